This design comes from an exercise in tuning for small area, a short achievable clock period and few clock cycles per item on the open sky130 flow, not from production work.
Where RTL was checked, it was by simulation tests only, not by an equivalence proof against the original.
Order is by start time. A run may have started before the one above it ended, and the first run may already hold edits.
Some runs may be left out. An edit can pass the tests and still lose a function that they never use.
Only the layout flow was run in runs 2, 4 to 7 and 14; the RTL was not checked for function there.
No activity file was given, so power comes from the tool's default toggle rates.

==> design.v <==
module eo_pktcipher (
    input  wire       clk,
    input  wire       rst,
    input  wire       start,
    input  wire       dec,
    input  wire [7:0] key,
    input  wire [6:0] len,
    output wire       ready,
    input  wire       in_valid,
    input  wire [7:0] in_byte,
    output wire       in_ready,
    output reg        out_valid,
    output reg  [7:0] out_byte
);
    localparam [2:0] S_IDLE  = 3'd0,
                     S_LOAD  = 3'd1,
                     S_SCAN  = 3'd2,
                     S_RUN   = 3'd3,
                     S_REV   = 3'd4,
                     S_SEND  = 3'd5;
    reg [2:0] state;
    reg       dec_r;
    reg [7:0] key_r;
    reg [6:0] len_r;
    reg       bypass;
    reg [7:0] buf_mem [0:63];
    reg [6:0] cnt;       
    reg [6:0] i_ptr;     
    reg [6:0] j_ptr;     
    reg [6:0] lo, hi;    
    reg [7:0] first_byte;
    assign ready    = (state == S_IDLE);
    assign in_ready = (state == S_LOAD);
    function divides;
        input [7:0] k;
        input [7:0] b;
        begin
            divides = (k != 8'd0) && ((b % k) == 8'd0);
        end
    endfunction
    function [6:0] deint_pos;
        input [6:0] j;
        input [6:0] n;
        begin
            if (j[0] == 1'b0)
                deint_pos = j >> 1;
            else
                deint_pos = n - 7'd1 - (j >> 1);
        end
    endfunction
    wire [7:0] scan_byte = buf_mem[i_ptr[5:0]];
    wire [7:0] run_byte  = buf_mem[j_ptr[5:0]];
    wire       send_perm = (dec_r == bypass);
    wire [6:0] send_pos  = send_perm ? deint_pos(cnt, len_r) : cnt;
    wire [7:0] send_byte = buf_mem[send_pos[5:0]];
    wire [6:0] load_pos  = deint_pos(cnt, len_r);
    always @(posedge clk) begin
        if (rst) begin
            state     <= S_IDLE;
            out_valid <= 1'b0;
            out_byte  <= 8'd0;
        end else begin
            out_valid <= 1'b0;
            case (state)
                S_IDLE: begin
                    if (start) begin
                        dec_r  <= dec;
                        key_r  <= key;
                        len_r  <= len;
                        bypass <= (len <= 7'd2);
                        cnt    <= 7'd0;
                        state  <= S_LOAD;
                    end
                end
                S_LOAD: begin
                    if (in_valid) begin
                        if (cnt == 7'd0)
                            first_byte <= in_byte;
                        if (cnt == 7'd1 && first_byte == 8'hFF && in_byte == 8'hFF)
                            bypass <= 1'b1;
                        if (dec_r)
                            buf_mem[load_pos[5:0]] <= in_byte ^ 8'h80;
                        else
                            buf_mem[cnt[5:0]] <= in_byte;
                        cnt <= cnt + 7'd1;
                        if (cnt == len_r - 7'd1) begin
                            i_ptr <= 7'd0;
                            state <= S_SCAN;
                        end
                    end
                end
                S_SCAN: begin
                    if (bypass || i_ptr >= len_r) begin
                        cnt   <= 7'd0;
                        state <= S_SEND;
                    end else if (divides(key_r, scan_byte)) begin
                        j_ptr <= i_ptr + 7'd1;
                        state <= S_RUN;
                    end else begin
                        i_ptr <= i_ptr + 7'd1;
                    end
                end
                S_RUN: begin
                    if (j_ptr < len_r && divides(key_r, run_byte)) begin
                        j_ptr <= j_ptr + 7'd1;
                    end else begin
                        lo    <= i_ptr;
                        hi    <= j_ptr - 7'd1;
                        state <= S_REV;
                    end
                end
                S_REV: begin
                    if (lo < hi) begin
                        buf_mem[lo[5:0]] <= buf_mem[hi[5:0]];
                        buf_mem[hi[5:0]] <= buf_mem[lo[5:0]];
                        lo <= lo + 7'd1;
                        hi <= hi - 7'd1;
                    end else begin
                        i_ptr <= j_ptr;
                        state <= S_SCAN;
                    end
                end
                S_SEND: begin
                    out_valid <= 1'b1;
                    if (send_perm)
                        out_byte <= send_byte ^ 8'h80;
                    else
                        out_byte <= send_byte;
                    cnt <= cnt + 7'd1;
                    if (cnt == len_r - 7'd1)
                        state <= S_IDLE;
                end
                default: state <= S_IDLE;
            endcase
        end
    end
endmodule
==> run.sh <==
#!/bin/bash
# synth_recipe.tcl (not shown) runs the flow's synth.tcl, then flattens the netlist and writes it again
# the make line also repeats each setting of config.mk as NAME=value (left out here)
make -C /OpenROAD-flow-scripts/flow DESIGN_CONFIG=/design/flow/config.mk WORK_HOME=/design/flow/orfs CLKGATE_MAP_FILE= SYNTH_SCRIPT=/design/flow/synth_recipe.tcl finish
==> config.mk <==
export PLATFORM = sky130hd
export DESIGN_NAME = eo_pktcipher
export DESIGN_NICKNAME = eo_pktcipher
export VERILOG_FILES = /design/flow/design.v
export SDC_FILE = /design/flow/constraint.sdc
export NUM_CORES = 4
export LEC_CHECK = 0
export CAP_MARGIN = 20
export CORE_MARGIN = 2
export CORE_UTILIZATION = 40
export PLACE_DENSITY = 0.6
export SLEW_MARGIN = 20
==> constraint.sdc <==
create_clock -name core_clock -period 15.0 [get_ports {clk}]
set_input_delay 3.0000 -clock core_clock [delete_from_list [all_inputs] [get_ports {clk}]]
set_output_delay 3.0000 -clock core_clock [all_outputs]
set_load 0.01 [all_outputs]
==> results_dict.tcl, run 1 <==
set metrics [dict create \
    status "finished clean" \
    clk_pin_slew_ns 0.07 \
    power_density_nw_per_um2 144 \
    cp_common_cell "ha_1" \
    start_util_pct 40.2 \
    die_x_um 365 \
    arrival_ns 14.99 \
    async_flop_share_pct 0 \
    place_hpwl_mm 168 \
    endpoint_kind "flip-flop" \
    yosysUniqueCellTypes 80 \
    drive_gt1_share_pct 22.1 \
    yosysWarnings 1 \
    cp-start-kind "flip-flop" \
    synth.largest_area_cell "edfxtp_1" \
    hp-start "out_byte[4]" \
    cts_buffer_depth 3 \
    min_to "out_byte[4]" \
    area_growth_pct 11.3 \
    crit_buf_inv 5 \
    layout_min_cycle_time_ns 14.38 \
    core-area_um2 129000 \
    synth_enable_flop_cells 572 \
    layout_commonest_cell "nor2_1" \
    whs_path_depth 2 \
    yosysSeqAreaShare_pct 34.4 \
    final_cells 6713 \
    grt_pass1_vias 42768 \
    die-area_um2 133000 \
    h-tree-depth 3 \
    clk_latency_ns 0.77 \
    crit_type "flip-flop to flip-flop" \
    p_leak_nw 20.1 \
    grt_util_all_layers_pct 36.4 \
    ios 39 \
    cp_data_required_time_ns 15.62 \
    finalSetupTns_ns 0 \
    drc 0 \
    yosysTopAreaCellShare_pct 33.0 \
    syn_nets 5143 \
    num_vias 47473 \
    finClkSkew_ns 0.0695 \
    grt_overflow 0 \
    ant_nets 0 \
    maxCapViolCount 0 \
    utilization_pct 44.8 \
    maxSlewHeadroom_pct 11.1 \
    grt_max_degree 123 \
    setup_viol 0 \
    drtIter0Drc 8095 \
    firstDrtPassIters 8 \
    pre_cts_slack_ns 0.0389 \
    synth-seq-cells 608 \
    hold_viol 0 \
    nFillCells 11924 \
    cts_root_buffer "clkbuf_16" \
    final_cell_mix "575 x nor2_1, 572 x edfxtp_1, 557 x a21oi_1" \
    ir_worst_vdd_mv 0.130 \
    cp_top_family "compound AO/OA/AOI/OAI gates" \
    synth_flop_cell "edfxtp_1" \
    antenna_found_initial 20 \
    finalCritPeriodShare_pct 95.8 \
    die_y_um 365 \
    multi_input_area_um2 32300 \
    tightest_slew_ns 1.33 \
    critPathSlowestCell "or4_4" \
    hp-class "flip-flop to flip-flop" \
    syn_area_per_cell_um2 10.4 \
    rr_worst_depth 60 \
    reg2reg_setup_slack_ns 0.62 \
    fmax_mhz 69.6 \
    clkSinkCount 608 \
    totalWireLength_mm 246 \
    dp.cells 6555 \
    critical_path.max_stage_delay_ns 0.53 \
    nNetsFinal 5048 \
    synth.area.top_cells "edfxtp_1 33%, mux4_2 23%, a21oi_1 5.4%, mux2i_1 4.3%, nor2_1 4.3%" \
    seq_area_um2 17900 \
    avgRoutedWirePerCell_um 36.6 \
    rows 132 \
    grt_first_pass_wirelength_mm 340 \
    cts_buffers 76 \
    synthesis.area_um2 52000 \
    finalWeightedCongestion 1.11 \
    drv_slew 0 \
    synthCells 5002 \
    critPathMaxFanout 10 \
    cts_tree "built" \
    port_buffers 38 \
    vias_per_cell 7.07 \
    fin_ws_ns 0.623 \
    power_mw 8.32 \
]
cell type report:
| type | count | share of cell area, % |
|---|---|---|
| Antenna cell | 3 | 0.0130 |
| Clock buffer | 88 | 3.38 |
| Clock inverter | 51 | 1.01 |
| Inverter | 82 | 0.532 |
| Multi-Input combinational cell | 3834 | 55.9 |
| Sequential cell | 608 | 31.0 |
| Tap cell | 1742 | 3.76 |
| Timing Repair Buffer | 305 | 4.45 |
logic make-up after synthesis:
family / synth area share (%)
simple gates: 12.6
compound gates: 15.7
mux: 29.1
flops: 34.4
buf+inv: 4.23
fa+ha+maj: 2.76
xor+xnor: 1.15
Yosys cell counts, types with 12 or more instances:
cell type and n:
dfxtp_1 36, o22ai_1 38, nor2b_1 22, a211oi_1 148
edfxtp_1 572, a31oi_1 67, nand2_1 509, clkbuf_1 377
nor2_1 591, and2_1 113, ha_1 110, and3_1 25
mux2_2 60, o21ai_0 162, a22oi_1 63, a211o_1 12
o31ai_1 13, a311oi_1 66, buf_2 46, or3_1 16
a21o_1 25, nand3b_1 12, o21a_1 36, o211ai_1 15
a21oi_1 563, nand4_1 12, xnor2_1 41, inv_1 78
nand3_1 73, nor3_1 65, xor2_1 27, nand2b_1 27
a221oi_1 12, mux2i_1 222, o21bai_1 20, mux4_2 539
buf_1 46
worst max path at each step:
stage / start / to / slack [ns] / cells past startpoint
final: flip-flop / flip-flop / 0.62 / 60
after global routing: flip-flop / flip-flop / -0.03 / 60
after CTS: flip-flop / flip-flop / 0.005 / 60
after detailed placement: flip-flop / flip-flop / 0.04 / 60
after global placement: flip-flop / flip-flop / 0.17 / 60
after floorplan: flip-flop / flip-flop / 0.40 / 62
where the power goes:
group / switching [mW] / total, mW / internal [mW]
Clock: 0.867 / 1.96 / 1.09
Sequential: 0.0952 / 2.00 / 1.91
Combinational: 2.80 / 4.36 / 1.55
worst reg2reg max path: cells and delay by family, from the launching register on:
family                     cells  cell delay (ns)
muxes                          7             2.07
adders and majority gates      8             2.31
buffers and inverters          5             0.72
AOI/OAI and AO/OA             29             5.35
and+or+nand+nor               10             3.28
DFF                            1             0.39
xor gates and xnor gates       1             0.13
sequential cells by signal (all words and copies together) (netlist names), named ones only:
register / count
buf_mem: 512
first_byte: 8
key_r: 8
out_byte: 8
cnt: 7
hi: 7
i_ptr: 7
j_ptr: 7
len_r: 7
lo: 7
state: 3
bypass: 1
dec_r: 1
out_valid: 1
stage by stage:
stage / cell area [um2] / hold slack, ns
floorplan: 52000 / 0.481
CTS: 57600 / 0.461
finish: 57900 / 0.456
global route: 57900 / 0.469
detailed placement: 55000 / 0.453
global placement: 55000 / 0.449
timing repair:
item | in CTS | in global routing
setup endpoints to repair | 6 | 55
gates resized for setup | 0 | 24
pin swaps | 0 | 7
hold buffers | 0 | 0
setup buffers | 1 | 14
layer usage:
layer / global-route usage, % / wire length, um
met1: 46.3 / 86800
met2: 51.2 / 101000
met3: 14.9 / 38800
met4: 22.6 / 19200
met5: 0 / 209
Testbench counts, summed over its fixed seeds: cycles 117,103, bytes 34,425.
==> run 2: changes to the inputs <==
==> design.v (replaced) <==
module eo_pktcipher (
    input  wire       clk,
    input  wire       rst,
    input  wire       start,
    input  wire       dec,
    input  wire [7:0] key,
    input  wire [6:0] len,
    output wire       ready,
    input  wire       in_valid,
    input  wire [7:0] in_byte,
    output wire       in_ready,
    output reg        out_valid,
    output reg  [7:0] out_byte
);
    function [14:0] keytab;
        input [6:0] h;
        begin
            case (h)
            7'd0: keytab = {7'd0, 8'd255};
            7'd1: keytab = {7'd85, 8'd85};
            7'd2: keytab = {7'd102, 8'd51};
            7'd3: keytab = {7'd91, 8'd36};
            7'd4: keytab = {7'd28, 8'd28};
            7'd5: keytab = {7'd81, 8'd23};
            7'd6: keytab = {7'd98, 8'd19};
            7'd7: keytab = {7'd119, 8'd17};
            7'd8: keytab = {7'd120, 8'd15};
            7'd9: keytab = {7'd13, 8'd13};
            7'd10: keytab = {7'd30, 8'd12};
            7'd11: keytab = {7'd83, 8'd11};
            7'd12: keytab = {7'd20, 8'd10};
            7'd13: keytab = {7'd9, 8'd9};
            7'd14: keytab = {7'd26, 8'd8};
            7'd15: keytab = {7'd111, 8'd8};
            7'd16: keytab = {7'd112, 8'd7};
            7'd17: keytab = {7'd69, 8'd7};
            7'd18: keytab = {7'd86, 8'd6};
            7'd19: keytab = {7'd75, 8'd6};
            7'd20: keytab = {7'd12, 8'd6};
            7'd21: keytab = {7'd65, 8'd5};
            7'd22: keytab = {7'd82, 8'd5};
            7'd23: keytab = {7'd103, 8'd5};
            7'd24: keytab = {7'd104, 8'd5};
            7'd25: keytab = {7'd125, 8'd5};
            7'd26: keytab = {7'd14, 8'd4};
            7'd27: keytab = {7'd67, 8'd4};
            7'd28: keytab = {7'd4, 8'd4};
            7'd29: keytab = {7'd121, 8'd4};
            7'd30: keytab = {7'd10, 8'd4};
            7'd31: keytab = {7'd95, 8'd4};
            7'd32: keytab = {7'd96, 8'd3};
            7'd33: keytab = {7'd53, 8'd3};
            7'd34: keytab = {7'd70, 8'd3};
            7'd35: keytab = {7'd59, 8'd3};
            7'd36: keytab = {7'd124, 8'd3};
            7'd37: keytab = {7'd49, 8'd3};
            7'd38: keytab = {7'd66, 8'd3};
            7'd39: keytab = {7'd87, 8'd3};
            7'd40: keytab = {7'd88, 8'd3};
            7'd41: keytab = {7'd109, 8'd3};
            7'd42: keytab = {7'd126, 8'd3};
            7'd43: keytab = {7'd51, 8'd2};
            7'd44: keytab = {7'd116, 8'd2};
            7'd45: keytab = {7'd105, 8'd2};
            7'd46: keytab = {7'd122, 8'd2};
            7'd47: keytab = {7'd79, 8'd2};
            7'd48: keytab = {7'd80, 8'd2};
            7'd49: keytab = {7'd37, 8'd2};
            7'd50: keytab = {7'd54, 8'd2};
            7'd51: keytab = {7'd43, 8'd2};
            7'd52: keytab = {7'd108, 8'd2};
            7'd53: keytab = {7'd33, 8'd2};
            7'd54: keytab = {7'd50, 8'd2};
            7'd55: keytab = {7'd71, 8'd2};
            7'd56: keytab = {7'd72, 8'd2};
            7'd57: keytab = {7'd93, 8'd2};
            7'd58: keytab = {7'd110, 8'd2};
            7'd59: keytab = {7'd35, 8'd2};
            7'd60: keytab = {7'd100, 8'd2};
            7'd61: keytab = {7'd89, 8'd2};
            7'd62: keytab = {7'd106, 8'd2};
            7'd63: keytab = {7'd63, 8'd2};
            7'd64: keytab = {7'd64, 8'd1};
            7'd65: keytab = {7'd21, 8'd1};
            7'd66: keytab = {7'd38, 8'd1};
            7'd67: keytab = {7'd27, 8'd1};
            7'd68: keytab = {7'd92, 8'd1};
            7'd69: keytab = {7'd17, 8'd1};
            7'd70: keytab = {7'd34, 8'd1};
            7'd71: keytab = {7'd55, 8'd1};
            7'd72: keytab = {7'd56, 8'd1};
            7'd73: keytab = {7'd77, 8'd1};
            7'd74: keytab = {7'd94, 8'd1};
            7'd75: keytab = {7'd19, 8'd1};
            7'd76: keytab = {7'd84, 8'd1};
            7'd77: keytab = {7'd73, 8'd1};
            7'd78: keytab = {7'd90, 8'd1};
            7'd79: keytab = {7'd47, 8'd1};
            7'd80: keytab = {7'd48, 8'd1};
            7'd81: keytab = {7'd5, 8'd1};
            7'd82: keytab = {7'd22, 8'd1};
            7'd83: keytab = {7'd11, 8'd1};
            7'd84: keytab = {7'd76, 8'd1};
            7'd85: keytab = {7'd1, 8'd1};
            7'd86: keytab = {7'd18, 8'd1};
            7'd87: keytab = {7'd39, 8'd1};
            7'd88: keytab = {7'd40, 8'd1};
            7'd89: keytab = {7'd61, 8'd1};
            7'd90: keytab = {7'd78, 8'd1};
            7'd91: keytab = {7'd3, 8'd1};
            7'd92: keytab = {7'd68, 8'd1};
            7'd93: keytab = {7'd57, 8'd1};
            7'd94: keytab = {7'd74, 8'd1};
            7'd95: keytab = {7'd31, 8'd1};
            7'd96: keytab = {7'd32, 8'd1};
            7'd97: keytab = {7'd117, 8'd1};
            7'd98: keytab = {7'd6, 8'd1};
            7'd99: keytab = {7'd123, 8'd1};
            7'd100: keytab = {7'd60, 8'd1};
            7'd101: keytab = {7'd113, 8'd1};
            7'd102: keytab = {7'd2, 8'd1};
            7'd103: keytab = {7'd23, 8'd1};
            7'd104: keytab = {7'd24, 8'd1};
            7'd105: keytab = {7'd45, 8'd1};
            7'd106: keytab = {7'd62, 8'd1};
            7'd107: keytab = {7'd115, 8'd1};
            7'd108: keytab = {7'd52, 8'd1};
            7'd109: keytab = {7'd41, 8'd1};
            7'd110: keytab = {7'd58, 8'd1};
            7'd111: keytab = {7'd15, 8'd1};
            7'd112: keytab = {7'd16, 8'd1};
            7'd113: keytab = {7'd101, 8'd1};
            7'd114: keytab = {7'd118, 8'd1};
            7'd115: keytab = {7'd107, 8'd1};
            7'd116: keytab = {7'd44, 8'd1};
            7'd117: keytab = {7'd97, 8'd1};
            7'd118: keytab = {7'd114, 8'd1};
            7'd119: keytab = {7'd7, 8'd1};
            7'd120: keytab = {7'd8, 8'd1};
            7'd121: keytab = {7'd29, 8'd1};
            7'd122: keytab = {7'd46, 8'd1};
            7'd123: keytab = {7'd99, 8'd1};
            7'd124: keytab = {7'd36, 8'd1};
            7'd125: keytab = {7'd25, 8'd1};
            7'd126: keytab = {7'd42, 8'd1};
            7'd127: keytab = {7'd127, 8'd1};
            endcase
        end
    endfunction
    function [5:0] ffs64;
        input [63:0] v;
        reg   [7:0]  any;
        reg   [2:0]  sub [0:7];
        reg   [2:0]  g;
        integer      i, b;
        begin
            for (i = 0; i < 8; i = i + 1) begin
                any[i] = |v[8*i +: 8];
                sub[i] = 3'd0;
                for (b = 7; b >= 0; b = b - 1)
                    if (v[8*i + b]) sub[i] = b[2:0];
            end
            g = 3'd0;
            for (i = 7; i >= 0; i = i - 1)
                if (any[i]) g = i[2:0];
            ffs64 = {g, sub[g]};
        end
    endfunction
    function [5:0] fls64;
        input [63:0] v;
        reg   [7:0]  any;
        reg   [2:0]  sub [0:7];
        reg   [2:0]  g;
        integer      i, b;
        begin
            for (i = 0; i < 8; i = i + 1) begin
                any[i] = |v[8*i +: 8];
                sub[i] = 3'd0;
                for (b = 0; b < 8; b = b + 1)
                    if (v[8*i + b]) sub[i] = b[2:0];
            end
            g = 3'd0;
            for (i = 0; i < 8; i = i + 1)
                if (any[i]) g = i[2:0];
            fls64 = {g, sub[g]};
        end
    endfunction
    function [63:0] gtmask;
        input [5:0] p;
        integer x;
        begin
            for (x = 0; x < 64; x = x + 1)
                gtmask[x] = (x > p);
        end
    endfunction
    reg [7:0]  mem [0:63];
    reg [63:0] flg;
    reg       ready_r, in_ready_r;
    reg       acc_q, xv_q;
    reg [7:0] key_q, byte_q;
    reg [6:0] len_q;
    reg       dec_q;
    assign ready    = ready_r;
    assign in_ready = in_ready_r;
    reg        ld_v;             
    reg [6:0]  ld_base, ld_n, ld_cnt;
    reg        ld_dec, ld_byp, ld_b0ff, ld_tog;
    reg [5:0]  ld_wlo, ld_whi;
    reg [6:0]  wptr;             
    reg [6:0]  p_inv, p_tm;
    reg [7:0]  p_lim;
    reg        p_knz;
    reg        pd_v;
    reg [6:0]  pd_base, pd_n;
    reg        pd_dec, pd_byp;
    reg [6:0]  o_rem;
    reg [5:0]  o_plo, o_phi;
    reg        o_tog, o_inter, o_swap, o_flip;
    reg [6:0]  o_base, o_end;
    reg [5:0]  o_bm1;
    reg [6:0]  fp;               
    wire [6:0] b_eff   = acc_q ? wptr  : ld_base;
    wire [6:0] n_eff   = acc_q ? len_q : ld_n;
    wire       dec_eff = acc_q ? dec_q : ld_dec;
    wire [6:0] t_eff   = acc_q ? 7'd0  : (ld_cnt + {6'd0, xv_q});    
    wire [6:0] rem     = n_eff - t_eff;                              
    wire       rem_gt1 = (rem > 7'd1);
    wire       rem_gt0 = (rem != 7'd0);
    wire [6:0] rb      = b_eff - fp;
    wire [6:0] s_cur   = rb + t_eff;
    wire [6:0] s_nxt   = rb + t_eff + 7'd1;
    wire [6:0] s_end   = rb + n_eff - 7'd1;
    wire       ok_cur  = dec_eff ? (t_eff == 7'd0 ? !rb[6] : !s_end[6]) : !s_cur[6];
    wire       ok_nxt  = dec_eff ? !s_end[6] : !s_nxt[6];
    wire [6:0] w_fp    = wptr - fp;
    wire       ok_new  = !w_fp[6];
    wire       ld_done = ld_v && (ld_cnt == ld_n);
    wire       pop     = pd_v && (o_rem == 7'd0);
    wire       ld_mv   = ld_done && (!pd_v || pop);
    wire       ld_v_d  = acc_q || (ld_v && !ld_mv);
    wire       pd_v_d  = ld_mv || (pd_v && !pop);
    wire       room    = !(ld_v_d && pd_v_d);
    wire       acc_now  = start && ready_r;
    wire       xfer_now = in_valid && in_ready_r;
    always @(posedge clk) begin
        key_q  <= key;
        len_q  <= len;
        dec_q  <= dec;
        byte_q <= in_byte;
        if (rst) begin
            ready_r    <= 1'b1;
            in_ready_r <= 1'b0;
            acc_q      <= 1'b0;
            xv_q       <= 1'b0;
        end else begin
            acc_q <= acc_now;
            xv_q  <= xfer_now;
            if (acc_now)
                in_ready_r <= ok_new;
            else if (xfer_now)
                in_ready_r <= rem_gt1 && ok_nxt;
            else
                in_ready_r <= rem_gt0 && ok_cur;
            ready_r <= !acc_now && room && !rem_gt1 && !(rem_gt0 && !xfer_now);
        end
    end
    wire       use_hi = ld_dec && ld_tog;
    wire [5:0] wslot  = use_hi ? ld_whi : ld_wlo;
    wire [7:0] bx     = byte_q ^ {ld_dec, 7'd0};
    wire [7:0] prod   = bx * {p_inv, 1'b1};
    wire [7:0] kodd = key_q[0] ? key_q :
                      key_q[1] ? {1'd0, key_q[7:1]} :
                      key_q[2] ? {2'd0, key_q[7:2]} :
                      key_q[3] ? {3'd0, key_q[7:3]} :
                      key_q[4] ? {4'd0, key_q[7:4]} :
                      key_q[5] ? {5'd0, key_q[7:5]} :
                      key_q[6] ? {6'd0, key_q[7:6]} : {7'd0, key_q[7]};
    wire [6:0] ktm  = key_q[0] ? 7'h00 : key_q[1] ? 7'h01 : key_q[2] ? 7'h03 :
                      key_q[3] ? 7'h07 : key_q[4] ? 7'h0f : key_q[5] ? 7'h1f :
                      key_q[6] ? 7'h3f : 7'h7f;
    wire [14:0] ktab = keytab(kodd[7:1]);
    reg        w2_v, w2_lz;
    reg [5:0]  w2_slot;
    reg [7:0]  w2_byte, w2_prod;
    always @(posedge clk) begin
        if (acc_q) begin
            p_inv <= ktab[14:8];
            p_lim <= ktab[7:0];
            p_tm  <= ktm;
            p_knz <= |key_q;
        end
        w2_slot <= wslot;
        w2_byte <= byte_q;
        w2_prod <= prod;
        w2_lz   <= p_knz && ((bx & {1'b0, p_tm}) == 8'd0);
        if (w2_v) begin
            mem[w2_slot] <= w2_byte;
            flg[w2_slot] <= w2_lz && (w2_prod <= p_lim);
        end
        if (rst) begin
            w2_v    <= 1'b0;
            ld_v    <= 1'b0;
            ld_n    <= 7'd0;
            ld_cnt  <= 7'd0;
            wptr    <= 7'd0;
            pd_v    <= 1'b0;
        end else begin
            w2_v <= xv_q;
            if (acc_q) begin
                ld_base <= wptr;
                ld_n    <= len_q;
                ld_dec  <= dec_q;
                ld_cnt  <= 7'd0;
                ld_byp  <= (len_q <= 7'd2);
                ld_tog  <= 1'b0;
                ld_wlo  <= wptr[5:0];
                ld_whi  <= wptr[5:0] + len_q[5:0] - 6'd1;
                wptr    <= wptr + len_q;
            end else if (xv_q) begin
                ld_cnt <= ld_cnt + 7'd1;
                ld_tog <= ld_tog ^ ld_dec;
                if (use_hi)
                    ld_whi <= ld_whi - 6'd1;
                else
                    ld_wlo <= ld_wlo + 6'd1;
                if (ld_cnt == 7'd0)
                    ld_b0ff <= (byte_q == 8'hFF);
                if (ld_cnt == 7'd1 && ld_b0ff && byte_q == 8'hFF)
                    ld_byp <= 1'b1;
            end
            ld_v <= ld_v_d;
            pd_v <= pd_v_d;
            if (ld_mv) begin
                pd_base <= ld_base;
                pd_n    <= ld_n;
                pd_dec  <= ld_dec;
                pd_byp  <= ld_byp;
            end
        end
    end
    reg        s1_v, s1_fwd, s1_last;
    reg [5:0]  s1_p;
    wire       o_hi = o_inter && o_tog;
    always @(posedge clk) begin
        if (rst) begin
            o_rem <= 7'd0;
            s1_v  <= 1'b0;
        end else if (o_rem != 7'd0) begin
            s1_v    <= 1'b1;
            s1_p    <= o_hi ? o_phi : o_plo;
            s1_fwd  <= !o_hi;
            s1_last <= (o_rem == 7'd1);
            if (o_hi)
                o_phi <= o_phi - 6'd1;
            else
                o_plo <= o_plo + 6'd1;
            o_tog <= o_tog ^ o_inter;
            o_rem <= o_rem - 7'd1;
        end else if (pop) begin
            s1_v    <= 1'b1;
            s1_p    <= pd_base[5:0];
            s1_fwd  <= 1'b1;
            s1_last <= (pd_n == 7'd1);
            o_rem   <= pd_n - 7'd1;
            o_plo   <= pd_base[5:0] + 6'd1;
            o_phi   <= pd_base[5:0] + pd_n[5:0] - 6'd1;
            o_inter <= (pd_dec == pd_byp);
            o_tog   <= (pd_dec == pd_byp);
            o_swap  <= !pd_byp;
            o_flip  <= !pd_byp;
            o_base  <= pd_base;
            o_end   <= pd_base + pd_n;
            o_bm1   <= pd_base[5:0] - 6'd1;
        end else begin
            s1_v <= 1'b0;
        end
    end
    wire [63:0] stop_up = ~flg | (64'd1 << o_end[5:0]);
    wire [63:0] stop_dn = ~flg | (64'd1 << o_bm1);
    wire [63:0] gt      = gtmask(s1_p);
    wire [63:0] lt      = ~gt & ~(64'd1 << s1_p);
    wire [63:0] cu      = stop_up & gt;
    wire [63:0] cd      = stop_dn & lt;
    wire [5:0]  xu      = (|cu) ? ffs64(cu) : ffs64(stop_up);
    wire [5:0]  xd      = (|cd) ? fls64(cd) : fls64(stop_dn);
    wire        s1_swp  = o_swap && flg[s1_p];
    reg        s2_v, s2_fwd, s2_last, s2_swp, s2_flip;
    reg [5:0]  s2_p, s2_a, s2_b;
    reg [6:0]  s2_base, s2_end;
    always @(posedge clk) begin
        s2_p    <= s1_p;
        s2_a    <= s1_swp ? xd + 6'd1 : s1_p;
        s2_b    <= xu - 6'd1;
        s2_swp  <= s1_swp;
        s2_fwd  <= s1_fwd;
        s2_last <= s1_last;
        s2_flip <= o_flip;
        s2_base <= o_base;
        s2_end  <= o_end;
        if (rst)
            s2_v <= 1'b0;
        else
            s2_v <= s1_v;
    end
    reg        s3_v, s3_flip;
    reg [5:0]  s3_rd;
    wire [6:0] a_abs = {s2_base[6] ^ (s2_a < s2_base[5:0]), s2_a};
    always @(posedge clk) begin
        s3_rd   <= s2_swp ? (s2_a + s2_b - s2_p) : s2_p;
        s3_flip <= s2_flip;
        if (rst) begin
            s3_v <= 1'b0;
            fp   <= 7'd0;
        end else begin
            s3_v <= s2_v;
            if (s2_v && s2_last)
                fp <= s2_end;
            else if (s2_v && s2_fwd)
                fp <= a_abs - 7'd1;
        end
    end
    always @(posedge clk) begin
        out_byte <= mem[s3_rd] ^ {s3_flip, 7'd0};
        if (rst)
            out_valid <= 1'b0;
        else
            out_valid <= s3_v;
    end
endmodule
==> run 2 against run 1 <==
Critical path type unchanged. Clock power rose by 11%. Sequential power up about 40%. Critical path depth is 49 lower. Setup slack better by 9.3 ns. Clock skew is 0.037 ns lower. Sequential share of layout area is 18 points higher. Global-route usage decreased by 13 points. Flip-flop and latch count is 216 higher. Die area fell by 17%. Fmax rose to 2.8 times the previous value.
==> results_dict.tcl, run 2 <==
set metrics [dict create \
    hold_viol 0 \
    rsz0062_at_grt "false" \
    finClkSkew_ns 0.0326 \
    critPathSlowestCell "a211oi_1" \
    antenna_found_initial 3 \
    synthesis.area_um2 43100 \
    vias_per_cell 6.08 \
    status "finished clean" \
    crit_type "flip-flop to flip-flop" \
    largest_reg_flops 512 \
    combPwrFrac_pct 38.6 \
    drv_slew 0 \
    pre_cts_slack_ns 9.43 \
    ctsHoldBuffers 0 \
    async_flop_share_pct 0 \
    grt_first_pass_wirelength_mm 193 \
    totalWireLength_mm 131 \
    path_cells "nand2b_1 -> o21ai_0 -> a2bb2o_4 -> or4_4 -> nor4_1 -> nand2_1 -> a211oi_1 -> nor3_2 -> or4_1 -> mux2_2 -> o211ai_2" \
    cts_root_buffer "clkbuf_16" \
    num_vias 30232 \
    maxSlewHeadroom_pct 24.1 \
    area_growth_pct 11.3 \
    ios 39 \
    dpl_cell_area_um2 45000 \
    fmax_mhz 196 \
    power_density_nw_per_um2 169 \
    drtIter0Drc 3638 \
    start_util_pct 40.3 \
    die_x_um 332 \
    synth.largest_area_cell "edfxtp_1" \
    cts-resized-gates 0 \
    pwr-share-clk_pct 26.8 \
    cts_tree "built" \
    maxCapViolCount 0 \
    cp_data_required_time_ns 15.60 \
    finalCritPeriodShare_pct 34.0 \
    yosysUniqueCellTypes 103 \
    synth_flop_cell "edfxtp_1" \
    die_y_um 332 \
    layout_commonest_cell "edfxtp_1" \
    core-area_um2 107000 \
    ir_worst_vdd_mv 0.172 \
    yosysMostFrequentCell "edfxtp_1" \
    place_hpwl_mm 90.4 \
    power.switching_mw 2.87 \
    syn_nets 3646 \
    drive_gt1_share_pct 13.6 \
    synth_enable_flop_cells 681 \
    fin_ws_ns 9.90 \
    port_buffers 38 \
    clk_pin_slew_ns 0.06 \
    firstDrtPassIters 8 \
    reg_top3 "mem x512, flg x64" \
    post-cts-setup-buffers 0 \
    finalSetupTns_ns 0 \
    yosysSeqAreaShare_pct 54.1 \
    critical_path.max_stage_delay_ns 0.74 \
    p_sw_share_pct 35.5 \
    cts_buffers 89 \
    drc 0 \
    arrival_ns 5.71 \
    critPathMaxFanout 17 \
    grt_max_degree 129 \
    synth_common_cells "681 x edfxtp_1, 297 x nand2_1, 268 x nor2_1, 194 x o21ai_0" \
    seqPwrFrac_pct 34.6 \
    grt_overflow 0 \
    rows 120 \
    p_leak_nw 16.5 \
    avgRoutedWirePerCell_um 26.3 \
    ant_nets 0 \
    setup_viol 0 \
    clkSinkCount 824 \
    finalWeightedCongestion 1.01 \
    hp-class "flip-flop to flip-flop" \
    nNetsFinal 3672 \
    synth-seq-cells 824 \
    synthCells 3468 \
    clk_latency_ns 0.69 \
    tightest_slew_ns 1.13 \
    grt_pass1_vias 29374 \
    h-tree-depth 3 \
    cts_buffer_depth 3 \
    grt_util_all_layers_pct 23.4 \
    die-area_um2 110000 \
    endpoint_kind "flip-flop" \
    final_cell_mix "681 x edfxtp_1, 297 x nand2_1, 265 x nor2_1" \
    cp-start-kind "flip-flop" \
    internal-power_mw 5.22 \
    syn_area_per_cell_um2 12.4 \
    final_area_um2 48000 \
    synth.area.top_cells "edfxtp_1 47%, mux4_2 9.9%, dfxtp_1 6.6%, ha_1 3.7%, nand2_1 2.6%" \
    yosysTopAreaCellShare_pct 47.4 \
    yosysWarnings 5 \
    layout_min_cycle_time_ns 5.10 \
    utilization_pct 44.8 \
]
run 2: changes by cell type in the layout (fill, tap and decap cells not counted), sizes merged, moves of 105 or more:
cell,delta
mux2i,-181
a211oi,-115
dfxtp,+107
edfxtp,+109
nand2,-212
inv,+105
a21oi,-428
nor2,-321
buf,-205
mux4,-350
run 2: cell families after synthesis:
| family | Yosys count | synth area share (%) |
|---|---|---|
| fa+ha+maj | 150 | 4.77 |
| mux | 267 | 11.8 |
| xor+xnor | 132 | 2.71 |
| flops | 824 | 54.1 |
| simple gates | 942 | 10.8 |
| compound gates | 799 | 12.5 |
| buf+inv | 354 | 3.36 |
run 2: power groups by stage:
stage	sequential [mW]	clock, mW	combinational [mW]
CTS	2.80	2.21	3.11
finish	2.80	2.17	3.12
detailed placement	2.85	0	3.09
global placement	2.85	0	3.08
floorplan	2.77	0	2.27
global route	2.82	2.30	3.37
run 2: cell type report:
class,count,area [um2]
multi-input cells,2290,18400
flip-flops and latches,824,23300
well taps,1403,1760
fillers,9690,59100
inverters,189,709
repair buffers,100,858
diodes,1,2.50
clock buffers,117,2460
clock inverters,50,469
run 2: worst max-delay path, delay by kind of cell (launching register included):
kind | cells | cell delay (ns)
simple gates | 6 | 2.65
flops | 1 | 0.61
mux | 1 | 0.29
compound gates | 4 | 1.46
run 2: stage by stage:
step	power (mW)	hold slack (ns)	std cells
finish	8.09	0.326	4974
global route	8.49	0.342	4974
CTS	8.12	0.327	4973
detailed placement	5.94	0.313	4806
global placement	5.92	0.314	4806
floorplan	5.05	0.310	3468
run 2: worst paths after layout:
check	startpoint	to	slack, ns	cells after the start
max reg2reg	o_bm1[4]	s2_a[5]	9.90	11
min	s2_flip	s3_flip	0.33	0
max	o_bm1[4]	s2_a[5]	9.90	11
min reg2reg	s2_flip	s3_flip	0.33	0
run 2: metal layers:
| metal | share of wire (%) | wire (um) | GRT usage [%] | up-vias |
|---|---|---|---|---|
| met4 | 4.5 | 5920 | 9.74 | 2 |
| li1 | - | - | - | 13334 |
| met3 | 8.6 | 11200 | 5.15 | 371 |
| met5 | 0.0099 | 13 | 0 | - |
| met1 | 41 | 53700 | 31.3 | 15044 |
| met2 | 46 | 60100 | 37.0 | 1481 |
==> run 3: changes to the inputs <==
--- a/design.v
+++ b/design.v
@@ -148,52 +148,76 @@
         end
     endfunction
-    function [5:0] ffs64;
-        input [63:0] v;
-        reg   [7:0]  any;
-        reg   [2:0]  sub [0:7];
-        reg   [2:0]  g;
-        integer      i, b;
+    function [3:0] ffs8;
+        input [7:0] v;
         begin
-            for (i = 0; i < 8; i = i + 1) begin
-                any[i] = |v[8*i +: 8];
-                sub[i] = 3'd0;
-                for (b = 7; b >= 0; b = b - 1)
-                    if (v[8*i + b]) sub[i] = b[2:0];
-            end
-            g = 3'd0;
-            for (i = 7; i >= 0; i = i - 1)
-                if (any[i]) g = i[2:0];
-            ffs64 = {g, sub[g]};
+            ffs8[3] = |v;
+            ffs8[2] = ~|v[3:0];
+            ffs8[1] = ffs8[2] ? ~|v[5:4] : ~|v[1:0];
+            ffs8[0] = ffs8[2] ? (ffs8[1] ? ~v[6] : ~v[4]) : (ffs8[1] ? ~v[2] : ~v[0]);
         end
     endfunction
-    function [5:0] fls64;
-        input [63:0] v;
-        reg   [7:0]  any;
-        reg   [2:0]  sub [0:7];
-        reg   [2:0]  g;
-        integer      i, b;
+    function [3:0] fls8;
+        input [7:0] v;
         begin
-            for (i = 0; i < 8; i = i + 1) begin
-                any[i] = |v[8*i +: 8];
-                sub[i] = 3'd0;
-                for (b = 0; b < 8; b = b + 1)
-                    if (v[8*i + b]) sub[i] = b[2:0];
-            end
-            g = 3'd0;
-            for (i = 0; i < 8; i = i + 1)
-                if (any[i]) g = i[2:0];
-            fls64 = {g, sub[g]};
+            fls8[3] = |v;
+            fls8[2] = |v[7:4];
+            fls8[1] = fls8[2] ? |v[7:6] : |v[3:2];
+            fls8[0] = fls8[2] ? (fls8[1] ? v[7] : v[5]) : (fls8[1] ? v[3] : v[1]);
         end
     endfunction
-    function [63:0] gtmask;
-        input [5:0] p;
-        integer x;
+    function [7:0] abv8;         
+        input [2:0] i;
+        abv8 = 8'hFE << i;
+    endfunction
+    function [7:0] blw8;         
+        input [2:0] i;
+        blw8 = ~(8'hFF << i);
+    endfunction
+    function [7:0] dec8;
+        input [2:0] i;
+        dec8 = 8'h01 << i;
+    endfunction
+    function [7:0] grp;          
+        input [63:0] z;
+        input [2:0]  g;
+        case (g)
+            3'd0:    grp = z[7:0];
+            3'd1:    grp = z[15:8];
+            3'd2:    grp = z[23:16];
+            3'd3:    grp = z[31:24];
+            3'd4:    grp = z[39:32];
+            3'd5:    grp = z[47:40];
+            3'd6:    grp = z[55:48];
+            default: grp = z[63:56];
+        endcase
+    endfunction
+    function [7:0] search1;
+        input        up;
+        input [63:0] z;
+        input [5:0]  p;
+        input [5:0]  m;
+        reg   [7:0]  any, zg, near, fwd, bwd;
+        reg   [2:0]  gp, po, gs;
+        reg   [3:0]  t0, t1, t2;
+        integer      i;
         begin
-            for (x = 0; x < 64; x = x + 1)
-                gtmask[x] = (x > p);
+            gp = p[5:3];
+            po = p[2:0];
+            for (i = 0; i < 8; i = i + 1)
+                any[i] = (|z[8*i +: 8]) | (m[5:3] == i);
+            zg   = grp(z, gp) | (m[5:3] == gp ? dec8(m[2:0]) : 8'd0);
+            near = zg & (up ? abv8(po) : blw8(po));
+            fwd  = any & (up ? abv8(gp) : blw8(gp));
+            bwd  = any & (up ? blw8(gp) : abv8(gp));
+            t0 = up ? ffs8(near) : fls8(near);
+            t1 = up ? ffs8(fwd)  : fls8(fwd);
+            t2 = up ? ffs8(bwd)  : fls8(bwd);
+            gs = t1[3] ? t1[2:0] : t2[3] ? t2[2:0] : gp;
+            search1 = {t0, gs, (m[5:3] == gs)};
         end
     endfunction
     reg [7:0]  mem [0:63];
     reg [63:0] flg;
+    reg       rst_q;
     reg       ready_r, in_ready_r;
     reg       acc_q, xv_q;
@@ -214,8 +238,8 @@
     reg [6:0]  pd_base, pd_n;
     reg        pd_dec, pd_byp;
-    reg [6:0]  o_rem;
-    reg [5:0]  o_plo, o_phi;
-    reg        o_tog, o_inter, o_swap, o_flip;
-    reg [6:0]  o_base, o_end;
+    reg [6:0]  o_rem, o_plo;
+    reg [5:0]  o_phi;
+    reg        o_tog, o_inter, o_swap;
+    reg [6:0]  o_end;
     reg [5:0]  o_bm1;
     reg [6:0]  fp;               
@@ -240,5 +264,5 @@
     wire       ld_v_d  = acc_q || (ld_v && !ld_mv);
     wire       pd_v_d  = ld_mv || (pd_v && !pop);
-    wire       room    = !(ld_v_d && pd_v_d);
+    wire       room    = !(ld_v_d && pd_v_d) && !rst_q;
     wire       acc_now  = start && ready_r;
     wire       xfer_now = in_valid && in_ready_r;
@@ -248,4 +272,5 @@
         dec_q  <= dec;
         byte_q <= in_byte;
+        rst_q  <= rst;
         if (rst) begin
             ready_r    <= 1'b1;
@@ -257,9 +282,9 @@
             xv_q  <= xfer_now;
             if (acc_now)
-                in_ready_r <= ok_new;
+                in_ready_r <= ok_new && !rst_q;
             else if (xfer_now)
                 in_ready_r <= rem_gt1 && ok_nxt;
             else
-                in_ready_r <= rem_gt0 && ok_cur;
+                in_ready_r <= rem_gt0 && ok_cur && !rst_q;
             ready_r <= !acc_now && room && !rem_gt1 && !(rem_gt0 && !xfer_now);
         end
@@ -298,5 +323,5 @@
             flg[w2_slot] <= w2_lz && (w2_prod <= p_lim);
         end
-        if (rst) begin
+        if (rst_q) begin
             w2_v    <= 1'b0;
             ld_v    <= 1'b0;
@@ -340,13 +365,13 @@
     end
     reg        s1_v, s1_fwd, s1_last;
-    reg [5:0]  s1_p;
+    reg [6:0]  s1_p;             
     wire       o_hi = o_inter && o_tog;
     always @(posedge clk) begin
-        if (rst) begin
+        if (rst_q) begin
             o_rem <= 7'd0;
             s1_v  <= 1'b0;
         end else if (o_rem != 7'd0) begin
             s1_v    <= 1'b1;
-            s1_p    <= o_hi ? o_phi : o_plo;
+            s1_p    <= o_hi ? {1'b0, o_phi} : o_plo;
             s1_fwd  <= !o_hi;
             s1_last <= (o_rem == 7'd1);
@@ -354,20 +379,18 @@
                 o_phi <= o_phi - 6'd1;
             else
-                o_plo <= o_plo + 6'd1;
+                o_plo <= o_plo + 7'd1;
             o_tog <= o_tog ^ o_inter;
             o_rem <= o_rem - 7'd1;
         end else if (pop) begin
             s1_v    <= 1'b1;
-            s1_p    <= pd_base[5:0];
+            s1_p    <= pd_base;
             s1_fwd  <= 1'b1;
             s1_last <= (pd_n == 7'd1);
             o_rem   <= pd_n - 7'd1;
-            o_plo   <= pd_base[5:0] + 6'd1;
+            o_plo   <= pd_base + 7'd1;
             o_phi   <= pd_base[5:0] + pd_n[5:0] - 6'd1;
             o_inter <= (pd_dec == pd_byp);
             o_tog   <= (pd_dec == pd_byp);
             o_swap  <= !pd_byp;
-            o_flip  <= !pd_byp;
-            o_base  <= pd_base;
             o_end   <= pd_base + pd_n;
             o_bm1   <= pd_base[5:0] - 6'd1;
@@ -376,54 +399,63 @@
         end
     end
-    wire [63:0] stop_up = ~flg | (64'd1 << o_end[5:0]);
-    wire [63:0] stop_dn = ~flg | (64'd1 << o_bm1);
-    wire [63:0] gt      = gtmask(s1_p);
-    wire [63:0] lt      = ~gt & ~(64'd1 << s1_p);
-    wire [63:0] cu      = stop_up & gt;
-    wire [63:0] cd      = stop_dn & lt;
-    wire [5:0]  xu      = (|cu) ? ffs64(cu) : ffs64(stop_up);
-    wire [5:0]  xd      = (|cd) ? fls64(cd) : fls64(stop_dn);
-    wire        s1_swp  = o_swap && flg[s1_p];
-    reg        s2_v, s2_fwd, s2_last, s2_swp, s2_flip;
-    reg [5:0]  s2_p, s2_a, s2_b;
-    reg [6:0]  s2_base, s2_end;
+    wire [5:0] p1     = s1_p[5:0];
+    wire       f1     = flg[p1];
+    wire [7:0] su     = search1(1'b1, ~flg, p1, o_end[5:0]);
+    wire [7:0] sd     = search1(1'b0, ~flg, p1, o_bm1);
+    reg        s2_v, s2_swp, s2_flip;
+    reg [5:0]  s2_p;
+    reg [7:0]  s2_su, s2_sd;
+    reg [2:0]  s2_mu, s2_md;
     always @(posedge clk) begin
-        s2_p    <= s1_p;
-        s2_a    <= s1_swp ? xd + 6'd1 : s1_p;
-        s2_b    <= xu - 6'd1;
-        s2_swp  <= s1_swp;
-        s2_fwd  <= s1_fwd;
-        s2_last <= s1_last;
-        s2_flip <= o_flip;
-        s2_base <= o_base;
-        s2_end  <= o_end;
-        if (rst)
+        s2_p    <= p1;
+        s2_swp  <= o_swap && f1;
+        s2_flip <= o_swap;
+        s2_su   <= su;
+        s2_sd   <= sd;
+        s2_mu   <= o_end[2:0];
+        s2_md   <= o_bm1[2:0];
+        if (rst_q) begin
             s2_v <= 1'b0;
-        else
+            fp   <= 7'd0;
+        end else begin
             s2_v <= s1_v;
+            if (s1_v && s1_last)
+                fp <= o_end;
+            else if (s1_v && s1_fwd && !(o_swap && f1))
+                fp <= s1_p;
+        end
     end
-    reg        s3_v, s3_flip;
-    reg [5:0]  s3_rd;
-    wire [6:0] a_abs = {s2_base[6] ^ (s2_a < s2_base[5:0]), s2_a};
+    wire [7:0] zu  = grp(~flg, s2_su[3:1]) | (s2_su[0] ? dec8(s2_mu) : 8'd0);
+    wire [7:0] zd  = grp(~flg, s2_sd[3:1]) | (s2_sd[0] ? dec8(s2_md) : 8'd0);
+    wire [3:0] fu  = ffs8(zu);
+    wire [3:0] fd  = fls8(zd);
+    wire [5:0] xu  = s2_su[7] ? {s2_p[5:3], s2_su[6:4]} : {s2_su[3:1], fu[2:0]};
+    wire [5:0] xd  = s2_sd[7] ? {s2_p[5:3], s2_sd[6:4]} : {s2_sd[3:1], fd[2:0]};
+    reg        s3_v, s3_swp, s3_flip;
+    reg [5:0]  s3_p, s3_xu, s3_xd;
     always @(posedge clk) begin
-        s3_rd   <= s2_swp ? (s2_a + s2_b - s2_p) : s2_p;
+        s3_p    <= s2_p;
+        s3_xu   <= xu;
+        s3_xd   <= xd;
+        s3_swp  <= s2_swp;
         s3_flip <= s2_flip;
-        if (rst) begin
+        if (rst_q)
             s3_v <= 1'b0;
-            fp   <= 7'd0;
-        end else begin
+        else
             s3_v <= s2_v;
-            if (s2_v && s2_last)
-                fp <= s2_end;
-            else if (s2_v && s2_fwd)
-                fp <= a_abs - 7'd1;
-        end
     end
+    reg        s4_v, s4_flip;
+    reg [5:0]  s4_rd;
     always @(posedge clk) begin
-        out_byte <= mem[s3_rd] ^ {s3_flip, 7'd0};
-        if (rst)
-            out_valid <= 1'b0;
+        s4_rd   <= s3_swp ? (s3_xu + s3_xd - s3_p) : s3_p;
+        s4_flip <= s3_flip;
+        if (rst_q)
+            s4_v <= 1'b0;
         else
-            out_valid <= s3_v;
+            s4_v <= s3_v;
+    end
+    always @(posedge clk) begin
+        out_byte <= mem[s4_rd] ^ {s4_flip, 7'd0};
+        out_valid <= s4_v && !rst && !rst_q;
     end
 endmodule
==> run 3 against run 2 <==
Fmax grew 6.0%. Via count down 19%. Utilization is 0.33 points higher. Critical path depth up 7. Largest power group is now registers.
==> results_dict.tcl, run 3 <==
set metrics [dict create \
    status "finished clean" \
    syn_area_per_cell_um2 13.8 \
    cts_buffer_depth 3 \
    grt_pass1_vias 24218 \
    yosysMostFrequentCell "edfxtp_1" \
    cp_data_required_time_ns 15.56 \
    path_cells "buf_4 -> o21ai_0 -> ha_1 -> a21o_1 -> a21o_1 -> a21o_1 -> a21o_1 -> xor2_1 -> inv_1 -> ha_1 -> inv_1 -> ha_1 -> nand3_1 -> o21ai_0 -> xnor3_1 -> and2_1 -> a2111o_1 -> a311oi_2" \
    die_x_um 319 \
    nFillCells 8644 \
    yosysWarnings 1 \
    cts_root_buffer "clkbuf_16" \
    clk_pin_slew_ns 0.06 \
    hold_viol 0 \
    finalWeightedCongestion 0.933 \
    critPathMaxFanout 74 \
    yosysUniqueCellTypes 84 \
    post-cts-setup-buffers 0 \
    reg2reg_from "acc_q" \
    crit_type "flip-flop to flip-flop" \
    grt_util_all_layers_pct 19.7 \
    ir_worst_vdd_mv 0.110 \
    fin_ws_ns 10.19 \
    seqPwrFrac_pct 37.9 \
    cts_tree "built" \
    synth-seq-cells 835 \
    drive_gt1_share_pct 14.4 \
    internal-power_mw 5.23 \
    critical_path.max_stage_delay_ns 0.68 \
    ios 39 \
    power_density_nw_per_um2 175 \
    endpoint_kind "flip-flop" \
    ant_nets 0 \
    setup_viol 0 \
    place_hpwl_mm 67.6 \
    tightest_slew_ns 1.16 \
    synthesis.area_um2 39800 \
    num_vias 24533 \
    synth_enable_flop_cells 676 \
    synth_common_cells "676 x edfxtp_1, 204 x nand2_1, 198 x nor2_1, 194 x mux4_2, 187 x inv_1" \
    critPathLaunch "acc_q" \
    cts_buffers 88 \
    finalSetupTns_ns 0 \
    area_growth_pct 11.7 \
    diodes 0 \
    drv_slew 0 \
    maxCapViolCount 0 \
    synth_flop_cell "edfxtp_1" \
    final_cell_mix "676 x edfxtp_1, 204 x nand2_1, 198 x nor2_1" \
    grt_overflow 0 \
    arrival_ns 5.38 \
    die_y_um 319 \
    grt_first_pass_wirelength_mm 153 \
    maxSlewHeadroom_pct 22.6 \
    cp-start-kind "flip-flop" \
    vias_per_cell 5.77 \
    drc 0 \
    yosysTopAreaCellShare_pct 51.0 \
    critPathSlowestCell "buf_4" \
    pwr-share-clk_pct 29.1 \
    finalCritPeriodShare_pct 32.1 \
    reg_top3 "mem x512, flg x64" \
    avgRoutedWirePerCell_um 23.8 \
    clkSinkCount 835 \
    ctsHoldBuffers 0 \
    hp-start "s2_swp" \
    p_sw_share_pct 32.8 \
    synth.largest_area_cell "edfxtp_1" \
    die-area_um2 102000 \
    utilization_pct 45.2 \
    core-area_um2 98400 \
    rsz0062_at_grt "false" \
    h-tree-depth 3 \
    combPwrFrac_pct 33.0 \
    firstDrtPassIters 6 \
    power.switching_mw 2.55 \
    layout_min_cycle_time_ns 4.81 \
    p_leak_nw 15.4 \
    hp-class "flip-flop to flip-flop" \
    grt_max_degree 75 \
    layout_commonest_cell "edfxtp_1" \
    pre_cts_slack_ns 10.15 \
    start_util_pct 40.4 \
    cp_common_cell "a21o_1" \
    syn_nets 3049 \
    fmax_mhz 208 \
    synthCells 2878 \
    finClkSkew_ns 0.0413 \
    antenna_found_initial 2 \
    totalWireLength_mm 101 \
    cts-resized-gates 0 \
    yosysSeqAreaShare_pct 59.0 \
    async_flop_share_pct 0 \
    drtIter0Drc 2787 \
    nNetsFinal 3060 \
    synth.area.top_cells "edfxtp_1 51%, mux4_2 11%, dfxtp_1 8.0%, ha_1 3.7%, nand2_1 1.9%" \
    clk_latency_ns 0.68 \
    port_buffers 38 \
    rows 115 \
    largest_reg_flops 512 \
]
run 3: cell types whose count changed after synthesis, sizes merged, moves of 33 or more:
cell / before / now
a21oi: 135 / 98
a22oi: 37 / 4
nand2: 297 / 204
nor2: 270 / 198
o21a: 50 / 5
o21ai: 214 / 87
run 3: worst max-delay path: cells and delay by family (launching register included):
family / cells / cell delay, ns
DFF: 1 / 0.31
adders and majority gates: 3 / 0.92
and+or+nand+nor: 2 / 0.24
AOI/OAI and AO/OA: 8 / 1.95
buffers and inverters: 3 / 0.79
xor gates and xnor gates: 2 / 0.48
run 3: power groups by stage:
stage          Combinational, mW  Sequential (mW)  Clock, mW
4_1_cts                     2.58             2.95       2.31
5_1_grt                     2.80             2.98       2.40
2_1_floorplan               2.00             2.83          0
6_report                    2.57             2.94       2.27
3_5_place_dp                2.56             3.00          0
3_3_place_gp                2.53             2.99          0
run 3: cell families (layout without fill, tap and decap cells):
group	Yosys count	after routing	share of synthesized area (%)
compound gates	448	448	7.63
xor+xnor	127	127	2.87
fa+ha+maj	143	143	4.95
buf+inv	334	421	3.44
flops	835	835	59.0
mux	289	289	13.6
simple gates	702	702	8.51
run 3: final cells by class:
cell class | instances | area, um2 | area share (%)
sequential | 835 | 23500 | 52.9
multi-input combinational | 1709 | 14900 | 33.6
clock buffer | 112 | 2440 | 5.48
tap | 1287 | 1610 | 3.62
inverter | 189 | 709 | 1.60
clock inverter | 54 | 631 | 1.42
timing repair buffer | 66 | 611 | 1.37
run 3: layer usage:
metal	global-route usage, %	vias to the layer above	share of wire (%)
met5	0	-	0.013
met4	5.53	2	2.2
met3	2.79	158	6.5
met2	32.0	952	48
met1	27.6	12480	43
li1	-	10941	-
run 3: path summary, 6_finish.rpt:
check          endpoint  slack, ns  cells past startpoint
max          in_ready_r      10.19                     18
min              s3_swp       0.33                      0
max reg2reg  in_ready_r      10.19                     18
min reg2reg      s3_swp       0.33                      0
run 3: through the flow:
stage	std cells	power, mW	cell area [um2]	hold slack [ns]
final	4252	7.77	44400	0.325
after global routing	4252	8.17	44400	0.331
after CTS	4251	7.84	44400	0.327
after detailed placement	4085	5.56	41400	0.312
after global placement	4084	5.52	41300	0.313
after floorplan	2878	4.83	39800	0.310
Testbench counts for the RTL of run 3, summed over its fixed seeds: cycles 45,961, bytes 34,425.
==> run 4: changes to the inputs <==
--- a/design.v
+++ b/design.v
@@ -227,6 +227,8 @@
     assign ready    = ready_r;
     assign in_ready = in_ready_r;
+    reg [6:0]  c_base, c_n, c_tk, c_rem;
+    reg        c_dec;
     reg        ld_v;             
-    reg [6:0]  ld_base, ld_n, ld_cnt;
+    reg [6:0]  ld_base, ld_n, ld_cnt, ld_tlo, ld_tup;
     reg        ld_dec, ld_byp, ld_b0ff, ld_tog;
     reg [5:0]  ld_wlo, ld_whi;
@@ -236,29 +238,25 @@
     reg        p_knz;
     reg        pd_v;
-    reg [6:0]  pd_base, pd_n;
+    reg [6:0]  pd_base, pd_n, pd_tlo, pd_tup;
     reg        pd_dec, pd_byp;
-    reg [6:0]  o_rem, o_plo;
-    reg [5:0]  o_phi;
-    reg        o_tog, o_inter, o_swap;
-    reg [6:0]  o_end;
-    reg [5:0]  o_bm1;
     reg [6:0]  fp;               
-    wire [6:0] b_eff   = acc_q ? wptr  : ld_base;
-    wire [6:0] n_eff   = acc_q ? len_q : ld_n;
-    wire       dec_eff = acc_q ? dec_q : ld_dec;
-    wire [6:0] t_eff   = acc_q ? 7'd0  : (ld_cnt + {6'd0, xv_q});    
-    wire [6:0] rem     = n_eff - t_eff;                              
-    wire       rem_gt1 = (rem > 7'd1);
-    wire       rem_gt0 = (rem != 7'd0);
-    wire [6:0] rb      = b_eff - fp;
-    wire [6:0] s_cur   = rb + t_eff;
-    wire [6:0] s_nxt   = rb + t_eff + 7'd1;
-    wire [6:0] s_end   = rb + n_eff - 7'd1;
-    wire       ok_cur  = dec_eff ? (t_eff == 7'd0 ? !rb[6] : !s_end[6]) : !s_cur[6];
-    wire       ok_nxt  = dec_eff ? !s_end[6] : !s_nxt[6];
-    wire [6:0] w_fp    = wptr - fp;
-    wire       ok_new  = !w_fp[6];
+    function ok;
+        input [6:0] x;
+        reg   [6:0] d;
+        begin
+            d  = x - fp;
+            ok = !d[6];
+        end
+    endfunction
+    wire [6:0] c_h     = (c_n + 7'd1) >> 1;
+    wire [6:0] c_tk1   = c_tk + 7'd1;
+    wire       ok_cur  = ok(c_dec ? c_base + c_h + {1'b0, c_tk[6:1]}  : c_base + c_tk);
+    wire       ok_nxt  = ok(c_dec ? c_base + c_h + {1'b0, c_tk1[6:1]} : c_base + c_tk1);
+    wire       ok_new  = ok(wptr);
+    wire       rem_gt1 = (c_rem > 7'd1);
+    wire       rem_eq1 = (c_rem == 7'd1);
+    wire       rem_eq0 = (c_rem == 7'd0);
     wire       ld_done = ld_v && (ld_cnt == ld_n);
-    wire       pop     = pd_v && (o_rem == 7'd0);
+    wire       pop;
     wire       ld_mv   = ld_done && (!pd_v || pop);
     wire       ld_v_d  = acc_q || (ld_v && !ld_mv);
@@ -274,5 +272,5 @@
         rst_q  <= rst;
         if (rst) begin
-            ready_r    <= 1'b1;
+            ready_r    <= 1'b0;
             in_ready_r <= 1'b0;
             acc_q      <= 1'b0;
@@ -282,10 +280,22 @@
             xv_q  <= xfer_now;
             if (acc_now)
-                in_ready_r <= ok_new && !rst_q;
+                in_ready_r <= ok_new;
             else if (xfer_now)
                 in_ready_r <= rem_gt1 && ok_nxt;
             else
-                in_ready_r <= rem_gt0 && ok_cur && !rst_q;
-            ready_r <= !acc_now && room && !rem_gt1 && !(rem_gt0 && !xfer_now);
+                in_ready_r <= !rem_eq0 && ok_cur && !rst_q;
+            ready_r <= !acc_now && room && (rem_eq0 || (rem_eq1 && xfer_now));
+        end
+        if (rst_q) begin
+            c_rem <= 7'd0;
+        end else if (acc_now) begin
+            c_base <= wptr;
+            c_n    <= len;
+            c_dec  <= dec;
+            c_tk   <= 7'd0;
+            c_rem  <= len;
+        end else if (xfer_now) begin
+            c_tk   <= c_tk1;
+            c_rem  <= c_rem - 7'd1;
         end
     end
@@ -305,7 +315,10 @@
                       key_q[6] ? 7'h3f : 7'h7f;
     wire [14:0] ktab = keytab(kodd[7:1]);
-    reg        w2_v, w2_lz;
+    reg        w2_v, w2_lz, w2_hi;
     reg [5:0]  w2_slot;
     reg [7:0]  w2_byte, w2_prod;
+    wire       w2_f    = w2_lz && (w2_prod <= p_lim);
+    wire [6:0] tlo_d   = (w2_v && !w2_hi) ? (w2_f ? ld_tlo + 7'd1 : 7'd0) : ld_tlo;
+    wire [6:0] tup_d   = (w2_v &&  w2_hi) ? (w2_f ? ld_tup + 7'd1 : 7'd0) : ld_tup;
     always @(posedge clk) begin
         if (acc_q) begin
@@ -318,8 +331,9 @@
         w2_byte <= byte_q;
         w2_prod <= prod;
+        w2_hi   <= use_hi;
         w2_lz   <= p_knz && ((bx & {1'b0, p_tm}) == 8'd0);
         if (w2_v) begin
             mem[w2_slot] <= w2_byte;
-            flg[w2_slot] <= w2_lz && (w2_prod <= p_lim);
+            flg[w2_slot] <= w2_f;
         end
         if (rst_q) begin
@@ -339,18 +353,24 @@
                 ld_byp  <= (len_q <= 7'd2);
                 ld_tog  <= 1'b0;
+                ld_tlo  <= 7'd0;
+                ld_tup  <= 7'd0;
                 ld_wlo  <= wptr[5:0];
-                ld_whi  <= wptr[5:0] + len_q[5:0] - 6'd1;
+                ld_whi  <= wptr[5:0] + len_q[6:1] + {5'd0, len_q[0]};
                 wptr    <= wptr + len_q;
-            end else if (xv_q) begin
-                ld_cnt <= ld_cnt + 7'd1;
-                ld_tog <= ld_tog ^ ld_dec;
-                if (use_hi)
-                    ld_whi <= ld_whi - 6'd1;
-                else
-                    ld_wlo <= ld_wlo + 6'd1;
-                if (ld_cnt == 7'd0)
-                    ld_b0ff <= (byte_q == 8'hFF);
-                if (ld_cnt == 7'd1 && ld_b0ff && byte_q == 8'hFF)
-                    ld_byp <= 1'b1;
+            end else begin
+                ld_tlo <= tlo_d;
+                ld_tup <= tup_d;
+                if (xv_q) begin
+                    ld_cnt <= ld_cnt + 7'd1;
+                    ld_tog <= ld_tog ^ ld_dec;
+                    if (use_hi)
+                        ld_whi <= ld_whi + 6'd1;
+                    else
+                        ld_wlo <= ld_wlo + 6'd1;
+                    if (ld_cnt == 7'd0)
+                        ld_b0ff <= (byte_q == 8'hFF);
+                    if (ld_cnt == 7'd1 && ld_b0ff && byte_q == 8'hFF)
+                        ld_byp <= 1'b1;
+                end
             end
             ld_v <= ld_v_d;
@@ -361,10 +381,26 @@
                 pd_dec  <= ld_dec;
                 pd_byp  <= ld_byp;
+                pd_tlo  <= tlo_d;
+                pd_tup  <= tup_d;
             end
         end
     end
-    reg        s1_v, s1_fwd, s1_last;
+    reg [6:0]  o_rem, o_plo, o_lcnt, o_y, o_ca, o_cb;
+    reg [5:0]  o_phi, o_bm1, o_bh, o_bhm1, o_cp, o_cpc;
+    reg [6:0]  o_end;
+    reg        o_alt, o_tog, o_hasc, o_swap, o_dec, o_cx;
+    wire [6:0] pd_h    = (pd_n + 7'd1) >> 1;
+    wire [5:0] pd_bh   = pd_base[5:0] + pd_h[5:0];
+    wire       pd_alt  = (pd_dec == pd_byp);
+    wire       pd_cx   = pd_dec && !pd_byp && (pd_tlo != 7'd0) && (pd_tup != 7'd0);
+    wire       pd_cx0  = pd_cx && (pd_tlo == pd_h);      
+    wire [5:0] pd_cp   = pd_base[5:0] + pd_n[5:0] - pd_tup[5:0];
+    wire       o_hi    = o_alt ? o_tog : (o_lcnt == 7'd0);
+    wire       o_lower = !o_hi;
+    wire       o_cross = o_cx && (o_y >= o_ca) && (o_y <= o_cb);
+    reg        s1_v, s1_fwd, s1_last, s1_cross;
     reg [6:0]  s1_p;             
-    wire       o_hi = o_inter && o_tog;
+    reg [5:0]  s1_mu, s1_md, s1_cp;
+    assign pop = pd_v && (o_rem == 7'd0);
     always @(posedge clk) begin
         if (rst_q) begin
@@ -372,27 +408,68 @@
             s1_v  <= 1'b0;
         end else if (o_rem != 7'd0) begin
-            s1_v    <= 1'b1;
-            s1_p    <= o_hi ? {1'b0, o_phi} : o_plo;
-            s1_fwd  <= !o_hi;
-            s1_last <= (o_rem == 7'd1);
+            s1_v     <= 1'b1;
+            s1_p     <= o_hi ? {1'b0, o_phi} : o_plo;
+            s1_fwd   <= !o_hi;
+            s1_last  <= (o_rem == 7'd1);
+            s1_mu    <= (o_dec && o_lower) ? o_bh : o_end[5:0];
+            s1_md    <= (o_dec && o_hi) ? o_bhm1 : o_bm1;
+            s1_cross <= o_cross;
+            s1_cp    <= o_cp;
             if (o_hi)
-                o_phi <= o_phi - 6'd1;
+                o_phi <= o_hasc ? o_phi + 6'd1 : o_phi - 6'd1;
             else
                 o_plo <= o_plo + 7'd1;
-            o_tog <= o_tog ^ o_inter;
+            if (!o_hi && o_lcnt != 7'd0)
+                o_lcnt <= o_lcnt - 7'd1;
+            o_tog <= !o_tog;
             o_rem <= o_rem - 7'd1;
+            o_y   <= o_y + 7'd1;
+            if (o_cross) begin
+                if (o_cpc > 6'd1) begin
+                    o_cp  <= o_cp + 6'd1;
+                    o_cpc <= o_cpc - 6'd1;
+                end else if (o_cpc == 6'd1) begin
+                    o_cp  <= o_bhm1;
+                    o_cpc <= 6'd0;
+                end else begin
+                    o_cp  <= o_cp - 6'd1;
+                end
+            end
         end else if (pop) begin
-            s1_v    <= 1'b1;
-            s1_p    <= pd_base;
-            s1_fwd  <= 1'b1;
-            s1_last <= (pd_n == 7'd1);
-            o_rem   <= pd_n - 7'd1;
-            o_plo   <= pd_base + 7'd1;
-            o_phi   <= pd_base[5:0] + pd_n[5:0] - 6'd1;
-            o_inter <= (pd_dec == pd_byp);
-            o_tog   <= (pd_dec == pd_byp);
-            o_swap  <= !pd_byp;
-            o_end   <= pd_base + pd_n;
-            o_bm1   <= pd_base[5:0] - 6'd1;
+            s1_v     <= 1'b1;
+            s1_p     <= pd_base;
+            s1_fwd   <= 1'b1;
+            s1_last  <= (pd_n == 7'd1);
+            s1_mu    <= (pd_dec && !pd_byp) ? pd_bh : pd_base[5:0] + pd_n[5:0];
+            s1_md    <= pd_base[5:0] - 6'd1;
+            s1_cross <= pd_cx0;
+            s1_cp    <= pd_cp;
+            o_rem    <= pd_n - 7'd1;
+            o_plo    <= pd_base + 7'd1;
+            o_phi    <= pd_byp ? pd_bh : pd_base[5:0] + pd_n[5:0] - 6'd1;
+            o_hasc   <= pd_byp;
+            o_alt    <= pd_alt;
+            o_tog    <= 1'b1;
+            o_lcnt   <= (pd_dec ? pd_h : pd_n) - 7'd1;
+            o_swap   <= !pd_byp;
+            o_dec    <= pd_dec && !pd_byp;
+            o_end    <= pd_base + pd_n;
+            o_bm1    <= pd_base[5:0] - 6'd1;
+            o_bh     <= pd_bh;
+            o_bhm1   <= pd_bh - 6'd1;
+            o_y      <= 7'd1;
+            o_ca     <= pd_h - pd_tlo;
+            o_cb     <= pd_h + pd_tup - 7'd1;
+            o_cx     <= pd_cx;
+            if (pd_cx0 && pd_tup == 7'd1) begin
+                o_cp  <= pd_bh - 6'd1;
+                o_cpc <= 6'd0;
+            end else if (pd_cx0) begin
+                o_cp  <= pd_cp + 6'd1;
+                o_cpc <= pd_tup[5:0] - 6'd1;
+            end else begin
+                o_cp  <= pd_cp;
+                o_cpc <= pd_tup[5:0];
+            end
         end else begin
             s1_v <= 1'b0;
@@ -401,18 +478,20 @@
     wire [5:0] p1     = s1_p[5:0];
     wire       f1     = flg[p1];
-    wire [7:0] su     = search1(1'b1, ~flg, p1, o_end[5:0]);
-    wire [7:0] sd     = search1(1'b0, ~flg, p1, o_bm1);
-    reg        s2_v, s2_swp, s2_flip;
-    reg [5:0]  s2_p;
+    wire [7:0] su     = search1(1'b1, ~flg, p1, s1_mu);
+    wire [7:0] sd     = search1(1'b0, ~flg, p1, s1_md);
+    reg        s2_v, s2_swp, s2_flip, s2_cross;
+    reg [5:0]  s2_p, s2_cp;
     reg [7:0]  s2_su, s2_sd;
     reg [2:0]  s2_mu, s2_md;
     always @(posedge clk) begin
-        s2_p    <= p1;
-        s2_swp  <= o_swap && f1;
-        s2_flip <= o_swap;
-        s2_su   <= su;
-        s2_sd   <= sd;
-        s2_mu   <= o_end[2:0];
-        s2_md   <= o_bm1[2:0];
+        s2_p     <= p1;
+        s2_swp   <= o_swap && f1;
+        s2_flip  <= o_swap;
+        s2_su    <= su;
+        s2_sd    <= sd;
+        s2_mu    <= s1_mu[2:0];
+        s2_md    <= s1_md[2:0];
+        s2_cross <= s1_cross;
+        s2_cp    <= s1_cp;
         if (rst_q) begin
             s2_v <= 1'b0;
@@ -432,12 +511,14 @@
     wire [5:0] xu  = s2_su[7] ? {s2_p[5:3], s2_su[6:4]} : {s2_su[3:1], fu[2:0]};
     wire [5:0] xd  = s2_sd[7] ? {s2_p[5:3], s2_sd[6:4]} : {s2_sd[3:1], fd[2:0]};
-    reg        s3_v, s3_swp, s3_flip;
-    reg [5:0]  s3_p, s3_xu, s3_xd;
+    reg        s3_v, s3_swp, s3_flip, s3_cross;
+    reg [5:0]  s3_p, s3_xu, s3_xd, s3_cp;
     always @(posedge clk) begin
-        s3_p    <= s2_p;
-        s3_xu   <= xu;
-        s3_xd   <= xd;
-        s3_swp  <= s2_swp;
-        s3_flip <= s2_flip;
+        s3_p     <= s2_p;
+        s3_xu    <= xu;
+        s3_xd    <= xd;
+        s3_swp   <= s2_swp;
+        s3_flip  <= s2_flip;
+        s3_cross <= s2_cross;
+        s3_cp    <= s2_cp;
         if (rst_q)
             s3_v <= 1'b0;
@@ -448,5 +529,5 @@
     reg [5:0]  s4_rd;
     always @(posedge clk) begin
-        s4_rd   <= s3_swp ? (s3_xu + s3_xd - s3_p) : s3_p;
+        s4_rd   <= s3_cross ? s3_cp : s3_swp ? (s3_xu + s3_xd - s3_p) : s3_p;
         s4_flip <= s3_flip;
         if (rst_q)
==> flow/run.sh (new file) <==
#!/bin/bash
# Layout flow: the standard ORFS flow (standard synthesis included), with
# the port buffers inserted at placement made buf_4 cells instead of the
# default pick. Each tool's output goes to the ORFS logs under orfs/logs/;
# make's own output is kept in flow_make.log.
set -euo pipefail
export BUFFER_PORTS_ARGS="-buffer_cell sky130_fd_sc_hd__buf_4"
bash standard.sh > flow_make.log 2>&1
==> standard.sh (new file) <==
#!/bin/bash
# synth_recipe.tcl (not shown) runs the flow's synth.tcl, then flattens the netlist and writes it again
# the make line also repeats each setting of config.mk as NAME=value (left out here)
make -C /OpenROAD-flow-scripts/flow DESIGN_CONFIG=/design/flow/config.mk WORK_HOME=/design/flow/orfs CLKGATE_MAP_FILE= SYNTH_SCRIPT=/design/flow/synth_recipe.tcl "${@:-finish}"
removed: run.sh
==> run 4 against run 3 <==
Largest cell class unchanged. Largest power group unchanged. Flip-flop and latch count increased by 146. Synthesized area increased by 21%. Still clean on timing, DRC and antenna. Global-route usage is 0.84 points lower. Fmax up 12%. Sequential power rose by 27%. Non-clock buffer count up 9. First-iteration DRC count rose by 4.2%. Die area rose by 21%. Critical path depth rose by 3. Via count rose by 21%. Final cell count up 26%.
==> results_dict.tcl, run 4 <==
set metrics [dict create \
    clkSinkCount 981 \
    ios 39 \
    yosysMostFrequentCell "edfxtp_1" \
    hold_ws_ns 0.328 \
    synth.area.top_cells "edfxtp_1 50%, mux4_2 9.1%, dfxtp_1 7.5%, ha_1 4.6%, xnor2_1 2.4%" \
    yosysUniqueCellTypes 93 \
    ant_nets 0 \
    nNetsFinal 3914 \
    async_flop_share_pct 0 \
    grt_first_pass_wirelength_mm 179 \
    cp-start-kind "flip-flop" \
    drv_slew 0 \
    hold_viol 0 \
    power_mw 9.45 \
    critPathLaunch "c_n[0]" \
    p_leak_nw 18.7 \
    cts_buffers 104 \
    yosysSeqAreaShare_pct 57.3 \
    critical_path.max_stage_delay_ns 0.42 \
    firstDrtPassIters 6 \
    hp-start "s3_flip" \
    critPathSlowestCell "fa_1" \
    grt_overflow 0 \
    cts-resized-gates 0 \
    arrival_ns 4.83 \
    cp_common_cell "a21oi_1" \
    cts_buffer_depth 3 \
    vias_per_cell 5.53 \
    power_density_nw_per_um2 177 \
    path_cells "ha_1 -> xor2_1 -> inv_1 -> fa_1 -> nand2b_1 -> nand2b_1 -> a21oi_1 -> xnor2_1 -> ha_1 -> o21ai_0 -> a21oi_1 -> a21oi_1 -> mux2_2 -> ha_1 -> a21o_1 -> a21oi_1 -> o21ai_0 -> xnor2_1 -> o21ai_0 -> nand4b_1 -> o221ai_1" \
    avgRoutedWirePerCell_um 21.5 \
    antenna_found_initial 2 \
    layout_commonest_cell "edfxtp_1" \
    status "finished clean" \
    cts_tree "built" \
    port_buffers 38 \
    cts_root_buffer "clkbuf_16" \
    clk_latency_ns 0.70 \
    syn_area_per_cell_um2 13.1 \
    post-cts-setup-buffers 0 \
    synth_enable_flop_cells 800 \
    drive_gt1_share_pct 13.2 \
    ir_worst_vdd_mv 0.124 \
    crit_type "flip-flop to flip-flop" \
    start_util_pct 40.2 \
    grt_max_degree 87 \
    layout_min_cycle_time_ns 4.29 \
    clk_pin_slew_ns 0.06 \
    synth.largest_area_cell "edfxtp_1" \
    fmax_mhz 233 \
    place_hpwl_mm 78.7 \
    die_y_um 351 \
    die_x_um 351 \
    synthesis.area_um2 48200 \
    core-area_um2 120000 \
    totalWireLength_mm 116 \
    rows 127 \
    h-tree-depth 3 \
    tightest_slew_ns 1.16 \
    ctsHoldBuffers 0 \
    drtIter0Drc 2905 \
    endpoint_kind "flip-flop" \
    hp-class "flip-flop to flip-flop" \
    grt_pass1_vias 28996 \
    reg_top3 "mem x512, flg x64" \
    reg2reg_from "c_n[0]" \
    die-area_um2 123000 \
    num_vias 29733 \
    yosysWarnings 1 \
    area_growth_pct 11.0 \
    finalWeightedCongestion 0.876 \
    finalSetupTns_ns 0 \
    final_cell_mix "800 x edfxtp_1, 262 x nor2_1, 251 x nand2_1" \
    yosysTopAreaCellShare_pct 49.8 \
    synth-seq-cells 981 \
    critPathMaxFanout 3 \
    cp_data_required_time_ns 15.54 \
    finClkSkew_ns 0.0450 \
    largest_reg_flops 512 \
    grt_util_all_layers_pct 18.9 \
    synth_flop_cell "edfxtp_1" \
    maxCapViolCount 0 \
    diodes 0 \
    syn_nets 3906 \
    setup_viol 0 \
    maxSlewHeadroom_pct 22.9 \
    drc 0 \
    rsz0062_at_grt "false" \
    synth_common_cells "800 x edfxtp_1, 265 x nor2_1, 251 x nand2_1, 199 x inv_1, 194 x mux4_2" \
    synthCells 3668 \
    finalCritPeriodShare_pct 28.6 \
]
-- run 4: cell count changes after synthesis, sizes merged, moves of 38 or more --
cell and change:
a21oi +66, edfxtp +124, ha +60, nand2 +48
nand3 +46, nor2 +68, o21ai +38, xnor2 +54
-- run 4: routing by layer --
metal	global-route usage [%]	vias to the layer above	share of wire (%)
met5	0	-	0
met4	4.86	0	2.3
met3	2.95	181	5.8
met2	29.8	891	46
met1	27.1	14773	45
li1	-	13888	-
-- run 4: per-stage QoR --
step	utilization, %	std cells	instance area, um2	worst slack [ns]
2_1_floorplan	-	3668	48200	10.68
3_3_place_gp	41.8	5182	50100	10.16
3_5_place_dp	41.8	5182	50100	10.12
4_1_cts	44.6	5377	53500	10.72
5_1_grt	44.7	5377	53500	10.41
6_report	44.7	5377	53500	10.71
-- run 4: cell type report --
| type | instances | area (um2) |
|---|---|---|
| clock inverters | 51 | 399 |
| repair buffers | 75 | 576 |
| flip-flops and latches | 981 | 27700 |
| fillers | 10836 | 66300 |
| inverters | 203 | 762 |
| multi-input cells | 2311 | 19100 |
| well taps | 1612 | 2020 |
| clock buffers | 144 | 2960 |
-- run 4: worst max-delay path, delay by kind of cell, from the launching register on --
kind	cells	cell delay (ns)
buf+inv	1	0.09
mux	1	0.27
fa+ha+maj	4	1.29
xor+xnor	3	0.66
compound gates	9	1.02
flops	1	0.41
simple gates	3	0.40
-- run 4: path summary, 6_finish.rpt --
check	to	cells past startpoint	slack [ns]
worst max-delay path	in_ready_r	21	10.71
worst min-delay path	s4_flip	0	0.33
worst max register to register	in_ready_r	21	10.71
worst min register to register	s4_flip	0	0.33
-- run 4: cell families after synthesis --
group,after synthesis,share of synthesized area [%]
flip-flops,981,57.3
AND/OR/NAND/NOR,942,9.41
multiplexers,302,11.4
adder cells (fa/ha/maj),210,5.93
XOR/XNOR,207,3.76
buffers and inverters,376,3.13
AO/OA/AOI/OAI,650,9.03
-- run 4: report_power, final --
part / internal, mW / switching, mW
logic: 1.46 / 1.75
clock network: 1.43 / 1.07
registers: 3.32 / 0.409
==> run 5: changes to the inputs <==
--- a/design.v
+++ b/design.v
@@ -227,8 +227,6 @@
     assign ready    = ready_r;
     assign in_ready = in_ready_r;
-    reg [6:0]  c_base, c_n, c_tk, c_rem;
-    reg        c_dec;
     reg        ld_v;             
-    reg [6:0]  ld_base, ld_n, ld_cnt, ld_tlo, ld_tup;
+    reg [6:0]  ld_base, ld_n, ld_cnt;
     reg        ld_dec, ld_byp, ld_b0ff, ld_tog;
     reg [5:0]  ld_wlo, ld_whi;
@@ -238,25 +236,29 @@
     reg        p_knz;
     reg        pd_v;
-    reg [6:0]  pd_base, pd_n, pd_tlo, pd_tup;
+    reg [6:0]  pd_base, pd_n;
     reg        pd_dec, pd_byp;
+    reg [6:0]  o_rem, o_plo;
+    reg [5:0]  o_phi;
+    reg        o_tog, o_inter, o_swap;
+    reg [6:0]  o_end;
+    reg [5:0]  o_bm1;
     reg [6:0]  fp;               
-    function ok;
-        input [6:0] x;
-        reg   [6:0] d;
-        begin
-            d  = x - fp;
-            ok = !d[6];
-        end
-    endfunction
-    wire [6:0] c_h     = (c_n + 7'd1) >> 1;
-    wire [6:0] c_tk1   = c_tk + 7'd1;
-    wire       ok_cur  = ok(c_dec ? c_base + c_h + {1'b0, c_tk[6:1]}  : c_base + c_tk);
-    wire       ok_nxt  = ok(c_dec ? c_base + c_h + {1'b0, c_tk1[6:1]} : c_base + c_tk1);
-    wire       ok_new  = ok(wptr);
-    wire       rem_gt1 = (c_rem > 7'd1);
-    wire       rem_eq1 = (c_rem == 7'd1);
-    wire       rem_eq0 = (c_rem == 7'd0);
+    wire [6:0] b_eff   = acc_q ? wptr  : ld_base;
+    wire [6:0] n_eff   = acc_q ? len_q : ld_n;
+    wire       dec_eff = acc_q ? dec_q : ld_dec;
+    wire [6:0] t_eff   = acc_q ? 7'd0  : (ld_cnt + {6'd0, xv_q});    
+    wire [6:0] rem     = n_eff - t_eff;                              
+    wire       rem_gt1 = (rem > 7'd1);
+    wire       rem_gt0 = (rem != 7'd0);
+    reg  [6:0] rbq, rwq;
+    wire [6:0] rb      = acc_q ? rwq : rbq;
+    wire [6:0] s_cur   = rb + t_eff;
+    wire [6:0] s_nxt   = rb + t_eff + 7'd1;
+    wire [6:0] s_end   = rb + n_eff - 7'd1;
+    wire       ok_cur  = dec_eff ? (t_eff == 7'd0 ? !rb[6] : !s_end[6]) : !s_cur[6];
+    wire       ok_nxt  = dec_eff ? !s_end[6] : !s_nxt[6];
+    wire       ok_new  = !rwq[6];
     wire       ld_done = ld_v && (ld_cnt == ld_n);
-    wire       pop;
+    wire       pop     = pd_v && (o_rem == 7'd0);
     wire       ld_mv   = ld_done && (!pd_v || pop);
     wire       ld_v_d  = acc_q || (ld_v && !ld_mv);
@@ -271,6 +273,8 @@
         byte_q <= in_byte;
         rst_q  <= rst;
+        rbq    <= b_eff - fp;
+        rwq    <= wptr - fp;
         if (rst) begin
-            ready_r    <= 1'b0;
+            ready_r    <= 1'b1;
             in_ready_r <= 1'b0;
             acc_q      <= 1'b0;
@@ -280,22 +284,10 @@
             xv_q  <= xfer_now;
             if (acc_now)
-                in_ready_r <= ok_new;
+                in_ready_r <= ok_new && !rst_q;
             else if (xfer_now)
                 in_ready_r <= rem_gt1 && ok_nxt;
             else
-                in_ready_r <= !rem_eq0 && ok_cur && !rst_q;
-            ready_r <= !acc_now && room && (rem_eq0 || (rem_eq1 && xfer_now));
-        end
-        if (rst_q) begin
-            c_rem <= 7'd0;
-        end else if (acc_now) begin
-            c_base <= wptr;
-            c_n    <= len;
-            c_dec  <= dec;
-            c_tk   <= 7'd0;
-            c_rem  <= len;
-        end else if (xfer_now) begin
-            c_tk   <= c_tk1;
-            c_rem  <= c_rem - 7'd1;
+                in_ready_r <= rem_gt0 && ok_cur && !rst_q;
+            ready_r <= !acc_now && room && !rem_gt1 && !(rem_gt0 && !xfer_now);
         end
     end
@@ -315,10 +307,7 @@
                       key_q[6] ? 7'h3f : 7'h7f;
     wire [14:0] ktab = keytab(kodd[7:1]);
-    reg        w2_v, w2_lz, w2_hi;
+    reg        w2_v, w2_lz;
     reg [5:0]  w2_slot;
     reg [7:0]  w2_byte, w2_prod;
-    wire       w2_f    = w2_lz && (w2_prod <= p_lim);
-    wire [6:0] tlo_d   = (w2_v && !w2_hi) ? (w2_f ? ld_tlo + 7'd1 : 7'd0) : ld_tlo;
-    wire [6:0] tup_d   = (w2_v &&  w2_hi) ? (w2_f ? ld_tup + 7'd1 : 7'd0) : ld_tup;
     always @(posedge clk) begin
         if (acc_q) begin
@@ -331,9 +320,8 @@
         w2_byte <= byte_q;
         w2_prod <= prod;
-        w2_hi   <= use_hi;
         w2_lz   <= p_knz && ((bx & {1'b0, p_tm}) == 8'd0);
         if (w2_v) begin
             mem[w2_slot] <= w2_byte;
-            flg[w2_slot] <= w2_f;
+            flg[w2_slot] <= w2_lz && (w2_prod <= p_lim);
         end
         if (rst_q) begin
@@ -353,24 +341,18 @@
                 ld_byp  <= (len_q <= 7'd2);
                 ld_tog  <= 1'b0;
-                ld_tlo  <= 7'd0;
-                ld_tup  <= 7'd0;
                 ld_wlo  <= wptr[5:0];
-                ld_whi  <= wptr[5:0] + len_q[6:1] + {5'd0, len_q[0]};
+                ld_whi  <= wptr[5:0] + len_q[5:0] - 6'd1;
                 wptr    <= wptr + len_q;
-            end else begin
-                ld_tlo <= tlo_d;
-                ld_tup <= tup_d;
-                if (xv_q) begin
-                    ld_cnt <= ld_cnt + 7'd1;
-                    ld_tog <= ld_tog ^ ld_dec;
-                    if (use_hi)
-                        ld_whi <= ld_whi + 6'd1;
-                    else
-                        ld_wlo <= ld_wlo + 6'd1;
-                    if (ld_cnt == 7'd0)
-                        ld_b0ff <= (byte_q == 8'hFF);
-                    if (ld_cnt == 7'd1 && ld_b0ff && byte_q == 8'hFF)
-                        ld_byp <= 1'b1;
-                end
+            end else if (xv_q) begin
+                ld_cnt <= ld_cnt + 7'd1;
+                ld_tog <= ld_tog ^ ld_dec;
+                if (use_hi)
+                    ld_whi <= ld_whi - 6'd1;
+                else
+                    ld_wlo <= ld_wlo + 6'd1;
+                if (ld_cnt == 7'd0)
+                    ld_b0ff <= (byte_q == 8'hFF);
+                if (ld_cnt == 7'd1 && ld_b0ff && byte_q == 8'hFF)
+                    ld_byp <= 1'b1;
             end
             ld_v <= ld_v_d;
@@ -381,127 +363,75 @@
                 pd_dec  <= ld_dec;
                 pd_byp  <= ld_byp;
-                pd_tlo  <= tlo_d;
-                pd_tup  <= tup_d;
             end
         end
     end
-    reg [6:0]  o_rem, o_plo, o_lcnt, o_y, o_ca, o_cb;
-    reg [5:0]  o_phi, o_bm1, o_bh, o_bhm1, o_cp, o_cpc;
-    reg [6:0]  o_end;
-    reg        o_alt, o_tog, o_hasc, o_swap, o_dec, o_cx;
-    wire [6:0] pd_h    = (pd_n + 7'd1) >> 1;
-    wire [5:0] pd_bh   = pd_base[5:0] + pd_h[5:0];
-    wire       pd_alt  = (pd_dec == pd_byp);
-    wire       pd_cx   = pd_dec && !pd_byp && (pd_tlo != 7'd0) && (pd_tup != 7'd0);
-    wire       pd_cx0  = pd_cx && (pd_tlo == pd_h);      
-    wire [5:0] pd_cp   = pd_base[5:0] + pd_n[5:0] - pd_tup[5:0];
-    wire       o_hi    = o_alt ? o_tog : (o_lcnt == 7'd0);
-    wire       o_lower = !o_hi;
-    wire       o_cross = o_cx && (o_y >= o_ca) && (o_y <= o_cb);
-    reg        s1_v, s1_fwd, s1_last, s1_cross;
-    reg [6:0]  s1_p;             
-    reg [5:0]  s1_mu, s1_md, s1_cp;
-    assign pop = pd_v && (o_rem == 7'd0);
+    reg        s1_v, s1_swp;
+    reg [5:0]  s1_p;
+    wire       o_hi   = o_inter && o_tog;
+    wire       o_idle = (o_rem == 7'd0);
+    wire [6:0] p0 = o_idle ? pd_base : o_hi ? {1'b0, o_phi} : o_plo;
+    wire       f0 = (o_idle ? !pd_byp : o_swap) && flg[p0[5:0]];
     always @(posedge clk) begin
+        if (rst_q)
+            fp <= 7'd0;
+        else if (!o_idle) begin
+            if (o_rem == 7'd1)
+                fp <= o_end;
+            else if (!o_hi && !f0)
+                fp <= o_plo;
+        end else if (pop) begin
+            if (pd_n == 7'd1)
+                fp <= pd_base + 7'd1;
+            else if (!f0)
+                fp <= pd_base;
+        end
         if (rst_q) begin
             o_rem <= 7'd0;
             s1_v  <= 1'b0;
-        end else if (o_rem != 7'd0) begin
-            s1_v     <= 1'b1;
-            s1_p     <= o_hi ? {1'b0, o_phi} : o_plo;
-            s1_fwd   <= !o_hi;
-            s1_last  <= (o_rem == 7'd1);
-            s1_mu    <= (o_dec && o_lower) ? o_bh : o_end[5:0];
-            s1_md    <= (o_dec && o_hi) ? o_bhm1 : o_bm1;
-            s1_cross <= o_cross;
-            s1_cp    <= o_cp;
+        end else if (!o_idle) begin
+            s1_v    <= 1'b1;
+            s1_p    <= p0[5:0];
+            s1_swp  <= f0;
             if (o_hi)
-                o_phi <= o_hasc ? o_phi + 6'd1 : o_phi - 6'd1;
+                o_phi <= o_phi - 6'd1;
             else
                 o_plo <= o_plo + 7'd1;
-            if (!o_hi && o_lcnt != 7'd0)
-                o_lcnt <= o_lcnt - 7'd1;
-            o_tog <= !o_tog;
+            o_tog <= o_tog ^ o_inter;
             o_rem <= o_rem - 7'd1;
-            o_y   <= o_y + 7'd1;
-            if (o_cross) begin
-                if (o_cpc > 6'd1) begin
-                    o_cp  <= o_cp + 6'd1;
-                    o_cpc <= o_cpc - 6'd1;
-                end else if (o_cpc == 6'd1) begin
-                    o_cp  <= o_bhm1;
-                    o_cpc <= 6'd0;
-                end else begin
-                    o_cp  <= o_cp - 6'd1;
-                end
-            end
         end else if (pop) begin
-            s1_v     <= 1'b1;
-            s1_p     <= pd_base;
-            s1_fwd   <= 1'b1;
-            s1_last  <= (pd_n == 7'd1);
-            s1_mu    <= (pd_dec && !pd_byp) ? pd_bh : pd_base[5:0] + pd_n[5:0];
-            s1_md    <= pd_base[5:0] - 6'd1;
-            s1_cross <= pd_cx0;
-            s1_cp    <= pd_cp;
-            o_rem    <= pd_n - 7'd1;
-            o_plo    <= pd_base + 7'd1;
-            o_phi    <= pd_byp ? pd_bh : pd_base[5:0] + pd_n[5:0] - 6'd1;
-            o_hasc   <= pd_byp;
-            o_alt    <= pd_alt;
-            o_tog    <= 1'b1;
-            o_lcnt   <= (pd_dec ? pd_h : pd_n) - 7'd1;
-            o_swap   <= !pd_byp;
-            o_dec    <= pd_dec && !pd_byp;
-            o_end    <= pd_base + pd_n;
-            o_bm1    <= pd_base[5:0] - 6'd1;
-            o_bh     <= pd_bh;
-            o_bhm1   <= pd_bh - 6'd1;
-            o_y      <= 7'd1;
-            o_ca     <= pd_h - pd_tlo;
-            o_cb     <= pd_h + pd_tup - 7'd1;
-            o_cx     <= pd_cx;
-            if (pd_cx0 && pd_tup == 7'd1) begin
-                o_cp  <= pd_bh - 6'd1;
-                o_cpc <= 6'd0;
-            end else if (pd_cx0) begin
-                o_cp  <= pd_cp + 6'd1;
-                o_cpc <= pd_tup[5:0] - 6'd1;
-            end else begin
-                o_cp  <= pd_cp;
-                o_cpc <= pd_tup[5:0];
-            end
+            s1_v    <= 1'b1;
+            s1_p    <= p0[5:0];
+            s1_swp  <= f0;
+            o_rem   <= pd_n - 7'd1;
+            o_plo   <= pd_base + 7'd1;
+            o_phi   <= pd_base[5:0] + pd_n[5:0] - 6'd1;
+            o_inter <= (pd_dec == pd_byp);
+            o_tog   <= (pd_dec == pd_byp);
+            o_swap  <= !pd_byp;
+            o_end   <= pd_base + pd_n;
+            o_bm1   <= pd_base[5:0] - 6'd1;
         end else begin
             s1_v <= 1'b0;
         end
     end
-    wire [5:0] p1     = s1_p[5:0];
-    wire       f1     = flg[p1];
-    wire [7:0] su     = search1(1'b1, ~flg, p1, s1_mu);
-    wire [7:0] sd     = search1(1'b0, ~flg, p1, s1_md);
-    reg        s2_v, s2_swp, s2_flip, s2_cross;
-    reg [5:0]  s2_p, s2_cp;
+    wire [5:0] p1     = s1_p;
+    wire [7:0] su     = search1(1'b1, ~flg, p1, o_end[5:0]);
+    wire [7:0] sd     = search1(1'b0, ~flg, p1, o_bm1);
+    reg        s2_v, s2_swp, s2_flip;
+    reg [5:0]  s2_p;
     reg [7:0]  s2_su, s2_sd;
     reg [2:0]  s2_mu, s2_md;
     always @(posedge clk) begin
-        s2_p     <= p1;
-        s2_swp   <= o_swap && f1;
-        s2_flip  <= o_swap;
-        s2_su    <= su;
-        s2_sd    <= sd;
-        s2_mu    <= s1_mu[2:0];
-        s2_md    <= s1_md[2:0];
-        s2_cross <= s1_cross;
-        s2_cp    <= s1_cp;
-        if (rst_q) begin
+        s2_p    <= p1;
+        s2_swp  <= s1_swp;
+        s2_flip <= o_swap;
+        s2_su   <= su;
+        s2_sd   <= sd;
+        s2_mu   <= o_end[2:0];
+        s2_md   <= o_bm1[2:0];
+        if (rst_q)
             s2_v <= 1'b0;
-            fp   <= 7'd0;
-        end else begin
+        else
             s2_v <= s1_v;
-            if (s1_v && s1_last)
-                fp <= o_end;
-            else if (s1_v && s1_fwd && !(o_swap && f1))
-                fp <= s1_p;
-        end
     end
     wire [7:0] zu  = grp(~flg, s2_su[3:1]) | (s2_su[0] ? dec8(s2_mu) : 8'd0);
@@ -511,14 +441,12 @@
     wire [5:0] xu  = s2_su[7] ? {s2_p[5:3], s2_su[6:4]} : {s2_su[3:1], fu[2:0]};
     wire [5:0] xd  = s2_sd[7] ? {s2_p[5:3], s2_sd[6:4]} : {s2_sd[3:1], fd[2:0]};
-    reg        s3_v, s3_swp, s3_flip, s3_cross;
-    reg [5:0]  s3_p, s3_xu, s3_xd, s3_cp;
+    reg        s3_v, s3_swp, s3_flip;
+    reg [5:0]  s3_p, s3_xu, s3_xd;
     always @(posedge clk) begin
-        s3_p     <= s2_p;
-        s3_xu    <= xu;
-        s3_xd    <= xd;
-        s3_swp   <= s2_swp;
-        s3_flip  <= s2_flip;
-        s3_cross <= s2_cross;
-        s3_cp    <= s2_cp;
+        s3_p    <= s2_p;
+        s3_xu   <= xu;
+        s3_xd   <= xd;
+        s3_swp  <= s2_swp;
+        s3_flip <= s2_flip;
         if (rst_q)
             s3_v <= 1'b0;
@@ -527,7 +455,9 @@
     end
     reg        s4_v, s4_flip;
-    reg [5:0]  s4_rd;
+    reg [5:0]  s4_rd, s4_rdn;    
+    wire [5:0] rd3 = s3_swp ? (s3_xu + s3_xd - s3_p) : s3_p;
     always @(posedge clk) begin
-        s4_rd   <= s3_cross ? s3_cp : s3_swp ? (s3_xu + s3_xd - s3_p) : s3_p;
+        s4_rd   <= rd3;
+        s4_rdn  <= ~rd3;
         s4_flip <= s3_flip;
         if (rst_q)
@@ -536,6 +466,9 @@
             s4_v <= s3_v;
     end
+    wire [7:0] rd_lo = mem[s4_rd];
+    wire [7:0] rd_hi = mem[~s4_rdn];
     always @(posedge clk) begin
-        out_byte <= mem[s4_rd] ^ {s4_flip, 7'd0};
+        out_byte[3:0] <= rd_lo[3:0];
+        out_byte[7:4] <= rd_hi[7:4] ^ {s4_flip, 3'd0};
         out_valid <= s4_v && !rst && !rst_q;
     end
==> run 5 against run 4 <==
Final area decreased by 15%. Via count decreased by 14%. Largest power group unchanged. Non-clock buffer count unchanged. Routed wire length decreased by 11%. Clock power decreased by 8.0%. Critical path depth decreased by 20. Total power decreased by 15%. Sequential power decreased by 17%. Utilization increased by 0.32 points.
==> results_dict.tcl, run 5 <==
set metrics [dict create \
    status "finished clean" \
    largest_reg_flops 512 \
    start_util_pct 40.2 \
    r2r_end "fp[5]" \
    finalWeightedCongestion 0.912 \
    path_depth 1 \
    maxSlewHeadroom_pct 25.9 \
    yosysWarnings 1 \
    rr_worst_depth 12 \
    post-cts-setup-buffers 0 \
    synth_common_cells "674 x edfxtp_1, 241 x nor2_1, 239 x nand2_1, 185 x mux4_2, 179 x dfxtp_1" \
    fmax_mhz 226 \
    clk_pin_slew_ns 0.07 \
    hp-start "s3_flip" \
    rows 117 \
    seqPwrFrac_pct 38.3 \
    place_hpwl_mm 69.8 \
    layout_min_cycle_time_ns 4.42 \
    drive_gt1_share_pct 15.3 \
    ir_worst_vdd_mv 0.0931 \
    final_cell_mix "674 x edfxtp_1, 240 x nor2_1, 239 x nand2_1" \
    vias_per_cell 5.59 \
    grt_pass1_vias 24879 \
    reg_top3 "mem x512, flg x64" \
    dpl_cell_area_um2 42500 \
    arrival_ns 1.42 \
    power_mw 8.07 \
    power_density_nw_per_um2 177 \
    grt_util_all_layers_pct 19.9 \
    avgRoutedWirePerCell_um 22.8 \
    internal-power_mw 5.35 \
    area_growth_pct 11.8 \
    yosysSeqAreaShare_pct 58.4 \
    finalSetupTns_ns 0 \
    clk_latency_ns 0.67 \
    critical_path.max_stage_delay_ns 0.55 \
    finClkSkew_ns 0.0453 \
    final_cells 4548 \
    yosysMostFrequentCell "edfxtp_1" \
    finalCritPeriodShare_pct 29.5 \
    cp-start-kind "flip-flop" \
    synth_flop_cell "edfxtp_1" \
    totalWireLength_mm 104 \
    clkSinkCount 853 \
    cts_tree "built" \
    maxCapViolCount 0 \
    cts_buffer_depth 3 \
    crit_type "flip-flop to output port" \
    reg2reg_setup_slack_ns 11.02 \
    synth.largest_area_cell "edfxtp_1" \
    synth_enable_flop_cells 674 \
    syn_nets 3252 \
    yosysTopAreaCellShare_pct 49.6 \
    synth-seq-cells 853 \
    hold_viol 0 \
    critPathMaxFanout 1 \
    die_x_um 323 \
    critPathLaunch "out_byte[7]" \
    nNetsFinal 3264 \
    grt_first_pass_wirelength_mm 157 \
    hp-class "flip-flop to flip-flop" \
    p_sw_share_pct 33.7 \
    crit_buf_inv 1 \
    layout_commonest_cell "edfxtp_1" \
    die-area_um2 105000 \
    whs_path_depth 0 \
    cts_buffers 91 \
    yosysUniqueCellTypes 87 \
    ctsHoldBuffers 0 \
    cp_data_required_time_ns 12.00 \
    synth.area.top_cells "edfxtp_1 50%, mux4_2 10%, dfxtp_1 8.8%, ha_1 3.5%, nor2_1 2.2%" \
    ios 39 \
    cp_top_family "flip-flops" \
    setup_viol 0 \
    p_leak_nw 16.0 \
    reg2reg_from "o_rem[0]" \
    rsz0062_at_grt "false" \
    die_y_um 323 \
    ant_nets 0 \
    grt_max_degree 69 \
    h-tree-depth 3 \
    antenna_found_initial 5 \
    dp.cells 4374 \
    combPwrFrac_pct 33.1 \
    synthCells 3087 \
    drtIter0Drc 2801 \
    synthesis.area_um2 40800 \
    drc 0 \
    critPathSlowestCell "dfxtp_1" \
    min_to "s4_flip" \
    drv_slew 0 \
    num_vias 25435 \
    port_buffers 38 \
    async_flop_share_pct 0 \
    firstDrtPassIters 5 \
    path_cells "buf_4" \
    cts-resized-gates 0 \
    pwr-share-clk_pct 28.6 \
    grt_overflow 0 \
    endpoint_kind "output port" \
    final_area_um2 45600 \
    tightest_slew_ns 1.08 \
    power.switching_mw 2.72 \
    cts_root_buffer "clkbuf_16" \
    core-area_um2 101000 \
    syn_area_per_cell_um2 13.2 \
]
[run 5: cell count changes after synthesis, sizes merged, moves of 22 or more]
cell	change
edfxtp	-126
ha	-65
a21oi	-43
buf	-34
xnor2	-31
nor2	-23
o22ai	-22
xor2	-22
[run 5: final cells by class]
type | count | area (um2)
fill | 9067 | 55800
multi-input combinational | 1896 | 15700
clock inverter | 54 | 614
antenna | 3 | 7.51
inverter | 182 | 686
tap | 1368 | 1710
sequential | 853 | 23900
timing repair buffer | 75 | 563
clock buffer | 117 | 2500
[run 5: worst reg2reg max path, stage by stage (launching register included)]
cell       delay (ns)
dfxtp_1          0.34
inv_1            0.08
ha_1             0.20
or4b_1           0.77
o21ai_2          0.66
and2_4           0.29
inv_4            0.09
mux2i_1          0.13
a2111oi_1        0.44
nor3_1           0.20
a211oi_2         0.37
nor2_2           0.10
o31ai_1          0.24
[run 5: how the worst max path moves through the flow]
stage                             end  slack, ns
final                     out_byte[7]      10.58
after global routing      out_byte[7]      10.57
after CTS                 out_byte[7]      10.53
after detailed placement        fp[5]      11.05
after global placement     in_ready_r      11.10
after floorplan            in_ready_r      10.76
[run 5: layer usage]
| metal | part of all wire [%] | up-vias | track usage, % |
|---|---|---|---|
| met2 | 46 | 896 | 31.4 |
| met1 | 44 | 12732 | 28.4 |
| li1 | - | 11648 | - |
| met3 | 6.9 | 157 | 2.96 |
| met5 | 0.0077 | - | 0 |
| met4 | 2.5 | 2 | 6.40 |
[run 5: through the flow]
stage / hold WS, ns / util (%) / setup WS, ns
after floorplan: 0.310 / - / 10.76
after global placement: 0.310 / 41.9 / 11.10
after detailed placement: 0.318 / 41.9 / 11.05
after CTS: 0.313 / 45.0 / 10.53
after global routing: 0.322 / 45.0 / 10.57
final: 0.306 / 45.0 / 10.58
[run 5: power groups by stage]
stage	Clock [mW]	Combinational (mW)	Sequential, mW
final	2.31	2.67	3.09
after global routing	2.45	2.93	3.12
after CTS	2.36	2.68	3.09
after detailed placement	0	2.66	3.14
after global placement	0	2.65	3.14
after floorplan	0	2.12	2.92
[run 5: cells by family (layout without fill, tap and decap cells)]
family	after synthesis	in the layout	synth area share, %
buffers and inverters	338	428	3.19
muxes	288	288	12.9
adders and majority gates	137	137	4.62
AOI/OAI and AO/OA	502	502	8.13
and+or+nand+nor	814	814	9.44
DFF	853	853	58.4
other	0	3	0
xor gates and xnor gates	155	155	3.36
==> run 6: changes to the inputs <==
--- a/design.v
+++ b/design.v
@@ -468,8 +468,12 @@
     wire [7:0] rd_lo = mem[s4_rd];
     wire [7:0] rd_hi = mem[~s4_rdn];
+    reg  [7:0] s5_byte;
+    reg        s5_v;
     always @(posedge clk) begin
-        out_byte[3:0] <= rd_lo[3:0];
-        out_byte[7:4] <= rd_hi[7:4] ^ {s4_flip, 3'd0};
-        out_valid <= s4_v && !rst && !rst_q;
+        s5_byte[3:0] <= rd_lo[3:0];
+        s5_byte[7:4] <= rd_hi[7:4] ^ {s4_flip, 3'd0};
+        s5_v         <= s4_v && !rst && !rst_q;
+        out_byte     <= s5_byte;
+        out_valid    <= s5_v && !rst;
     end
 endmodule
==> run 6 against run 5 <==
Synthesized cell count is 0.49% lower. Routed wire length increased by 1.1%. Clock skew shrank 0.0022 ns. Register-to-register slack worse by 0.78 ns. Total power is 1.9% higher. Die area hardly changed. Sequential power is essentially flat. First-iteration DRC count shrank 11%. Global-route usage up 0.29 points. Final area increased by 0.23%. Utilization rose by 0.10 points. Largest power group unchanged.
==> results_dict.tcl, run 6 <==
set metrics [dict create \
    finalWeightedCongestion 0.916 \
    firstDrtPassIters 5 \
    combPwrFrac_pct 34.0 \
    cp-start-kind "flip-flop" \
    die-area_um2 105000 \
    p_sw_share_pct 34.0 \
    cp_common_cell "inv_1" \
    port_buffers 38 \
    critPathSlowestCell "nand2_1" \
    post-cts-setup-buffers 0 \
    area_growth_pct 12.0 \
    power_density_nw_per_um2 180 \
    layout_commonest_cell "edfxtp_1" \
    drtIter0Drc 2502 \
    yosysWarnings 1 \
    place_hpwl_mm 69.7 \
    hp-class "flip-flop to flip-flop" \
    pwr-share-clk_pct 28.5 \
    cp_data_required_time_ns 15.58 \
    maxSlewHeadroom_pct 26.1 \
    fmax_mhz 210 \
    vias_per_cell 5.59 \
    h-tree-depth 3 \
    maxCapViolCount 0 \
    cts_tree "built" \
    yosysUniqueCellTypes 94 \
    endpoint_kind "flip-flop" \
    finalCritPeriodShare_pct 31.7 \
    tightest_slew_ns 1.11 \
    syn_nets 3237 \
    nNetsFinal 3255 \
    hold_viol 0 \
    synth_common_cells "674 x edfxtp_1, 255 x nor2_1, 228 x nand2_1, 188 x dfxtp_1, 185 x inv_1" \
    synthesis.area_um2 40800 \
    totalWireLength_mm 105 \
    synth-seq-cells 862 \
    critPathMaxFanout 16 \
    rsz0062_at_grt "false" \
    die_y_um 323 \
    grt_overflow 0 \
    yosysSeqAreaShare_pct 58.8 \
    grt_first_pass_wirelength_mm 159 \
    yosysMostFrequentCell "edfxtp_1" \
    crit_type "flip-flop to flip-flop" \
    drive_gt1_share_pct 15.5 \
    grt_max_degree 74 \
    cts_buffers 91 \
    cts-resized-gates 0 \
    final_cell_mix "674 x edfxtp_1, 255 x nor2_1, 227 x nand2_1" \
    synth_enable_flop_cells 674 \
    synth.area.top_cells "edfxtp_1 50%, mux4_2 9.8%, dfxtp_1 9.2%, ha_1 3.5%, nor2_1 2.3%" \
    clkSinkCount 862 \
    hold_ws_ns 0.305 \
    yosysTopAreaCellShare_pct 49.6 \
    clk_latency_ns 0.69 \
    num_vias 25360 \
    antenna_found_initial 2 \
    ios 39 \
    syn_area_per_cell_um2 13.3 \
    synth.largest_area_cell "edfxtp_1" \
    critical_path.max_stage_delay_ns 0.73 \
    synth_flop_cell "edfxtp_1" \
    ant_nets 0 \
    reg_top3 "mem x512, flg x64" \
    p_leak_nw 16.0 \
    rows 117 \
    ir_worst_vdd_mv 0.0943 \
    die_x_um 323 \
    finClkSkew_ns 0.0431 \
    internal-power_mw 5.43 \
    diodes 0 \
    finalSetupTns_ns 0 \
    synthCells 3072 \
    setup_viol 0 \
    status "finished clean" \
    clk_pin_slew_ns 0.06 \
    cts_buffer_depth 3 \
    seqPwrFrac_pct 37.5 \
    avgRoutedWirePerCell_um 23.1 \
    power.switching_mw 2.80 \
    ctsHoldBuffers 0 \
    cts_root_buffer "clkbuf_16" \
    largest_reg_flops 512 \
    drc 0 \
    async_flop_share_pct 0 \
    grt_pass1_vias 24659 \
    layout_min_cycle_time_ns 4.76 \
    arrival_ns 5.34 \
    start_util_pct 40.2 \
    path_cells "inv_1 -> ha_1 -> nor3b_2 -> nand3_1 -> nand2_1 -> inv_1 -> or3_1 -> and4_1 -> and4bb_1 -> o211ai_4 -> o311ai_4 -> o22ai_1 -> a21oi_1" \
    drv_slew 0 \
    core-area_um2 101000 \
    grt_util_all_layers_pct 20.2 \
]
-- run 6: cell count changes after synthesis, sizes merged, moves of 8 or more --
| cell | before | now |
|---|---|---|
| mux2 | 41 | 53 |
| and3 | 30 | 20 |
| nand2 | 239 | 228 |
| a21oi | 121 | 142 |
| mux2i | 62 | 53 |
| nor2 | 243 | 256 |
| dfxtp | 179 | 188 |
| o21ai | 114 | 106 |
| o22ai | 11 | 27 |
| clkbuf | 117 | 107 |
| a211oi | 34 | 25 |
-- run 6: final cells by class --
class                   count  area (um2)
inverters                 188         708
multi-input cells        1873       15500
well taps                1368        1710
fillers                  9030       55700
clock inverters            40         539
flip-flops and latches    862       24000
repair buffers             74         556
clock buffers             132        2650
-- run 6: final timing paths --
check	start	to	slack, ns	cells past startpoint
setup / recovery	o_rem[1]	fp[1]	10.24	13
hold reg to reg	s3_flip	s4_flip	0.31	0
setup reg to reg	o_rem[1]	fp[1]	10.24	13
hold / removal	s3_flip	s4_flip	0.31	0
-- run 6: cells by family (layout without fill, tap and decap cells) --
family,Yosys count,count (layout),synth area share (%)
compound gates,517,517,8.52
xor+xnor,153,153,3.32
fa+ha+maj,138,138,4.65
buf+inv,337,434,3.18
flops,862,862,58.8
mux,284,284,12.6
simple gates,781,781,8.94
-- run 6: critical path: cells and delay by family, from the launching register on --
family / cells / cell delay (ns)
AOI/OAI and AO/OA: 4 / 0.90
DFF: 1 / 0.33
and+or+nand+nor: 6 / 2.71
adders and majority gates: 1 / 0.21
buffers and inverters: 2 / 0.52
-- run 6: power groups by stage --
stage          registers, mW  logic (mW)  clock network (mW)
6_report                3.09        2.80                2.35
3_3_place_gp            3.14        2.78                   0
4_1_cts                 3.09        2.81                2.39
2_1_floorplan           2.96        2.16                   0
5_1_grt                 3.12        3.05                2.49
3_5_place_dp            3.14        2.79                   0
-- run 6: per-layer routing --
metal / track usage, % / vias up / part of all wire, %
met4: 6.79 / 0 / 3.1
met5: 0 / - / 0
met3: 2.89 / 180 / 6.3
met2: 31.7 / 887 / 47
met1: 28.8 / 12737 / 44
li1: - / 11556 / -
-- run 6: per-stage QoR --
step / cell area [um2] / cells / setup WS [ns] / util [%] / power, mW
floorplan: 40800 / 3072 / 10.63 / - / 5.11
global placement: 42500 / 4365 / 10.36 / 41.9 / 5.92
detailed placement: 42500 / 4365 / 10.31 / 41.9 / 5.93
CTS: 45700 / 4537 / 10.30 / 45.1 / 8.29
global route: 45700 / 4537 / 9.81 / 45.1 / 8.65
finish: 45700 / 4537 / 10.24 / 45.1 / 8.23
==> run 7: changes to the inputs <==
--- a/design.v
+++ b/design.v
@@ -441,11 +441,10 @@
     wire [5:0] xu  = s2_su[7] ? {s2_p[5:3], s2_su[6:4]} : {s2_su[3:1], fu[2:0]};
     wire [5:0] xd  = s2_sd[7] ? {s2_p[5:3], s2_sd[6:4]} : {s2_sd[3:1], fd[2:0]};
-    reg        s3_v, s3_swp, s3_flip;
-    reg [5:0]  s3_p, s3_xu, s3_xd;
+    reg        s3_v, s3_flip;
+    reg [5:0]  s3_rd, s3_rdn;    
+    wire [5:0] rd2 = s2_swp ? (xu + xd - s2_p) : s2_p;
     always @(posedge clk) begin
-        s3_p    <= s2_p;
-        s3_xu   <= xu;
-        s3_xd   <= xd;
-        s3_swp  <= s2_swp;
+        s3_rd   <= rd2;
+        s3_rdn  <= ~rd2;
         s3_flip <= s2_flip;
         if (rst_q)
@@ -454,26 +453,14 @@
             s3_v <= s2_v;
     end
-    reg        s4_v, s4_flip;
-    reg [5:0]  s4_rd, s4_rdn;    
-    wire [5:0] rd3 = s3_swp ? (s3_xu + s3_xd - s3_p) : s3_p;
+    wire [7:0] rd_lo = mem[s3_rd];
+    wire [7:0] rd_hi = mem[~s3_rdn];
+    reg  [7:0] s4_byte;
+    reg        s4_v;
     always @(posedge clk) begin
-        s4_rd   <= rd3;
-        s4_rdn  <= ~rd3;
-        s4_flip <= s3_flip;
-        if (rst_q)
-            s4_v <= 1'b0;
-        else
-            s4_v <= s3_v;
-    end
-    wire [7:0] rd_lo = mem[s4_rd];
-    wire [7:0] rd_hi = mem[~s4_rdn];
-    reg  [7:0] s5_byte;
-    reg        s5_v;
-    always @(posedge clk) begin
-        s5_byte[3:0] <= rd_lo[3:0];
-        s5_byte[7:4] <= rd_hi[7:4] ^ {s4_flip, 3'd0};
-        s5_v         <= s4_v && !rst && !rst_q;
-        out_byte     <= s5_byte;
-        out_valid    <= s5_v && !rst;
+        s4_byte[3:0] <= rd_lo[3:0];
+        s4_byte[7:4] <= rd_hi[7:4] ^ {s3_flip, 3'd0};
+        s4_v         <= s3_v && !rst && !rst_q;
+        out_byte     <= s4_byte;
+        out_valid    <= s4_v && !rst;
     end
 endmodule
==> run 7 against run 6 <==
First-iteration DRC count rose by 20%. Setup slack improved by 0.11 ns. Critical path type unchanged. Largest cell class unchanged. Synthesized cell count fell by 0.85%. Utilization fell by 0.16 points. Flip-flop and latch count fell by 21. Die area fell by 1.3%. Clock skew rose by 0.0046 ns. Non-clock buffer count fell by 8.
==> results_dict.tcl, run 7 <==
set metrics [dict create \
    finalSetupTns_ns 0 \
    multi_input_area_um2 15400 \
    clk_latency_ns 0.69 \
    yosysUniqueCellTypes 91 \
    grt.busiest_layer "met2" \
    yosysTopAreaCellShare_pct 50.2 \
    die_x_um 321 \
    clkSinkCount 841 \
    grt_pass1_vias 24783 \
    cp-start-kind "flip-flop" \
    drc 0 \
    final_cell_mix "674 x edfxtp_1, 240 x nor2_1, 198 x o21ai_0" \
    r2r_end "fp[1]" \
    tightest_slew_ns 1.10 \
    cp_common_cell "a2111oi_0" \
    use_met2_pct 32.6 \
    post-cts-setup-buffers 0 \
    crit_type "flip-flop to flip-flop" \
    layout_commonest_cell "edfxtp_1" \
    synth.largest_area_cell "edfxtp_1" \
    grt_use_met3_pct 3.40 \
    rows 116 \
    whs_path_depth 0 \
    synth_enable_flop_cells 674 \
    cts-resized-gates 0 \
    die_y_um 321 \
    power_mw 8.03 \
    syn_nets 3219 \
    setup_viol 0 \
    ios 39 \
    ctsHoldBuffers 0 \
    firstDrtPassIters 6 \
    largest_reg_flops 512 \
    port_buffers 38 \
    yosysMostFrequentCell "edfxtp_1" \
    critical_path.max_stage_delay_ns 0.79 \
    maxSlewHeadroom_pct 26.3 \
    synth-seq-cells 841 \
    utilization_pct 44.9 \
    core-area_um2 100000 \
    clk_pin_slew_ns 0.06 \
    syn_area_per_cell_um2 13.2 \
    finalCritPeriodShare_pct 31.0 \
    arrival_ns 5.16 \
    cts_root_buffer "clkbuf_16" \
    crit_buf_inv 2 \
    synthCells 3046 \
    status "finished clean" \
    hp-class "flip-flop to flip-flop" \
    layout_min_cycle_time_ns 4.65 \
    p_leak_nw 15.6 \
    reg2reg_setup_slack_ns 10.35 \
    finClkSkew_ns 0.0477 \
    place_hpwl_mm 70.4 \
    rr_worst_depth 13 \
    synthesis.area_um2 40300 \
    synth_flop_cell "edfxtp_1" \
    h-tree-depth 3 \
    use_met1_pct 29.1 \
    ir_worst_vdd_mv 0.106 \
    reg2reg_from "o_rem[0]" \
    fmax_mhz 215 \
    finalWeightedCongestion 0.895 \
    totalWireLength_mm 107 \
    endpoint_kind "flip-flop" \
    antenna_found_initial 3 \
    yosysSeqAreaShare_pct 58.5 \
    cts_buffers 90 \
    yosysWarnings 1 \
    area_growth_pct 11.5 \
    cts_tree "built" \
    rsz0062_at_grt "false" \
    start_util_pct 40.3 \
    cp_top_family "compound AO/OA/AOI/OAI gates" \
    synth.area.top_cells "edfxtp_1 50%, mux4_2 9.8%, dfxtp_1 8.3%, ha_1 3.7%, o21ai_0 2.5%" \
    hp-start "s4_byte[6]" \
    path_cells "inv_1 -> ha_1 -> or4b_1 -> o21ai_2 -> nand2_2 -> clkinv_4 -> mux2i_1 -> a2111oi_0 -> a2111oi_0 -> o211a_1 -> a221o_1 -> o22ai_1 -> a21oi_1" \
    die-area_um2 103000 \
    grt_overflow 0 \
    critPathSlowestCell "o21ai_2" \
    critPathMaxFanout 24 \
    seq_area_um2 23600 \
    nNetsFinal 3232 \
    min_to "out_byte[6]" \
    drv_slew 0 \
    vias_per_cell 5.73 \
    cp_data_required_time_ns 15.52 \
    grt_util_all_layers_pct 20.6 \
    reg_top3 "mem x512, flg x64" \
    drtIter0Drc 2997 \
    num_vias 25433 \
    power_density_nw_per_um2 179 \
    ant_nets 0 \
    synth_common_cells "674 x edfxtp_1, 241 x nor2_1, 198 x o21ai_0, 196 x nand2_1, 183 x inv_1" \
    grt_first_pass_wirelength_mm 160 \
    grt_max_degree 74 \
    cts_buffer_depth 3 \
    drive_gt1_share_pct 15.1 \
    maxCapViolCount 0 \
    nFillCells 8856 \
    async_flop_share_pct 0 \
    hold_viol 0 \
    avgRoutedWirePerCell_um 24.0 \
]
## run 7: worst max path at each step
stage | to | slack, ns | start | cells after the start
global route | fp[1] | 10.01 | o_rem[0] | 13
detailed placement | fp[1] | 10.45 | o_rem[0] | 13
finish | fp[1] | 10.35 | o_rem[0] | 13
floorplan | in_ready_r | 10.68 | acc_q | 16
global placement | fp[1] | 10.45 | o_rem[0] | 13
CTS | fp[1] | 10.44 | o_rem[0] | 13
## run 7: cell type report
cell class,count,share of cell area (%)
inverters,188,1.58
repair buffers,66,1.10
multi-input cells,1872,34.4
clock inverters,43,1.14
diodes,1,0.00557
clock buffers,127,5.61
well taps,1298,3.62
flip-flops and latches,841,52.6
## run 7: per-stage QoR
step                worst slack [ns]  cell area [um2]  hold WS (ns)  instances
global placement               10.45            41900         0.312       4265
detailed placement             10.45            41900         0.312       4265
global route                   10.01            44900         0.339       4435
CTS                            10.44            44900         0.326       4435
finish                         10.35            44900         0.326       4436
floorplan                      10.68            40300         0.310       3046
## run 7: worst register-to-register path: cells and delay by family (launching register included)
| family | cells | cell delay, ns |
|---|---|---|
| buffers and inverters | 2 | 0.27 |
| multiplexers | 1 | 0.08 |
| AO/OA/AOI/OAI | 7 | 2.51 |
| flip-flops | 1 | 0.35 |
| AND/OR/NAND/NOR | 2 | 1.09 |
| adder cells (fa/ha/maj) | 1 | 0.20 |
## run 7: logic make-up (layout without fill, tap and decap cells)
family	after synthesis	count (layout)	share of synthesized area, %
AOI/OAI and AO/OA	558	558	8.76
xor gates and xnor gates	146	146	3.21
adders and majority gates	145	145	4.97
buffers and inverters	333	424	3.18
DFF	841	841	58.5
muxes	286	286	12.7
other	0	1	0
and+or+nand+nor	737	737	8.66
## run 7: layer usage
layer  part of all wire (%)  up-vias
li1                       -    11508
met1                     43    12713
met2                     46     1000
met3                    7.3      210
met4                    3.0        2
met5                  0.018        -
## run 7: report_power, final
group          leakage [nW]  switching (mW)  internal [mW]
Combinational          6.68            1.50           1.25
Clock                  1.46           0.970           1.28
Sequential             7.49           0.311           2.73
Total                  15.6            2.78           5.25
==> run 8: changes to the inputs <==
--- a/design.v
+++ b/design.v
@@ -366,10 +366,9 @@
         end
     end
-    reg        s1_v, s1_swp;
+    reg        s1_v;
     reg [5:0]  s1_p;
     wire       o_hi   = o_inter && o_tog;
     wire       o_idle = (o_rem == 7'd0);
-    wire [6:0] p0 = o_idle ? pd_base : o_hi ? {1'b0, o_phi} : o_plo;
-    wire       f0 = (o_idle ? !pd_byp : o_swap) && flg[p0[5:0]];
+    wire       flo = o_swap && flg[o_plo[5:0]];
     always @(posedge clk) begin
         if (rst_q)
@@ -378,12 +377,8 @@
             if (o_rem == 7'd1)
                 fp <= o_end;
-            else if (!o_hi && !f0)
+            else if (!o_hi && !flo)
                 fp <= o_plo;
-        end else if (pop) begin
-            if (pd_n == 7'd1)
-                fp <= pd_base + 7'd1;
-            else if (!f0)
-                fp <= pd_base;
-        end
+        end else if (pop && pd_n == 7'd1)
+            fp <= pd_base + 7'd1;
         if (rst_q) begin
             o_rem <= 7'd0;
@@ -391,6 +386,5 @@
         end else if (!o_idle) begin
             s1_v    <= 1'b1;
-            s1_p    <= p0[5:0];
-            s1_swp  <= f0;
+            s1_p    <= o_hi ? o_phi : o_plo[5:0];
             if (o_hi)
                 o_phi <= o_phi - 6'd1;
@@ -401,6 +395,5 @@
         end else if (pop) begin
             s1_v    <= 1'b1;
-            s1_p    <= p0[5:0];
-            s1_swp  <= f0;
+            s1_p    <= pd_base[5:0];
             o_rem   <= pd_n - 7'd1;
             o_plo   <= pd_base + 7'd1;
@@ -424,5 +417,5 @@
     always @(posedge clk) begin
         s2_p    <= p1;
-        s2_swp  <= s1_swp;
+        s2_swp  <= o_swap && flg[p1];
         s2_flip <= o_swap;
         s2_su   <= su;
==> run 8 against run 7 <==
Total power down 1.0%. Synthesized cell count is 3.0% lower. Clock-buffer cell count shrank 11. Clock skew is 0.0082 ns lower. Hold slack improved by 0.0033 ns. Die area increased by 1.2%. Clock power is essentially flat. Critical path depth up 1. Sequential share of layout area is 0.81 points lower. Final cell count shrank 0.52%. Sequential power about the same. Synthesized area grew 1.2%. Critical path type unchanged. Largest power group unchanged.
==> results_dict.tcl, run 8 <==
set metrics [dict create \
    status "finished clean" \
    synthesis.area_um2 40800 \
    cts-resized-gates 0 \
    avgRoutedWirePerCell_um 24.6 \
    finalWeightedCongestion 0.900 \
    hp-class "flip-flop to flip-flop" \
    ir_worst_vdd_mv 0.151 \
    dp.cells 4244 \
    drc 0 \
    synthCells 2955 \
    cts_buffers 91 \
    hold_viol 0 \
    critical_path.max_stage_delay_ns 1.01 \
    cp_top_family "multiplexers" \
    cts_tree "built" \
    critPathSlowestCell "dfxtp_1" \
    crit_buf_inv 0 \
    rsz0062_at_grt "false" \
    antenna_found_initial 2 \
    endpoint_kind "flip-flop" \
    grt_pass1_vias 25660 \
    firstDrtPassIters 5 \
    area_growth_pct 11.7 \
    start_util_pct 40.2 \
    layout_commonest_cell "edfxtp_1" \
    nNetsFinal 3142 \
    critPathMaxFanout 23 \
    finalCritPeriodShare_pct 28.8 \
    cts_root_buffer "clkbuf_16" \
    die_x_um 323 \
    grt_util_all_layers_pct 20.9 \
    core-area_um2 101000 \
    vias_per_cell 5.76 \
    dpl_cell_area_um2 42500 \
    nFillCells 8905 \
    ctsHoldBuffers 0 \
    num_vias 25407 \
    finalSetupTns_ns 0 \
    cp-start-kind "flip-flop" \
    post-cts-setup-buffers 0 \
    grt_first_pass_wirelength_mm 164 \
    synth-seq-cells 840 \
    layout_min_cycle_time_ns 4.31 \
    yosysUniqueCellTypes 81 \
    pwr-share-clk_pct 28.5 \
    grt_overflow 0 \
    multi_input_area_um2 16000 \
    power_mw 7.95 \
    cts_buffer_depth 3 \
    synth.area.top_cells "edfxtp_1 50%, mux4_2 12%, dfxtp_1 8.2%, ha_1 3.7%, nor2_1 2.0%" \
    fmax_mhz 232 \
    final_cell_mix "673 x edfxtp_1, 219 x nor2_1, 218 x mux4_2" \
    diodes 0 \
    synth_enable_flop_cells 673 \
    h-tree-depth 3 \
    final_cells 4413 \
    synth_flop_cell "edfxtp_1" \
    synth_common_cells "673 x edfxtp_1, 220 x nor2_1, 218 x mux4_2, 182 x nand2_1, 176 x inv_1" \
    maxCapViolCount 0 \
    die-area_um2 105000 \
    drv_slew 0 \
    syn_nets 3128 \
    clk_pin_slew_ns 0.06 \
    path_cells "mux4_2 -> mux2i_1 -> a31oi_1 -> nand2_1 -> nand2_1 -> a22o_1 -> fa_1 -> ha_1 -> a21o_1 -> a21oi_1 -> o21bai_1 -> a21oi_1 -> xnor2_1 -> mux2_2" \
    reg_top3 "mem x512, flg x64" \
    finClkSkew_ns 0.0395 \
    yosysMostFrequentCell "edfxtp_1" \
    die_y_um 323 \
    crit_type "flip-flop to flip-flop" \
    tightest_slew_ns 1.11 \
    setup_viol 0 \
    largest_reg_flops 512 \
    port_buffers 38 \
    totalWireLength_mm 108 \
    yosysSeqAreaShare_pct 57.8 \
    cp_data_required_time_ns 15.53 \
    grt_max_degree 69 \
    drive_gt1_share_pct 17.1 \
    p_sw_share_pct 33.2 \
    combPwrFrac_pct 33.5 \
    seq_area_um2 23600 \
    maxSlewHeadroom_pct 26.0 \
    power_density_nw_per_um2 174 \
    yosysWarnings 1 \
    rows 117 \
    power.switching_mw 2.64 \
    final_area_um2 45600 \
    yosysTopAreaCellShare_pct 49.6 \
    async_flop_share_pct 0 \
    arrival_ns 4.85 \
    place_hpwl_mm 73.3 \
    synth.largest_area_cell "edfxtp_1" \
    seqPwrFrac_pct 38.0 \
    ant_nets 0 \
    syn_area_per_cell_um2 13.8 \
    p_leak_nw 15.9 \
    clk_latency_ns 0.68 \
    drtIter0Drc 2601 \
    ios 39 \
    internal-power_mw 5.31 \
    clkSinkCount 840 \
    hold_ws_ns 0.329 \
]
run 8: cell types whose count changed in the layout (fill, tap and decap cells not counted), moves of 15 or more:
cell,previous run,this run
o21ai_0,198,68
mux4_2,176,218
nor2_1,240,219
and3_1,25,9
a22o_1,3,52
nor2b_1,29,44
nand3_1,64,41
run 8: cell families (layout without fill, tap and decap cells):
| kind of cell | count (synthesis) | after routing | share of synthesized area [%] |
|---|---|---|---|
| AO/OA/AOI/OAI | 459 | 459 | 7.79 |
| XOR/XNOR | 124 | 124 | 2.70 |
| adder cells (fa/ha/maj) | 145 | 145 | 4.91 |
| buffers and inverters | 335 | 425 | 3.18 |
| flip-flops | 840 | 840 | 57.8 |
| multiplexers | 330 | 330 | 15.0 |
| AND/OR/NAND/NOR | 722 | 722 | 8.63 |
run 8: layout make-up:
type	instances	area share [%]
tap	1368	3.76
timing repair buffer	77	1.27
sequential	840	51.8
clock buffer	116	5.40
inverter	179	1.47
multi-input combinational	1780	35.0
clock inverter	53	1.30
run 8: power groups by stage:
| stage | Sequential [mW] | Combinational, mW | Clock [mW] |
|---|---|---|---|
| 5_1_grt | 3.06 | 2.89 | 2.41 |
| 4_1_cts | 3.03 | 2.67 | 2.31 |
| 3_3_place_gp | 3.07 | 2.64 | 0 |
| 2_1_floorplan | 2.85 | 2.10 | 0 |
| 3_5_place_dp | 3.07 | 2.66 | 0 |
| 6_report | 3.02 | 2.66 | 2.26 |
run 8: metal layers:
layer,global-route usage (%),part of all wire [%]
met5,0,0
met4,6.25,2.7
met3,3.78,6.9
met2,34.1,48
met1,28.5,42
run 8: final timing paths:
path,start,endpoint,slack [ns],cells past startpoint
hold / removal,s4_byte[0],out_byte[0],0.33,0
hold reg to reg,s4_byte[0],out_byte[0],0.33,0
setup / recovery,s2_su[1],s3_rd[5],10.69,14
setup reg to reg,s2_su[1],s3_rd[5],10.69,14
run 8: stage by stage:
step / utilization (%) / worst slack [ns]
floorplan: - / 10.60
CTS: 44.9 / 10.72
finish: 44.9 / 10.69
global route: 44.9 / 10.38
detailed placement: 41.9 / 10.74
global placement: 41.9 / 10.77
Testbench counts for the RTL of run 8, summed over its fixed seeds: cycles 45,961, bytes 34,425.
==> run 9: changes to the inputs <==
--- a/config.mk
+++ b/config.mk
@@ -8,5 +8,5 @@
 export CAP_MARGIN = 20
 export CORE_MARGIN = 2
-export CORE_UTILIZATION = 40
-export PLACE_DENSITY = 0.6
+export CORE_UTILIZATION = 60
+export PLACE_DENSITY = 0.72
 export SLEW_MARGIN = 20
==> run 9 against run 8 <==
Routed wire length down 1.6%. Synthesized area unchanged. Clock power down 3%. Fmax down 0.41%. Hold slack worse by 0.0036 ns. Still clean on timing, DRC and antenna. Global-route usage up 9.9 points.
==> results_dict.tcl, run 9 <==
set metrics [dict create \
    finalCritPeriodShare_pct 28.9 \
    grt_pass1_vias 26062 \
    synth_enable_flop_cells 673 \
    area_growth_pct 9.85 \
    num_vias 25996 \
    power_density_nw_per_um2 176 \
    h-tree-depth 3 \
    nFillCells 4684 \
    maxCapViolCount 0 \
    totalWireLength_mm 107 \
    reg2reg_from "s2_sd[3]" \
    maxSlewHeadroom_pct 19.2 \
    rr_worst_depth 14 \
    rsz0062_at_grt "false" \
    grt_util_all_layers_pct 30.8 \
    combPwrFrac_pct 33.8 \
    clkSinkCount 840 \
    p_leak_nw 15.8 \
    status "finished clean" \
    diodes 0 \
    cp_top_family "compound AO/OA/AOI/OAI gates" \
    nNetsFinal 3136 \
    internal-power_mw 5.29 \
    core-area_um2 67300 \
    synth-seq-cells 840 \
    grt_first_pass_wirelength_mm 162 \
    ios 39 \
    yosysSeqAreaShare_pct 57.8 \
    grt_overflow 0 \
    r2r_end "s3_rd[5]" \
    pwr-share-clk_pct 27.9 \
    clk_pin_slew_ns 0.06 \
    reg_top3 "mem x512, flg x64" \
    tightest_slew_ns 1.21 \
    ir_worst_vdd_mv 0.145 \
    drv_slew 0 \
    yosysMostFrequentCell "edfxtp_1" \
    ant_nets 0 \
    path_depth 14 \
    cp_common_cell "a21oi_1" \
    die_x_um 265 \
    cts_buffers 85 \
    path_cells "nand2b_1 -> o22ai_1 -> a221o_1 -> a31oi_1 -> a31oi_1 -> a21oi_1 -> fa_1 -> ha_1 -> a21o_1 -> a21oi_1 -> o21bai_1 -> a21oi_1 -> xnor2_1 -> mux2_2" \
    die-area_um2 70100 \
    finalWeightedCongestion 0.994 \
    drc 0 \
    seqPwrFrac_pct 38.3 \
    start_util_pct 60.6 \
    rows 95 \
    synthesis.area_um2 40800 \
    synth.area.top_cells "edfxtp_1 50%, mux4_2 12%, dfxtp_1 8.2%, ha_1 3.7%, nor2_1 2.0%" \
    arrival_ns 4.85 \
    firstDrtPassIters 6 \
    cp_data_required_time_ns 15.52 \
    cp-start-kind "flip-flop" \
    hp-class "flip-flop to flip-flop" \
    vias_per_cell 6.65 \
    finalSetupTns_ns 0 \
    grt_max_degree 74 \
    yosysWarnings 1 \
    largest_reg_flops 512 \
    synth_common_cells "673 x edfxtp_1, 220 x nor2_1, 218 x mux4_2, 182 x nand2_1, 176 x inv_1" \
    critPathSlowestCell "dfxtp_1" \
    fmax_mhz 231 \
    place_hpwl_mm 69.9 \
    synth_flop_cell "edfxtp_1" \
    pre_cts_slack_ns 10.82 \
    final_cell_mix "673 x edfxtp_1, 220 x nor2_1, 218 x mux4_2" \
    die_y_um 265 \
    synthCells 2955 \
    clk_latency_ns 0.64 \
    drive_gt1_share_pct 16.6 \
    cts_buffer_depth 3 \
    yosysUniqueCellTypes 81 \
    p_sw_share_pct 33.0 \
    critPathMaxFanout 19 \
    yosysTopAreaCellShare_pct 49.6 \
    syn_area_per_cell_um2 13.8 \
    drtIter0Drc 3164 \
    crit_type "flip-flop to flip-flop" \
    cts_root_buffer "clkbuf_16" \
    fin_ws_ns 10.67 \
    cts-resized-gates 0 \
    dp.cells 3749 \
    endpoint_kind "flip-flop" \
    antenna_found_initial 0 \
    final_cells 3907 \
    crit_buf_inv 0 \
    critPathLaunch "s2_sd[3]" \
    critical_path.max_stage_delay_ns 0.83 \
    layout_min_cycle_time_ns 4.33 \
    ctsHoldBuffers 0 \
    setup_viol 0 \
    async_flop_share_pct 0 \
    finClkSkew_ns 0.0296 \
    layout_commonest_cell "edfxtp_1" \
    post-cts-setup-buffers 0 \
    cts_tree "built" \
    port_buffers 38 \
    critical_path.endpoint "s3_rd[5]" \
    syn_nets 3128 \
    reg2reg_setup_slack_ns 10.67 \
    synth.largest_area_cell "edfxtp_1" \
    hold_viol 0 \
    power.switching_mw 2.61 \
    avgRoutedWirePerCell_um 27.3 \
]
## run 9: changes by cell type in the layout (fill, tap and decap cells not counted), sizes merged
cell,delta
clkinvlp,+3
inv,-2
bufinv,+3
clkbuf,-7
clkinv,-8
## run 9: cell type report
| type | instances | area [um2] | area share [%] |
|---|---|---|---|
| flip-flops and latches | 840 | 23600 | 52.6 |
| well taps | 873 | 1090 | 2.44 |
| clock inverters | 49 | 582 | 1.30 |
| multi-input cells | 1780 | 16000 | 35.6 |
| repair buffers | 77 | 578 | 1.29 |
| clock buffers | 109 | 2330 | 5.20 |
| inverters | 179 | 672 | 1.50 |
## run 9: metrics by stage
stage               util, %  area [um2]  hold WS [ns]  power [mW]
floorplan                 -       40800         0.310        4.95
global placement       62.2       41900         0.314        5.63
detailed placement     62.3       41900         0.312        5.69
CTS                    66.6       44800         0.325        7.90
global route           66.6       44800         0.343        8.23
finish                 66.6       44800         0.325        7.90
## run 9: how the worst min path moves through the flow
stage / start / endpoint / slack, ns / cells past startpoint
after floorplan: s4_byte[0] / out_byte[0] / 0.31 / 0
after global placement: s2_flip / s3_flip / 0.31 / 0
after detailed placement: s4_byte[2] / out_byte[2] / 0.31 / 0
after CTS: s2_flip / s3_flip / 0.33 / 0
after global routing: s4_byte[0] / out_byte[0] / 0.34 / 0
final: s2_flip / s3_flip / 0.33 / 0
## run 9: power by group through the flow
stage	Clock (mW)	Combinational [mW]	Sequential [mW]
after floorplan	0	2.10	2.85
final	2.20	2.67	3.02
after global placement	0	2.57	3.06
after global routing	2.31	2.87	3.05
after CTS	2.22	2.66	3.02
after detailed placement	0	2.62	3.06
## run 9: logic make-up after synthesis
kind of cell | share of synthesized area (%)
AOI/OAI and AO/OA | 7.79
xor gates and xnor gates | 2.70
adders and majority gates | 4.91
buffers and inverters | 3.18
DFF | 57.8
muxes | 15.0
and+or+nand+nor | 8.63
## run 9: routing by layer
layer	share of wire (%)	GRT usage [%]	vias to the layer above
met2	48	50.0	1320
met3	8.8	5.92	217
met5	0	0	-
met1	40	42.1	13150
li1	-	-	11309
met4	3.5	10.8	0
==> run 10: changes to the inputs <==
--- a/design.v
+++ b/design.v
@@ -229,8 +229,8 @@
     reg        ld_v;             
     reg [6:0]  ld_base, ld_n, ld_cnt;
-    reg        ld_dec, ld_byp, ld_b0ff, ld_tog;
-    reg [5:0]  ld_wlo, ld_whi;
+    reg        ld_dec, ld_byp, ld_b0ff;
     reg [6:0]  wptr;             
-    reg [6:0]  p_inv, p_tm;
+    reg [6:0]  p_inv;
+    reg [2:0]  p_t;
     reg [7:0]  p_lim;
     reg        p_knz;
@@ -292,6 +292,8 @@
         end
     end
-    wire       use_hi = ld_dec && ld_tog;
-    wire [5:0] wslot  = use_hi ? ld_whi : ld_wlo;
+    wire [5:0] whalf  = ld_cnt[6:1];
+    wire [5:0] woff   = !ld_dec ? ld_cnt[5:0] :
+                        ld_cnt[0] ? ld_n[5:0] - 6'd1 - whalf : whalf;
+    wire [5:0] wslot  = ld_base[5:0] + woff;
     wire [7:0] bx     = byte_q ^ {ld_dec, 7'd0};
     wire [7:0] prod   = bx * {p_inv, 1'b1};
@@ -303,7 +305,8 @@
                       key_q[5] ? {5'd0, key_q[7:5]} :
                       key_q[6] ? {6'd0, key_q[7:6]} : {7'd0, key_q[7]};
-    wire [6:0] ktm  = key_q[0] ? 7'h00 : key_q[1] ? 7'h01 : key_q[2] ? 7'h03 :
-                      key_q[3] ? 7'h07 : key_q[4] ? 7'h0f : key_q[5] ? 7'h1f :
-                      key_q[6] ? 7'h3f : 7'h7f;
+    wire [2:0] kt   = key_q[0] ? 3'd0 : key_q[1] ? 3'd1 : key_q[2] ? 3'd2 :
+                      key_q[3] ? 3'd3 : key_q[4] ? 3'd4 : key_q[5] ? 3'd5 :
+                      key_q[6] ? 3'd6 : 3'd7;
+    wire [7:0] p_tm = ~(8'hFF << p_t);       
     wire [14:0] ktab = keytab(kodd[7:1]);
     reg        w2_v, w2_lz;
@@ -314,5 +317,5 @@
             p_inv <= ktab[14:8];
             p_lim <= ktab[7:0];
-            p_tm  <= ktm;
+            p_t   <= kt;
             p_knz <= |key_q;
         end
@@ -320,5 +323,5 @@
         w2_byte <= byte_q;
         w2_prod <= prod;
-        w2_lz   <= p_knz && ((bx & {1'b0, p_tm}) == 8'd0);
+        w2_lz   <= p_knz && ((bx & p_tm) == 8'd0);
         if (w2_v) begin
             mem[w2_slot] <= w2_byte;
@@ -340,15 +343,7 @@
                 ld_cnt  <= 7'd0;
                 ld_byp  <= (len_q <= 7'd2);
-                ld_tog  <= 1'b0;
-                ld_wlo  <= wptr[5:0];
-                ld_whi  <= wptr[5:0] + len_q[5:0] - 6'd1;
                 wptr    <= wptr + len_q;
             end else if (xv_q) begin
                 ld_cnt <= ld_cnt + 7'd1;
-                ld_tog <= ld_tog ^ ld_dec;
-                if (use_hi)
-                    ld_whi <= ld_whi - 6'd1;
-                else
-                    ld_wlo <= ld_wlo + 6'd1;
                 if (ld_cnt == 7'd0)
                     ld_b0ff <= (byte_q == 8'hFF);
@@ -434,10 +429,11 @@
     wire [5:0] xu  = s2_su[7] ? {s2_p[5:3], s2_su[6:4]} : {s2_su[3:1], fu[2:0]};
     wire [5:0] xd  = s2_sd[7] ? {s2_p[5:3], s2_sd[6:4]} : {s2_sd[3:1], fd[2:0]};
-    reg        s3_v, s3_flip;
-    reg [5:0]  s3_rd, s3_rdn;    
-    wire [5:0] rd2 = s2_swp ? (xu + xd - s2_p) : s2_p;
+    reg        s3_v, s3_swp, s3_flip;
+    reg [5:0]  s3_p, s3_xu, s3_xd;
     always @(posedge clk) begin
-        s3_rd   <= rd2;
-        s3_rdn  <= ~rd2;
+        s3_p    <= s2_p;
+        s3_xu   <= xu;
+        s3_xd   <= xd;
+        s3_swp  <= s2_swp;
         s3_flip <= s2_flip;
         if (rst_q)
@@ -446,14 +442,26 @@
             s3_v <= s2_v;
     end
-    wire [7:0] rd_lo = mem[s3_rd];
-    wire [7:0] rd_hi = mem[~s3_rdn];
-    reg  [7:0] s4_byte;
-    reg        s4_v;
-    always @(posedge clk) begin
-        s4_byte[3:0] <= rd_lo[3:0];
-        s4_byte[7:4] <= rd_hi[7:4] ^ {s3_flip, 3'd0};
-        s4_v         <= s3_v && !rst && !rst_q;
-        out_byte     <= s4_byte;
-        out_valid    <= s4_v && !rst;
+    reg        s4_v, s4_flip;
+    reg [5:0]  s4_rd, s4_rdn;    
+    wire [5:0] rd3 = s3_swp ? (s3_xu + s3_xd - s3_p) : s3_p;
+    always @(posedge clk) begin
+        s4_rd   <= rd3;
+        s4_rdn  <= ~rd3;
+        s4_flip <= s3_flip;
+        if (rst_q)
+            s4_v <= 1'b0;
+        else
+            s4_v <= s3_v;
+    end
+    wire [7:0] rd_lo = mem[s4_rd];
+    wire [7:0] rd_hi = mem[~s4_rdn];
+    reg  [7:0] s5_byte;
+    reg        s5_v;
+    always @(posedge clk) begin
+        s5_byte[3:0] <= rd_lo[3:0];
+        s5_byte[7:4] <= rd_hi[7:4] ^ {s4_flip, 3'd0};
+        s5_v         <= s4_v && !rst && !rst_q;
+        out_byte     <= s5_byte;
+        out_valid    <= s5_v && !rst;
     end
 endmodule
--- a/config.mk
+++ b/config.mk
@@ -8,5 +8,5 @@
 export CAP_MARGIN = 20
 export CORE_MARGIN = 2
-export CORE_UTILIZATION = 60
-export PLACE_DENSITY = 0.72
+export CORE_UTILIZATION = 40
+export PLACE_DENSITY = 0.6
 export SLEW_MARGIN = 20
==> run 10 against run 9 <==
Still clean. Synthesized cell count fell by 1.2%. Total power is 1.8% higher. Utilization down 22 points. Flip-flop and latch count is 4 higher. First-iteration DRC count down 19%. Register-to-register slack better by 0.41 ns. Sequential share of layout area is 0.40 points lower. Setup slack improved by 0.15 ns.
==> results_dict.tcl, run 10 <==
set metrics [dict create \
    critPathSlowestCell "dfxtp_1" \
    port_buffers 38 \
    seqPwrFrac_pct 38.5 \
    drv_slew 0 \
    ir_worst_vdd_mv 0.130 \
    yosysUniqueCellTypes 80 \
    grt_first_pass_wirelength_mm 158 \
    layout_min_cycle_time_ns 4.18 \
    grt_max_degree 70 \
    firstDrtPassIters 6 \
    synthCells 2919 \
    layout_commonest_cell "edfxtp_1" \
    maxSlewHeadroom_pct 24.7 \
    maxCapViolCount 0 \
    grt_util_all_layers_pct 20.0 \
    cts-resized-gates 0 \
    totalWireLength_mm 103 \
    hp-class "flip-flop to flip-flop" \
    die_y_um 322 \
    synth_common_cells "656 x edfxtp_1, 244 x nor2_1, 214 x mux4_2, 188 x dfxtp_1, 167 x nand2_1" \
    finalWeightedCongestion 0.896 \
    finalCritPeriodShare_pct 27.9 \
    avgRoutedWirePerCell_um 23.9 \
    nFillCells 8909 \
    cp_data_required_time_ns 12.00 \
    ctsHoldBuffers 0 \
    nNetsFinal 3096 \
    grt_overflow 0 \
    synth.area.top_cells "edfxtp_1 49%, mux4_2 12%, dfxtp_1 9.3%, ha_1 3.7%, nor2_1 2.3%" \
    num_vias 24999 \
    endpoint_kind "output port" \
    synth.largest_area_cell "edfxtp_1" \
    crit_buf_inv 1 \
    hp-start "s2_swp" \
    place_hpwl_mm 68.3 \
    status "finished clean" \
    grt_pass1_vias 25424 \
    power_mw 8.04 \
    async_flop_share_pct 0 \
    synthesis.area_um2 40400 \
    yosysMostFrequentCell "edfxtp_1" \
    power.switching_mw 2.72 \
    start_util_pct 40.4 \
    reg2reg_setup_slack_ns 11.08 \
    rr_worst_depth 13 \
    clkSinkCount 844 \
    clk_pin_slew_ns 0.06 \
    die_x_um 322 \
    drc 0 \
    clk_latency_ns 0.67 \
    pwr-share-clk_pct 28.0 \
    cts_buffer_depth 3 \
    syn_nets 3090 \
    yosysWarnings 1 \
    ios 39 \
    arrival_ns 1.18 \
    core-area_um2 100000 \
    post-cts-setup-buffers 0 \
    rsz0062_at_grt "false" \
    cts_tree "built" \
    yosysTopAreaCellShare_pct 48.7 \
    fmax_mhz 239 \
    yosysSeqAreaShare_pct 58.0 \
    p_leak_nw 15.8 \
    min_to "s3_swp" \
    largest_reg_flops 512 \
    cts_buffers 89 \
    area_growth_pct 11.3 \
    cts_root_buffer "clkbuf_16" \
    syn_area_per_cell_um2 13.8 \
    rows 116 \
    crit_type "flip-flop to output port" \
    drive_gt1_share_pct 16.7 \
    vias_per_cell 5.81 \
    finalSetupTns_ns 0 \
    reg2reg_from "ld_cnt[0]" \
    synth-seq-cells 844 \
    power_density_nw_per_um2 179 \
    critical_path.max_stage_delay_ns 0.38 \
    h-tree-depth 3 \
    die-area_um2 104000 \
    drtIter0Drc 2554 \
    diodes 0 \
    synth_enable_flop_cells 656 \
    hold_viol 0 \
    final_cell_mix "656 x edfxtp_1, 244 x nor2_1, 214 x mux4_2" \
    reg_top3 "mem x512, flg x64" \
    setup_viol 0 \
    internal-power_mw 5.32 \
    tightest_slew_ns 1.13 \
    cp_top_family "flip-flops" \
    ant_nets 0 \
    path_cells "buf_4" \
    synth_flop_cell "edfxtp_1" \
    combPwrFrac_pct 33.4 \
    hold_ws_ns 0.324 \
    antenna_found_initial 0 \
    cp-start-kind "flip-flop" \
    r2r_end "in_ready_r" \
    whs_path_depth 0 \
    critPathMaxFanout 4 \
    finClkSkew_ns 0.0429 \
    p_sw_share_pct 33.8 \
]
[run 10: area by class of cell]
| class | count | area (um2) | share of cell area [%] |
|---|---|---|---|
| well taps | 1298 | 1620 | 3.61 |
| clock buffers | 122 | 2550 | 5.66 |
| flip-flops and latches | 844 | 23500 | 52.2 |
| multi-input cells | 1760 | 15700 | 35.0 |
| inverters | 166 | 623 | 1.38 |
| clock inverters | 46 | 474 | 1.05 |
| repair buffers | 64 | 480 | 1.07 |
[run 10: cells by family after synthesis]
group                    Yosys count  share of synthesized area, %
AO/OA/AOI/OAI                    455                          7.67
XOR/XNOR                         134                          2.94
adder cells (fa/ha/maj)          143                          4.87
buffers and inverters            315                          3.03
flip-flops                       844                          58.0
multiplexers                     334                          15.3
AND/OR/NAND/NOR                  694                          8.17
[run 10: worst max-delay path by stage]
stage / startpoint / to / slack [ns] / depth (start not counted)
floorplan: acc_q / in_ready_r / 10.99 / 14
global placement: start / in_ready_r / 10.74 / 7
detailed placement: start / in_ready_r / 10.77 / 7
CTS: ready_r / ready / 10.75 / 1
global route: ready_r / ready / 10.75 / 1
finish: in_ready_r / in_ready / 10.82 / 1
[run 10: power groups by stage]
stage	Sequential, mW	Clock, mW	Combinational, mW
global placement	3.14	0	2.64
finish	3.10	2.25	2.69
CTS	3.10	2.30	2.70
floorplan	2.90	0	2.11
global route	3.13	2.38	2.91
detailed placement	3.15	0	2.68
[run 10: stage by stage]
| stage | util, % | area (um2) | setup slack, ns | std cells |
|---|---|---|---|---|
| after floorplan | - | 40400 | 10.99 | 2919 |
| after global placement | 41.9 | 42000 | 10.74 | 4132 |
| after detailed placement | 41.9 | 42000 | 10.77 | 4132 |
| after CTS | 44.9 | 45000 | 10.75 | 4300 |
| after global routing | 44.9 | 45000 | 10.75 | 4300 |
| final | 44.9 | 45000 | 10.82 | 4300 |
[run 10: layer usage]
metal	global-route usage [%]	share of wire (%)	up-vias
li1	-	-	11141
met1	27.2	42	12689
met2	32.6	48	989
met3	3.23	7.1	180
met4	6.66	2.8	0
met5	0	0	-
Testbench counts for the RTL of run 10, summed over its fixed seeds: cycles 45,969, bytes 34,425.
==> run 11: changes to the inputs <==
==> flow/run.sh (replaced) <==
#!/bin/bash
# Layout flow: the standard ORFS flow (standard synthesis included), with
#  - the port buffers inserted at placement made buf_4 cells instead of the
#    default pick, and
#  - clock tree synthesis without dummy load cells.
# Each tool's output goes to the ORFS logs under orfs/logs/; make's own output
# is kept in flow_make.log.
set -euo pipefail
export BUFFER_PORTS_ARGS="-buffer_cell sky130_fd_sc_hd__buf_4"
export CTS_ARGS="-sink_clustering_enable -repair_clock_nets -dont_use_dummy_load"
bash standard.sh > flow_make.log 2>&1
--- a/config.mk
+++ b/config.mk
@@ -8,5 +8,5 @@
 export CAP_MARGIN = 20
 export CORE_MARGIN = 2
-export CORE_UTILIZATION = 40
-export PLACE_DENSITY = 0.6
+export CORE_UTILIZATION = 60
+export PLACE_DENSITY = 0.72
 export SLEW_MARGIN = 20
==> run 11 against run 10 <==
Flip-flop and latch count unchanged. Utilization increased by 20 points. Sequential power about the same. Routed wire length decreased by 2.1%. Clock skew increased by 0.036 ns. Final area decreased by 3.2%.
==> results_dict.tcl, run 11 <==
set metrics [dict create \
    status "finished clean" \
    maxSlewHeadroom_pct 15.7 \
    hold_viol 0 \
    synthCells 2919 \
    met1_length_mm 41.6 \
    port_buffers 38 \
    synth.area.top_cells "edfxtp_1 49%, mux4_2 12%, dfxtp_1 9.3%, ha_1 3.7%, nor2_1 2.3%" \
    die-area_um2 69500 \
    num_vias 25393 \
    final_area_um2 43600 \
    cts_buffers 85 \
    cts_tree "built" \
    rows 95 \
    clk_pin_slew_ns 0.05 \
    yosysWarnings 1 \
    post-cts-setup-buffers 0 \
    synth_enable_flop_cells 656 \
    yosys.area_share.adder_pct 4.87 \
    crit_type "flip-flop to output port" \
    drc 0 \
    yosysUniqueCellTypes 80 \
    path_cells "buf_4" \
    cts-resized-gates 0 \
    finalCritPeriodShare_pct 27.4 \
    totalWireLength_mm 101 \
    grt_pass1_vias 25030 \
    crit_buf_inv 1 \
    critical_path.max_stage_delay_ns 0.37 \
    grt_util_all_layers_pct 29.3 \
    cts_root_buffer "clkbuf_16" \
    synth.largest_area_cell "edfxtp_1" \
    cp_top_family "flip-flops" \
    final_cells 3790 \
    synth_flop_cell "edfxtp_1" \
    fmax_mhz 243 \
    p_leak_nw 15.3 \
    diodes 0 \
    finalSetupTns_ns 0 \
    die_y_um 264 \
    synth-xor-area-share_pct 2.94 \
    final_cell_mix "656 x edfxtp_1, 244 x nor2_1, 214 x mux4_2" \
    met3_length_mm 9.49 \
    cp-start-kind "flip-flop" \
    routed.top_layer "met5" \
    dp.cells 3705 \
    h-tree-depth 3 \
    grt_first_pass_wirelength_mm 155 \
    hp-class "flip-flop to flip-flop" \
    tightest_slew_ns 1.26 \
    muxShareOfSynthArea_pct 15.3 \
    power_density_nw_per_um2 174 \
    clk_latency_ns 0.64 \
    largest_reg_flops 512 \
    grt_max_degree 70 \
    finalWeightedCongestion 0.972 \
    async_flop_share_pct 0 \
    nNetsFinal 3090 \
    place_hpwl_mm 66.9 \
    yosysMostFrequentCell "edfxtp_1" \
    drv_slew 0 \
    synth_simple_gate_area_share_pct 8.17 \
    syn_area_per_cell_um2 13.8 \
    setup_viol 0 \
    area_growth_pct 7.74 \
    start_util_pct 60.4 \
    power_mw 7.58 \
    rsz0062_at_grt "false" \
    dpl_cell_area_um2 41400 \
    drtIter0Drc 3280 \
    layout_commonest_cell "edfxtp_1" \
    die_x_um 264 \
    drive_gt1_share_pct 15.2 \
    synth_compound_area_share_pct 7.67 \
    layout_min_cycle_time_ns 4.11 \
    core-area_um2 66900 \
    arrival_ns 1.11 \
    maxCapViolCount 0 \
    reg_top3 "mem x512, flg x64" \
    firstDrtPassIters 7 \
    yosysSeqAreaShare_pct 58.0 \
    cp_data_required_time_ns 12.00 \
    synth-seq-cells 844 \
    nFillCells 4686 \
    antenna_found_initial 4 \
    finClkSkew_ns 0.0786 \
    yosysTopAreaCellShare_pct 48.7 \
    synth_common_cells "656 x edfxtp_1, 244 x nor2_1, 214 x mux4_2, 188 x dfxtp_1, 167 x nand2_1" \
    avgRoutedWirePerCell_um 26.6 \
    critPathSlowestCell "dfxtp_1" \
    critPathMaxFanout 4 \
    vias_per_cell 6.70 \
    ios 39 \
    syn_nets 3090 \
    ir_worst_vdd_mv 0.0855 \
    synthesis.area_um2 40400 \
    synth_comb_area_leader "multiplexers" \
    clkSinkCount 844 \
    endpoint_kind "output port" \
    cts_buffer_depth 3 \
    grt_overflow 0 \
    ctsHoldBuffers 0 \
    ant_nets 0 \
    dr_wl_met2_mm 46.8 \
]
[run 11: cell counts after synthesis]
No cell type changed its count.
[run 11: logic make-up after synthesis]
family / count (synthesis)
DFF: 844
xor gates and xnor gates: 134
buffers and inverters: 315
adders and majority gates: 143
and+or+nand+nor: 694
muxes: 334
AOI/OAI and AO/OA: 455
[run 11: final cells by class]
class,instances,area [um2],share of cell area [%]
flip-flops and latches,844,23500,54.0
multi-input cells,1760,15700,36.1
clock buffers,85,2130,4.88
well taps,873,1090,2.51
inverters,166,623,1.43
repair buffers,62,465,1.07
[run 11: report_power, final]
| part | switching, mW | total [mW] | internal [mW] |
|---|---|---|---|
| clock network | 0.791 | 1.78 | 0.990 |
| logic | 1.41 | 2.68 | 1.27 |
| registers | 0.363 | 3.12 | 2.75 |
[run 11: stage by stage]
step / setup slack (ns) / hold slack, ns / util [%]
3_5_place_dp: 10.83 / 0.312 / 61.9
4_1_cts: 10.86 / 0.325 / 65.1
5_1_grt: 10.82 / 0.330 / 65.1
3_3_place_gp: 10.79 / 0.311 / 61.9
6_report: 10.89 / 0.324 / 65.1
2_1_floorplan: 10.99 / 0.310 / -
[run 11: routing by layer]
metal  GRT usage, %  up-vias
met5              0        -
met4           8.74        4
met3           5.43      223
met2           45.7     1328
met1           42.5    12781
li1               -    11057
[run 11: final timing paths]
kind,depth (start not counted),slack (ns),end,startpoint
max,1,10.89,in_ready,in_ready_r
min,0,0.32,s3_p[2],s2_p[2]
max reg2reg,13,11.14,in_ready_r,ld_cnt[0]
min reg2reg,0,0.32,s3_p[2],s2_p[2]
==> run 12: changes to the inputs <==
==> flow/run.sh (replaced) <==
#!/bin/bash
# Layout flow: the standard ORFS flow (standard synthesis included), with
#  - the port buffers inserted at placement made buf_4 cells instead of the
#    default pick, and
#  - clock tree synthesis without dummy load cells, and with sink clusters
#    of up to 30 registers within 80 um.
# Each tool's output goes to the ORFS logs under orfs/logs/; make's own output
# is kept in flow_make.log.
set -euo pipefail
export BUFFER_PORTS_ARGS="-buffer_cell sky130_fd_sc_hd__buf_4"
export CTS_ARGS="-sink_clustering_enable -repair_clock_nets -dont_use_dummy_load -sink_clustering_size 30 -sink_clustering_max_diameter 80"
bash standard.sh > flow_make.log 2>&1
==> run 12 against run 11 <==
Still clean. Routed wire length down 2.1%. Fmax is 0.29% higher. Register-to-register slack improved by 0.02 ns. Hold slack better by 0.012 ns. Setup slack improved by 0.012 ns. Die area unchanged. Total power fell by 8.9%. Synthesized area unchanged. Combinational power is essentially flat. Final area decreased by 2.7%.
==> results_dict.tcl, run 12 <==
set metrics [dict create \
    status "finished clean" \
    die_y_um 264 \
    yosysSeqAreaShare_pct 58.0 \
    path_cells "buf_4" \
    finalCritPeriodShare_pct 27.4 \
    synth.largest_area_cell "edfxtp_1" \
    area_growth_pct 4.83 \
    cp-start-kind "flip-flop" \
    rows 95 \
    seq_area_um2 23500 \
    yosysMostFrequentCell "edfxtp_1" \
    drive_gt1_share_pct 13.8 \
    cts_buffers 38 \
    setup_viol 0 \
    cp_top_family "flip-flops" \
    synth_enable_flop_cells 656 \
    place_hpwl_mm 66.9 \
    syn_area_per_cell_um2 13.8 \
    avgRoutedWirePerCell_um 26.4 \
    drc 0 \
    grt_util_all_layers_pct 28.6 \
    port_buffers 38 \
    hp-class "flip-flop to flip-flop" \
    start_util_pct 60.4 \
    synthCells 2919 \
    h-tree-depth 2 \
    nFillCells 4854 \
    cts_tree "built" \
    yosysUniqueCellTypes 80 \
    ir_worst_vdd_mv 0.0859 \
    antenna_found_initial 2 \
    crit_type "flip-flop to output port" \
    synth_common_cells "656 x edfxtp_1, 244 x nor2_1, 214 x mux4_2, 188 x dfxtp_1, 167 x nand2_1" \
    grt_overflow 0 \
    pre_cts_slack_ns 10.83 \
    multi_input_area_um2 15700 \
    cts_root_buffer "clkbuf_16" \
    yosysTopAreaCellShare_pct 48.7 \
    maxCapViolCount 0 \
    dpl_cell_area_um2 41400 \
    syn_nets 3090 \
    ant_nets 0 \
    finalSetupTns_ns 0 \
    critPathMaxFanout 4 \
    arrival_ns 1.10 \
    hold_ws_ns 0.336 \
    grt_max_degree 70 \
    rsz0062_at_grt "false" \
    p_leak_nw 14.8 \
    cts-resized-gates 0 \
    tightest_slew_ns 1.03 \
    grt_pass1_vias 24367 \
    async_flop_share_pct 0 \
    maxSlewHeadroom_pct 31.3 \
    crit_buf_inv 1 \
    nNetsFinal 3043 \
    die_x_um 264 \
    grt_first_pass_wirelength_mm 151 \
    synthesis.area_um2 40400 \
    vias_per_cell 6.66 \
    endpoint_kind "output port" \
    synth_flop_cell "edfxtp_1" \
    ctsHoldBuffers 0 \
    drtIter0Drc 3095 \
    diodes 0 \
    layout_commonest_cell "edfxtp_1" \
    yosysWarnings 1 \
    synth-seq-cells 844 \
    critical_path.max_stage_delay_ns 0.38 \
    drv_slew 0 \
    largest_reg_flops 512 \
    fmax_mhz 244 \
    reg_top3 "mem x512, flg x64" \
    finClkSkew_ns 0.0715 \
    finalWeightedCongestion 0.972 \
    clk_pin_slew_ns 0.10 \
    power_density_nw_per_um2 163 \
    cts_buffer_depth 3 \
    layout_min_cycle_time_ns 4.10 \
    hold_viol 0 \
    reg2reg_setup_slack_ns 11.16 \
    core-area_um2 66900 \
    die-area_um2 69500 \
    final_cell_mix "656 x edfxtp_1, 244 x nor2_1, 214 x mux4_2" \
    critPathSlowestCell "dfxtp_1" \
    final_area_um2 42400 \
    ios 39 \
    cp_data_required_time_ns 12.00 \
    totalWireLength_mm 98.7 \
    num_vias 24940 \
    clk_latency_ns 0.62 \
    synth.area.top_cells "edfxtp_1 49%, mux4_2 12%, dfxtp_1 9.3%, ha_1 3.7%, nor2_1 2.3%" \
    fin_ws_ns 10.90 \
    post-cts-setup-buffers 0 \
    firstDrtPassIters 6 \
    clkSinkCount 844 \
]
==> run 12: cell counts after synthesis <==
Identical to the previous run, type by type.
==> run 12: power breakdown <==
part           switching [mW]  internal, mW
clock                   0.676         0.457
combinational            1.39          1.27
sequential              0.359          2.75
total                    2.43          4.48
==> run 12: layer usage <==
metal	wire length [um]	GRT usage, %
met5	12	0
met4	2680	6.92
met3	8850	5.07
met2	45600	44.5
met1	41500	42.4
==> run 12: logic make-up after synthesis <==
logic type	count (synthesis)	share of synthesized area, %
AND/OR/NAND/NOR	694	8.17
multiplexers	334	15.3
AO/OA/AOI/OAI	455	7.67
XOR/XNOR	134	2.94
flip-flops	844	58.0
buffers and inverters	315	3.03
adder cells (fa/ha/maj)	143	4.87
==> run 12: layout make-up <==
type	count	area share [%]
Clock buffer	38	2.24
Timing Repair Buffer	62	1.10
Tap cell	873	2.58
Sequential cell	844	55.5
Inverter	166	1.47
Multi-Input combinational cell	1760	37.2
==> run 12: path summary, 6_finish.rpt <==
check | from | endpoint | depth (start not counted)
max | in_ready_r | in_ready | 1
min | s2_p[2] | s3_p[2] | 0
max reg2reg | ld_cnt[0] | in_ready_r | 13
min reg2reg | s2_p[2] | s3_p[2] | 0
==> run 12: per-stage QoR <==
stage / power (mW) / std cells / util, %
after global routing: 7.25 / 3743 / 63.3
after floorplan: 5.01 / 2919 / -
final: 6.91 / 3743 / 63.3
after global placement: 5.74 / 3705 / 61.9
after detailed placement: 5.80 / 3705 / 61.9
after CTS: 6.91 / 3743 / 63.3
==> run 12: worst register-to-register path, stage by stage (launching register included) <==
cell and delay [ns]:
dfxtp_1 0.73, ha_1 0.31, xor2_1 0.55, xnor2_1 0.20, o21ai_0 0.10, ha_1 0.27, a2111o_1 0.41, a31oi_1 0.19
o21bai_1 0.12, xnor2_1 0.30, xnor2_1 0.12, a21oi_1 0.17, o21ai_0 0.10, a21o_1 0.19
==> run 13: changes to the inputs <==
==> flow/run.sh (replaced) <==
#!/bin/bash
# Layout flow: the standard ORFS flow (standard synthesis included), with
#  - the port buffers inserted at placement made buf_4 cells instead of the
#    default pick, and
#  - clock tree synthesis without dummy load cells, and with sink clusters
#    of up to 25 registers within 70 um.
# Each tool's output goes to the ORFS logs under orfs/logs/; make's own output
# is kept in flow_make.log.
set -euo pipefail
export BUFFER_PORTS_ARGS="-buffer_cell sky130_fd_sc_hd__buf_4"
export CTS_ARGS="-sink_clustering_enable -repair_clock_nets -dont_use_dummy_load -sink_clustering_size 25 -sink_clustering_max_diameter 70"
bash standard.sh > flow_make.log 2>&1
==> run 13 against run 12 <==
Die area unchanged. Global-route usage increased by 0.064 points. Highest routed layer is now met4. Hold slack got worse by 0.0029 ns. Critical path depth unchanged. Clock power increased by 9%. Largest cell class unchanged. Largest power group unchanged. Synthesized cell count unchanged. First-iteration DRC count increased by 12%.
==> results_dict.tcl, run 13 <==
set metrics [dict create \
    avgRoutedWirePerCell_um 26.3 \
    cp_data_required_time_ns 12.00 \
    die_y_um 264 \
    use_met2_pct 44.2 \
    grt.busiest_layer "met2" \
    combPwrFrac_pct 38.1 \
    vias_per_cell 6.66 \
    cp-start-kind "flip-flop" \
    hold_viol 0 \
    setup_viol 0 \
    port_buffers 38 \
    nFillCells 4832 \
    tightest_slew_ns 1.03 \
    grt_first_pass_wirelength_mm 151 \
    reg2reg_setup_slack_ns 11.18 \
    layout_min_cycle_time_ns 4.14 \
    start_util_pct 60.4 \
    yosysWarnings 1 \
    maxCapViolCount 0 \
    reg_top3 "mem x512, flg x64" \
    grt_use_met3_pct 5.07 \
    grt_max_degree 70 \
    pwr-share-clk_pct 17.5 \
    ios 39 \
    async_flop_share_pct 0 \
    layout_commonest_cell "edfxtp_1" \
    p_leak_nw 14.8 \
    die-area_um2 69500 \
    grt_overflow 0 \
    synth_common_cells "656 x edfxtp_1, 244 x nor2_1, 214 x mux4_2, 188 x dfxtp_1, 167 x nand2_1" \
    crit_buf_inv 1 \
    drive_gt1_share_pct 14.0 \
    utilization_pct 63.6 \
    die_x_um 264 \
    antenna_found_initial 1 \
    power_mw 7.01 \
    critPathMaxFanout 4 \
    arrival_ns 1.14 \
    largest_reg_flops 512 \
    core-area_um2 66900 \
    cts-resized-gates 0 \
    cp_top_family "flip-flops" \
    seq_area_um2 23500 \
    drv_slew 0 \
    rsz0062_at_grt "false" \
    p_sw_share_pct 35.0 \
    synthesis.area_um2 40400 \
    drtIter0Drc 3456 \
    synth_flop_cell "edfxtp_1" \
    final_cell_mix "656 x edfxtp_1, 244 x nor2_1, 214 x mux4_2" \
    area_growth_pct 5.27 \
    yosysSeqAreaShare_pct 58.0 \
    h-tree-depth 2 \
    maxSlewHeadroom_pct 30.5 \
    hold_ws_ns 0.333 \
    critical_path.max_stage_delay_ns 0.39 \
    yosysUniqueCellTypes 80 \
    dpl_cell_area_um2 41400 \
    synthCells 2919 \
    num_vias 24970 \
    place_hpwl_mm 66.9 \
    power_density_nw_per_um2 165 \
    critPathSlowestCell "dfxtp_1" \
    ir_worst_vdd_mv 0.0966 \
    clk_latency_ns 0.65 \
    post-cts-setup-buffers 0 \
    use_met1_pct 42.5 \
    cts_buffer_depth 3 \
    path_cells "buf_4" \
    synth-seq-cells 844 \
    finClkSkew_ns 0.111 \
    clkSinkCount 844 \
    rows 95 \
    ctsHoldBuffers 0 \
    ant_nets 0 \
    power.switching_mw 2.45 \
    finalCritPeriodShare_pct 27.6 \
    drc 0 \
    finalWeightedCongestion 0.972 \
    synth.largest_area_cell "edfxtp_1" \
    firstDrtPassIters 6 \
    grt_util_all_layers_pct 28.7 \
    syn_nets 3090 \
    yosysTopAreaCellShare_pct 48.7 \
    yosysMostFrequentCell "edfxtp_1" \
    synth_enable_flop_cells 656 \
    endpoint_kind "output port" \
    cts_tree "built" \
    final_area_um2 42600 \
    syn_area_per_cell_um2 13.8 \
    seqPwrFrac_pct 44.4 \
    totalWireLength_mm 98.8 \
    finalSetupTns_ns 0 \
    cts_root_buffer "clkbuf_16" \
    cts_buffers 45 \
    crit_type "flip-flop to output port" \
    internal-power_mw 4.55 \
    clk_pin_slew_ns 0.09 \
    nNetsFinal 3050 \
    multi_input_area_um2 15700 \
    grt_pass1_vias 24407 \
    fmax_mhz 242 \
    hp-class "flip-flop to flip-flop" \
    status "finished clean" \
    synth.area.top_cells "edfxtp_1 49%, mux4_2 12%, dfxtp_1 9.3%, ha_1 3.7%, nor2_1 2.3%" \
]
-- run 13: changes by cell type in the layout (fill, tap and decap cells not counted), sizes merged --
cell / change
clkbuf: +7
diode: +1
-- run 13: cells by family after synthesis --
| logic type | count (synthesis) | synth area share, % |
|---|---|---|
| multiplexers | 334 | 15.3 |
| buffers and inverters | 315 | 3.03 |
| flip-flops | 844 | 58.0 |
| AND/OR/NAND/NOR | 694 | 8.17 |
| XOR/XNOR | 134 | 2.94 |
| AO/OA/AOI/OAI | 455 | 7.67 |
| adder cells (fa/ha/maj) | 143 | 4.87 |
-- run 13: through the flow --
step / cells / worst slack [ns]
floorplan: 2919 / 10.99
global placement: 3705 / 10.79
detailed placement: 3705 / 10.83
CTS: 3750 / 10.84
global route: 3750 / 10.81
finish: 3751 / 10.86
-- run 13: final timing paths --
path | startpoint | endpoint | cells past startpoint
max | in_ready_r | in_ready | 1
min | s2_p[2] | s3_p[2] | 0
max reg2reg | ld_cnt[0] | in_ready_r | 13
min reg2reg | s2_p[2] | s3_p[2] | 0
-- run 13: area by class of cell --
| cell class | count | share of cell area, % |
|---|---|---|
| inverter | 166 | 1.46 |
| tap | 873 | 2.57 |
| multi-input combinational | 1760 | 37.0 |
| clock buffer | 45 | 2.65 |
| timing repair buffer | 62 | 1.09 |
| sequential | 844 | 55.2 |
| antenna | 1 | 0.00588 |
-- run 13: power groups by stage --
| stage | Clock (mW) | Combinational, mW | Sequential [mW] |
|---|---|---|---|
| 4_1_cts | 1.25 | 2.66 | 3.11 |
| 3_3_place_gp | 0 | 2.59 | 3.15 |
| 6_report | 1.23 | 2.67 | 3.11 |
| 3_5_place_dp | 0 | 2.64 | 3.16 |
| 5_1_grt | 1.33 | 2.88 | 3.14 |
| 2_1_floorplan | 0 | 2.11 | 2.90 |
-- run 13: metal layers --
layer / up-vias / part of all wire, %
met5: - / 0
met4: 0 / 2.9
met3: 200 / 9.6
met2: 1289 / 46
met1: 12516 / 42
li1: 10965 / -
==> run 14: changes to the inputs <==
--- a/design.v
+++ b/design.v
@@ -443,9 +443,8 @@
     end
     reg        s4_v, s4_flip;
-    reg [5:0]  s4_rd, s4_rdn;    
+    reg [5:0]  s4_rd;            
     wire [5:0] rd3 = s3_swp ? (s3_xu + s3_xd - s3_p) : s3_p;
     always @(posedge clk) begin
         s4_rd   <= rd3;
-        s4_rdn  <= ~rd3;
         s4_flip <= s3_flip;
         if (rst_q)
@@ -454,11 +453,15 @@
             s4_v <= s3_v;
     end
-    wire [7:0] rd_lo = mem[s4_rd];
-    wire [7:0] rd_hi = mem[~s4_rdn];
+    reg  [7:0] rd;
+    integer    ri;
+    always @* begin
+        rd = 8'd0;
+        for (ri = 0; ri < 64; ri = ri + 1)
+            rd = rd | (mem[ri] & {8{s4_rd == ri[5:0]}});
+    end
     reg  [7:0] s5_byte;
     reg        s5_v;
     always @(posedge clk) begin
-        s5_byte[3:0] <= rd_lo[3:0];
-        s5_byte[7:4] <= rd_hi[7:4] ^ {s4_flip, 3'd0};
+        s5_byte      <= rd ^ {s4_flip, 7'd0};
         s5_v         <= s4_v && !rst && !rst_q;
         out_byte     <= s5_byte;
==> flow/run.sh (replaced) <==
#!/bin/bash
# Layout flow: the standard ORFS flow (standard synthesis included), with
#  - the port buffers inserted at placement made buf_4 cells instead of the
#    default pick, and
#  - clock tree synthesis without dummy load cells, and with sink clusters
#    of up to 30 registers within 80 um.
# Each tool's output goes to the ORFS logs under orfs/logs/; make's own output
# is kept in flow_make.log.
set -euo pipefail
export BUFFER_PORTS_ARGS="-buffer_cell sky130_fd_sc_hd__buf_4"
export CTS_ARGS="-sink_clustering_enable -repair_clock_nets -dont_use_dummy_load -sink_clustering_size 30 -sink_clustering_max_diameter 80"
bash standard.sh > flow_make.log 2>&1
==> run 14 against run 13 <==
Synthesized area fell by 3.1%. Critical path depth unchanged. Combinational power down 16%. Sequential share of layout area up 0.52 points. First-iteration DRC count is 23% higher. Routed wire length increased by 25%. Via count rose by 13%. Critical endpoint is now out_byte[5]. Largest cell class unchanged. Largest power group unchanged.
==> results_dict.tcl, run 14 <==
set metrics [dict create \
    die_y_um 260 \
    grt_overflow 0 \
    synth_enable_flop_cells 656 \
    final_cell_mix "656 x edfxtp_1, 292 x nor2_1, 185 x nand2_1" \
    syn_area_per_cell_um2 12.7 \
    clkSinkCount 838 \
    hp-start "s2_p[2]" \
    dp.cells 3975 \
    totalWireLength_mm 123 \
    critPathSlowestCell "dfxtp_1" \
    cp-start-kind "flip-flop" \
    clk_latency_ns 0.65 \
    synth-seq-cells 838 \
    grt_pass1_vias 27030 \
    endpoint_kind "output port" \
    muxShareOfSynthArea_pct 6.07 \
    drc 0 \
    ios 39 \
    r2r_end "in_ready_r" \
    reg_top3 "mem x512, flg x64" \
    cts-resized-gates 0 \
    yosysUniqueCellTypes 83 \
    layout_min_cycle_time_ns 4.10 \
    synth.area.top_cells "edfxtp_1 50%, dfxtp_1 9.3%, ha_1 3.8%, a22o_1 3.8%, mux4_2 3.2%" \
    port_buffers 38 \
    yosysWarnings 1 \
    diodes 0 \
    synth_comb_area_leader "compound AO/OA/AOI/OAI gates" \
    final_cells 4016 \
    cts_root_buffer "clkbuf_16" \
    grt_util_all_layers_pct 36.4 \
    arrival_ns 1.10 \
    synth_flop_cell "edfxtp_1" \
    antenna_found_initial 2 \
    status "finished clean" \
    synth_compound_area_share_pct 13.2 \
    cp_data_required_time_ns 12.00 \
    maxSlewHeadroom_pct 13.9 \
    syn_nets 3269 \
    fin_ws_ns 10.90 \
    tightest_slew_ns 1.29 \
    clk_pin_slew_ns 0.11 \
    drtIter0Drc 4262 \
    rr_worst_depth 12 \
    layout_commonest_cell "edfxtp_1" \
    cts_buffers 39 \
    post-cts-setup-buffers 0 \
    path_depth 1 \
    synth.largest_area_cell "edfxtp_1" \
    synth_common_cells "656 x edfxtp_1, 304 x nor2_1, 185 x nand2_1, 182 x dfxtp_1" \
    finalCritPeriodShare_pct 27.3 \
    start_util_pct 60.8 \
    place_hpwl_mm 86.4 \
    rows 93 \
    hold_viol 0 \
    yosysSeqAreaShare_pct 59.6 \
    pre_cts_slack_ns 11.22 \
    hp-class "flip-flop to flip-flop" \
    synthCells 3097 \
    drive_gt1_share_pct 10.0 \
    die_x_um 260 \
    reg2reg_from "acc_q" \
    avgRoutedWirePerCell_um 30.7 \
    nNetsFinal 3335 \
    h-tree-depth 2 \
    crit_buf_inv 1 \
    ctsHoldBuffers 0 \
    yosysMostFrequentCell "edfxtp_1" \
    cts_buffer_depth 3 \
    yosysTopAreaCellShare_pct 50.3 \
    ant_nets 0 \
    grt_max_degree 70 \
    fmax_mhz 244 \
    firstDrtPassIters 6 \
    synthesis.area_um2 39200 \
    cp_top_family "flip-flops" \
    reg2reg_setup_slack_ns 11.31 \
    setup_viol 0 \
    grt_first_pass_wirelength_mm 179 \
    critical_path.max_stage_delay_ns 0.32 \
    finalWeightedCongestion 1.10 \
    yosys.area_share.adder_pct 5.10 \
    rsz0062_at_grt "false" \
    area_growth_pct 6.94 \
    finalSetupTns_ns 0 \
    cts_tree "built" \
    critPathLaunch "out_byte[5]" \
    core-area_um2 64500 \
    drv_slew 0 \
    power_density_nw_per_um2 152 \
    num_vias 28175 \
    utilization_pct 65.0 \
    ir_worst_vdd_mv 0.148 \
    die-area_um2 67400 \
    critical_path.endpoint "out_byte[5]" \
    async_flop_share_pct 0 \
    finClkSkew_ns 0.0620 \
    largest_reg_flops 512 \
    synth-xor-area-share_pct 3.01 \
    vias_per_cell 7.02 \
    maxCapViolCount 0 \
    path_cells "buf_4" \
    crit_type "flip-flop to output port" \
    critPathMaxFanout 1 \
    synth_simple_gate_area_share_pct 10.2 \
    p_leak_nw 14.8 \
]
==> run 14: cell count changes in the layout (fill, tap and decap cells not counted), moves of 30 or more <==
cell	change
nor2_1	+48
nand4_1	+30
mux4_2	-159
a221oi_1	+115
a22o_1	+118
buf_4	+79
==> run 14: report_power, final <==
group          switching [mW]  leakage [nW]  internal, mW  total [mW]
Sequential              0.250          7.44          2.72        2.97
Combinational            1.31          6.91         0.919        2.23
Clock                   0.692         0.481         0.468        1.16
==> run 14: logic make-up (layout without fill, tap and decap cells) <==
| group | after synthesis | in the layout |
|---|---|---|
| xor+xnor | 130 | 130 |
| mux | 164 | 164 |
| buf+inv | 287 | 351 |
| compound gates | 693 | 693 |
| simple gates | 841 | 841 |
| flops | 838 | 838 |
| fa+ha+maj | 144 | 144 |
==> run 14: worst min-delay path by stage <==
stage,to,slack [ns],cells after the start
after floorplan,out_byte[0],0.31,0
after global placement,out_byte[0],0.31,0
after detailed placement,out_byte[1],0.31,0
after CTS,s3_p[2],0.32,0
after global routing,s3_swp,0.33,0
final,s3_p[2],0.31,0
==> run 14: layout make-up <==
type	instances	area [um2]
flip-flops and latches	838	23400
fillers	4862	22600
multi-input cells	1972	14800
repair buffers	142	1070
well taps	855	1070
clock buffers	39	976
inverters	170	638
==> run 14: routing by layer <==
layer / vias up / wire (um) / global-route usage, %
li1: 11933 / - / -
met3: 440 / 16900 / 11.0
met5: - / 35 / 0
met2: 2095 / 54200 / 55.8
met4: 4 / 7650 / 17.1
met1: 13703 / 44400 / 47.8
==> run 14: through the flow <==
| stage | hold slack, ns | area (um2) | total power, mW |
|---|---|---|---|
| 2_1_floorplan | 0.310 | 39200 | 4.49 |
| 3_3_place_gp | 0.312 | 40900 | 5.09 |
| 3_5_place_dp | 0.312 | 40900 | 5.16 |
| 4_1_cts | 0.317 | 41900 | 6.28 |
| 5_1_grt | 0.333 | 41900 | 6.62 |
| 6_report | 0.311 | 41900 | 6.36 |
==> run 15: changes to the inputs <==
--- a/design.v
+++ b/design.v
@@ -251,12 +251,11 @@
     wire       rem_gt1 = (rem > 7'd1);
     wire       rem_gt0 = (rem != 7'd0);
-    reg  [6:0] rbq, rwq;
-    wire [6:0] rb      = acc_q ? rwq : rbq;
+    reg  [6:0] rb;
+    wire [6:0] wfp     = wptr - fp;
     wire [6:0] s_cur   = rb + t_eff;
-    wire [6:0] s_nxt   = rb + t_eff + 7'd1;
     wire [6:0] s_end   = rb + n_eff - 7'd1;
     wire       ok_cur  = dec_eff ? (t_eff == 7'd0 ? !rb[6] : !s_end[6]) : !s_cur[6];
-    wire       ok_nxt  = dec_eff ? !s_end[6] : !s_nxt[6];
-    wire       ok_new  = !rwq[6];
+    wire       ok_nxt  = dec_eff ? !s_end[6] : !s_cur[6] && (s_cur[5:0] != 6'h3f);
+    wire       ok_new  = !wfp[6];
     wire       ld_done = ld_v && (ld_cnt == ld_n);
     wire       pop     = pd_v && (o_rem == 7'd0);
@@ -273,6 +272,5 @@
         byte_q <= in_byte;
         rst_q  <= rst;
-        rbq    <= b_eff - fp;
-        rwq    <= wptr - fp;
+        rb     <= acc_now ? wfp : b_eff - fp;
         if (rst) begin
             ready_r    <= 1'b1;
==> run 15 against run 14 <==
Still clean on timing, DRC and antenna. Total power down 1.3%. Global-route usage rose by 1.0 points. Final cell count is 0.72% lower. Clock skew increased by 0.035 ns. Synthesized cell count shrank 0.87%. Critical path depth unchanged.
==> results_dict.tcl, run 15 <==
set metrics [dict create \
    status "finished clean" \
    cts_root_buffer "clkbuf_16" \
    syn_nets 3242 \
    finalWeightedCongestion 1.06 \
    grt_pass1_vias 26652 \
    power_density_nw_per_um2 151 \
    ctsHoldBuffers 0 \
    path_cells "buf_4" \
    firstDrtPassIters 6 \
    ios 39 \
    grt_first_pass_wirelength_mm 182 \
    synth.largest_area_cell "edfxtp_1" \
    core-area_um2 64200 \
    crit_buf_inv 1 \
    yosysUniqueCellTypes 80 \
    synthCells 3070 \
    finalCritPeriodShare_pct 27.3 \
    critPathMaxFanout 3 \
    synth-xor-area-share_pct 3.08 \
    ant_nets 0 \
    post-cts-setup-buffers 0 \
    hp-class "flip-flop to flip-flop" \
    synth_enable_flop_cells 656 \
    area_growth_pct 6.92 \
    drc 0 \
    final_cell_mix "656 x edfxtp_1, 280 x nor2_1, 181 x nand2_1" \
    maxCapViolCount 0 \
    layout_min_cycle_time_ns 4.10 \
    clk_latency_ns 0.62 \
    totalWireLength_mm 125 \
    port_buffers 38 \
    synth_compound_area_share_pct 13.5 \
    largest_reg_flops 512 \
    seq_area_um2 23200 \
    synth_comb_area_leader "compound AO/OA/AOI/OAI gates" \
    die-area_um2 66700 \
    synth.area.top_cells "edfxtp_1 51%, dfxtp_1 9.0%, ha_1 3.8%, a22o_1 3.4%, mux4_2 3.0%" \
    yosysTopAreaCellShare_pct 50.8 \
    synth_common_cells "656 x edfxtp_1, 294 x nor2_1, 181 x nand2_1, 175 x dfxtp_1, 160 x inv_1" \
    final_area_um2 41500 \
    tightest_slew_ns 1.31 \
    num_vias 27954 \
    cp-start-kind "flip-flop" \
    syn_area_per_cell_um2 12.6 \
    grt_overflow 0 \
    critPathSlowestCell "dfxtp_1" \
    rows 93 \
    grt_util_all_layers_pct 37.5 \
    p_leak_nw 14.7 \
    synth-seq-cells 831 \
    hold_viol 0 \
    async_flop_share_pct 0 \
    setup_viol 0 \
    yosysWarnings 1 \
    cts_buffer_depth 3 \
    grt_max_degree 70 \
    synth_simple_gate_area_share_pct 10.2 \
    synth_flop_cell "edfxtp_1" \
    synthesis.area_um2 38800 \
    dpl_cell_area_um2 40500 \
    power_mw 6.28 \
    drive_gt1_share_pct 10.2 \
    arrival_ns 1.10 \
    fmax_mhz 244 \
    drtIter0Drc 4390 \
    yosysMostFrequentCell "edfxtp_1" \
    h-tree-depth 2 \
    muxShareOfSynthArea_pct 5.58 \
    endpoint_kind "output port" \
    nNetsFinal 3304 \
    clk_pin_slew_ns 0.11 \
    cts-resized-gates 0 \
    place_hpwl_mm 87.8 \
    reg_top3 "mem x512, flg x64" \
    avgRoutedWirePerCell_um 31.4 \
    drv_slew 0 \
    cts_buffers 38 \
    maxSlewHeadroom_pct 12.4 \
    yosys.area_share.adder_pct 5.15 \
    multi_input_area_um2 14600 \
    yosysSeqAreaShare_pct 59.8 \
    finalSetupTns_ns 0 \
    rsz0062_at_grt "false" \
    cts_tree "built" \
    start_util_pct 60.4 \
    clkSinkCount 831 \
    cp_data_required_time_ns 12.00 \
    antenna_found_initial 3 \
    critical_path.max_stage_delay_ns 0.38 \
    die_x_um 258 \
    cp_top_family "flip-flops" \
    vias_per_cell 7.01 \
    ir_worst_vdd_mv 0.0996 \
    layout_commonest_cell "edfxtp_1" \
    die_y_um 258 \
    crit_type "flip-flop to output port" \
    finClkSkew_ns 0.0974 \
    nFillCells 4874 \
]
-- run 15: per-layer routing --
| layer | vias to the layer above | track usage, % | wire length [um] |
|---|---|---|---|
| met5 | - | 0 | 22 |
| met1 | 13707 | 50.4 | 45900 |
| met4 | 4 | 18.3 | 7900 |
| li1 | 11834 | - | - |
| met3 | 420 | 9.47 | 15900 |
| met2 | 1989 | 57.3 | 55500 |
-- run 15: cell type report --
class	count	share of cell area (%)
sequential	831	55.9
multi-input combinational	1959	35.2
tap	855	2.58
timing repair buffer	141	2.56
clock buffer	38	2.29
inverter	161	1.46
antenna	2	0.0121
-- run 15: worst paths after layout --
check,slack (ns),to,from,cells past startpoint
max,10.90,ready,ready_r,1
min,0.33,s3_p[1],s2_p[1],0
max reg2reg,11.29,s5_byte[4],s4_rd[5],8
min reg2reg,0.33,s3_p[1],s2_p[1],0
-- run 15: per-stage QoR --
stage	utilization [%]	hold WS [ns]	setup slack [ns]	instances
2_1_floorplan	-	0.310	10.66	3070
3_3_place_gp	63.0	0.313	10.29	3944
3_5_place_dp	63.1	0.312	10.40	3946
4_1_cts	64.6	0.322	10.88	3984
5_1_grt	64.6	0.336	10.87	3985
6_report	64.6	0.331	10.90	3987
-- run 15: where the power goes --
part	internal (mW)	total, mW	switching [mW]
combinational	0.909	2.19	1.28
clock	0.457	1.14	0.684
sequential	2.69	2.95	0.259
-- run 15: cells by family after synthesis --
group / count (synthesis)
AOI/OAI and AO/OA: 705
xor gates and xnor gates: 135
adders and majority gates: 144
buffers and inverters: 280
DFF: 831
muxes: 148
and+or+nand+nor: 827
Testbench counts for the RTL of run 15, summed over its fixed seeds: cycles 45,969, bytes 34,425.
==> run 16: changes to the inputs <==
--- a/design.v
+++ b/design.v
@@ -244,4 +244,5 @@
     reg [5:0]  o_bm1;
     reg [6:0]  fp;               
+    wire [6:0] fp_d;
     wire [6:0] b_eff   = acc_q ? wptr  : ld_base;
     wire [6:0] n_eff   = acc_q ? len_q : ld_n;
@@ -272,5 +273,5 @@
         byte_q <= in_byte;
         rst_q  <= rst;
-        rb     <= acc_now ? wfp : b_eff - fp;
+        rb     <= (acc_now ? wptr : b_eff) - fp_d;
         if (rst) begin
             ready_r    <= 1'b1;
@@ -364,14 +365,10 @@
     wire       o_idle = (o_rem == 7'd0);
     wire       flo = o_swap && flg[o_plo[5:0]];
+    assign fp_d = rst_q                   ? 7'd0 :
+                  !o_idle && o_rem == 7'd1 ? o_end :
+                  !o_idle && !o_hi && !flo ? o_plo :
+                  o_idle && pop && pd_n == 7'd1 ? pd_base + 7'd1 : fp;
     always @(posedge clk) begin
-        if (rst_q)
-            fp <= 7'd0;
-        else if (!o_idle) begin
-            if (o_rem == 7'd1)
-                fp <= o_end;
-            else if (!o_hi && !flo)
-                fp <= o_plo;
-        end else if (pop && pd_n == 7'd1)
-            fp <= pd_base + 7'd1;
+        fp <= fp_d;
         if (rst_q) begin
             o_rem <= 7'd0;
==> run 16 against run 15 <==
Final cell count grew 1.1%. Clock skew shrank 0.015 ns. Global-route usage grew 1.4 points. First-iteration DRC count shrank 8.4%. Synthesized area grew 0.23%. Setup slack lost 0.59 ns. Hold slack lost 0.025 ns. Sequential share of layout area shrank 0.26 points. Register-to-register slack lost 0.78 ns. Combinational power grew 6%. Total power grew 1.5%. Synthesized cell count grew 0.94%.
==> results_dict.tcl, run 16 <==
set metrics [dict create \
    h-tree-depth 2 \
    async_flop_share_pct 0 \
    drtIter0Drc 4023 \
    p_leak_nw 14.8 \
    fmax_mhz 213 \
    yosysTopAreaCellShare_pct 50.6 \
    hold_viol 0 \
    ctsHoldBuffers 0 \
    nFillCells 4893 \
    grt_util_all_layers_pct 38.9 \
    drive_gt1_share_pct 10.8 \
    cp_data_required_time_ns 15.50 \
    clkSinkCount 831 \
    maxCapViolCount 0 \
    yosysSeqAreaShare_pct 59.6 \
    critPathSlowestCell "fa_1" \
    ios 39 \
    totalWireLength_mm 130 \
    num_vias 28343 \
    area_growth_pct 7.16 \
    nNetsFinal 3346 \
    endpoint_kind "flip-flop" \
    finalWeightedCongestion 1.04 \
    rows 93 \
    clk_latency_ns 0.64 \
    rsz0062_at_grt "false" \
    synthCells 3099 \
    finalCritPeriodShare_pct 31.3 \
    post-cts-setup-buffers 0 \
    cts_root_buffer "clkbuf_16" \
    reg2reg_from "o_plo[2]" \
    cts_buffer_depth 3 \
    finalSetupTns_ns 0 \
    avgRoutedWirePerCell_um 32.2 \
    seq_area_um2 23200 \
    path_cells "buf_4 -> nand2_1 -> mux2i_1 -> ha_1 -> fa_1 -> inv_1 -> a21oi_1 -> o21bai_1 -> a21o_1 -> a21oi_1 -> xor2_1 -> xnor2_1" \
    place_hpwl_mm 90.9 \
    grt_overflow 0 \
    synth.largest_area_cell "edfxtp_1" \
    antenna_found_initial 1 \
    syn_area_per_cell_um2 12.6 \
    drc 0 \
    synth-seq-cells 831 \
    hp-class "flip-flop to flip-flop" \
    synth_enable_flop_cells 656 \
    ir_worst_vdd_mv 0.126 \
    syn_nets 3269 \
    crit_type "primary input to flip-flop" \
    drv_slew 0 \
    cts-resized-gates 0 \
    synth_common_cells "656 x edfxtp_1, 310 x nor2_1, 194 x nand2_1, 175 x dfxtp_1, 172 x inv_1" \
    cts_tree "built" \
    status "finished clean" \
    cp-start-kind "primary input" \
    ant_nets 0 \
    critical_path.max_stage_delay_ns 0.44 \
    grt_pass1_vias 26960 \
    layout_min_cycle_time_ns 4.69 \
    utilization_pct 64.9 \
    die-area_um2 66900 \
    firstDrtPassIters 8 \
    synthesis.area_um2 38900 \
    cts_buffers 39 \
    yosysUniqueCellTypes 86 \
    layout_commonest_cell "edfxtp_1" \
    finClkSkew_ns 0.0820 \
    port_buffers 38 \
    reg_top3 "mem x512, flg x64" \
    yosysMostFrequentCell "edfxtp_1" \
    start_util_pct 60.6 \
    core-area_um2 64200 \
    yosysWarnings 1 \
    arrival_ns 5.20 \
    die_y_um 259 \
    critPathLaunch "start" \
    multi_input_area_um2 14600 \
    critPathMaxFanout 11 \
    hp-start "s2_p[0]" \
    synth.area.top_cells "edfxtp_1 51%, dfxtp_1 9.0%, ha_1 3.8%, a22o_1 3.6%, nor2_1 3.0%" \
    vias_per_cell 7.03 \
    cp_common_cell "a21oi_1" \
    synth_flop_cell "edfxtp_1" \
    tightest_slew_ns 1.29 \
    setup_viol 0 \
    power_density_nw_per_um2 153 \
    final_cell_mix "656 x edfxtp_1, 293 x nor2_1, 194 x nand2_1" \
    grt_max_degree 66 \
    largest_reg_flops 512 \
    maxSlewHeadroom_pct 13.9 \
    grt_first_pass_wirelength_mm 187 \
    clk_pin_slew_ns 0.11 \
    die_x_um 259 \
]
-- run 16: cell count changes after synthesis, sizes merged, moves of 9 or more --
cell / before / now
inv: 160 / 173
mux2: 38 / 53
nand3: 59 / 50
buf: 26 / 51
a22oi: 66 / 44
clkbuf: 93 / 69
nor2: 294 / 310
nand2: 181 / 194
mux4: 51 / 41
a22o: 149 / 159
-- run 16: stage by stage --
step / hold WS (ns) / cells / power (mW) / worst slack, ns / cell area, um2
2_1_floorplan: 0.310 / 3099 / 4.43 / 9.97 / 38900
3_3_place_gp: 0.310 / 3988 / 5.13 / 9.73 / 40700
3_5_place_dp: 0.312 / 3988 / 5.18 / 9.70 / 40700
4_1_cts: 0.295 / 4027 / 6.30 / 10.37 / 41700
5_1_grt: 0.306 / 4029 / 6.61 / 10.20 / 41700
6_report: 0.305 / 4031 / 6.37 / 10.31 / 41700
-- run 16: layout make-up --
| cell class | count | share of cell area, % |
|---|---|---|
| Timing Repair Buffer | 156 | 2.80 |
| Sequential cell | 831 | 55.7 |
| Antenna cell | 2 | 0.0120 |
| Clock buffer | 39 | 2.34 |
| Tap cell | 855 | 2.57 |
| Inverter | 173 | 1.56 |
| Multi-Input combinational cell | 1975 | 35.0 |
-- run 16: critical path, delay by kind of cell --
kind	cells	cell delay, ns
adder cells (fa/ha/maj)	2	0.67
AO/OA/AOI/OAI	4	0.52
AND/OR/NAND/NOR	1	0.35
XOR/XNOR	2	0.30
buffers and inverters	2	0.20
multiplexers	1	0.14
-- run 16: per-layer routing --
| metal | up-vias | part of all wire, % | GRT usage [%] |
|---|---|---|---|
| met2 | 2000 | 45 | 60.8 |
| met1 | 13963 | 35 | 49.8 |
| met3 | 452 | 12 | 9.97 |
| met5 | - | 0.012 | 0.285 |
| li1 | 11926 | - | - |
| met4 | 2 | 6.8 | 21.3 |
-- run 16: kinds of logic (layout without fill, tap and decap cells) --
kind of cell | after synthesis | after routing | share of synthesized area, %
compound gates | 695 | 695 | 13.3
xor+xnor | 132 | 132 | 2.97
mux | 159 | 159 | 5.59
fa+ha+maj | 142 | 142 | 5.05
buf+inv | 293 | 368 | 2.97
other cells | 0 | 2 | 0
simple gates | 847 | 847 | 10.5
flops | 831 | 831 | 59.6
-- run 16: final timing paths --
kind | slack [ns] | depth (start not counted) | endpoint
min reg2reg | 0.31 | 0 | s3_p[0]
min | 0.31 | 0 | s3_p[0]
max reg2reg | 10.51 | 17 | rb[6]
max | 10.31 | 12 | rb[6]
-- run 16: where the power goes --
group | internal (mW) | switching, mW | total (mW)
clock network | 0.468 | 0.691 | 1.16
registers | 2.69 | 0.193 | 2.88
logic | 0.895 | 1.44 | 2.33
Testbench counts for the RTL of run 16, summed over its fixed seeds: cycles 45,615, bytes 34,425.
==> run 17: changes to the inputs <==
--- a/design.v
+++ b/design.v
@@ -221,4 +221,6 @@
     reg       rst_q;
     reg       ready_r, in_ready_r;
+    reg       ready_n, in_ready_n;   
+    reg       ready_d, in_ready_d;
     reg       acc_q, xv_q;
     reg [7:0] key_q, byte_q;
@@ -244,5 +246,4 @@
     reg [5:0]  o_bm1;
     reg [6:0]  fp;               
-    wire [6:0] fp_d;
     wire [6:0] b_eff   = acc_q ? wptr  : ld_base;
     wire [6:0] n_eff   = acc_q ? len_q : ld_n;
@@ -265,6 +266,6 @@
     wire       pd_v_d  = ld_mv || (pd_v && !pop);
     wire       room    = !(ld_v_d && pd_v_d) && !rst_q;
-    wire       acc_now  = start && ready_r;
-    wire       xfer_now = in_valid && in_ready_r;
+    wire       acc_now  = start && !ready_n;
+    wire       xfer_now = in_valid && !in_ready_n;
     always @(posedge clk) begin
         key_q  <= key;
@@ -273,8 +274,10 @@
         byte_q <= in_byte;
         rst_q  <= rst;
-        rb     <= (acc_now ? wptr : b_eff) - fp_d;
+        rb     <= acc_now ? wfp : b_eff - fp;
+        ready_r    <= ready_d;
+        ready_n    <= !ready_d;
+        in_ready_r <= in_ready_d;
+        in_ready_n <= !in_ready_d;
         if (rst) begin
-            ready_r    <= 1'b1;
-            in_ready_r <= 1'b0;
             acc_q      <= 1'b0;
             xv_q       <= 1'b0;
@@ -282,11 +285,18 @@
             acc_q <= acc_now;
             xv_q  <= xfer_now;
+        end
+    end
+    always @* begin
+        if (rst) begin
+            ready_d    = 1'b1;
+            in_ready_d = 1'b0;
+        end else begin
             if (acc_now)
-                in_ready_r <= ok_new && !rst_q;
+                in_ready_d = ok_new && !rst_q;
             else if (xfer_now)
-                in_ready_r <= rem_gt1 && ok_nxt;
+                in_ready_d = rem_gt1 && ok_nxt;
             else
-                in_ready_r <= rem_gt0 && ok_cur && !rst_q;
-            ready_r <= !acc_now && room && !rem_gt1 && !(rem_gt0 && !xfer_now);
+                in_ready_d = rem_gt0 && ok_cur && !rst_q;
+            ready_d = !acc_now && room && !rem_gt1 && !(rem_gt0 && !xfer_now);
         end
     end
@@ -365,10 +375,14 @@
     wire       o_idle = (o_rem == 7'd0);
     wire       flo = o_swap && flg[o_plo[5:0]];
-    assign fp_d = rst_q                   ? 7'd0 :
-                  !o_idle && o_rem == 7'd1 ? o_end :
-                  !o_idle && !o_hi && !flo ? o_plo :
-                  o_idle && pop && pd_n == 7'd1 ? pd_base + 7'd1 : fp;
     always @(posedge clk) begin
-        fp <= fp_d;
+        if (rst_q)
+            fp <= 7'd0;
+        else if (!o_idle) begin
+            if (o_rem == 7'd1)
+                fp <= o_end;
+            else if (!o_hi && !flo)
+                fp <= o_plo;
+        end else if (pop && pd_n == 7'd1)
+            fp <= pd_base + 7'd1;
         if (rst_q) begin
             o_rem <= 7'd0;
==> run 17 against run 16 <==
Sequential share of layout area up 0.36 points. Global-route usage shrank 1.7 points. Register-to-register slack better by 0.87 ns. Hold slack improved by 0.021 ns. Sequential power hardly changed. Die area hardly changed. Synthesized cell count down 0.42%. Routed wire length is 4.0% lower. Utilization decreased by 0.30 points. Non-clock buffer count is 27 lower. Highest routed layer unchanged.
==> results_dict.tcl, run 17 <==
set metrics [dict create \
    synth-xor-area-share_pct 3.13 \
    cp_data_required_time_ns 12.00 \
    cts_buffers 39 \
    die-area_um2 66800 \
    port_buffers 38 \
    yosysSeqAreaShare_pct 59.8 \
    yosys.area_share.adder_pct 5.14 \
    place_hpwl_mm 87.0 \
    arrival_ns 1.09 \
    async_flop_share_pct 0 \
    cp-start-kind "flip-flop" \
    ios 39 \
    critical_path.max_stage_delay_ns 0.33 \
    crit_type "flip-flop to output port" \
    muxShareOfSynthArea_pct 6.20 \
    yosysWarnings 1 \
    grt_max_degree 70 \
    drtIter0Drc 4853 \
    yosysMostFrequentCell "edfxtp_1" \
    hold_viol 0 \
    maxSlewHeadroom_pct 14.3 \
    vias_per_cell 6.95 \
    synth_comb_area_leader "compound AO/OA/AOI/OAI gates" \
    syn_nets 3258 \
    cts_buffer_depth 3 \
    finClkSkew_ns 0.0889 \
    num_vias 27749 \
    clk_latency_ns 0.63 \
    finalCritPeriodShare_pct 27.3 \
    h-tree-depth 2 \
    synth.largest_area_cell "edfxtp_1" \
    cts_root_buffer "clkbuf_16" \
    grt_util_all_layers_pct 37.1 \
    largest_reg_flops 512 \
    cts_tree "built" \
    finalSetupTns_ns 0 \
    cp_top_family "flip-flops" \
    synth.area.top_cells "edfxtp_1 51%, dfxtp_1 9.1%, ha_1 3.8%, nor2_1 2.8%, mux4_2 2.5%" \
    cts-resized-gates 0 \
    setup_viol 0 \
    hold_ws_ns 0.326 \
    layout_min_cycle_time_ns 4.09 \
    pre_cts_slack_ns 10.66 \
    syn_area_per_cell_um2 12.6 \
    dp.cells 3953 \
    rsz0062_at_grt "false" \
    reg_top3 "mem x512, flg x64" \
    die_y_um 259 \
    grt_first_pass_wirelength_mm 179 \
    synth_common_cells "656 x edfxtp_1, 287 x nor2_1, 177 x dfxtp_1, 167 x o21ai_0, 159 x nand2_1" \
    grt_pass1_vias 26345 \
    tightest_slew_ns 1.28 \
    die_x_um 259 \
    maxCapViolCount 0 \
    fin_ws_ns 10.91 \
    yosysTopAreaCellShare_pct 50.7 \
    final_area_um2 41500 \
    critPathMaxFanout 1 \
    post-cts-setup-buffers 0 \
    avgRoutedWirePerCell_um 31.2 \
    p_leak_nw 14.5 \
    synthesis.area_um2 38900 \
    totalWireLength_mm 124 \
    ctsHoldBuffers 0 \
    firstDrtPassIters 7 \
    layout_commonest_cell "edfxtp_1" \
    clk_pin_slew_ns 0.11 \
    start_util_pct 60.5 \
    drc 0 \
    synth_simple_gate_area_share_pct 9.79 \
    ir_worst_vdd_mv 0.149 \
    synth_flop_cell "edfxtp_1" \
    fmax_mhz 244 \
    power_density_nw_per_um2 152 \
    final_cell_mix "656 x edfxtp_1, 264 x nor2_1, 167 x o21ai_0, 167 x dfxtp_1, 159 x nand2_1" \
    ant_nets 0 \
    endpoint_kind "output port" \
    critPathSlowestCell "dfxtp_1" \
    dpl_cell_area_um2 40500 \
    rows 93 \
    finalWeightedCongestion 1.02 \
    nNetsFinal 3313 \
    grt_overflow 0 \
    antenna_found_initial 6 \
    drive_gt1_share_pct 9.75 \
    drv_slew 0 \
    core-area_um2 64200 \
    synth-seq-cells 833 \
    final_cells 3995 \
    synth_compound_area_share_pct 13.2 \
    yosysUniqueCellTypes 77 \
    hp-class "flip-flop to flip-flop" \
    synth_enable_flop_cells 656 \
    clkSinkCount 833 \
    status "finished clean" \
    crit_buf_inv 1 \
    path_cells "buf_4" \
    area_growth_pct 6.76 \
    synthCells 3086 \
]
[run 17: changes by cell type in the layout (fill, tap and decap cells not counted), sizes merged, moves of 10 or more]
cell	before	now
nand2	194	159
mux4	41	51
a22oi	44	93
a221oi	111	92
a21oi	122	110
o21ai	71	168
a22o	159	85
nor2	310	287
o21a	4	14
inv	173	156
buf	156	129
[run 17: kinds of logic after synthesis]
| family | Yosys count |
|---|---|
| XOR/XNOR | 139 |
| AO/OA/AOI/OAI | 736 |
| flip-flops | 833 |
| multiplexers | 168 |
| buffers and inverters | 272 |
| adder cells (fa/ha/maj) | 144 |
| AND/OR/NAND/NOR | 794 |
[run 17: per-layer routing]
metal / global-route usage [%] / part of all wire (%) / vias up
met4: 14.3 / 4.7 / 4
met2: 58.2 / 45 / 1975
met1: 50.6 / 37 / 13577
met3: 9.00 / 13 / 331
met5: 0 / 0.022 / -
li1: - / - / 11862
[run 17: area by class of cell]
cell class              count  area, um2
multi-input cells        1981      14600
inverters                 157        589
repair buffers            129        966
well taps                 855       1070
diodes                      1       2.50
clock buffers              39        976
flip-flops and latches    833      23300
fillers                  4871      22700
[run 17: power by group]
group / switching [mW] / internal [mW]
clock network: 0.683 / 0.468
logic: 1.34 / 0.900
registers: 0.219 / 2.70
total: 2.24 / 4.06
[run 17: final timing paths]
path | start | to | slack, ns | depth (start not counted)
setup / recovery | out_byte[2] | out_byte[2] | 10.91 | 1
hold / removal | s2_p[1] | s3_p[1] | 0.33 | 0
setup reg to reg | s4_rd[4] | s5_byte[7] | 11.38 | 7
hold reg to reg | s2_p[1] | s3_p[1] | 0.33 | 0
[run 17: per-stage QoR]
step / util, % / total power, mW
after floorplan: - / 4.45
after global placement: 63.0 / 5.09
after detailed placement: 63.0 / 5.13
after CTS: 64.5 / 6.25
after global routing: 64.6 / 6.58
final: 64.6 / 6.30
Testbench counts for the RTL of run 17, summed over its fixed seeds: cycles 45,969, bytes 34,425.
==> run 18: changes to the inputs <==
==> flow/run.sh (replaced) <==
#!/bin/bash
# Layout flow: the standard ORFS flow (standard synthesis included), with
#  - the port buffers inserted at placement made buf_4 cells instead of the
#    default pick, and
#  - clock tree synthesis without dummy load cells, and with sink clusters
#    of up to 25 registers within 70 um.
# Each tool's output goes to the ORFS logs under orfs/logs/; make's own output
# is kept in flow_make.log.
set -euo pipefail
export BUFFER_PORTS_ARGS="-buffer_cell sky130_fd_sc_hd__buf_4"
export CTS_ARGS="-sink_clustering_enable -repair_clock_nets -dont_use_dummy_load -sink_clustering_size 25 -sink_clustering_max_diameter 70"
bash standard.sh > flow_make.log 2>&1
==> run 18 against run 17 <==
Final cell count grew 0.25%. Via count shrank 0.17%. Synthesized cell count is the same. Register-to-register slack gained 0.10 ns. Critical endpoint unchanged. Clock-buffer cell count grew 10. Still clean.
==> results_dict.tcl, run 18 <==
set metrics [dict create \
    cp-start-kind "flip-flop" \
    cts_root_buffer "clkbuf_16" \
    final_cell_mix "656 x edfxtp_1, 263 x nor2_1, 167 x o21ai_0, 167 x dfxtp_1, 159 x nand2_1" \
    async_flop_share_pct 0 \
    num_vias 27702 \
    critPathSlowestCell "dfxtp_1" \
    finClkSkew_ns 0.112 \
    yosysWarnings 1 \
    layout_commonest_cell "edfxtp_1" \
    cts_tree "built" \
    syn_nets 3258 \
    vias_per_cell 6.92 \
    synthCells 3086 \
    hp-start "s5_byte[1]" \
    yosysTopAreaCellShare_pct 50.7 \
    hp-class "flip-flop to flip-flop" \
    final_cells 4005 \
    crit_buf_inv 1 \
    critPathMaxFanout 1 \
    final_area_um2 41700 \
    grt_pass1_vias 26426 \
    ctsHoldBuffers 0 \
    grt_first_pass_wirelength_mm 180 \
    synth.largest_area_cell "edfxtp_1" \
    h-tree-depth 2 \
    path_cells "buf_4" \
    dp.cells 3953 \
    synth-seq-cells 833 \
    layout_min_cycle_time_ns 4.13 \
    cp_data_required_time_ns 12.00 \
    status "finished clean" \
    power_density_nw_per_um2 154 \
    largest_reg_flops 512 \
    synthesis.area_um2 38900 \
    grt_overflow 0 \
    crit_type "flip-flop to output port" \
    die_y_um 259 \
    port_buffers 38 \
    die_x_um 259 \
    synth.area.top_cells "edfxtp_1 51%, dfxtp_1 9.1%, ha_1 3.8%, nor2_1 2.8%, mux4_2 2.5%" \
    drv_slew 0 \
    clk_latency_ns 0.68 \
    grt_util_all_layers_pct 37.3 \
    firstDrtPassIters 8 \
    power_mw 6.45 \
    fmax_mhz 242 \
    clkSinkCount 833 \
    finalSetupTns_ns 0 \
    arrival_ns 1.13 \
    dpl_cell_area_um2 40500 \
    yosysSeqAreaShare_pct 59.8 \
    clk_pin_slew_ns 0.09 \
    finalWeightedCongestion 1.02 \
    core-area_um2 64200 \
    synth_flop_cell "edfxtp_1" \
    tightest_slew_ns 1.29 \
    drc 0 \
    reg2reg_setup_slack_ns 11.48 \
    antenna_found_initial 3 \
    synth_common_cells "656 x edfxtp_1, 287 x nor2_1, 177 x dfxtp_1, 167 x o21ai_0, 159 x nand2_1" \
    post-cts-setup-buffers 0 \
    setup_viol 0 \
    nNetsFinal 3323 \
    area_growth_pct 7.41 \
    maxCapViolCount 0 \
    die-area_um2 66800 \
    critical_path.max_stage_delay_ns 0.34 \
    yosysUniqueCellTypes 77 \
    whs_path_depth 0 \
    ir_worst_vdd_mv 0.149 \
    endpoint_kind "output port" \
    syn_area_per_cell_um2 12.6 \
    finalCritPeriodShare_pct 27.5 \
    drive_gt1_share_pct 10.1 \
    rsz0062_at_grt "false" \
    drtIter0Drc 4947 \
    multi_input_area_um2 14600 \
    place_hpwl_mm 87.0 \
    seq_area_um2 23300 \
    r2r_end "w2_prod[7]" \
    min_to "out_byte[1]" \
    maxSlewHeadroom_pct 13.5 \
    grt_max_degree 70 \
    cts-resized-gates 0 \
    start_util_pct 60.5 \
    ant_nets 0 \
    cts_buffers 49 \
    cp_top_family "flip-flops" \
    yosysMostFrequentCell "edfxtp_1" \
    nFillCells 4855 \
    reg2reg_from "p_inv[1]" \
    avgRoutedWirePerCell_um 31.1 \
    rr_worst_depth 11 \
    rows 93 \
    ios 39 \
    reg_top3 "mem x512, flg x64" \
    p_leak_nw 14.6 \
    cts_buffer_depth 3 \
    totalWireLength_mm 125 \
    hold_viol 0 \
    synth_enable_flop_cells 656 \
]
## run 18: final cells by class
class / count / area share (%)
clock buffers: 49 / 2.94
multi-input cells: 1981 / 35.1
well taps: 855 / 2.56
repair buffers: 129 / 2.31
flip-flops and latches: 833 / 55.7
inverters: 157 / 1.41
diodes: 1 / 0.00599
## run 18: cells by family after synthesis
logic type | Yosys count | synth area share [%]
DFF | 833 | 59.8
adders and majority gates | 144 | 5.14
xor gates and xnor gates | 139 | 3.13
AOI/OAI and AO/OA | 736 | 13.2
muxes | 168 | 6.20
and+or+nand+nor | 794 | 9.79
buffers and inverters | 272 | 2.72
## run 18: worst max-delay path by stage
stage	start	end	slack, ns	depth (start not counted)
final	out_byte[2]	out_byte[2]	10.87	1
after global routing	out_byte[2]	out_byte[2]	10.86	1
after global placement	in_valid	in_ready_n	10.68	6
after CTS	out_byte[3]	out_byte[3]	10.87	1
after detailed placement	in_valid	in_ready_r	10.66	8
after floorplan	in_valid	in_ready_r	10.94	7
## run 18: routing by layer
layer / wire length (um) / vias up / global-route usage (%)
li1: - / 11880 / -
met4: 6230 / 4 / 14.6
met2: 56200 / 1961 / 58.1
met5: 26 / - / 0
met3: 16400 / 373 / 9.35
met1: 45800 / 13484 / 50.8
## run 18: where the power goes
part	leakage, nW	internal, mW	switching (mW)
sequential	7.40	2.70	0.219
clock	0.604	0.579	0.715
combinational	6.61	0.900	1.34
total	14.6	4.17	2.27
## run 18: metrics by stage
stage | hold WS (ns) | utilization (%) | setup WS (ns)
final | 0.331 | 65.0 | 10.87
after global routing | 0.338 | 65.0 | 10.86
after CTS | 0.331 | 64.9 | 10.87
after detailed placement | 0.312 | 63.0 | 10.66
after global placement | 0.311 | 63.0 | 10.68
after floorplan | 0.310 | - | 10.94

what the ideal ports hide:
No port has a modelled driver above. Below, the same layouts with a new extraction and two added sets of constraints. Step 1: set_driving_cell puts a clkbuf_16 on clk and a buf_2 on each other input, an assumption about the parent block. Step 2 times the ports against the registers' clock, not the clock port: input delays grow and output delays shrink by t, the midpoint of the rising clock arrivals with the driver on. Three values: no drivers, after step 1, after step 2; two values: the first two.
run	shift t [ns]	slack for setup (ns)	latest minus earliest clock arrival (ns)	worst register clock-pin slew, ns
run 1	0.815	0.623 / 0.623 / 0.623	0.069 / 0.069	0.07 / 0.07
run 2	0.742	9.897 / 9.897 / 9.430	0.037 / 0.036	0.07 / 0.07
run 3	0.728	10.186 / 10.152 / 10.186	0.044 / 0.044	0.07 / 0.07
run 4	0.746	10.710 / 10.710 / 10.458	0.046 / 0.047	0.06 / 0.06
run 5	0.718	10.575 / 10.507 / 11.015	0.046 / 0.046	0.07 / 0.07
run 6	0.728	10.242 / 10.242 / 10.242	0.051 / 0.051	0.06 / 0.06
run 7	0.729	10.354 / 10.354 / 10.354	0.050 / 0.050	0.07 / 0.07
run 8	0.725	10.686 / 10.686 / 10.686	0.046 / 0.046	0.07 / 0.07
run 9	0.697	10.668 / 10.668 / 10.668	0.039 / 0.039	0.07 / 0.07
run 10	0.730	10.818 / 10.744 / 10.644	0.061 / 0.061	0.07 / 0.07
run 11	0.672	10.885 / 10.818 / 10.761	0.082 / 0.082	0.06 / 0.06
run 12	0.649	10.897 / 10.829 / 10.716	0.072 / 0.072	0.11 / 0.11
run 13	0.661	10.865 / 10.800 / 10.769	0.112 / 0.113	0.10 / 0.10
run 14	0.676	10.899 / 10.832 / 11.199	0.085 / 0.086	0.12 / 0.12
run 15	0.644	10.900 / 10.833 / 10.386	0.120 / 0.121	0.12 / 0.12
run 16	0.668	10.307 / 10.349 / 9.681	0.087 / 0.087	0.11 / 0.11
run 17	0.651	10.905 / 10.837 / 10.648	0.105 / 0.105	0.11 / 0.11
run 18	0.688	10.869 / 10.803 / 10.625	0.114 / 0.114	0.10 / 0.10
After both steps setup and hold are still met in every run listed. For run 16, which loses most, drivers alone change the setup slack by +0.042 ns; drivers and shift together by -0.626 ns.
